Background: an optimization exercise with open tools, aiming at small area, a short achievable clock period and few clock cycles per item. Do not read the settings as production practice. RTL that was checked went through simulation tests only; none was proved equivalent to the original. Order is by start time. A run may have started before the one above it ended, and the first run may already hold edits. The series may have gaps, and a smaller design here may also do less where the tests do not look. No functional check of the RTL was part of runs 2, 7 and 10 to 12.

**flow/run.sh**
```bash
#!/bin/bash
# synth_recipe.tcl (not shown) runs the flow's synth.tcl, then flattens the netlist and writes it again
# the make line also repeats each setting of config.mk as NAME=value (left out here)
make -C /OpenROAD-flow-scripts/flow DESIGN_CONFIG=/design/flow/config.mk WORK_HOME=/design/flow/orfs CLKGATE_MAP_FILE= SYNTH_SCRIPT=/design/flow/synth_recipe.tcl finish
```
**flow/config.mk**
```make
export PLATFORM = sky130hd
export DESIGN_NAME = ssp_xform
export DESIGN_NICKNAME = ssp_xform
export VERILOG_FILES = /design/flow/design.v
export SDC_FILE = /design/flow/constraint.sdc
export NUM_CORES = 4
export LEC_CHECK = 0
export CAP_MARGIN = 20
export CORE_MARGIN = 2
export CORE_UTILIZATION = 40
export SLEW_MARGIN = 20
```
**flow/constraint.sdc**
```tcl
create_clock -name core_clock -period 10.0 [get_ports {clk}]
set_input_delay 2.0000 -clock core_clock [delete_from_list [all_inputs] [get_ports {clk}]]
set_output_delay 2.0000 -clock core_clock [all_outputs]
set_load 0.01 [all_outputs]
```
**flow/design.v**
```verilog
module ssp_xform (
    input  wire        clk,
    input  wire        rst,
    input  wire        cfg_we,
    input  wire [7:0]  cfg_addr,
    input  wire [15:0] cfg_wdata,
    input  wire        cmd_valid,
    output wire        cmd_ready,
    input  wire [63:0] cmd_word,
    output reg         mem_en,
    output reg  [14:0] mem_addr,
    input  wire [7:0]  mem_rdata,
    output reg         res_valid,
    input  wire        res_ready,
    output reg  [31:0] res_data,
    output reg  [3:0]  res_err
);
    localparam AW = 15;
    localparam [7:0] OP_PERMUTE = 8'h10;
    localparam [7:0] OP_DECODE  = 8'h20;
    localparam [7:0] OP_ENCODE  = 8'h21;
    localparam [3:0] ERR_NONE    = 4'd0;
    localparam [3:0] ERR_RANGE   = 4'd4;   
    localparam [3:0] ERR_PHYS    = 4'd5;   
    localparam [3:0] ERR_ILLEGAL = 4'd6;   
    localparam [1:0] S_IDLE  = 2'd0;
    localparam [1:0] S_EXEC  = 2'd1;
    localparam [1:0] S_FETCH = 2'd2;
    localparam [1:0] S_RESP  = 2'd3;
    reg [AW-1:0]   amask;
    reg [AW:0]     bussize;
    reg [AW:0]     srclen;
    reg            dshare;
    reg [5:0]      gwin;
    reg [5:0]      glen;
    reg [4*AW-1:0] aord;     
    reg [3*8-1:0]  dord;     
    reg [3*8-1:0]  eord;
    reg [5*32-1:0] gord;     
    always @(posedge clk) begin
        if (cfg_we) begin
            case (cfg_addr)
                8'h10: amask   <= cfg_wdata[AW-1:0];
                8'h11: bussize <= cfg_wdata[AW:0];
                8'h12: srclen  <= cfg_wdata[AW:0];
                8'h13: dshare  <= cfg_wdata[0];
                8'h15: gwin    <= cfg_wdata[5:0];
                8'h16: glen    <= cfg_wdata[5:0];
                default: ;
            endcase
        end
    end
    genvar k;
    generate
        for (k = 0; k < AW; k = k + 1) begin : g_aord_wr
            always @(posedge clk)
                if (cfg_we && cfg_addr == 8'h20 + k)
                    aord[4*k +: 4] <= cfg_wdata[3:0];
        end
        for (k = 0; k < 8; k = k + 1) begin : g_dord_wr
            always @(posedge clk) begin
                if (cfg_we && cfg_addr == 8'h40 + k)
                    dord[3*k +: 3] <= cfg_wdata[2:0];
                if (cfg_we && cfg_addr == 8'h48 + k)
                    eord[3*k +: 3] <= cfg_wdata[2:0];
            end
        end
        for (k = 0; k < 32; k = k + 1) begin : g_gord_wr
            always @(posedge clk)
                if (cfg_we && cfg_addr == 8'h60 + k)
                    gord[5*k +: 5] <= cfg_wdata[4:0];
        end
    endgenerate
    reg [1:0]  state;
    reg [63:0] cmd_q;
    wire [7:0]  op  = cmd_q[7:0];
    wire [1:0]  sel = cmd_q[9:8];
    wire [31:0] arg = cmd_q[63:32];
    wire is_permute = (op == OP_PERMUTE) && (cmd_q[31:10] == 22'd0);
    wire is_decode  = (op == OP_DECODE)  && (cmd_q[31:8]  == 24'd0);
    wire is_encode  = (op == OP_ENCODE)  && (cmd_q[31:8]  == 24'd0);
    wire illegal    = !(is_permute || is_decode || is_encode) ||
                      (is_permute && sel == 2'd2 && dshare);
    wire [AW-1:0] perm_aord;
    wire [AW-1:0] addr_x = arg[AW-1:0] ^ amask;
    wire [AW-1:0] addr_pa;
    wire [7:0] perm_dord;
    wire [7:0] perm_eord;
    wire [7:0] data_dord;
    wire [7:0] data_eord;
    wire [31:0] gord_full;
    generate
        for (k = 0; k < AW; k = k + 1) begin : g_aperm
            wire [15:0] v_arg  = {1'b0, arg[AW-1:0]};
            wire [15:0] v_addr = {1'b0, addr_x};
            assign perm_aord[AW-1-k] = v_arg[aord[4*k +: 4]];
            assign addr_pa[AW-1-k]   = v_addr[aord[4*k +: 4]];
        end
        for (k = 0; k < 8; k = k + 1) begin : g_dperm
            assign perm_dord[7-k] = arg[dord[3*k +: 3]];
            assign perm_eord[7-k] = arg[eord[3*k +: 3]];
            assign data_dord[7-k] = mem_rdata[dord[3*k +: 3]];
            assign data_eord[7-k] = mem_rdata[eord[3*k +: 3]];
        end
        for (k = 0; k < 32; k = k + 1) begin : g_gperm
            assign gord_full[31-k] = arg[gord[5*k +: 5]];
        end
    endgenerate
    wire [5:0]  gshift    = 6'd32 - glen;
    wire [31:0] perm_gord = gord_full >> gshift;
    reg [31:0] permute_result;
    always @(*) begin
        case (sel)
            2'd0:    permute_result = {{(32-AW){1'b0}}, perm_aord};
            2'd1:    permute_result = {24'd0, perm_dord};
            2'd2:    permute_result = {24'd0, perm_eord};
            default: permute_result = perm_gord;
        endcase
    end
    wire out_of_range  = arg >= {{(32-AW-1){1'b0}}, bussize};
    wire phys_of_range = {1'b0, addr_pa} >= srclen;
    wire [7:0] fetched_result = (op[0] && !dshare) ? data_eord : data_dord;
    always @(*) begin
        mem_addr = addr_pa;
        mem_en   = (state == S_EXEC) && !illegal && !is_permute &&
                   !out_of_range && !phys_of_range;
    end
    assign cmd_ready = (state == S_IDLE);
    always @(posedge clk) begin
        if (rst) begin
            state     <= S_IDLE;
            res_valid <= 1'b0;
        end else begin
            case (state)
                S_IDLE: begin
                    if (cmd_valid)
                        state <= S_EXEC;
                end
                S_EXEC: begin
                    if (illegal) begin
                        res_err   <= ERR_ILLEGAL;
                        res_data  <= 32'd0;
                        res_valid <= 1'b1;
                        state     <= S_RESP;
                    end else if (is_permute) begin
                        res_err   <= ERR_NONE;
                        res_data  <= permute_result;
                        res_valid <= 1'b1;
                        state     <= S_RESP;
                    end else if (out_of_range) begin
                        res_err   <= ERR_RANGE;
                        res_data  <= arg;
                        res_valid <= 1'b1;
                        state     <= S_RESP;
                    end else if (phys_of_range) begin
                        res_err   <= ERR_PHYS;
                        res_data  <= arg;
                        res_valid <= 1'b1;
                        state     <= S_RESP;
                    end else begin
                        state     <= S_FETCH;
                    end
                end
                S_FETCH: begin
                    res_err   <= ERR_NONE;
                    res_data  <= {24'd0, fetched_result};
                    res_valid <= 1'b1;
                    state     <= S_RESP;
                end
                default: begin  
                    if (res_ready) begin
                        res_valid <= 1'b0;
                        state     <= S_IDLE;
                    end
                end
            endcase
        end
    end
    always @(posedge clk) begin
        if (state == S_IDLE && cmd_valid)
            cmd_q <= cmd_word;
    end
endmodule
```
==> results of run 1 <==
[final cells by class]
type	count	area, um^2	share of cell area [%]
timing repair buffer	228	2070	5.94
clock buffer	57	1320	3.78
sequential	424	12700	36.4
multi-input combinational	1529	17000	48.6
clock inverter	34	334	0.958
tap	1040	1300	3.73
antenna	1	2.50	0.00717
inverter	50	188	0.538
[logic make-up after synthesis]
group                      count (synthesis)
other                                      1
AOI/OAI and AO/OA                        305
xor gates and xnor gates                  25
and+or+nand+nor                          474
muxes                                    685
adders and majority gates                 39
buffers and inverters                    351
DFF                                      424
[synthesized netlist by cell type (9+ instances only)]
cell type / instances
o22ai_1: 27
nor2_1: 172
xor2_1: 15
nand3_1: 34
a211oi_1: 22
inv_1: 49
a21oi_1: 61
nand3b_1: 16
mux2_2: 49
nor4_1: 17
nor3_1: 25
nor4b_1: 10
o211ai_1: 20
mux2i_1: 248
o21ai_0: 82
buf_2: 20
ha_1: 39
nand4_1: 10
edfxtp_1: 421
mux4_1: 38
a22o_1: 9
a21o_1: 13
mux4_2: 350
nor2b_1: 26
clkbuf_1: 223
a22oi_1: 13
buf_1: 27
nand2_1: 108
clkbuf_2: 9
nand2b_1: 14
xnor2_1: 10
[flip-flops by register name, indices dropped and copies added, names as in the netlist]
name and flops:
amask 15, aord 60, bussize 16, cmd_q 64, dord 24, dshare 1, eord 24, glen 6
gord 160, res_data 32, res_err 3, res_valid 1, srclen 16, state 2
[stage by stage]
stage | instances | area [um^2] | hold slack (ns) | setup slack [ns] | utilization [%]
finish | 3363 | 34900 | 0.480 | 2.44 | 45.2
global route | 3362 | 34900 | 0.497 | 2.08 | 45.2
CTS | 3362 | 34900 | 0.488 | 2.42 | 45.2
detailed placement | 3271 | 33200 | 0.484 | 3.12 | 43.0
global placement | 3271 | 33200 | 0.465 | 3.19 | 43.0
floorplan | 2304 | 31100 | 0.496 | 3.72 | -
[path summary, 6_finish.rpt]
check	from	to	slack (ns)
worst min register to register	res_valid$_SDFFE_PP0P_	res_valid$_SDFFE_PP0P_	0.48
worst max register to register	cmd_q[34]$_DFFE_PP_	res_data[15]$_SDFFCE_PP0P_	5.06
worst max-delay path	cmd_q[34]$_DFFE_PP_	mem_en	2.44
worst min-delay path	res_valid$_SDFFE_PP0P_	res_valid$_SDFFE_PP0P_	0.48
[layer usage]
| layer | part of all wire, % | vias to the layer above |
|---|---|---|
| met5 | 0 | - |
| met4 | 4.8 | 0 |
| met3 | 12 | 293 |
| met2 | 46 | 1615 |
| met1 | 38 | 11700 |
| li1 | - | 9249 |
[critical path, delay by kind of cell, from the launching register on]
kind | cells | cell delay, ns
AOI/OAI and AO/OA | 9 | 1.72
DFF | 1 | 0.45
buffers and inverters | 1 | 0.62
adders and majority gates | 1 | 0.30
xor gates and xnor gates | 1 | 0.94
and+or+nand+nor | 3 | 0.51
muxes | 1 | 0.42
==> results.txt, run 1 <==
For this design, the sink count on the clock tree is 424. The net count of the finished layout is 2,424, and the aggregate global routing overflow is 0. Insertion delay to the later sink of the worst-skew pair: 0.62 ns.

The number of hold-slack violations in the final timing report was 0; the endpoint required time on the critical path was 8.00 ns. In this design, the critical path's most frequently occurring cell is a21o_1. The die covers 80,000 um^2.

The run finished with no timing, DRC or antenna violations. The layout cell share with drive strength beyond 1 is 24.8%, and the timing-limited maximum frequency is 132 MHz. Number of max-slew violations in the final report: 0. The area fraction in and, or, nand and nor cells after synthesis works out to 7.35%.

The tools report the post-synthesis instance area as 31,100 um^2. The tools report the remaining routing DRC violations as 0. The total of endpoints with negative setup slack in the final report came out at 0. For the final weighted congestion in routability-driven placement, the log shows 0.902. In the finished design, the share of the clock period the worst path needs comes to 75.6%. The top-level port count was 155; the delay of the slowest cell on the worst path was 0.94 ns.

Counting flops with a built-in enable in the synthesized netlist gives 421. Number of buffers added on ports: 153. The synthesized netlist devotes 6.37% of its cell area to compound gates. The first TritonRoute pass finished after 5 iterations. The top-area cell type share of the netlist area was 40.6%.

In this run the worst hold path is classified as flop to flop. The first global-routing pass estimated 163 mm of wire. Along the worst path, the maximum fanout reaches 15.

The global routing stage identified its most utilized layer as met2. The clock passes through at most 3 buffers. For this block, the initial DRC count from the detailed router was 3,271. The die is 283 um tall. In this run, post-CTS hold repair placed 0 buffers. The HPWL after detailed placement is 68.0 mm. After clock tree synthesis, the repair step resized 0 gates. Post-CTS timing repair inserted 0 buffers for setup. The number of antenna violations at the first check in global routing was 2.

The minimum clock period is 7.56 ns, and the number of global-route vias before repair is 22,900. The H-tree level count was 2. The tree is rooted in a clkbuf_16. Largest area contributor in the synthesized netlist: edfxtp_1.

Via count: 22,900. For this run, asynchronously set or reset flops after synthesis account for 0%. The number of different library cells in the post-synthesis netlist was 77. Each instance of the synthesized netlist takes up on average 13.5 um^2.

Clock-pin slew was measured on the worst setup and hold paths at 0.07 ns. In the synthesized netlist the dominant register cell turns out to be edfxtp_1. Dividing the detail-routed wire length by the instance count gives 33.6 um. The residual antenna-violating net count after detailed routing was 0.

The relative slew slack was 22.5%; the total wire length after detailed routing was 113 mm. For the worst setup path, the data arrival time is 5.56 ns. STA classifies the critical path startpoint as a flop. By area the synthesized netlist is led by edfxtp_1 41%, mux4_2 25%, mux2i_1 8.0%. Global routing consumed, on the met1 layer, 37.2% of the routing resources.

The fill cell total of the finished layout is 6,802, and the synthesized-area fraction occupied by adder cells is 1.57%. The worst reg-to-reg path cell count is 16, and the post-synthesis to final-layout area growth is 12.1%. In the global route stage, met3 resource usage came out at 6.11%. In this run, synthesis produced a sequential element count of 424. The slowest stage of the critical path is the xor2_1 cell. The xor and xnor area share after synthesis was 0.704%. The most frequent standard cell in the layout excluding fill and tap cells is edfxtp_1. Global routing used 27.6% of the available tracks across all layers. Buffers inserted during clock tree synthesis total 51. For the pin with the worst max-slew slack, the measured transition is 1.16 ns. In the layout the commonest cells are 421 x edfxtp_1, 350 x mux4_2, 248 x mux2i_1. The clock skew after layout is 0.0384 ns, and the area of the core is 77,200 um^2.

In the final timing run, aggregate negative setup slack is 0 ns. The tool flagged a number of max-cap violations equal to 0. TritonCTS built the clock tree. The kind of capture point of the worst setup path was an output pin. The number of nets handed over by synthesis was 2,444. Counting every instance in the synthesized netlist gives 2,304. Using the TritonRoute via totals, the vias-per-cell ratio works out to 6.80. The die outline width was 283 um.

Setup repair after global routing left no endpoint under its margin. The initial utilization of the core area, before any placement, comes to 40.3%. The part of the Yosys area used for sequential elements was 40.8%; the warning count from the yosys run was 1.

Walking the worst path, the cells encountered are xor2_1 > mux4_2 > nor2_1 > a211oi_1 > a21oi_1 > ha_1 > nand2b_1 > a21o_1 > a21o_1 > a21o_1 > a2111oi_0 > o21bai_1 > a21oi_1 > o211ai_1 > nor2_1 > clkdlybuf4s50_1. The critical path is of the flop to output pin type. The count of standard-cell rows is 102.

The largest net degree at the start of global routing was 66; the cell count of the worst hold path was 2. Portion of netlist area occupied by mux cells: 38.3%. By area, the combinational part of the netlist is dominated by multiplexers. Global routing consumed, on the met2 layer, 43.1% of the routing resources.
Testbench counts, summed over its fixed seeds: cycles 57,935, items 16,000.
Power of run 1 is not shown: the default activity estimate is doubtful for this run.
==> inputs of run 2 (changes only) <==
==> flow/design.v (replaced) <==
module ssp_xform (
    input  wire        clk,
    input  wire        rst,
    input  wire        cfg_we,
    input  wire [7:0]  cfg_addr,
    input  wire [15:0] cfg_wdata,
    input  wire        cmd_valid,
    output wire        cmd_ready,
    input  wire [63:0] cmd_word,
    output wire        mem_en,
    output wire [14:0] mem_addr,
    input  wire [7:0]  mem_rdata,
    output reg         res_valid,
    input  wire        res_ready,
    output reg  [31:0] res_data,
    output wire [3:0]  res_err
);
    localparam AW = 15;
    reg [AW-1:0]   amask;
    reg [AW:0]     bussize;
    reg [AW:0]     srclen;
    reg            dshare;
    reg [5:0]      glen;
    reg [4*AW-1:0] aord;     
    reg [3*8-1:0]  dord;     
    reg [3*8-1:0]  eord;
    reg [5*32-1:0] gord;     
    always @(posedge clk) begin
        if (cfg_we) begin
            case (cfg_addr)
                8'h10: amask   <= cfg_wdata[AW-1:0];
                8'h11: bussize <= cfg_wdata[AW:0];
                8'h12: srclen  <= cfg_wdata[AW:0];
                8'h13: dshare  <= cfg_wdata[0];
                8'h16: glen    <= cfg_wdata[5:0];
                default: ;
            endcase
        end
    end
    genvar k;
    generate
        for (k = 0; k < AW; k = k + 1) begin : g_aord_wr
            always @(posedge clk)
                if (cfg_we && cfg_addr == 8'h20 + k)
                    aord[4*k +: 4] <= cfg_wdata[3:0];
        end
        for (k = 0; k < 8; k = k + 1) begin : g_dord_wr
            always @(posedge clk) begin
                if (cfg_we && cfg_addr == 8'h40 + k)
                    dord[3*k +: 3] <= cfg_wdata[2:0];
                if (cfg_we && cfg_addr == 8'h48 + k)
                    eord[3*k +: 3] <= cfg_wdata[2:0];
            end
        end
        for (k = 0; k < 32; k = k + 1) begin : g_gord_wr
            always @(posedge clk)
                if (cfg_we && cfg_addr == 8'h60 + k)
                    gord[5*k +: 5] <= cfg_wdata[4:0];
        end
    endgenerate
    reg  s_full;
    wire go = !s_full;
    assign cmd_ready = go;
    wire [7:0] w_op  = cmd_word[7:0];
    wire [1:0] w_sel = cmd_word[9:8];
    wire w_rsv8  = |cmd_word[31:10];
    wire w_perm  = (w_op == 8'h10) && !w_rsv8 &&
                   !(w_sel == 2'd2 && dshare);
    wire w_mem   = (w_op[7:1] == 7'h10) && !w_rsv8 && (w_sel == 2'd0);
    reg        a_valid;
    reg        a_perm;
    reg        a_mem;
    reg [1:0]  a_mode;
    reg        a_use_e;      
    reg [31:0] a_arg;
    always @(posedge clk) begin
        if (rst)
            a_valid <= 1'b0;
        else if (go)
            a_valid <= cmd_valid;
        if (go) begin
            a_perm  <= w_perm;
            a_mem   <= w_mem;
            a_mode  <= w_perm ? w_sel : 2'd0;
            a_use_e <= w_op[0] && !dshare;
            a_arg   <= cmd_word[63:32];
        end
    end
    wire [31:0] px = {a_arg[31:AW], a_arg[AW-1:0] ^ (amask & {AW{a_mem}})};
    wire [31:0] pu;
    generate
        for (k = 0; k < 32; k = k + 1) begin : g_perm
            reg [4:0] idx;
            always @(*) begin
                idx = gord[5*(31-k) +: 5];
                if (k < 15 && a_mode == 2'd0) idx = {1'b0, aord[4*((14-k)%15) +: 4]};
                if (k < 8  && a_mode == 2'd1) idx = {2'b0, dord[3*((7-k)%8) +: 3]};
                if (k < 8  && a_mode == 2'd2) idx = {2'b0, eord[3*((7-k)%8) +: 3]};
            end
            assign pu[k] = px[idx];
        end
    endgenerate
    wire [AW-1:0] pa = pu[AW-1:0];
    wire oor  = (|a_arg[31:16]) || (a_arg[15:0] >= bussize);
    wire phys = ({1'b0, pa} >= srclen);
    reg        b_valid;
    reg        b_fetch;      
    reg [AW-1:0] b_pa;       
    reg [AW-1:0] b_arglo;    
    reg [31:AW] b_hi;        
    reg        b_mem;
    reg [1:0]  b_mode;
    reg        b_ill;
    reg [1:0]  b_err;
    reg        b_use_e;
    always @(posedge clk) begin
        if (rst) begin
            b_valid <= 1'b0;
            b_fetch <= 1'b0;
        end else if (go) begin
            b_valid <= a_valid;
            b_fetch <= a_valid && a_mem && !oor && !phys;
        end
        if (go) begin
            b_pa    <= pa;
            b_arglo <= a_arg[AW-1:0];
            b_hi    <= a_mem ? a_arg[31:AW] : pu[31:AW];
            b_mem   <= a_mem;
            b_mode  <= a_mode;
            b_ill   <= !a_mem && !a_perm;
            b_err   <= (!a_mem && !a_perm) ? 2'd3 :
                       !a_mem ? 2'd0 :
                       oor    ? 2'd1 :
                       phys   ? 2'd2 : 2'd0;
            b_use_e <= a_use_e;
        end
    end
    assign mem_en   = b_fetch;
    assign mem_addr = b_pa;
    wire [31:0] b_perm_raw = {b_hi, b_pa};
    wire [5:0]  gsh        = (b_mode == 2'd3) ? (6'd32 - glen) : 6'd0;
    wire [31:0] b_perm_sh  = b_perm_raw >> gsh;
    wire [31:0] b_mask     = b_ill            ? 32'h0 :
                             (b_mode == 2'd0) ? 32'h0000_7FFF :
                             (b_mode == 2'd3) ? 32'hFFFF_FFFF : 32'h0000_00FF;
    wire [31:0] b_data     = b_mem ? {b_hi, b_arglo} : (b_perm_sh & b_mask);
    reg        c_valid;
    reg        c_fetch;      
    reg        c_fresh;      
    reg        c_use_e;
    reg [1:0]  c_err;
    reg [31:0] c_data;
    wire [7:0] dx;
    generate
        for (k = 0; k < 8; k = k + 1) begin : g_dperm
            wire [2:0] di = c_use_e ? eord[3*(7-k) +: 3] : dord[3*(7-k) +: 3];
            assign dx[k] = mem_rdata[di];
        end
    endgenerate
    wire c_fix = c_fresh && c_fetch && !go;
    always @(posedge clk) begin
        if (rst) begin
            c_valid <= 1'b0;
            c_fetch <= 1'b0;
            c_fresh <= 1'b0;
        end else if (go) begin
            c_valid <= b_valid;
            c_fetch <= b_fetch;
            c_fresh <= 1'b1;
        end else begin
            c_fresh <= 1'b0;
            if (c_fix) c_fetch <= 1'b0;
        end
        if (go) begin
            c_use_e <= b_use_e;
            c_err   <= b_err;
            c_data  <= b_data;
        end else if (c_fix) begin
            c_data  <= {24'd0, dx};
        end
    end
    wire [31:0] c_res_data = c_fetch ? {24'd0, dx} : c_data;
    wire [2:0]  c_res_err  = {c_err != 2'd0, c_err == 2'd3, c_err == 2'd2};
    reg [2:0]  r_err;
    reg [31:0] s_data;
    reg [2:0]  s_err;
    assign res_err = {1'b0, r_err};
    wire take = res_valid && res_ready;
    always @(posedge clk) begin
        if (rst) begin
            res_valid <= 1'b0;
            s_full    <= 1'b0;
        end else if (s_full) begin
            if (take) s_full <= 1'b0;
        end else begin
            if (!res_valid || take)
                res_valid <= c_valid;
            else if (c_valid)
                s_full <= 1'b1;
        end
        if (s_full) begin
            if (take) begin
                res_data <= s_data;
                r_err    <= s_err;
            end
        end else if (!res_valid || take) begin
            res_data <= c_res_data;
            r_err    <= c_res_err;
        end
        if (go) begin
            s_data <= c_res_data;
            s_err  <= c_res_err;
        end
    end
endmodule
==> run 2 against run 1 <==
Against the previous run: synthesized cell count grew 28%; sequential share of layout area up 2.9 points; register-to-register slack got worse by 0.75 ns; clock skew down 0.019 ns; first-iteration DRC count increased by 5.7%; cell area increased by 15%; wire length grew 17%.
==> results.txt, run 2 <==
The run finished with no timing, DRC or antenna violations. Routed signal wires occupy layers up through met4. Compared with the post-synthesis result, the final layout area differs by 12.3%. The final setup slack of the worst path was 4.31 ns (+1.87 ns); the clock tree buffer depth was 3 (unchanged). The top cell types in the final layout, fill and taps aside, are 518 x edfxtp_1, 280 x mux2i_1, 265 x mux4_2.

The most frequent cell after synthesis is edfxtp_1. The area of the core came out at 88,400 um^2 (+14%). The number of different library cells in the post-synthesis netlist is 81 (+5.2%).

The post-synthesis register bit count was 526 (+24%). The post-synthesis instance total was 2,939 (+28%); the highest fanout seen on the critical path was 33 (+18). The logs give 0 (unchanged) for the total of endpoints with negative setup slack in the final report and 59 (+58) for the warning count from the yosys run. The H-tree level count is 2 (unchanged), and the post-detailed-placement half-perimeter wirelength is 84.3 mm (+24%). The fill cell total of the finished layout came out at 7,962 (+17%). The largest area contributor in the synthesized netlist was edfxtp_1. The global router's overall resource usage came out at 28.3% (+0.70 points). Setup repair after global routing left no endpoint under its margin.

The net count of the finished layout is 3,058 (+26%). The logs give 40.3% (about the same) for the starting utilization of the core area and 155 (unchanged) for the top-level port count. The final critical-path share of the clock period was 56.9% (-19 points); the number of hold-slack violations in the final timing report was 0 (unchanged). In the final layout, the registers with the most flip-flops are gord: 160 flops, aord: 60 flops. The number of enable flip-flop cells after synthesis came out at 518 (+23%). The register with the most flip-flops in the final layout is gord. The wire length of the first global-routing pass is 190 mm (+16%). The top-area cell type share of the netlist area works out to 43.7% (+3.0 points). Timing-limited maximum frequency: 176 MHz (+33%). Ratio of routed vias to standard cells: 6.75 (-0.67%).

Total of hold buffers inserted after clock tree synthesis: 0 (unchanged). The share of flip-flops with an asynchronous set or reset after synthesis is 0% (unchanged), and the total wire length after detailed routing is 132 mm (+17%). The wire length per cell came out at 31.8 um (-5.3%). The remaining routing DRC violations was 0 (unchanged); the via count was 28,000 (+22%). The post-cts gate resize count is 0 (unchanged), and the transition time at the pin with the least slew margin is 1.31 ns (+0.152 ns). TritonCTS built the clock tree. For the routed length on met1, the log shows 51.2 mm (+20%).

The run gives 60.4 mm (+17%) as the total length of routed met2 wires. The clock-pin slew on the worst setup and hold paths was 0.06 ns (about the same); the mean instance size in the synthesized netlist was 12.1 um^2 (-10%). The area of the multi-input gates came out at 18,200 um^2 (+7.4%). The part of the Yosys area used for sequential elements was 44.1% (+3.3 points); the routed wire length on met3 was 13.4 mm (+2.5%). The number of buffers created by CTS is 60 (+18%), and the count of max-cap constraint violations is 0 (unchanged). The number of buffers added on ports came out at 153 (unchanged). For the setup TNS, the log shows 0 ns (unchanged).

The layout cell share with drive strength beyond 1 was 19.5% (-5.2 points). The post-synthesis instance area is 35,600 um^2 (+15%), and the insertion delay to the later sink of the worst-skew pair is 0.65 ns (+0.03 ns). The clock skew after layout was 0.0194 ns (-0.0190 ns). For the clock sink total, the log shows 526 (+24%). Ranked by total cell area, the synthesized netlist is headed by edfxtp_1 44%, mux4_2 17%, mux2i_1 7.9%. The vertical extent of the die works out to 302 um (+6.9%).

Leaving out fill and tap cells, the most frequent cell in the layout is edfxtp_1. The first-pass iteration count of the detailed router was 6 (+1). The flip-flop count of the largest register after layout is 160 (unchanged), and the number of antenna violations at the first check in global routing is 6 (+4). The tools report the die area as 91,500 um^2 (+14%). Among all flip-flop cells after synthesis, the most frequent one is edfxtp_1. The run gives 3,073 (+26%) as the post-synth net total. In the synthesized netlist, the cells that appear most often are 518 x edfxtp_1, 280 x mux2i_1, 265 x mux4_2. The run gives 3,456 (+5.7%) as the initial DRC count.

CTS placed an instance of clkbuf_16 at the clock tree root. The tools report the final weighted congestion in routability-driven placement as 0.934 (+3.5%). The worst endpoint data arrival time is 6.05 ns (+0.49 ns).

The die outline width is 302 um (+6.9%). The footprint of the flip-flops and latches is 15,700 um^2 (+24%). The residual antenna-violating net count after detailed routing is 0 (unchanged), and the relative slew slack is 11.5% (-11 points).

The tools report the number of global-route vias before repair as 27,600 (+21%). The largest net degree at the start of global routing was 150 (+130%). For the post-placement setup slack, the log shows 4.30 ns (+1.18 ns).

The type of the worst setup path is flop to flop. The number of buffers inserted to repair setup after CTS was 0 (unchanged). The count of standard-cell rows was 109 (+6.9%).

STA classifies the critical path endpoint as a flop. The minimum clock period works out to 5.69 ns (-1.87 ns). The startpoint type of the worst setup path is a flop.

The aggregate global routing overflow was 0 (unchanged); the endpoint required time on the critical path was 10.37 ns (+2.37 ns). In this run the worst hold path is classified as flop to flop. The number of max-slew violations in the final report was 0 (unchanged).
[run 2: area by class of cell]
cell class | instances | share of cell area, %
antenna | 2 | 0.0125
clock buffer | 71 | 3.96
clock inverter | 42 | 1.32
inverter | 94 | 0.900
multi-input combinational | 2004 | 45.5
sequential | 526 | 39.3
tap | 1165 | 3.64
timing repair buffer | 238 | 5.40
[run 2: path summary, 6_finish.rpt]
kind,end,depth (start not counted),startpoint,slack (ns)
worst max-delay path,b_err[1]$_SDFFCE_PP1N_,16,a_mode[1]$_SDFFCE_PN0N_,4.31
worst min-delay path,b_use_e$_DFFE_PN_,0,a_use_e$_DFFE_PN_,0.42
worst max register to register,b_err[1]$_SDFFCE_PP1N_,16,a_mode[1]$_SDFFCE_PN0N_,4.31
worst min register to register,b_use_e$_DFFE_PN_,0,a_use_e$_DFFE_PN_,0.42
[run 2: through the flow]
step | hold WS [ns] | instance area (um^2) | utilization, % | cells
after floorplan | 0.400 | 35600 | - | 2939
after global placement | 0.404 | 37900 | 42.9 | 4027
after detailed placement | 0.411 | 37900 | 42.9 | 4027
after CTS | 0.426 | 40000 | 45.3 | 4140
after global routing | 0.443 | 40000 | 45.3 | 4140
final | 0.422 | 40000 | 45.3 | 4142
[run 2: metal layers]
metal / vias up / GRT usage (%)
met2: 1832 / 44.6
met1: 14200 / 37.8
met3: 341 / 5.62
met5: - / 0
li1: 11600 / -
met4: 0 / 13.4
[run 2: critical path, cell delays in order (launching register included)]
cell,delay [ns]
edfxtp_1,0.32
buf_4,0.29
buf_4,0.47
or2_1,0.32
buf_4,0.45
mux2i_1,0.46
mux4_2,0.55
mux2_2,0.28
a211oi_1,0.23
mux2i_1,0.13
ha_1,0.30
a21o_1,0.17
a21oi_1,0.16
nor2b_1,0.07
a2111oi_1,0.85
o22a_1,0.21
o22ai_1,0.06
[run 2: logic make-up after synthesis]
| kind of cell | after synthesis | synth area share, % |
|---|---|---|
| simple gates | 707 | 9.65 |
| mux | 633 | 27.7 |
| compound gates | 622 | 12.3 |
| flops | 526 | 44.1 |
| buf+inv | 409 | 4.91 |
| fa+ha+maj | 33 | 1.16 |
| xor+xnor | 8 | 0.197 |
| other cells | 1 | 0.0105 |
Power of run 2 is not shown: the default activity estimate is doubtful for this run.
==> inputs of run 3 (changes only) <==
==> flow/design.v (replaced) <==
module ssp_xform (
    input  wire        clk,
    input  wire        rst,
    input  wire        cfg_we,
    input  wire [7:0]  cfg_addr,
    input  wire [15:0] cfg_wdata,
    input  wire        cmd_valid,
    output wire        cmd_ready,
    input  wire [63:0] cmd_word,
    output wire        mem_en,
    output wire [14:0] mem_addr,
    input  wire [7:0]  mem_rdata,
    output reg         res_valid,
    input  wire        res_ready,
    output reg  [31:0] res_data,
    output wire [3:0]  res_err
);
    localparam AW = 15;
    reg [AW-1:0]   amask;
    reg [AW:0]     bussize;
    reg [AW:0]     srclen;
    reg            dshare;
    reg [5:0]      gsh;
    reg [4*AW-1:0] aord;     
    reg [3*8-1:0]  dord;     
    reg [3*8-1:0]  eord;
    reg [5*32-1:0] gord;     
    reg        cq_we;
    reg [7:0]  cq_addr;
    reg [15:0] cq_wdata;
    always @(posedge clk) begin
        cq_we    <= cfg_we;
        cq_addr  <= cfg_addr;
        cq_wdata <= cfg_wdata;
    end
    always @(posedge clk) begin
        if (cq_we) begin
            case (cq_addr)
                8'h10: amask   <= cq_wdata[AW-1:0];
                8'h11: bussize <= cq_wdata[AW:0];
                8'h12: srclen  <= cq_wdata[AW:0];
                8'h13: dshare  <= cq_wdata[0];
                8'h16: gsh     <= 6'd32 - cq_wdata[5:0];
                default: ;
            endcase
        end
    end
    genvar k;
    generate
        for (k = 0; k < AW; k = k + 1) begin : g_aord_wr
            always @(posedge clk)
                if (cq_we && cq_addr == 8'h20 + k)
                    aord[4*k +: 4] <= cq_wdata[3:0];
        end
        for (k = 0; k < 8; k = k + 1) begin : g_dord_wr
            always @(posedge clk) begin
                if (cq_we && cq_addr == 8'h40 + k)
                    dord[3*k +: 3] <= cq_wdata[2:0];
                if (cq_we && cq_addr == 8'h48 + k)
                    eord[3*k +: 3] <= cq_wdata[2:0];
            end
        end
        for (k = 0; k < 32; k = k + 1) begin : g_gord_wr
            always @(posedge clk)
                if (cq_we && cq_addr == 8'h60 + k)
                    gord[5*k +: 5] <= cq_wdata[4:0];
        end
    endgenerate
    reg  s_full;
    reg  rdy_q;
    wire go = !s_full;
    assign cmd_ready = rdy_q;
    wire [7:0] w_op  = cmd_word[7:0];
    wire [1:0] w_sel = cmd_word[9:8];
    wire w_rsv8  = |cmd_word[31:10];
    wire w_perm  = (w_op == 8'h10) && !w_rsv8;
    wire w_mem   = (w_op[7:1] == 7'h10) && !w_rsv8 && (w_sel == 2'd0);
    reg        a_valid;
    reg        a_perm;       
    reg        a_mem;        
    reg [1:0]  a_sel;
    reg        a_op0;
    reg [31:0] a_x;
    always @(posedge clk) begin
        if (rst)
            a_valid <= 1'b0;
        else if (go)
            a_valid <= cmd_valid && rdy_q;
        if (go) begin
            a_perm  <= w_perm;
            a_mem   <= w_mem;
            a_sel   <= w_sel;
            a_op0   <= w_op[0];
            a_x     <= {cmd_word[63:32+AW],
                        cmd_word[32+AW-1:32] ^ (amask & {AW{w_mem}})};
        end
    end
    wire a_de = a_sel[1] ^ a_sel[0];
    wire [AW-1:0] pa;
    wire [31:0]   gb;
    generate
        for (k = 0; k < AW; k = k + 1) begin : g_abank
            wire [15:0] xv = {1'b0, a_x[AW-1:0]};
            assign pa[k] = xv[aord[4*(14-k) +: 4]];
        end
        for (k = 0; k < 32; k = k + 1) begin : g_gbank
            wire [4:0] idx;
            if (k < 8) begin : g_de
                wire [2:0] di = a_sel[1] ? eord[3*(7-k) +: 3] : dord[3*(7-k) +: 3];
                assign idx = a_de ? {2'b0, di} : gord[5*(31-k) +: 5];
            end else begin : g_g
                assign idx = gord[5*(31-k) +: 5];
            end
            assign gb[k] = a_x[idx];
        end
    endgenerate
    wire oor  = (|a_x[31:16]) || ({a_x[15], a_x[AW-1:0] ^ amask} >= bussize);
    wire phys = ({1'b0, pa} >= srclen);
    wire ill  = !(a_mem || a_perm) || (a_perm && a_sel == 2'd2 && dshare);
    reg          b_valid;
    reg          b_fetch;      
    reg [AW-1:0] b_pa;         
    reg [AW-1:0] b_lo;         
    reg [31:AW]  b_hi;         
    reg [1:0]    b_kind;
    reg          b_ill;
    reg [1:0]    b_err;
    reg          b_use_e;
    always @(posedge clk) begin
        if (rst) begin
            b_valid <= 1'b0;
            b_fetch <= 1'b0;
        end else if (go) begin
            b_valid <= a_valid;
            b_fetch <= a_valid && a_mem && !oor && !phys;
        end
        if (go) begin
            b_pa    <= pa;
            b_lo    <= a_mem ? a_x[AW-1:0] : gb[AW-1:0];
            b_hi    <= a_mem ? a_x[31:AW]  : gb[31:AW];
            b_kind  <= a_mem ? 2'd0 : {a_sel[1] | a_sel[0], !(a_sel[1] ^ a_sel[0])};
            b_ill   <= ill;
            b_err   <= ill    ? 2'd3 :
                       !a_mem ? 2'd0 :
                       oor    ? 2'd1 :
                       phys   ? 2'd2 : 2'd0;
            b_use_e <= a_op0 && !dshare;
        end
    end
    assign mem_en   = b_fetch;
    assign mem_addr = b_pa;
    wire [31:0] b_g     = {b_hi, b_lo} >> ((b_kind == 2'd3) ? gsh : 6'd0);
    wire [31:0] b_data  = b_ill             ? 32'd0 :
                          (b_kind == 2'd0)  ? {b_hi, b_lo ^ amask} :
                          (b_kind == 2'd1)  ? {17'd0, b_pa} :
                          (b_kind == 2'd2)  ? {24'd0, b_lo[7:0]} : b_g;
    reg        c_valid;
    reg        c_fetch;      
    reg        c_fresh;      
    reg        c_use_e;
    reg [1:0]  c_err;
    reg [31:0] c_data;
    wire [7:0] dx;
    generate
        for (k = 0; k < 8; k = k + 1) begin : g_dperm
            wire [2:0] di = c_use_e ? eord[3*(7-k) +: 3] : dord[3*(7-k) +: 3];
            assign dx[k] = mem_rdata[di];
        end
    endgenerate
    wire c_fix = c_fresh && c_fetch && !go;
    always @(posedge clk) begin
        if (rst) begin
            c_valid <= 1'b0;
            c_fetch <= 1'b0;
            c_fresh <= 1'b0;
        end else if (go) begin
            c_valid <= b_valid;
            c_fetch <= b_fetch;
            c_fresh <= 1'b1;
        end else begin
            c_fresh <= 1'b0;
            if (c_fix) c_fetch <= 1'b0;
        end
        if (go) begin
            c_use_e <= b_use_e;
            c_err   <= b_err;
            c_data  <= b_data;
        end else if (c_fix) begin
            c_data  <= {24'd0, dx};
        end
    end
    wire [31:0] c_res_data = c_fetch ? {24'd0, dx} : c_data;
    wire [2:0]  c_res_err  = {c_err != 2'd0, c_err == 2'd3, c_err == 2'd2};
    reg [2:0]  r_err;
    reg [31:0] s_data;
    reg [2:0]  s_err;
    assign res_err = {1'b0, r_err};
    wire take = res_valid && res_ready;
    always @(posedge clk)
        rdy_q <= !cfg_we && (s_full ? take : (!res_valid || take || !c_valid));
    always @(posedge clk) begin
        if (rst) begin
            res_valid <= 1'b0;
            s_full    <= 1'b0;
        end else if (s_full) begin
            if (take) s_full <= 1'b0;
        end else begin
            if (!res_valid || take)
                res_valid <= c_valid;
            else if (c_valid)
                s_full <= 1'b1;
        end
        if (s_full) begin
            if (take) begin
                res_data <= s_data;
                r_err    <= s_err;
            end
        end else if (!res_valid || take) begin
            res_data <= c_res_data;
            r_err    <= c_res_err;
        end
        if (go) begin
            s_data <= c_res_data;
            s_err  <= c_res_err;
        end
    end
endmodule
==> flow/flow/run.sh (new file) <==
#!/bin/bash
set -euo pipefail
MARGIN=$(cat flow/margin.txt)
bash standard.sh SETUP_SLACK_MARGIN=$MARGIN finish > flow_make.log 2>&1
==> flow/flow/margin.txt (new file) <==
6.0
==> flow/standard.sh (new file) <==
#!/bin/bash
# synth_recipe.tcl (not shown) runs the flow's synth.tcl, then flattens the netlist and writes it again
# the make line also repeats each setting of config.mk as NAME=value (left out here)
make -C /OpenROAD-flow-scripts/flow DESIGN_CONFIG=/design/flow/config.mk WORK_HOME=/design/flow/orfs CLKGATE_MAP_FILE= SYNTH_SCRIPT=/design/flow/synth_recipe.tcl "${@:-finish}"
--- a/flow/config.mk
+++ b/flow/config.mk
@@ -5,6 +5,7 @@
 export SDC_FILE = /design/flow/constraint.sdc
 export NUM_CORES = 4
 export LEC_CHECK = 0
+export ABC_CLOCK_PERIOD_IN_PS = 3000
 export CAP_MARGIN = 20
 export CORE_MARGIN = 2
 export CORE_UTILIZATION = 40
removed: flow/run.sh
==> run 3 against run 2 <==
Against the previous run: clock skew increased by 0.0081 ns; critical path type unchanged; synthesized cell count decreased by 18%; fmax increased by 49%; utilization increased by 0.72 points; register-to-register slack improved by 1.9 ns; wire length decreased by 13%; still clean on timing, DRC and antenna; global-route usage decreased by 2.0 points; sequential cell count increased by 25; sequential share of layout area increased by 2.9 points; cell count decreased by 13%; critical path depth decreased by 5; largest cell class unchanged; setup slack improved by 1.9 ns.
==> results.txt, run 3 <==
The cell count of the worst hold path is 0 (unchanged). The run gives 28.6% (+17 points) as the relative slew slack. The most frequent standard cell in the layout excluding fill and tap cells is edfxtp_1. The initial DRC count is 3,277 (-5.2%). The aggregate global routing overflow is 0 (unchanged). The tools report the H-tree level count as 3 (+1). The warning count from the yosys run is 1 (-98%), and the clock skew after layout is 0.0275 ns (+0.00807 ns).

The buffering stage count on the worst path with inverters included is 4 (+1). From synthesis to final layout, the design area changed by 13.9%. The endpoint identified for the worst register-to-register timing path is b_lo[4]$_DFFE_PN_.

The top-level port count was 155 (unchanged). Grouping stages by cell kind, the critical path spends the most delay in buffers and inverters. The tools report the post-synth net total as 2,558 (-17%). The total wire length after detailed routing is 115 mm (-13%). The worst endpoint data arrival time came out at 4.17 ns (-1.88 ns). The worst slack on hold paths is 0.419 ns (-0.00241 ns). For the endpoint required time on the critical path, the log shows 10.36 ns (about the same). STA classifies the critical path startpoint as a flop. The tools report the clock tree buffer depth as 3 (unchanged). The root buffer cell chosen for the clock tree is clkbuf_16.

The tools report the number of global-route vias before repair as 23,800 (-14%). By instance count, the leading cell after synthesis is edfxtp_1. The count of standard-cell rows was 106 (-2.8%); the part of the Yosys area used for sequential elements was 48.0% (+3.9 points). For the post-synthesis instance total, the log shows 2,423 (-18%). The slowest stage of the critical path belongs to the cell ha_4. For the footprint of the flip-flops and latches, the log shows 16,200 um^2 (+3.1%). The count of max-cap constraint violations is 0 (unchanged), and the post-detailed-placement half-perimeter wirelength is 69.1 mm (-18%). The logs give 551 (+4.8%) for the clock sink total and 7,266 (-8.7%) for the fill cell total of the finished layout. The insertion delay to the later sink of the worst-skew pair came out at 0.63 ns (-0.02 ns). The final critical-path share of the clock period was 38.1% (-19 points). TritonCTS built the clock tree. The number of max-slew violations in the final report was 0 (unchanged).

The highest fanout seen on the critical path works out to 27 (-18%). The largest registers in the layout are gord: 160 flops, aord: 60 flops. The transition time at the pin with the least slew margin works out to 1.07 ns (-0.239 ns). The share of flip-flops with an asynchronous set or reset after synthesis is 0% (unchanged).

Walking the worst path, the cells encountered are buf_4 > inv_1 > ha_4 > buf_6 > mux2i_1 > buf_4 > mux2i_1 > mux2i_1 > mux4_2 > or3b_1 > a22o_1. In this run the critical register-to-register path is launched from a_sel[1]$_DFFE_PN_. The layout cell share with drive strength beyond 1 works out to 24.9% (+5.4 points).

The number of hold-slack violations in the final timing report was 0 (unchanged). The top-area cell type share of the netlist area is 46.0% (+2.4 points). The tools report the number of different library cells in the post-synthesis netlist as 75 (-7.4%).

The number of buffers created by CTS was 67 (+12%); the number of antenna violations at the first check in global routing was 4 (-2). The number of enable flip-flop cells after synthesis works out to 517 (-0.19%). Sorting the synthesized cells by how often they occur yields 517 x edfxtp_1, 334 x mux4_2, 236 x clkbuf_1, 236 x mux2i_1, 162 x nand2_1.

Among all flip-flop cells after synthesis, the most frequent one is edfxtp_1. The tools report the via count as 23,700 (-15%). The run finished with no timing, DRC or antenna violations. The end-of-flow core utilization is 46.0% (+0.72 points). In this run the most critical hold path is launched from b_err[0]$_SDFFCE_PP1N_.

The delay of the slowest cell on the worst path was 0.53 ns (-0.32 ns). The logs give 26.3% (-2.0 points) for the global router's overall resource usage and 6.19 ns (+1.88 ns) for the flop-to-flop setup slack. The timing-limited maximum frequency was 262 MHz (+49%). By startpoint and endpoint, the worst setup path is classified as flop to flop. Ratio of routed vias to standard cells: 6.60 (-2.3%).

The final weighted congestion in routability-driven placement came out at 0.972 (+4.1%). The wire length per cell is 32.0 um (+0.51%), and the wire length of the first global-routing pass is 166 mm (-13%). Clock-pin slew on the worst setup and hold paths: 0.05 ns (about the same). The vertical extent of the die works out to 294 um (-2.6%). Ranked by total cell area, the synthesized netlist is headed by edfxtp_1 46%, mux4_2 22%, mux2i_1 7.0%. The total of endpoints with negative setup slack in the final report is 0 (unchanged), and the number of buffers added on ports is 153 (unchanged).

The post-synthesis instance area is 33,700 um^2 (-5.3%), and the area of the multi-input gates is 16,300 um^2 (-10%). The worst reg-to-reg path cell count is 11 (-5). The tools report the starting utilization of the core area as 40.4% (+0.066 points).

Kind of path behind the tightest hold check: flop to flop. The worst setup path is captured at a flop. The flip-flop count of the largest register after layout works out to 160 (unchanged). The run gives 0 (unchanged) as the residual antenna-violating net count after detailed routing. The library cells used most frequently in the layout, excluding fill and tap cells, are 517 x edfxtp_1, 334 x mux4_2, 235 x mux2i_1.

The most frequent cell on the critical path was mux2i_1. Mean instance size in the synthesized netlist: 13.9 um^2 (+15%). Setup repair after global routing left no endpoint under its margin. For the first-pass iteration count of the detailed router, the log shows 6 (unchanged). The area of the core came out at 83,600 um^2 (-5.5%). The path with the worst hold slack has its endpoint at c_err[0]$_DFFE_PN_.

The run gives 2,588 (-15%) as the net count of the finished layout. The die area was 86,700 um^2 (-5.2%). Largest area contributor in the synthesized netlist: edfxtp_1.

More flip-flops sit in one register than any other, and that register is gord. The die outline width is 294 um (-2.6%). The minimum clock period came out at 3.81 ns (-1.88 ns).

The logs give 71 (-53%) for the largest net degree at the start of global routing and 0 ns (unchanged) for the setup TNS. The remaining routing DRC violations is 0 (unchanged), and the post-synthesis register bit count is 551 (+4.8%).
run 3: area by class of cell:
| class | instances | share of cell area [%] |
|---|---|---|
| tap | 1080 | 3.52 |
| inverter | 49 | 0.501 |
| sequential | 551 | 42.2 |
| antenna | 2 | 0.0130 |
| clock buffer | 91 | 4.86 |
| timing repair buffer | 229 | 5.49 |
| clock inverter | 31 | 1.00 |
| multi-input combinational | 1555 | 42.5 |
run 3: through the flow:
step / instance area [um^2] / worst slack, ns / std cells
global placement: 36100 / 5.48 / 3459
CTS: 38400 / 6.09 / 3581
floorplan: 33800 / 6.15 / 2423
global route: 38400 / 6.00 / 3586
detailed placement: 36100 / 5.47 / 3459
finish: 38400 / 6.19 / 3588
run 3: timing repair:
item / 4_1_cts / 5_1_grt
gates resized for setup: 2 / 2
hold buffers: 0 / 0
gates cloned: 0 / 0
setup buffers: 0 / 5
setup endpoints to repair: 2 / 18
pin swaps: 0 / 1
run 3: logic make-up (layout without fill, tap and decap cells):
family,Yosys count,after routing,synth area share (%)
AND/OR/NAND/NOR,481,481,6.46
flip-flops,551,551,48.0
multiplexers,667,667,32.9
buffers and inverters,317,400,3.74
other,1,3,0.0111
adder cells (fa/ha/maj),34,34,1.26
XOR/XNOR,49,49,1.27
AO/OA/AOI/OAI,323,323,6.31
run 3: routing by layer:
layer,wire length [um],global-route usage (%),vias to the layer above
li1,-,-,9684
met1,43700,34.9,11900
met5,22,0.0567,-
met2,52100,40.7,1683
met3,12900,6.78,365
met4,5900,12.0,4
run 3: how the worst max path moves through the flow:
stage | start | endpoint | cells past startpoint | slack [ns]
floorplan | res_ready | r_err[0]$_DFFE_PP_ | 2 | 6.15
global placement | cmd_word[11] | a_x[7]$_DFFE_PN_ | 7 | 5.48
detailed placement | cmd_word[1] | a_x[8]$_DFFE_PN_ | 7 | 5.47
CTS | a_x[4]$_DFFE_PN_ | b_err[1]$_SDFFCE_PP1N_ | 11 | 6.09
global route | a_sel[1]$_DFFE_PN_ | b_lo[4]$_DFFE_PN_ | 11 | 6.00
finish | a_sel[1]$_DFFE_PN_ | b_lo[4]$_DFFE_PN_ | 11 | 6.19
Testbench counts for the RTL of run 3, summed over its fixed seeds: cycles 16,040, items 16,000.
Power of run 3 is not shown: the default activity estimate is doubtful for this run.
==> inputs of run 4 (changes only) <==
==> flow/flow/margin.txt (replaced) <==
6.5
==> run 4 against run 3 <==
Against the previous run: largest cell class unchanged; register-to-register slack better by 0.31 ns; wire length rose by 1.3%; setup slack improved by 0.31 ns; cell area is 0.49% higher; highest routed layer is now met4; first-iteration DRC count down 5.9%; area after synthesis is the same; cell count up 0.39%; sequential share of layout area shrank 0.20 points; count of clock-buffer cells in the layout fell by 10; critical path depth down 2; clock skew hardly changed.
==> results.txt, run 4 <==
The run finished with no timing, DRC or antenna violations. Clock-pin slew on the worst setup and hold paths: 0.06 ns (about the same). Highest fanout seen on the critical path: 34 (+26%).

The area fraction in and, or, nand and nor cells after synthesis was 6.46% (unchanged). The run gives 3,457 (-0.058%) as the total instance count after detailed placement. The vertical extent of the die is 294 um (unchanged). The tools report the post-synth net total as 2,558 (unchanged). The portion of netlist area occupied by mux cells came out at 32.9% (unchanged).

Die outline width: 294 um (unchanged). The number of global-route vias before repair came out at 23,800 (-0.0042%). On the critical path the largest part of the delay comes from compound AO/OA/AOI/OAI gates. The min-delay analysis places its worst path in the category flop to flop. The run gives 1 (-3) as the number of antenna violations at the first check in global routing. Initial DRC count: 3,084 (-5.9%).

The clock sink total is 551 (unchanged). The most frequent cell after synthesis was edfxtp_1. For the largest net degree at the start of global routing, the log shows 66 (-7.0%). The clock skew after layout was 0.0274 ns (-0.000101 ns); the post-synthesis register bit count was 551 (unchanged). The aggregate global routing overflow came out at 0 (unchanged).

Routing usage on met3: 6.03% (-0.75 points). The tree is rooted in a clkbuf_16. The largest registers in the layout are gord: 160 flops, aord: 60 flops. The timing-limited maximum frequency was 285 MHz (+8.8%).

The library cells used most frequently in the layout, excluding fill and tap cells, are 517 x edfxtp_1, 334 x mux4_2, 233 x mux2i_1. The run gives 75 (unchanged) as the number of different library cells in the post-synthesis netlist. The run gives 83,600 um^2 (unchanged) as the area of the core. The buffering stage count on the worst path with inverters included came out at 2 (-2).

The mean instance size in the synthesized netlist is 13.9 um^2 (unchanged). Fraction of met2 tracks used by global routing: 41.9% (+1.2 points). The setup TNS is 0 ns (unchanged). The placed cell area is 36,100 um^2 (about the same), and the transition time at the pin with the least slew margin is 0.966 ns (-0.105 ns).

The number of max-slew violations in the final report came out at 0 (unchanged). The signal on the critical path passes through buf_4 > and3_1 > buf_6 > mux2i_1 > mux2i_1 > mux2i_1 > a21oi_1 > a221oi_1 > o22ai_1. The wire length per cell works out to 32.3 um (+0.94%).

The run gives 3.83 ns (-0.34 ns) as the worst endpoint data arrival time. The top-level port count was 155 (unchanged); the die area was 86,700 um^2 (unchanged). The total wire length after detailed routing came out at 116 mm (+1.3%).

The startpoint type of the worst setup path was a flop. The dominant combinational cell family by area after synthesis is multiplexers. After synthesis, the cell types taking the most area are edfxtp_1 46%, mux4_2 22%, mux2i_1 7.0%.

The wire length of the first global-routing pass was 168 mm (+1.6%). Among all flip-flop cells after synthesis, the most frequent one is edfxtp_1. Top-area cell type share of the netlist area: 46.0% (unchanged). Cell at the slowest stage of the critical path: a221oi_1. The number of buffers created by CTS is 66 (-1.5%). The number of buffers added on ports is 153 (unchanged). Total of hold buffers inserted after clock tree synthesis: 0 (unchanged). The synthesized-area fraction occupied by adder cells is 1.26% (unchanged).

The layout cell share with drive strength beyond 1 is 25.6% (+0.71 points). The clock tree buffer depth is 3 (unchanged). The part of the Yosys area used for sequential elements came out at 48.0% (unchanged).

The tools report the post-synthesis instance total as 2,423 (unchanged). The global router's overall resource usage was 26.8% (+0.49 points). The most frequent cell on the critical path was mux2i_1. The share of flip-flops with an asynchronous set or reset after synthesis works out to 0% (unchanged). The run gives 0 (unchanged) as the number of hold-slack violations in the final timing report. TritonCTS built the clock tree.

The run gives 0.971 (-0.13%) as the final weighted congestion in routability-driven placement. The via count is 23,900 (+0.82%), and the relative slew slack is 33.8% (+5.2 points). The endpoint required time on the critical path was 10.33 ns (-0.03 ns). The count of max-cap constraint violations came out at 0 (unchanged). The top register by number of flip-flops is gord. Setup repair after global routing could not meet its margin everywhere. The delay of the slowest cell on the worst path works out to 0.67 ns (+0.14 ns).

The tools report the H-tree level count as 3 (unchanged). First-pass iteration count of the detailed router: 5 (-1). The count of standard-cell rows was 106 (unchanged). The worst setup path is captured at a flop. The post-detailed-placement half-perimeter wirelength was 69.3 mm (+0.24%); the residual antenna-violating net count after detailed routing was 0 (unchanged). The warning count from the yosys run was 1 (unchanged); the compound-gate portion of the synthesized area was 6.31% (unchanged).

The post-synthesis instance area was 33,700 um^2 (unchanged); the xor and xnor area share after synthesis was 1.27% (unchanged). For the remaining routing DRC violations, the log shows 0 (unchanged). The post-synthesis to final-layout area growth works out to 14.5%. The synthesized design spends more area on one cell type than any other, namely edfxtp_1. The number of enable flip-flop cells after synthesis came out at 517 (unchanged). The filler-free cell count of the finished design came out at 3,602 (+0.39%).

The total of endpoints with negative setup slack in the final report is 0 (unchanged). The run gives 0.62 ns (about the same) as the insertion delay to the later sink of the worst-skew pair. By count the netlist is led by 517 x edfxtp_1, 334 x mux4_2, 236 x clkbuf_1, 236 x mux2i_1, 162 x nand2_1.

The critical path in this run is classified as flop to flop. For the starting utilization of the core area, the log shows 40.4% (unchanged). The met1 global-route usage is 36.0% (+1.1 points).

The end-of-flow core utilization was 46.2% (+0.23 points). Leaving out fill and tap cells, the most frequent cell in the layout is edfxtp_1. Most utilized layer in the global route result: met2.

The ratio of routed vias to standard cells is 6.63 (+0.43%), and the final critical-path share of the clock period is 35.0% (-3.1 points). The total non-filler cell area in the finished layout is 38,600 um^2 (+0.49%). The net count of the finished layout is 2,609 (+0.81%), and the antenna diode count is 0 (-2).

The flip-flop count of the largest register after layout came out at 160 (unchanged). The minimum clock period was 3.50 ns (-0.308 ns).
[run 4: cell count changes in the layout (fill, tap and decap cells not counted), moves of 3 or more]
cell	before	now
clkdlybuf4s50_1	153	105
dlygate4sd2_1	0	34
dlymetal6s2s_1	0	14
buf_6	2	8
clkinv_1	8	14
buf_12	0	5
buf_8	0	5
bufinv_16	8	3
clkbuf_8	6	1
bufbuf_16	0	4
clkinv_2	7	11
clkbuf_1	16	13
clkinvlp_4	3	0
[run 4: worst paths after layout]
check	from	endpoint	slack, ns	cells past startpoint
setup / recovery	b_kind[0]$_SDFFCE_PP0N_	c_data[1]$_DFFE_PP_	6.50	9
hold / removal	b_err[1]$_SDFFCE_PP1N_	c_err[1]$_DFFE_PN_	0.42	0
setup reg to reg	b_kind[0]$_SDFFCE_PP0N_	c_data[1]$_DFFE_PP_	6.50	9
hold reg to reg	b_err[1]$_SDFFCE_PP1N_	c_err[1]$_DFFE_PN_	0.42	0
[run 4: kinds of logic after synthesis]
logic type	Yosys count
AO/OA/AOI/OAI	323
XOR/XNOR	49
adder cells (fa/ha/maj)	34
buffers and inverters	317
flip-flops	551
multiplexers	667
other	1
AND/OR/NAND/NOR	481
[run 4: layout make-up]
type | count | area, um^2
multi-input cells | 1555 | 16400
clock buffers | 81 | 1740
fillers | 7270 | 44900
repair buffers | 251 | 2490
well taps | 1080 | 1350
flip-flops and latches | 551 | 16200
inverters | 49 | 190
clock inverters | 35 | 278
[run 4: timing repair]
item                                    4_1_cts  5_1_grt
gates cloned                                  4        0
endpoints found under the setup margin       61       37
setup buffers                                23        2
gates resized for setup                      64       33
pin swaps                                     1        1
[run 4: layer usage]
layer	vias to the layer above	routed length, um
met5	-	0
met4	0	5700
met3	343	12900
met2	1666	53300
met1	12200	44300
li1	9700	-
[run 4: metrics by stage]
stage	hold WS (ns)	setup WS (ns)
floorplan	0.400	6.53
global placement	0.405	5.43
detailed placement	0.413	5.45
CTS	0.426	6.50
global route	0.435	6.48
finish	0.423	6.50
Power of run 4 is not shown: the default activity estimate is doubtful for this run.
==> inputs of run 5 (changes only) <==
==> flow/flow/run.sh (replaced) <==
#!/bin/bash
set -euo pipefail
MARGIN=$(cat flow/margin.txt)
bash standard.sh SETUP_SLACK_MARGIN=$MARGIN \
  "BUFFER_PORTS_ARGS=-buffer_cell sky130_fd_sc_hd__buf_2" finish > flow_make.log 2>&1
--- a/flow/config.mk
+++ b/flow/config.mk
@@ -8,5 +8,7 @@
 export ABC_CLOCK_PERIOD_IN_PS = 3000
 export CAP_MARGIN = 20
 export CORE_MARGIN = 2
-export CORE_UTILIZATION = 40
+export CORE_UTILIZATION = 60
+export CTS_BUF_LIST = sky130_fd_sc_hd__clkbuf_8
+export CTS_CLUSTER_SIZE = 24
 export SLEW_MARGIN = 20
==> run 5 against run 4 <==
Against the previous run: global-route usage grew 11 points; utilization is 21 points higher; non-clock buffer count shrank 28; first-iteration DRC count rose by 7.6%; wire length decreased by 6.4%; sequential share of layout area grew 1.9 points; cell count shrank 8.3%; synthesized cell count is the same; register-to-register slack gained 0.05 ns; critical path depth decreased by 8.
==> results.txt, run 5 <==
The run finished with no timing, DRC or antenna violations. The worst setup path is of the flop to output pin kind. The number of buffers added on ports was 153 (unchanged); the top-area cell type share of the netlist area was 46.0% (unchanged). The ratio of routed vias to standard cells is 7.26 (+9.5%), and the worst endpoint data arrival time is 1.45 ns (-2.38 ns).

The area of the multi-input gates was 16,300 um^2 (-0.21%). In the layout the commonest cells are 517 x edfxtp_1, 334 x mux4_2, 235 x mux2i_1. The number of global-route vias before repair is 23,600 (-0.60%). The worst flop-to-flop path endpoint is b_err[1]$_SDFFCE_PP1N_.

Most frequent cell after synthesis: edfxtp_1. The global router's overall resource usage was 37.8% (+11 points); the wire length per cell was 32.9 um (+2.1%). The minimum clock period is 3.45 ns (-0.0508 ns), and the post-synth net total is 2,558 (unchanged). Worst reg-to-reg path cell count: 12 (+3). Clock tree synthesis selected as its root buffer the cell clkbuf_8.

The post-synthesis instance area is 33,700 um^2 (unchanged), and the fill cell total of the finished layout is 3,994 (-45%). The highest fanout seen on the critical path was 2 (-94%); the total of hold buffers inserted after clock tree synthesis was 0 (unchanged). The kind of capture point of the worst setup path is an output pin. Die outline width: 241 um (-18%). STA classifies the critical path startpoint as a flop. The post-synthesis to final-layout area growth works out to 9.53%.

Setup repair after global routing could not meet its margin everywhere. The cell at the slowest stage of the critical path is edfxtp_1. By count the netlist is led by 517 x edfxtp_1, 334 x mux4_2, 236 x clkbuf_1, 236 x mux2i_1, 162 x nand2_1. The tools report the aggregate global routing overflow as 0 (unchanged).

The mean instance size in the synthesized netlist works out to 13.9 um^2 (unchanged). The path with the worst hold slack has its endpoint at c_err[0]$_DFFE_PN_. The run gives 1 (unchanged) as the warning count from the yosys run. Counting flops per register, the top entry is gord. Part of the Yosys area used for sequential elements: 48.0% (unchanged). The logs give 81 (+23%) for the largest net degree at the start of global routing and 0 (unchanged) for the count of max-cap constraint violations.

Clock tree buffer depth: 3 (unchanged). Buffering stage count on the worst path with inverters included: 1 (-1). Remaining routing DRC violations: 0 (unchanged).

The share of flip-flops with an asynchronous set or reset after synthesis is 0% (unchanged), and the die area is 58,200 um^2 (-33%). The run gives 0 (unchanged) as the total of endpoints with negative setup slack in the final report. The largest area contributor in the synthesized netlist is edfxtp_1. The post-synthesis register bit count is 551 (unchanged), and the delay of the slowest cell on the worst path is 0.51 ns (-0.16 ns).

The transition time at the pin with the least slew margin was 1.06 ns (+0.0928 ns). The area of the core was 55,300 um^2 (-34%). By area the synthesized netlist is led by edfxtp_1 46%, mux4_2 22%, mux2i_1 7.0%. The final critical-path share of the clock period came out at 34.5% (-0.51 points). The number of antenna violations at the first check in global routing is 4 (+3), and the number of max-slew violations in the final report is 0 (unchanged). The initial DRC count came out at 3,318 (+7.6%). The logs give 29.2% (-4.5 points) for the relative slew slack and 3,120 (-9.7%) for the total instance count after detailed placement. For the post-detailed-placement half-perimeter wirelength, the log shows 65.1 mm (-6.0%). Walking the worst path, the cells encountered are buf_2.

Leaving out fill and tap cells, the most frequent cell in the layout is edfxtp_1. In the synthesized netlist the dominant register cell turns out to be edfxtp_1. The clock-pin slew on the worst setup and hold paths is 0.06 ns (about the same). The flop-to-flop setup slack is 6.55 ns (+0.05 ns), and the insertion delay to the later sink of the worst-skew pair is 0.74 ns (+0.12 ns).

The number of enable flip-flop cells after synthesis works out to 517 (unchanged). The tightest min-delay check is of the flop to flop type. The end-of-flow core utilization is 66.8% (+21 points).

In the final layout, the registers with the most flip-flops are gord: 160 flops, aord: 60 flops. The number of buffers created by CTS is 95 (+44%). The run gives 0.0501 ns (+0.0227 ns) as the clock skew after layout.

Residual antenna-violating net count after detailed routing: 0 (unchanged). The footprint of the flip-flops and latches is 16,200 um^2 (about the same), and the vertical extent of the die is 241 um (-18%). The filler-free cell count of the finished design was 3,303 (-8.3%). The clock sink total came out at 551 (unchanged).

The count of standard-cell rows is 86 (-19%), and the setup TNS is 0 ns (unchanged). TritonCTS built the clock tree. The flip-flop count of the largest register after layout is 160 (unchanged). The logs give 290 MHz (+1.5%) for the timing-limited maximum frequency and 155 (unchanged) for the top-level port count. The launch instance of the worst register-to-register path is a_x[9]$_DFFE_PN_. The layout cell share with drive strength beyond 1 came out at 31.2% (+5.6 points). The worst hold path begins at b_err[0]$_SDFFCE_PP1N_. For the final weighted congestion in routability-driven placement, the log shows 0.972 (+0.18%). The total wire length after detailed routing was 109 mm (-6.4%).

The run gives 24,000 (+0.44%) as the via count. The starting utilization of the core area was 61.0% (+21 points); the post-synthesis instance total was 2,423 (unchanged). The number of different library cells in the post-synthesis netlist came out at 75 (unchanged). The endpoint required time on the critical path is 8.00 ns (-2.33 ns), and the net count of the finished layout is 2,610 (+0.038%). Wire length of the first global-routing pass: 156 mm (-7.0%). The H-tree level count is 3 (unchanged), and the first-pass iteration count of the detailed router is 6 (+1). The number of hold-slack violations in the final timing report is 0 (unchanged), and the cell count of the worst hold path is 0 (unchanged). Cell type group with the largest total delay on the critical path: flip-flops.
run 5: final cells by class:
type                    count  share of cell area [%]
multi-input cells        1555                    44.2
flip-flops and latches    551                    43.9
repair buffers            223                    3.97
clock buffers             101                    3.76
well taps                 748                    2.53
clock inverters            75                    1.16
inverters                  49                   0.515
diodes                      1                 0.00677
run 5: what timing repair did:
action / in CTS / in global routing
cloned: 0 / 1
setup endpoints to repair: 22 / 22
endpoints found under the hold margin: 0 / 0
setup buffers: 4 / 1
resized for setup: 16 / 28
pin swaps: 0 / 3
run 5: metrics by stage:
stage                     hold slack [ns]  cell area (um^2)  setup slack (ns)
after floorplan                     0.400             33800              6.53
after global placement              0.404             34900              5.68
after detailed placement            0.418             34900              5.61
after CTS                           0.431             36800              6.51
after global routing                0.453             37000              6.44
final                               0.428             37000              6.55
run 5: logic make-up (layout without fill, tap and decap cells):
kind of cell               count (synthesis)  count (layout)  synth area share, %
xor gates and xnor gates                  49              49                 1.27
and+or+nand+nor                          481             481                 6.46
AOI/OAI and AO/OA                        323             323                 6.31
adders and majority gates                 34              34                 1.26
DFF                                      551             551                 48.0
muxes                                    667             667                 32.9
other                                      1               2               0.0111
buffers and inverters                    317             448                 3.74
run 5: worst max path at each step:
stage                     slack, ns                      to                from  depth (start not counted)
final                          6.55             mem_addr[1]   b_pa[1]$_DFFE_PN_                          1
after global routing           6.44       b_lo[4]$_DFFE_PN_  a_sel[1]$_DFFE_PN_                         10
after CTS                      6.51  b_err[1]$_SDFFCE_PP1N_    a_x[2]$_DFFE_PN_                         12
after detailed placement       5.61        a_x[4]$_DFFE_PN_         cmd_word[1]                          7
after global placement         5.68        a_x[3]$_DFFE_PN_         cmd_word[1]                          7
after floorplan                6.53        a_x[6]$_DFFE_PN_         cmd_word[2]                          8
run 5: routing by layer:
metal	up-vias	global-route usage (%)	wire [um]
li1	9729	-	-
met1	11800	50.9	39200
met2	1966	56.7	48700
met3	456	9.64	14000
met4	6	20.7	6880
met5	-	0	34
Power of run 5 is not shown: the default activity estimate is doubtful for this run.
==> inputs of run 6 (changes only) <==
--- a/flow/config.mk
+++ b/flow/config.mk
@@ -9,6 +9,4 @@
 export CAP_MARGIN = 20
 export CORE_MARGIN = 2
 export CORE_UTILIZATION = 60
-export CTS_BUF_LIST = sky130_fd_sc_hd__clkbuf_8
-export CTS_CLUSTER_SIZE = 24
 export SLEW_MARGIN = 20
==> run 6 against run 5 <==
Against the previous run: cell count fell by 1.6%; via count fell by 0.45%; sequential cell count did not move; fmax rose by 0.91%; synthesized cell count did not move; utilization rose by 0.36 points; register-to-register slack improved by 0.03 ns; non-clock buffer count rose by 10; largest cell class unchanged.
==> results.txt, run 6 <==
The run finished with no timing, DRC or antenna violations. The run gives 0 (unchanged) as the number of max-slew violations in the final report. The part of the Yosys area used for sequential elements was 48.0% (unchanged); the total wire length after detailed routing was 109 mm (about the same).

The vertical extent of the die is 241 um (unchanged). The flip-flop count of the largest register after layout works out to 160 (unchanged). The number of hold-slack violations in the final timing report is 0 (unchanged), and the post-detailed-placement half-perimeter wirelength is 65.1 mm (unchanged). Xor and xnor area share after synthesis: 1.27% (unchanged). The first-pass iteration count of the detailed router was 7 (+1); the final critical-path share of the clock period was 34.2% (-0.31 points). The delay of the slowest cell on the worst path was 0.49 ns (-0.02 ns). Number of global-route vias before repair: 23,300 (-1.1%). By area, the combinational part of the netlist is dominated by multiplexers. In the post-synthesis netlist, the cell with the most instances is edfxtp_1. The tools report the largest net degree at the start of global routing as 81 (unchanged). The compound-gate portion of the synthesized area works out to 6.31% (unchanged). The run gives 0.972 (unchanged) as the final weighted congestion in routability-driven placement. The area of the core was 55,300 um^2 (unchanged); the wire length per cell was 33.4 um (+1.5%). The layout cell share with drive strength beyond 1 came out at 31.0% (-0.21 points). The tools report the count of standard-cell rows as 86 (unchanged). Wire length of the first global-routing pass: 156 mm (-0.30%).

The worst setup path is launched from a flop. Leaving out fill and tap cells, the most frequent cell in the layout is edfxtp_1. Clock tree synthesis selected as its root buffer the cell clkbuf_16. The largest area contributor in the synthesized netlist was edfxtp_1. The tools report the worst endpoint data arrival time as 3.84 ns (+2.39 ns).

The logs give 59 (-38%) for the number of buffers created by CTS and 0 (unchanged) for the count of max-cap constraint violations. The library cells used most frequently in the layout, excluding fill and tap cells, are 517 x edfxtp_1, 334 x mux4_2, 235 x mux2i_1. Timing-limited maximum frequency: 292 MHz (+0.91%).

The cell that appears most often on the critical path is a21o_1. The post-placement setup slack was 5.61 ns (unchanged). The post-synthesis instance area was 33,700 um^2 (unchanged); the remaining routing DRC violations was 0 (unchanged). The number of enable flip-flop cells after synthesis is 517 (unchanged), and the ratio of routed vias to standard cells is 7.34 (+1.2%). The post-synth net total was 2,558 (unchanged).

The dominant synthesized flop cell was edfxtp_1. The tools report the H-tree level count as 2 (-1). The number of antenna violations at the first check in global routing was 4 (unchanged); the clock skew after layout was 0.0468 ns (-0.00329 ns).

The die outline width works out to 241 um (unchanged). The commonest cells after synthesis are 517 x edfxtp_1, 334 x mux4_2, 236 x clkbuf_1, 236 x mux2i_1, 162 x nand2_1. For the total non-filler cell area in the finished layout, the log shows 37,200 um^2 (+0.54%).

The minimum clock period was 3.42 ns (-0.0310 ns). The worst register-to-register path begins at a_x[3]$_DFFE_PN_. Top register by number of flip-flops: gord. The final setup slack of the worst path came out at 6.58 ns (+0.0310 ns). The post-synthesis to final-layout area growth came out at 10.1%.

The tools report the clock tree buffer depth as 3 (unchanged). The relative slew slack was 28.6% (-0.61 points). For the initial DRC count, the log shows 3,252 (-2.0%).

TritonCTS built the clock tree. Type of the worst setup path: flop to flop. The run gives 10.42 ns (+2.42 ns) as the endpoint required time on the critical path. The transition time at the pin with the least slew margin works out to 1.07 ns (+0.00906 ns). Die area: 58,200 um^2 (unchanged). The highest fanout seen on the critical path was 41 (+39); the starting utilization of the core area was 61.0% (unchanged). The total of hold buffers inserted after clock tree synthesis was 0 (unchanged).

The worst slack on hold paths was 0.427 ns (-0.000991 ns). The post-synthesis register bit count works out to 551 (unchanged). The aggregate global routing overflow is 0 (unchanged), and the number of different library cells in the post-synthesis netlist is 75 (unchanged). The critical path goes through buf_6 > mux4_2 > nor2b_1 > a211oi_1 > a21o_1 > ha_1 > nand2b_1 > a21o_1 > a21o_1 > a21oi_2 > o21ai_1 > a21o_1 > a31o_2. The tools report the total of endpoints with negative setup slack in the final report as 0 (unchanged). The largest individual stage delay along the critical path comes from the cell mux4_2.

In the final layout, the registers with the most flip-flops are gord: 160 flops, aord: 60 flops. The tools report the warning count from the yosys run as 1 (unchanged). In this run the most critical hold path is launched from b_err[0]$_SDFFCE_PP1N_. The share of flip-flops with an asynchronous set or reset after synthesis came out at 0% (unchanged). Tracing the worst setup path back leads to its startpoint at a_x[3]$_DFFE_PN_. The synthesized-area fraction occupied by adder cells works out to 1.26% (unchanged). The global router's overall resource usage is 37.5% (-0.22 points), and the area fraction in and, or, nand and nor cells after synthesis is 6.46% (unchanged).

Number of buffers added on ports: 153 (unchanged). The mean instance size in the synthesized netlist was 13.9 um^2 (unchanged). The run gives 155 (unchanged) as the top-level port count.

The insertion delay to the later sink of the worst-skew pair came out at 0.66 ns (-0.08 ns). The clock-pin slew on the worst setup and hold paths was 0.06 ns (about the same). The clock sink total was 551 (unchanged); the portion of netlist area occupied by mux cells was 32.9% (unchanged).

The placed cell area is 34,900 um^2 (unchanged), and the net count of the finished layout is 2,584 (-1.0%). Setup repair after global routing left no endpoint under its margin. Setup TNS: 0 ns (unchanged). For the post-synthesis instance total, the log shows 2,423 (unchanged). Ranked by total cell area, the synthesized netlist is headed by edfxtp_1 46%, mux4_2 22%, mux2i_1 7.0%. STA classifies the critical path endpoint as a flop.

The kind of path behind the tightest hold check was flop to flop. The top-area cell type share of the netlist area works out to 46.0% (unchanged). The residual antenna-violating net count after detailed routing is 0 (unchanged), and the via count is 23,900 (-0.45%).
==> run 6: logic make-up after synthesis <==
| kind of cell | after synthesis |
|---|---|
| other | 1 |
| and+or+nand+nor | 481 |
| DFF | 551 |
| adders and majority gates | 34 |
| AOI/OAI and AO/OA | 323 |
| xor gates and xnor gates | 49 |
| buffers and inverters | 317 |
| muxes | 667 |
==> run 6: layout make-up <==
cell class	instances	area (um^2)
diodes	2	5.00
clock buffers	84	1660
clock inverters	28	260
fillers	3986	18100
inverters	49	190
multi-input cells	1555	16300
flip-flops and latches	551	16200
well taps	748	936
repair buffers	233	1560
==> run 6: routing by layer <==
metal / up-vias / track usage [%] / wire (um)
met2: 1898 / 56.9 / 49000
met4: 6 / 20.4 / 6790
met3: 472 / 9.17 / 13700
li1: 9660 / - / -
met5: - / 0 / 38
met1: 11800 / 50.4 / 39100
==> run 6: worst paths after layout <==
kind | end | slack (ns) | cells after the start
worst max register to register | b_err[1]$_SDFFCE_PP1N_ | 6.58 | 13
worst max-delay path | b_err[1]$_SDFFCE_PP1N_ | 6.58 | 13
worst min-delay path | c_err[0]$_DFFE_PN_ | 0.43 | 0
worst min register to register | c_err[0]$_DFFE_PN_ | 0.43 | 0
==> run 6: what timing repair did <==
action                     CTS  global route
setup buffers                4            10
resized for setup           15            30
setup endpoints to repair   22            26
pin swaps                    0             1
gates cloned                 0             2
==> run 6: stage by stage <==
step,cells,utilization (%)
4_1_cts,3236,66.7
3_3_place_gp,3119,63.0
5_1_grt,3249,67.2
6_report,3250,67.2
2_1_floorplan,2423,-
3_5_place_dp,3120,63.1
==> run 6: worst max-delay path: cells and delay by family, from the launching register on <==
family	cells	cell delay [ns]
flops	1	0.45
buf+inv	1	0.27
mux	1	0.49
compound gates	8	1.43
fa+ha+maj	1	0.23
simple gates	2	0.28
Power of run 6 is not shown: the default activity estimate is doubtful for this run.
==> inputs of run 7 (changes only) <==
--- a/flow/design.v
+++ b/flow/design.v
@@ -74,11 +74,14 @@
     wire [1:0] w_sel = cmd_word[9:8];
     wire w_rsv8  = |cmd_word[31:10];
     wire w_perm  = (w_op == 8'h10) && !w_rsv8;
-    wire w_mem   = (w_op[7:1] == 7'h10) && !w_rsv8 && (w_sel == 2'd0);
+    wire w_memop = (w_op[7:1] == 7'h10);
+    wire w_mem   = w_memop && !w_rsv8 && (w_sel == 2'd0);
     reg        a_valid;
     reg        a_perm;       
     reg        a_mem;        
     reg [1:0]  a_sel;
+    reg        a_isd;        
+    reg        a_ise;
     reg        a_op0;
     reg [31:0] a_x;
     always @(posedge clk) begin
@@ -90,12 +93,14 @@
             a_perm  <= w_perm;
             a_mem   <= w_mem;
             a_sel   <= w_sel;
+            a_isd   <= (w_sel == 2'd1);
+            a_ise   <= (w_sel == 2'd2);
             a_op0   <= w_op[0];
             a_x     <= {cmd_word[63:32+AW],
-                        cmd_word[32+AW-1:32] ^ (amask & {AW{w_mem}})};
-        end
-    end
-    wire a_de = a_sel[1] ^ a_sel[0];
+                        cmd_word[32+AW-1:32] ^ (amask & {AW{w_memop}})};
+        end
+    end
+    wire a_isg = !(a_isd || a_ise);
     wire [AW-1:0] pa;
     wire [31:0]   gb;
     generate
@@ -106,8 +111,9 @@
         for (k = 0; k < 32; k = k + 1) begin : g_gbank
             wire [4:0] idx;
             if (k < 8) begin : g_de
-                wire [2:0] di = a_sel[1] ? eord[3*(7-k) +: 3] : dord[3*(7-k) +: 3];
-                assign idx = a_de ? {2'b0, di} : gord[5*(31-k) +: 5];
+                assign idx = ({5{a_isg}} & gord[5*(31-k) +: 5]) |
+                             ({5{a_isd}} & {2'b0, dord[3*(7-k) +: 3]}) |
+                             ({5{a_ise}} & {2'b0, eord[3*(7-k) +: 3]});
             end else begin : g_g
                 assign idx = gord[5*(31-k) +: 5];
             end
@@ -123,6 +129,7 @@
     reg [AW-1:0] b_lo;         
     reg [31:AW]  b_hi;         
     reg [1:0]    b_kind;
+    reg [5:0]    b_sh;         
     reg          b_ill;
     reg [1:0]    b_err;
     reg          b_use_e;
@@ -139,6 +146,7 @@
             b_lo    <= a_mem ? a_x[AW-1:0] : gb[AW-1:0];
             b_hi    <= a_mem ? a_x[31:AW]  : gb[31:AW];
             b_kind  <= a_mem ? 2'd0 : {a_sel[1] | a_sel[0], !(a_sel[1] ^ a_sel[0])};
+            b_sh    <= (!a_mem && a_sel == 2'd3) ? gsh : 6'd0;
             b_ill   <= ill;
             b_err   <= ill    ? 2'd3 :
                        !a_mem ? 2'd0 :
@@ -149,7 +157,7 @@
     end
     assign mem_en   = b_fetch;
     assign mem_addr = b_pa;
-    wire [31:0] b_g     = {b_hi, b_lo} >> ((b_kind == 2'd3) ? gsh : 6'd0);
+    wire [31:0] b_g     = {b_hi, b_lo} >> b_sh;
     wire [31:0] b_data  = b_ill             ? 32'd0 :
                           (b_kind == 2'd0)  ? {b_hi, b_lo ^ amask} :
                           (b_kind == 2'd1)  ? {17'd0, b_pa} :
==> flow/flow/run.sh (replaced) <==
#!/bin/bash
set -euo pipefail
MARGIN=$(cat flow/margin.txt)
bash standard.sh SETUP_SLACK_MARGIN=$MARGIN \
  "BUFFER_PORTS_ARGS=-buffer_cell sky130_fd_sc_hd__buf_2" \
  "CTS_ARGS=-sink_clustering_enable -repair_clock_nets -dont_use_dummy_load" \
  finish > flow_make.log 2>&1
==> run 7 against run 6 <==
Against the previous run: still clean; fmax shrank 2.0%; hold slack lost 0.0098 ns; sequential cell count rose by 8; die area grew 1.8%; first-iteration DRC count grew 9.7%; cell area increased by 1.1%; utilization down 0.71 points; global-route usage hardly changed; cell count up 4.3%; critical path type unchanged; critical endpoint unchanged.
==> results.txt, run 7 <==
In the synthesized netlist, the cells that appear most often are 525 x edfxtp_1, 341 x mux4_2, 236 x clkbuf_1. The buffering stage count on the worst path with inverters included was 2 (+1); the endpoint required time on the critical path was 10.37 ns (-0.05 ns). Post-synthesis instance total: 2,602 (+7.4%). After detailed routing, no signal wire sits above met5. Global router's overall resource usage: 37.5% (about the same).

The run gives 59,200 um^2 (+1.8%) as the die area. The highest fanout seen on the critical path was 49 (+20%). Kind of path behind the tightest hold check: flop to flop. The mean instance size in the synthesized netlist is 13.2 um^2 (-5.1%). By instance count, the leading cell after synthesis is edfxtp_1. The clock-pin slew on the worst setup and hold paths is 0.06 ns (about the same). The share of flip-flops with an asynchronous set or reset after synthesis was 0% (unchanged); the top-area cell type share of the netlist area was 45.9% (-0.14 points). Worst slack on hold paths: 0.417 ns (-0.00985 ns). The die outline width was 243 um (+0.91%); the logic depth of the worst setup path including buffers was 11 (-2).

The minimum clock period was 3.49 ns (+0.0700 ns); the clock skew after layout was 0.0497 ns (+0.00292 ns). The final weighted congestion in routability-driven placement was 0.962 (-1.1%); the setup TNS was 0 ns (unchanged). The root buffer cell chosen for the clock tree is clkbuf_16. The startpoint identified for the worst register-to-register timing path is a_x[9]$_DFFE_PN_.

Total length of routed met2 wires: 50.1 mm (+2.2%). The delay of the slowest cell on the worst path was 0.52 ns (+0.03 ns). The remaining routing DRC violations was 0 (unchanged).

The residual antenna-violating net count after detailed routing was 0 (unchanged); the number of different library cells in the post-synthesis netlist was 81 (+8.0%). Setup repair after global routing left no endpoint under its margin. The largest registers in the layout are gord: 160 flops, aord: 60 flops. The routed length on met1 was 40.2 mm (+2.7%); the final critical-path share of the clock period was 34.9% (+0.70 points).

For the warning count from the yosys run, the log shows 1 (unchanged). Clock tree buffer depth: 3 (unchanged). The tools report the count of standard-cell rows as 87 (+1.2%). The number of hold-slack violations in the final timing report came out at 0 (unchanged). In this run the worst setup path begins at a_x[9]$_DFFE_PN_. The worst setup path is of the flop to flop kind. TritonCTS built the clock tree.

The relative slew slack came out at 28.1% (-0.54 points). The first-pass iteration count of the detailed router is 6 (-1), and the flip-flop count of the largest register after layout is 160 (unchanged). End point of the critical path: b_err[1]$_SDFFCE_PP1N_. The flow ran to the end and the layout has no timing, DRC or antenna violations. The run gives 34,400 um^2 (+1.9%) as the post-synthesis instance area. The total of hold buffers inserted after clock tree synthesis was 0 (unchanged). Walking the worst path, the cells encountered are buf_6 > mux4_2 > mux4_2 > ha_1 > a21o_1 > a21o_1 > a21o_1 > a31oi_1 > o41ai_2 > buf_4 > a31o_2. The number of enable flip-flop cells after synthesis is 525 (+1.5%), and the total wire length after detailed routing is 113 mm (+3.9%). The flop-to-flop setup slack was 6.51 ns (-0.07 ns). The post-synthesis register bit count came out at 559 (+1.5%). The top register by number of flip-flops was gord. The logs give 0 (unchanged) for the aggregate global routing overflow and 7 (+3) for the number of antenna violations at the first check in global routing.

The routed wire length on met3 is 16.0 mm (+16%), and the wire length of the first global-routing pass is 163 mm (+4.3%). For this design, the slowest cell found on the critical path is mux4_2. The startpoint type of the worst setup path is a flop.

The ratio of routed vias to standard cells was 7.52 (+2.4%). The largest area contributor in the synthesized netlist was edfxtp_1. The number of buffers added on ports was 153 (unchanged). The filler-free cell count of the finished design was 3,389 (+4.3%).

The placed cell area is 35,500 um^2 (+1.7%), and the insertion delay to the later sink of the worst-skew pair is 0.65 ns (about the same). Leaving out fill and tap cells, the most frequent cell in the layout is edfxtp_1. By area the synthesized netlist is led by edfxtp_1 46%, mux4_2 22%, mux2i_1 3.8%. The count of max-cap constraint violations came out at 0 (unchanged). The total instance count after detailed placement was 3,297 (+5.7%).

The cell that appears most often on the critical path is a21o_1. The number of buffers created by CTS was 60 (+1.7%). The vertical extent of the die is 243 um (+0.91%), and the post-synth net total is 2,738 (+7.0%). The starting utilization of the core area is 60.8% (-0.17 points). The cell type group with the largest total delay on the critical path was compound AO/OA/AOI/OAI gates.

The top-level port count is 155 (unchanged), and the net count of the finished layout is 2,769 (+7.2%). From synthesis to final layout, the design area changed by 9.26%. The post-detailed-placement half-perimeter wirelength is 66.6 mm (+2.3%). The largest net degree at the start of global routing was 112 (+38%); the wire length per cell was 33.3 um (-0.34%). The area of the core came out at 56,500 um^2 (+2.1%). Dominant synthesized flop cell: edfxtp_1. The endpoint identified for the worst register-to-register timing path is b_err[1]$_SDFFCE_PP1N_. The number of max-slew violations in the final report was 0 (unchanged); the transition time at the pin with the least slew margin was 1.08 ns (+0.0107 ns).

Worst endpoint data arrival time: 3.86 ns (+0.02 ns). In the layout the commonest cells are 525 x edfxtp_1, 341 x mux4_2, 183 x nor2_1. Part of the Yosys area used for sequential elements: 47.8% (-0.18 points). The layout cell share with drive strength beyond 1 was 28.2% (-2.9 points). The tools report the clock sink total as 559 (+1.5%). The run gives 3,569 (+9.7%) as the initial DRC count. The worst setup path is captured at a flop. The timing-limited maximum frequency is 286 MHz (-2.0%), and the H-tree level count is 2 (unchanged). Total non-filler cell area in the finished layout: 37,600 um^2 (+1.1%). The logs give 0 (unchanged) for the total of endpoints with negative setup slack in the final report and 24,700 (+6.0%) for the number of global-route vias before repair. The run gives 25,500 (+6.7%) as the via count. The worst reg-to-reg path cell count came out at 11 (-2).
[run 7: how the worst min path moves through the flow]
| stage | slack (ns) | to | cells past startpoint | startpoint |
|---|---|---|---|---|
| finish | 0.42 | c_use_e$_DFFE_PN_ | 0 | b_use_e$_DFFE_PN_ |
| global route | 0.44 | c_use_e$_DFFE_PN_ | 0 | b_use_e$_DFFE_PN_ |
| CTS | 0.42 | c_use_e$_DFFE_PN_ | 0 | b_use_e$_DFFE_PN_ |
| detailed placement | 0.41 | c_err[1]$_DFFE_PN_ | 0 | b_err[1]$_SDFFCE_PP1N_ |
| global placement | 0.41 | c_use_e$_DFFE_PN_ | 0 | b_use_e$_DFFE_PN_ |
| floorplan | 0.40 | c_err[0]$_DFFE_PN_ | 0 | b_err[0]$_SDFFCE_PP1N_ |
[run 7: per-layer routing]
layer / vias to the layer above / global-route usage (%)
met4: 10 / 18.5
li1: 10300 / -
met1: 12600 / 51.3
met2: 2095 / 56.4
met3: 469 / 9.74
met5: - / 0
[run 7: through the flow]
step | util (%) | worst slack, ns
finish | 66.5 | 6.51
CTS | 66.0 | 6.50
global route | 66.5 | 6.49
floorplan | - | 6.39
global placement | 62.8 | 6.09
detailed placement | 62.8 | 5.99
[run 7: what timing repair did]
item                                    CTS  global route
pin swaps                                 1             3
setup buffers                            10            12
gates cloned                              3             5
endpoints found under the setup margin    2             4
resized for setup                        23            22
[run 7: logic make-up after synthesis]
logic type / synth area share (%)
other: 0.0109
AO/OA/AOI/OAI: 9.65
multiplexers: 28.0
flip-flops: 47.8
AND/OR/NAND/NOR: 8.15
adder cells (fa/ha/maj): 1.27
XOR/XNOR: 1.10
buffers and inverters: 4.00
[run 7: area by class of cell]
class | count | area, um^2
fillers | 4014 | 18900
multi-input cells | 1699 | 16600
flip-flops and latches | 559 | 16500
repair buffers | 244 | 1770
clock buffers | 60 | 1500
well taps | 756 | 946
inverters | 69 | 264
diodes | 2 | 5.00
Power of run 7 is not shown: the default activity estimate is doubtful for this run.
==> inputs of run 8 (changes only) <==
==> flow/design.v: back to that of run 3 <==
==> flow/flow/run.sh (replaced) <==
#!/bin/bash
set -euo pipefail
MARGIN=$(cat flow/margin.txt)
bash standard.sh SETUP_SLACK_MARGIN=$MARGIN \
  "BUFFER_PORTS_ARGS=-buffer_cell sky130_fd_sc_hd__buf_2" \
  "CTS_ARGS=-sink_clustering_enable -repair_clock_nets -dont_use_dummy_load -sink_clustering_size 25 -sink_clustering_max_diameter 120" \
  finish > flow_make.log 2>&1
==> flow/flow/margin.txt (replaced) <==
7.0
==> run 8 against run 7 <==
Against the previous run: utilization increased by 0.55 points; cell count fell by 5.2%; fmax grew 3.5%; largest cell class unchanged.
==> results.txt, run 8 <==
TritonCTS built the clock tree. The via count was 23,900 (-6.2%). The run gives 0 (unchanged) as the number of max-slew violations in the final report. The timing-limited maximum frequency was 297 MHz (+3.5%).

The post-synthesis register bit count was 551 (-1.4%). The vertical extent of the die was 241 um (-0.90%); the H-tree level count was 1 (-1). The worst setup path is of the flop to flop kind.

The top-area cell type share of the netlist area is 46.0% (+0.14 points), and the layout cell share with drive strength beyond 1 is 33.3% (+5.1 points). The insertion delay to the later sink of the worst-skew pair is 0.63 ns (-0.02 ns). The run gives 1 (unchanged) as the warning count from the yosys run. The final critical-path share of the clock period is 33.7% (-1.2 points), and the clock skew after layout is 0.0431 ns (-0.00660 ns).

The most common cell in the synthesized netlist is edfxtp_1. The clock-pin slew on the worst setup and hold paths was 0.10 ns (+0.04 ns). The number of enable flip-flop cells after synthesis is 517 (-1.5%), and the area of the core is 55,300 um^2 (-2.1%).

For the post-synthesis instance total, the log shows 2,423 (-6.9%). Startpoint type of the worst setup path: a flop. The tools report the aggregate global routing overflow as 0 (unchanged). The part of the Yosys area used for sequential elements is 48.0% (+0.18 points). Sorting the synthesized cells by how often they occur yields 517 x edfxtp_1, 334 x mux4_2, 236 x clkbuf_1, 236 x mux2i_1, 162 x nand2_1. The number of hold-slack violations in the final timing report was 0 (unchanged); the count of max-cap constraint violations was 0 (unchanged). The residual antenna-violating net count after detailed routing is 0 (unchanged), and the number of buffers added on ports is 153 (unchanged). The count of standard-cell rows is 86 (-1.1%), and the wire length of the first global-routing pass is 160 mm (-1.6%). For the total of hold buffers inserted after clock tree synthesis, the log shows 0 (unchanged). Endpoint required time on the critical path: 10.37 ns (about the same). For the net count of the finished layout, the log shows 2,600 (-6.1%). The largest total area in the synthesized netlist belongs to edfxtp_1.

Cell at the slowest stage of the critical path: mux4_2. The relative slew slack came out at 25.0% (-3.2 points). The end-of-flow core utilization is 67.0% (+0.55 points). The remaining routing DRC violations was 0 (unchanged); the number of antenna violations at the first check in global routing was 4 (-3). Number of buffers created by CTS: 26 (-57%). The run finished with no timing, DRC or antenna violations. Walking the worst path, the cells encountered are buf_6 > mux4_2 > mux4_2 > ha_1 > a21o_1 > a211oi_1 > o21ai_2 > a21o_1 > a31o_2.

Ratio of routed vias to standard cells: 7.44 (-0.98%). The top-level port count is 155 (unchanged), and the setup TNS is 0 ns (unchanged). The clock tree buffer depth came out at 3 (unchanged). For the clock sink total, the log shows 551 (-1.4%). The total of endpoints with negative setup slack in the final report is 0 (unchanged), and the global router's overall resource usage is 38.6% (+1.1 points).

The logs give 3,499 (-2.0%) for the initial DRC count and 3,893 (-3.0%) for the fill cell total of the finished layout. Dominant synthesized flop cell: edfxtp_1. The worst slack on hold paths was 0.425 ns (+0.00727 ns). Leaving out fill and tap cells, the most frequent cell in the layout is edfxtp_1. The die area is 58,200 um^2 (-1.8%), and the mean instance size in the synthesized netlist is 13.9 um^2 (+5.4%). Ranked by total cell area, the synthesized netlist is headed by edfxtp_1 46%, mux4_2 22%, mux2i_1 7.0%. The tree is rooted in a clkbuf_16.

The post-placement setup slack was 5.71 ns (-0.281 ns); the minimum clock period was 3.37 ns (-0.119 ns). In the final layout, the registers with the most flip-flops are gord: 160 flops, aord: 60 flops. The flip-flop count of the largest register after layout is 160 (unchanged), and the transition time at the pin with the least slew margin is 1.12 ns (+0.0446 ns).

The tools report the largest net degree at the start of global routing as 71 (-37%). The die outline width came out at 241 um (-0.90%). The worst endpoint data arrival time came out at 3.74 ns (-0.12 ns). For the final weighted congestion in routability-driven placement, the log shows 0.953 (-0.88%).

Counting flops per register, the top entry is gord. The number of global-route vias before repair was 23,500 (-4.9%); the number of different library cells in the post-synthesis netlist was 75 (-7.4%). The kind of path behind the tightest hold check is flop to flop.

The highest fanout seen on the critical path is 35 (-29%). Share of flip-flops with an asynchronous set or reset after synthesis: 0% (unchanged). The delay of the slowest cell on the worst path was 0.56 ns (+0.04 ns); the post-synthesis instance area was 33,700 um^2 (-1.8%).

The logs give 6 (unchanged) for the first-pass iteration count of the detailed router and 112 mm (-1.1%) for the total wire length after detailed routing. The run gives 66.0 mm (-1.0%) as the post-detailed-placement half-perimeter wirelength. Setup repair after global routing could not meet its margin everywhere.

The wire length per cell was 34.8 um (+4.3%). Relative to the synthesized area, the layout overhead comes to 9.86%. The run gives 2,558 (-6.6%) as the post-synth net total.

The logs give 61.0% (+0.17 points) for the starting utilization of the core area and 6.63 ns (+0.119 ns) for the final setup slack of the worst path. In the layout the commonest cells are 517 x edfxtp_1, 334 x mux4_2, 226 x mux2i_1. The kind of capture point of the worst setup path was a flop.
[run 8: cell types whose count changed after synthesis, sizes merged, moves of 29 or more]
cell   before  now
nor2      191  155
a22oi      47    8
nand3      90   35
mux2       55   84
mux2i     131  249
o21ai     127   71
[run 8: stage by stage]
step,area (um^2),std cells
2_1_floorplan,34000,2423
3_5_place_dp,35000,3118
4_1_cts,36500,3191
6_report,37100,3212
3_3_place_gp,35000,3118
5_1_grt,37100,3211
[run 8: final cells by class]
| class | count | area, um^2 | share of cell area, % |
|---|---|---|---|
| multi-input cells | 1555 | 16800 | 45.3 |
| repair buffers | 282 | 2270 | 6.13 |
| diodes | 1 | 2.50 | 0.00675 |
| inverters | 49 | 193 | 0.520 |
| flip-flops and latches | 551 | 16200 | 43.8 |
| well taps | 748 | 936 | 2.52 |
| clock buffers | 26 | 651 | 1.76 |
[run 8: timing repair]
item / 4_1_cts / 5_1_grt
gates resized for setup: 76 / 72
setup endpoints to repair: 96 / 90
setup buffers: 39 / 19
pin swaps: 13 / 21
cloned: 8 / 1
[run 8: logic make-up (layout without fill, tap and decap cells)]
| group | Yosys count | count (layout) | share of synthesized area (%) |
|---|---|---|---|
| mux | 667 | 667 | 32.9 |
| other cells | 1 | 2 | 0.0111 |
| buf+inv | 317 | 357 | 3.74 |
| xor+xnor | 49 | 49 | 1.27 |
| simple gates | 481 | 481 | 6.46 |
| fa+ha+maj | 34 | 34 | 1.26 |
| compound gates | 323 | 323 | 6.31 |
| flops | 551 | 551 | 48.0 |
[run 8: metal layers]
metal / global-route usage (%) / up-vias / wire (um)
li1: - / 9639 / -
met1: 51.0 / 11900 / 39100
met2: 58.6 / 1907 / 50600
met3: 9.46 / 464 / 14500
met4: 22.6 / 6 / 7440
met5: 0 / - / 50
[run 8: path summary, 6_finish.rpt]
kind	startpoint	endpoint	slack (ns)	cells after the start
setup / recovery	a_x[1]$_DFFE_PN_	b_err[1]$_SDFFCE_PP1N_	6.63	9
hold / removal	b_use_e$_DFFE_PN_	c_use_e$_DFFE_PN_	0.42	0
setup reg to reg	a_x[1]$_DFFE_PN_	b_err[1]$_SDFFCE_PP1N_	6.63	9
hold reg to reg	b_use_e$_DFFE_PN_	c_use_e$_DFFE_PN_	0.42	0
[run 8: worst max-delay path: cells and delay by family, from the launching register on]
kind / cells / cell delay (ns)
buffers and inverters: 1 / 0.29
adders and majority gates: 1 / 0.33
muxes: 2 / 1.05
AOI/OAI and AO/OA: 5 / 1.00
DFF: 1 / 0.49
Testbench counts for the RTL of run 8, summed over its fixed seeds: cycles 16,040, items 16,000.
Power of run 8 is not shown: the default activity estimate is doubtful for this run.
==> inputs of run 9 (changes only) <==
==> flow/flow/margin.txt (replaced) <==
6.5
==> run 9 against run 8 <==
Against the previous run: non-clock buffer count fell by 48; count of clock-buffer cells in the layout stayed put; fmax is 0.27% higher; critical path depth rose by 3; die area stayed put; wire length fell by 3.2%; clock skew is 0.031 ns higher.
==> results.txt, run 9 <==
The warning count from the yosys run was 1 (unchanged); the part of the Yosys area used for sequential elements was 48.0% (unchanged). Traced cell by cell, the critical path runs through buf_4 > mux4_2 > o21ai_0 > a21o_1 > ha_1 > nand2b_1 > a21o_1 > a21o_1 > a21oi_2 > o21ai_1 > a21o_1 > a31o_2. The largest registers in the layout are gord: 160 flops, aord: 60 flops. The logs give 0 (unchanged) for the total of hold buffers inserted after clock tree synthesis and 0 ns (unchanged) for the setup TNS. The number of buffers added on ports came out at 153 (unchanged).

The vertical extent of the die works out to 241 um (unchanged). The net count of the finished layout is 2,552 (-1.8%), and the remaining routing DRC violations is 0 (unchanged). The post-synthesis instance area came out at 33,700 um^2 (unchanged).

On the critical path, the stage with the largest delay is an instance of mux4_2. Routing usage on met3: 8.85% (-0.61 points). Wire length per cell: 34.2 um (-1.8%). The die outline width is 241 um (unchanged). The tools report the kind of capture point of the worst setup path as a flop.

The top-area cell type share of the netlist area came out at 46.0% (unchanged). The post-detailed-placement half-perimeter wirelength was 65.1 mm (-1.3%). Largest area contributor in the synthesized netlist: edfxtp_1. The tools report the number of different library cells in the post-synthesis netlist as 75 (unchanged). For the starting utilization of the core area, the log shows 61.0% (unchanged).

Setup repair after global routing left no endpoint under its margin. The area of the core was 55,300 um^2 (unchanged); the transition time at the pin with the least slew margin was 1.05 ns (-0.0746 ns). The tools report the first-pass iteration count of the detailed router as 5 (-1). The clock tree buffer depth came out at 3 (unchanged). The ratio of routed vias to standard cells is 7.45 (about the same). The via count is 23,600 (-1.4%).

The post-placement setup slack is 5.61 ns (-0.0949 ns), and the cell count of the worst hold path is 0 (unchanged). The number of global-route vias before repair was 22,900 (-2.5%). The count of standard-cell rows came out at 86 (unchanged). The run gives 29.9% (+5.0 points) as the relative slew slack. In this run the critical register-to-register path is launched from a_x[10]$_DFFE_PN_. The clock skew after layout was 0.0745 ns (+0.0314 ns). The highest fanout seen on the critical path is 49 (+40%). The minimum clock period came out at 3.36 ns (-0.00921 ns). The flow ran to the end and the layout has no timing, DRC or antenna violations. The antenna diode count is 0 (-1). Worst flop-to-flop path endpoint: b_err[1]$_SDFFCE_PP1N_. In the layout the commonest cells are 517 x edfxtp_1, 334 x mux4_2, 235 x mux2i_1. The run gives 2,558 (unchanged) as the post-synth net total. The total wire length after detailed routing is 108 mm (-3.2%).

The wire length of the first global-routing pass is 154 mm (-3.6%), and the number of enable flip-flop cells after synthesis is 517 (unchanged). By area the synthesized netlist is led by edfxtp_1 46%, mux4_2 22%, mux2i_1 7.0%. Initial DRC count: 3,320 (-5.1%).

The most utilized layer in the global route result was met2. The total non-filler cell area in the finished layout came out at 36,000 um^2 (-3.0%). Startpoint type of the worst setup path: a flop. For the aggregate global routing overflow, the log shows 0 (unchanged). For the die area, the log shows 58,200 um^2 (unchanged). Type of the worst setup path: flop to flop. The final critical-path share of the clock period was 33.6% (-0.092 points); the placed cell area was 34,900 um^2 (-0.18%). The share of flip-flops with an asynchronous set or reset after synthesis came out at 0% (unchanged). For the fraction of met2 tracks used by global routing, the log shows 56.7% (-1.9 points). For the count of max-cap constraint violations, the log shows 0 (unchanged). Yosys instantiated no cell more often than edfxtp_1. The clock sink total came out at 551 (unchanged). The layout cell share with drive strength beyond 1 is 29.6% (-3.7 points).

The path with the worst hold slack has its endpoint at c_err[0]$_DFFE_PN_. For the flop-to-flop setup slack, the log shows 6.64 ns (about the same). The most frequent cell on the critical path is a21o_1.

The insertion delay to the later sink of the worst-skew pair came out at 0.64 ns (about the same). The tools report the number of max-slew violations in the final report as 0 (unchanged). The post-synthesis instance total came out at 2,423 (unchanged).

The H-tree level count came out at 1 (unchanged). Among all flip-flop cells after synthesis, the most frequent one is edfxtp_1. For the largest net degree at the start of global routing, the log shows 81 (+14%).

Sorting the synthesized cells by how often they occur yields 517 x edfxtp_1, 334 x mux4_2, 236 x clkbuf_1, 236 x mux2i_1, 162 x nand2_1. The residual antenna-violating net count after detailed routing was 0 (unchanged); the number of hold-slack violations in the final timing report was 0 (unchanged). The clock root buffer is clkbuf_16.

Post-synthesis register bit count: 551 (unchanged). The flip-flop count of the largest register after layout works out to 160 (unchanged). The global router's overall resource usage is 37.1% (-1.5 points), and the clock-pin slew on the worst setup and hold paths is 0.10 ns (about the same).

The top-level port count came out at 155 (unchanged). The most frequent standard cell in the layout excluding fill and tap cells was edfxtp_1. For the timing-limited maximum frequency, the log shows 297 MHz (+0.27%). The total of endpoints with negative setup slack in the final report is 0 (unchanged), and the number of antenna violations at the first check in global routing is 4 (unchanged). The worst hold path begins at b_err[0]$_SDFFCE_PP1N_. Ranked by flip-flop count, first place goes to gord. The post-synthesis to final-layout area growth is 6.54%. The worst reg-to-reg path cell count was 12 (+3). The tightest min-delay check is of the flop to flop type.

The met1 global-route usage is 50.0% (-0.98 points). The endpoint required time on the critical path was 10.39 ns (+0.02 ns); the final weighted congestion in routability-driven placement was 0.972 (+2.0%). The mean instance size in the synthesized netlist was 13.9 um^2 (unchanged). For the number of buffers created by CTS, the log shows 26 (unchanged). The delay of the slowest cell on the worst path is 0.56 ns (about the same). The worst endpoint data arrival time was 3.76 ns (+0.02 ns); the final setup slack of the worst path was 6.64 ns (+0.00921 ns). TritonCTS built the clock tree.
[run 9: cell counts after synthesis]
No cell type changed its count.
[run 9: worst max path at each step]
stage | slack [ns] | end | startpoint
6_report | 6.64 | b_err[1]$_SDFFCE_PP1N_ | a_x[10]$_DFFE_PN_
3_3_place_gp | 5.68 | a_x[3]$_DFFE_PN_ | cmd_word[1]
4_1_cts | 6.51 | b_err[1]$_SDFFCE_PP1N_ | a_x[4]$_DFFE_PN_
3_5_place_dp | 5.61 | a_x[4]$_DFFE_PN_ | cmd_word[1]
5_1_grt | 6.53 | b_err[1]$_SDFFCE_PP1N_ | a_x[2]$_DFFE_PN_
2_1_floorplan | 6.53 | a_x[6]$_DFFE_PN_ | cmd_word[2]
[run 9: per-stage QoR]
stage	utilization, %	hold WS [ns]	instances
floorplan	-	0.400	2423
global placement	63.0	0.404	3119
detailed placement	63.1	0.418	3120
CTS	64.4	0.441	3150
global route	65.0	0.463	3163
finish	65.0	0.438	3163
[run 9: area by class of cell]
type,instances,area [um^2]
fillers,4062,19400
multi-input cells,1555,16300
flip-flops and latches,551,16200
repair buffers,234,1620
well taps,748,936
clock buffers,26,651
inverters,49,189
[run 9: kinds of logic after synthesis]
family	count (synthesis)	synth area share [%]
simple gates	481	6.46
buf+inv	317	3.74
mux	667	32.9
flops	551	48.0
fa+ha+maj	34	1.26
compound gates	323	6.31
other cells	1	0.0111
xor+xnor	49	1.27
[run 9: critical path, delay by kind of cell (launching register included)]
| family | cells | cell delay (ns) |
|---|---|---|
| fa+ha+maj | 1 | 0.23 |
| compound gates | 8 | 1.50 |
| mux | 1 | 0.56 |
| simple gates | 1 | 0.14 |
| flops | 1 | 0.37 |
| buf+inv | 1 | 0.36 |
[run 9: repair_timing]
| action | in CTS | in global routing |
|---|---|---|
| gates cloned | 0 | 4 |
| pin swaps | 0 | 3 |
| resized for setup | 14 | 35 |
| endpoints found under the setup margin | 23 | 24 |
| hold endpoints to repair | 0 | 0 |
| setup buffers | 4 | 9 |
[run 9: routing by layer]
layer | part of all wire [%] | routed length [um]
met5 | 0.035 | 38
met3 | 12 | 13300
met2 | 45 | 48900
met1 | 36 | 39400
met4 | 5.9 | 6390
Power of run 9 is not shown: the default activity estimate is doubtful for this run.
==> inputs of run 10 (changes only) <==
--- a/flow/design.v
+++ b/flow/design.v
@@ -74,11 +74,14 @@
     wire [1:0] w_sel = cmd_word[9:8];
     wire w_rsv8  = |cmd_word[31:10];
     wire w_perm  = (w_op == 8'h10) && !w_rsv8;
-    wire w_mem   = (w_op[7:1] == 7'h10) && !w_rsv8 && (w_sel == 2'd0);
+    wire w_memop = (w_op[7:1] == 7'h10);
+    wire w_mem   = w_memop && !w_rsv8 && (w_sel == 2'd0);
     reg        a_valid;
     reg        a_perm;       
     reg        a_mem;        
     reg [1:0]  a_sel;
+    reg        a_isd;        
+    reg        a_ise;
     reg        a_op0;
     reg [31:0] a_x;
     always @(posedge clk) begin
@@ -90,12 +93,14 @@
             a_perm  <= w_perm;
             a_mem   <= w_mem;
             a_sel   <= w_sel;
+            a_isd   <= (w_sel == 2'd1);
+            a_ise   <= (w_sel == 2'd2);
             a_op0   <= w_op[0];
             a_x     <= {cmd_word[63:32+AW],
-                        cmd_word[32+AW-1:32] ^ (amask & {AW{w_mem}})};
-        end
-    end
-    wire a_de = a_sel[1] ^ a_sel[0];
+                        cmd_word[32+AW-1:32] ^ (amask & {AW{w_memop}})};
+        end
+    end
+    wire a_isg = !(a_isd || a_ise);
     wire [AW-1:0] pa;
     wire [31:0]   gb;
     generate
@@ -106,8 +111,9 @@
         for (k = 0; k < 32; k = k + 1) begin : g_gbank
             wire [4:0] idx;
             if (k < 8) begin : g_de
-                wire [2:0] di = a_sel[1] ? eord[3*(7-k) +: 3] : dord[3*(7-k) +: 3];
-                assign idx = a_de ? {2'b0, di} : gord[5*(31-k) +: 5];
+                assign idx = ({5{a_isg}} & gord[5*(31-k) +: 5]) |
+                             ({5{a_isd}} & {2'b0, dord[3*(7-k) +: 3]}) |
+                             ({5{a_ise}} & {2'b0, eord[3*(7-k) +: 3]});
             end else begin : g_g
                 assign idx = gord[5*(31-k) +: 5];
             end
@@ -122,8 +128,10 @@
     reg [AW-1:0] b_pa;         
     reg [AW-1:0] b_lo;         
     reg [31:AW]  b_hi;         
-    reg [1:0]    b_kind;
-    reg          b_ill;
+    reg          b_km;         
+    reg          b_ka;         
+    reg          b_kd;
+    reg          b_kg;
     reg [1:0]    b_err;
     reg          b_use_e;
     always @(posedge clk) begin
@@ -138,8 +146,10 @@
             b_pa    <= pa;
             b_lo    <= a_mem ? a_x[AW-1:0] : gb[AW-1:0];
             b_hi    <= a_mem ? a_x[31:AW]  : gb[31:AW];
-            b_kind  <= a_mem ? 2'd0 : {a_sel[1] | a_sel[0], !(a_sel[1] ^ a_sel[0])};
-            b_ill   <= ill;
+            b_km    <= a_mem;
+            b_ka    <= a_perm && a_sel == 2'd0;
+            b_kd    <= a_perm && (a_sel == 2'd1 || (a_sel == 2'd2 && !dshare));
+            b_kg    <= a_perm && a_sel == 2'd3;
             b_err   <= ill    ? 2'd3 :
                        !a_mem ? 2'd0 :
                        oor    ? 2'd1 :
@@ -149,11 +159,11 @@
     end
     assign mem_en   = b_fetch;
     assign mem_addr = b_pa;
-    wire [31:0] b_g     = {b_hi, b_lo} >> ((b_kind == 2'd3) ? gsh : 6'd0);
-    wire [31:0] b_data  = b_ill             ? 32'd0 :
-                          (b_kind == 2'd0)  ? {b_hi, b_lo ^ amask} :
-                          (b_kind == 2'd1)  ? {17'd0, b_pa} :
-                          (b_kind == 2'd2)  ? {24'd0, b_lo[7:0]} : b_g;
+    wire [31:0] b_g     = {b_hi, b_lo} >> gsh;
+    wire [31:0] b_data  = ({32{b_km}} & {b_hi, b_lo ^ amask}) |
+                          ({32{b_ka}} & {17'd0, b_pa}) |
+                          ({32{b_kd}} & {24'd0, b_lo[7:0]}) |
+                          ({32{b_kg}} & b_g);
     reg        c_valid;
     reg        c_fetch;      
     reg        c_fresh;      
==> run 10 against run 9 <==
Against the previous run: still clean; global-route usage down 0.71 points; critical path depth shrank 2; die area is 0.47% higher; wire length is 0.73% lower; clock skew decreased by 0.014 ns; largest cell class is now flip-flops and latches; highest routed layer unchanged.
==> results.txt, run 10 <==
The clock-pin slew on the worst setup and hold paths is 0.10 ns (about the same). The tools report the clock sink total as 554 (+0.54%). TritonCTS built the clock tree. Top-area cell type share of the netlist area: 46.1% (+0.048 points).

For the total wire length after detailed routing, the log shows 107 mm (-0.73%). The most frequent cell after synthesis was edfxtp_1. Final critical-path share of the clock period: 35.4% (+1.8 points).

Highest fanout seen on the critical path: 42 (-14%). The synthesized design spends more area on one cell type than any other, namely edfxtp_1. The clock root buffer is clkbuf_16.

The relative slew slack was 31.3% (+1.4 points); the post-synthesis register bit count was 554 (+0.54%). The area of the core came out at 56,200 um^2 (+1.6%). The area growth from synthesis to layout is 5.49%.

Aggregate global routing overflow: 0 (unchanged). The run gives 35,800 um^2 (-0.52%) as the total non-filler cell area in the finished layout. The top register by number of flip-flops was gord. For the number of max-slew violations in the final report, the log shows 0 (unchanged). By area the synthesized netlist is led by edfxtp_1 46%, mux4_2 21%, mux2i_1 6.8%. The minimum clock period is 3.54 ns (+0.175 ns), and the flop-to-flop setup slack is 6.46 ns (-0.18 ns). Placed cell area: 35,000 um^2 (+0.31%). The logs give 10.48 ns (+0.09 ns) for the endpoint required time on the critical path and 0.61 ns (-0.03 ns) for the insertion delay to the later sink of the worst-skew pair. The mean instance size in the synthesized netlist is 13.8 um^2 (-0.88%), and the via count is 23,900 (+1.2%). The starting utilization of the core area is 60.4% (-0.65 points). The kind of capture point of the worst setup path was a flop.

The fill cell total of the finished layout came out at 4,163 (+2.5%). The startpoint identified for the worst hold timing path is b_use_e$_DFFE_PN_. Initial DRC count: 3,226 (-2.8%). Among all flip-flop cells after synthesis, the most frequent one is edfxtp_1. Number of enable flip-flop cells after synthesis: 520 (+0.58%). The end point of the most critical hold path is c_use_e$_DFFE_PN_. The number of buffers added on ports was 153 (unchanged); the ratio of routed vias to standard cells was 7.47 (+0.29%). The delay of the slowest cell on the worst path is 0.52 ns (-0.04 ns). In the synthesized netlist, the cells that appear most often are 520 x edfxtp_1, 312 x mux4_2, 232 x mux2i_1.

The logs give 283 MHz (-5.0%) for the timing-limited maximum frequency and 0 (unchanged) for the total of endpoints with negative setup slack in the final report. First-pass iteration count of the detailed router: 8 (+3). Count of max-cap constraint violations: 0 (unchanged).

The worst reg-to-reg path cell count came out at 10 (-2). The largest net degree at the start of global routing was 100 (+23%). The logs give 48.1% (about the same) for the part of the Yosys area used for sequential elements and 74 (-1.3%) for the number of different library cells in the post-synthesis netlist. The worst setup path is of the flop to flop kind. The share of flip-flops with an asynchronous set or reset after synthesis is 0% (unchanged), and the residual antenna-violating net count after detailed routing is 0 (unchanged). The run gives 0.988 (+1.6%) as the final weighted congestion in routability-driven placement. The wire length per cell came out at 33.6 um (-1.6%).

The warning count from the yosys run was 1 (unchanged). The antenna diode count is 0 (unchanged), and the layout cell share with drive strength beyond 1 is 27.2% (-2.4 points). The number of buffers created by CTS came out at 26 (unchanged). The critical path goes through buf_8 > mux4_2 > mux4_2 > ha_1 > a21o_1 > a21o_1 > a21oi_1 > o22ai_1 > a211o_1 > o41ai_1.

On the critical path, the stage with the largest delay is an instance of mux4_2. Clock tree buffer depth: 3 (unchanged). The die outline width is 242 um (+0.23%). The cell count of the worst hold path was 0 (unchanged); the H-tree level count was 1 (unchanged).

The most frequent standard cell in the layout excluding fill and tap cells was edfxtp_1. The post-synthesis instance total is 2,456 (+1.4%). For the post-synth net total, the log shows 2,589 (+1.2%). The start point of the critical path is a_x[6]$_DFFE_PN_. The setup TNS was 0 ns (unchanged); the wire length of the first global-routing pass was 157 mm (+1.8%). For the number of antenna violations at the first check in global routing, the log shows 3 (-1).

The run finished with no timing, DRC or antenna violations. The startpoint identified for the worst register-to-register timing path is a_x[6]$_DFFE_PN_. The remaining routing DRC violations was 0 (unchanged); the net count of the finished layout was 2,571 (+0.74%).

Top-level port count: 155 (unchanged). The clock skew after layout is 0.0607 ns (-0.0138 ns). Die area: 58,400 um^2 (+0.47%). The run gives 4.02 ns (+0.26 ns) as the worst endpoint data arrival time. Setup repair after global routing could not meet its margin everywhere. The endpoint identified for the worst register-to-register timing path is b_fetch$_SDFFE_PP0N_.

The vertical extent of the die works out to 242 um (+0.23%). Number of hold-slack violations in the final timing report: 0 (unchanged). The count of standard-cell rows is 87 (+1.2%), and the number of global-route vias before repair is 23,600 (+2.8%).

The library cells used most frequently in the layout, excluding fill and tap cells, are 520 x edfxtp_1, 312 x mux4_2, 232 x mux2i_1. Flip-flop count of the largest register after layout: 160 (unchanged). For the end-of-flow core utilization, the log shows 63.7% (-1.3 points). Transition time at the pin with the least slew margin: 1.03 ns (-0.0182 ns). The startpoint type of the worst setup path was a flop. The min-delay analysis places its worst path in the category flop to flop. In the final layout, the registers with the most flip-flops are gord: 160 flops, aord: 60 flops. For the post-detailed-placement half-perimeter wirelength, the log shows 66.5 mm (+2.1%).

For the post-synthesis instance area, the log shows 33,900 um^2 (+0.47%). The global router's overall resource usage is 36.4% (-0.71 points).
run 10: cell type report:
cell class	instances	area, um^2	share of cell area, %
Clock buffer	26	651	1.82
Inverter	61	234	0.654
Multi-Input combinational cell	1565	16300	45.5
Sequential cell	554	16300	45.6
Tap cell	756	946	2.64
Timing Repair Buffer	230	1370	3.83
run 10: how the worst max path moves through the flow:
stage | endpoint | slack, ns
3_5_place_dp | a_x[4]$_DFFE_PN_ | 5.76
2_1_floorplan | a_x[7]$_DFFE_PN_ | 6.39
5_1_grt | b_fetch$_SDFFE_PP0N_ | 6.43
4_1_cts | b_fetch$_SDFFE_PP0N_ | 6.47
3_3_place_gp | a_x[12]$_DFFE_PN_ | 5.80
6_report | b_fetch$_SDFFE_PP0N_ | 6.46
run 10: cells by family (layout without fill, tap and decap cells):
group,after synthesis,in the layout,share of synthesized area (%)
multiplexers,594,594,29.2
flip-flops,554,554,48.1
AO/OA/AOI/OAI,492,492,10.5
AND/OR/NAND/NOR,398,398,5.61
buffers and inverters,337,317,4.13
XOR/XNOR,48,48,1.24
adder cells (fa/ha/maj),32,32,1.18
other,1,1,0.0111
run 10: layer usage:
metal  routed length (um)  track usage [%]
met1                39300             49.4
met5                   34                0
met3                13300             9.39
met4                 6350             17.7
met2                48300             55.2
run 10: stage by stage:
| step | cells | hold WS (ns) | setup slack [ns] |
|---|---|---|---|
| floorplan | 2456 | 0.400 | 6.39 |
| detailed placement | 3156 | 0.407 | 5.76 |
| CTS | 3192 | 0.431 | 6.47 |
| global placement | 3156 | 0.405 | 5.80 |
| global route | 3192 | 0.442 | 6.43 |
| finish | 3192 | 0.432 | 6.46 |
run 10: worst max-delay path: cells and delay by family (launching register included):
family	cells	cell delay, ns
DFF	1	0.49
AOI/OAI and AO/OA	6	1.29
muxes	2	1.02
buffers and inverters	1	0.24
adders and majority gates	1	0.33
run 10: timing repair:
action / in CTS / in global routing
setup endpoints to repair: 17 / 4
setup buffers: 10 / 0
hold buffers: 0 / 0
resized for setup: 1 / 7
pin swaps: 1 / 0
Power of run 10 is not shown: the default activity estimate is doubtful for this run.
==> inputs of run 11 (changes only) <==
--- a/flow/design.v
+++ b/flow/design.v
@@ -25,22 +25,14 @@
     reg [3*8-1:0]  dord;     
     reg [3*8-1:0]  eord;
     reg [5*32-1:0] gord;     
-    reg        cq_we;
-    reg [7:0]  cq_addr;
-    reg [15:0] cq_wdata;
-    always @(posedge clk) begin
-        cq_we    <= cfg_we;
-        cq_addr  <= cfg_addr;
-        cq_wdata <= cfg_wdata;
-    end
-    always @(posedge clk) begin
-        if (cq_we) begin
-            case (cq_addr)
-                8'h10: amask   <= cq_wdata[AW-1:0];
-                8'h11: bussize <= cq_wdata[AW:0];
-                8'h12: srclen  <= cq_wdata[AW:0];
-                8'h13: dshare  <= cq_wdata[0];
-                8'h16: gsh     <= 6'd32 - cq_wdata[5:0];
+    always @(posedge clk) begin
+        if (cfg_we) begin
+            case (cfg_addr)
+                8'h10: amask   <= cfg_wdata[AW-1:0];
+                8'h11: bussize <= cfg_wdata[AW:0];
+                8'h12: srclen  <= cfg_wdata[AW:0];
+                8'h13: dshare  <= cfg_wdata[0];
+                8'h16: gsh     <= 6'd32 - cfg_wdata[5:0];
                 default: ;
             endcase
         end
@@ -49,21 +41,21 @@
     generate
         for (k = 0; k < AW; k = k + 1) begin : g_aord_wr
             always @(posedge clk)
-                if (cq_we && cq_addr == 8'h20 + k)
-                    aord[4*k +: 4] <= cq_wdata[3:0];
+                if (cfg_we && cfg_addr == 8'h20 + k)
+                    aord[4*k +: 4] <= cfg_wdata[3:0];
         end
         for (k = 0; k < 8; k = k + 1) begin : g_dord_wr
             always @(posedge clk) begin
-                if (cq_we && cq_addr == 8'h40 + k)
-                    dord[3*k +: 3] <= cq_wdata[2:0];
-                if (cq_we && cq_addr == 8'h48 + k)
-                    eord[3*k +: 3] <= cq_wdata[2:0];
+                if (cfg_we && cfg_addr == 8'h40 + k)
+                    dord[3*k +: 3] <= cfg_wdata[2:0];
+                if (cfg_we && cfg_addr == 8'h48 + k)
+                    eord[3*k +: 3] <= cfg_wdata[2:0];
             end
         end
         for (k = 0; k < 32; k = k + 1) begin : g_gord_wr
             always @(posedge clk)
-                if (cq_we && cq_addr == 8'h60 + k)
-                    gord[5*k +: 5] <= cq_wdata[4:0];
+                if (cfg_we && cfg_addr == 8'h60 + k)
+                    gord[5*k +: 5] <= cfg_wdata[4:0];
         end
     endgenerate
     reg  s_full;
@@ -207,7 +199,7 @@
     assign res_err = {1'b0, r_err};
     wire take = res_valid && res_ready;
     always @(posedge clk)
-        rdy_q <= !cfg_we && (s_full ? take : (!res_valid || take || !c_valid));
+        rdy_q <= s_full ? take : (!res_valid || take || !c_valid);
     always @(posedge clk) begin
         if (rst) begin
             res_valid <= 1'b0;
==> run 11 against run 10 <==
Against the previous run: cell count fell by 1.3%; register-to-register slack got worse by 0.04 ns; critical path type unchanged; wire length barely moved; sequential share of layout area fell by 0.62 points; fmax fell by 1.1%; critical endpoint is now b_err[1]$_SDFFCE_PP1N_; setup slack got worse by 0.039 ns; still clean on timing, DRC and antenna; cell area fell by 1.8%.
==> results.txt, run 11 <==
The tools report the largest net degree at the start of global routing as 98 (-2.0%). The number of enable flip-flop cells after synthesis was 520 (unchanged). For the net count of the finished layout, the log shows 2,539 (-1.2%).

The tree is rooted in a clkbuf_16. Summed over all instances, the cell type with the most area after synthesis is edfxtp_1. The tools report the clock skew after layout as 0.0662 ns (+0.00551 ns). In the final layout, the registers with the most flip-flops are gord: 160 flops, aord: 60 flops.

Ratio of routed vias to standard cells: 7.58 (+1.5%). Warning count from the yosys run: 1 (unchanged). The run gives 0 ns (unchanged) as the setup TNS.

The global router's overall resource usage came out at 37.2% (+0.84 points). TritonCTS built the clock tree. Area fraction in and, or, nand and nor cells after synthesis: 5.74% (+0.12 points). In this run the worst hold path is classified as flop to flop. The relative slew slack is 30.8% (-0.53 points). Leaving out fill and tap cells, the most frequent cells in the layout are 520 x edfxtp_1, 312 x mux4_2, 229 x mux2i_1. Most frequent cell after synthesis: edfxtp_1. The top-area cell type share of the netlist area came out at 46.8% (+0.70 points). H-tree level count: 1 (unchanged).

The final critical-path share of the clock period is 35.8% (+0.39 points), and the minimum clock period is 3.58 ns (+0.0391 ns). The tools report the insertion delay to the later sink of the worst-skew pair as 0.61 ns (about the same). The tools report the total wire length after detailed routing as 107 mm (about the same). For the endpoint required time on the critical path, the log shows 10.34 ns (-0.14 ns).

Aggregate global routing overflow: 0 (unchanged). For the filler-free cell count of the finished design, the log shows 3,152 (-1.3%). The number of different library cells in the post-synthesis netlist was 73 (-1.4%). The initial DRC count came out at 3,871 (+20%). The critical path goes through buf_4 > mux4_2 > mux4_2 > ha_1 > a21o_1 > a21o_1 > a21oi_1 > o22ai_1 > a211oi_1 > o21bai_1. For the total of endpoints with negative setup slack in the final report, the log shows 0 (unchanged). Vertical extent of the die: 240 um (-0.74%).

In the synthesized netlist the dominant register cell turns out to be edfxtp_1. The tools report the number of hold-slack violations in the final timing report as 0 (unchanged). Setup repair after global routing could not meet its margin everywhere.

The post-synthesis register bit count came out at 529 (-4.5%). The clock sink total is 529 (-4.5%), and the timing-limited maximum frequency is 280 MHz (-1.1%). Mean instance size in the synthesized netlist: 13.7 um^2 (-0.72%). The run gives 0.906 (-8.3%) as the final weighted congestion in routability-driven placement.

The die area is 57,600 um^2 (-1.5%), and the portion of netlist area occupied by mux cells is 29.5% (+0.25 points). The starting utilization of the core area came out at 60.6% (+0.26 points). Yosys attributes the largest share of cell area to edfxtp_1 47%, mux4_2 21%, mux2i_1 6.9%. The register with the most flip-flops in the final layout is gord. The wire length per cell was 34.0 um (+1.3%).

For the post-synthesis instance area, the log shows 33,400 um^2 (-1.5%). The run gives 65.0 mm (-2.3%) as the post-detailed-placement half-perimeter wirelength. For the footprint of the flip-flops and latches, the log shows 15,800 um^2 (-3.1%).

The count of standard-cell rows was 86 (-1.1%); the transition time at the pin with the least slew margin was 1.04 ns (+0.00799 ns). Number of max-slew violations in the final report: 0 (unchanged). Ranked by instance count, the synthesized netlist is headed by 520 x edfxtp_1, 312 x mux4_2, 229 x mux2i_1.

The logs give 3 (unchanged) for the clock tree buffer depth and 2 (-1) for the number of antenna violations at the first check in global routing. The tools report the count of max-cap constraint violations as 0 (unchanged). The cell at the slowest stage of the critical path is mux4_2. Synthesized-area fraction occupied by adder cells: 1.20% (+0.018 points). The area of the multi-input gates came out at 16,300 um^2 (about the same). The residual antenna-violating net count after detailed routing is 0 (unchanged), and the die outline width is 240 um (-0.74%). The clock-pin slew on the worst setup and hold paths was 0.11 ns (about the same); the antenna diode count was 0 (unchanged). The tools report the first-pass iteration count of the detailed router as 7 (-1). The type of the worst setup path was flop to flop. The highest fanout seen on the critical path was 49 (+17%). The library cell used most frequently in the layout, excluding fill and tap cells, is edfxtp_1. The compound-gate portion of the synthesized area was 10.8% (+0.30 points).

The number of buffers created by CTS came out at 25 (-3.8%). The logs give 154 mm (-2.0%) for the wire length of the first global-routing pass and 47.3% (-0.77 points) for the part of the Yosys area used for sequential elements. The delay of the slowest cell on the worst path came out at 0.53 ns (about the same).

The remaining routing DRC violations was 0 (unchanged); the share of flip-flops with an asynchronous set or reset after synthesis was 0% (unchanged). Top-level port count: 155 (unchanged). The logs give 3.92 ns (-0.10 ns) for the worst endpoint data arrival time and 55,100 um^2 (-1.9%) for the area of the core. The post-synthesis instance total was 2,437 (-0.77%); the total instance count after detailed placement was 3,122 (-1.1%).

The tools report the via count as 23,900 (+0.23%). STA classifies the critical path endpoint as a flop. The layout cell share with drive strength beyond 1 works out to 26.9% (-0.30 points). The flip-flop count of the largest register after layout is 160 (unchanged), and the number of buffers added on ports is 153 (unchanged). Post-synth net total: 2,570 (-0.73%).

Startpoint type of the worst setup path: a flop. The number of global-route vias before repair was 22,800 (-3.4%); the post-synthesis to final-layout area growth was 5.20%. Xor and xnor area share after synthesis: 1.26% (+0.019 points). The flow ran to the end and the layout has no timing, DRC or antenna violations.

The fill cell total of the finished layout was 4,078 (-2.0%). The dominant combinational cell family by area after synthesis is multiplexers.
## run 11: cell count changes after synthesis, sizes merged, moves of 3 or more
cell and change:
mux2 -3, clkbuf -4, o21ai +6, mux2i -3
buf +5, o211ai +3, dfxtp -25, a21oi -7
## run 11: repair_timing
| action | 4_1_cts | 5_1_grt |
|---|---|---|
| gates resized for setup | 3 | 2 |
| hold endpoints to repair | 0 | 0 |
| setup buffers | 3 | 1 |
| hold buffers | 0 | 0 |
| endpoints found under the setup margin | 96 | 26 |
## run 11: cells by family (layout without fill, tap and decap cells)
logic type                 count (synthesis)  count (layout)
and+or+nand+nor                          400             400
muxes                                    588             588
buffers and inverters                    339             306
adders and majority gates                 32              32
DFF                                      529             529
xor gates and xnor gates                  48              48
AOI/OAI and AO/OA                        500             500
other                                      1               1
## run 11: cell type report
class	instances	share of cell area, %
clock buffer	25	1.78
multi-input combinational	1569	46.3
tap	748	2.66
inverter	62	0.677
timing repair buffer	219	3.62
sequential	529	45.0
## run 11: critical path, delay by kind of cell, from the launching register on
| family | cells | cell delay (ns) |
|---|---|---|
| muxes | 2 | 1.01 |
| AOI/OAI and AO/OA | 6 | 1.13 |
| buffers and inverters | 1 | 0.41 |
| adders and majority gates | 1 | 0.30 |
| DFF | 1 | 0.43 |
## run 11: per-layer routing
metal / part of all wire, % / up-vias / GRT usage [%]
met2: 43 / 2069 / 55.4
met4: 4.8 / 0 / 15.6
met1: 37 / 11800 / 51.6
met5: 0 / - / 0
met3: 15 / 327 / 10.8
li1: - / 9684 / -
## run 11: through the flow
step           util (%)  setup WS, ns  hold WS [ns]  instance area [um^2]
2_1_floorplan         -          6.39         0.400                 33500
3_3_place_gp       62.5          5.72         0.410                 34400
3_5_place_dp       62.5          5.69         0.407                 34400
4_1_cts            63.7          6.51         0.434                 35100
5_1_grt            63.8          6.41         0.442                 35100
6_report           63.8          6.42         0.434                 35100
## run 11: final timing paths
kind / start / end / slack (ns) / cells after the start
max: a_x[1]$_DFFE_PN_ / b_err[1]$_SDFFCE_PP1N_ / 6.42 / 10
min: b_err[0]$_SDFFCE_PP1N_ / c_err[0]$_DFFE_PN_ / 0.43 / 0
max reg2reg: a_x[1]$_DFFE_PN_ / b_err[1]$_SDFFCE_PP1N_ / 6.42 / 10
min reg2reg: b_err[0]$_SDFFCE_PP1N_ / c_err[0]$_DFFE_PN_ / 0.43 / 0
Power of run 11 is not shown: the default activity estimate is doubtful for this run.
==> inputs of run 12 (changes only) <==
--- a/flow/design.v
+++ b/flow/design.v
@@ -113,7 +113,26 @@
         end
     endgenerate
     wire oor  = (|a_x[31:16]) || ({a_x[15], a_x[AW-1:0] ^ amask} >= bussize);
-    wire phys = ({1'b0, pa} >= srclen);
+    wire [15:0] ph_g0 = {1'b0, pa & ~srclen[AW-1:0]};
+    wire [15:0] ph_e0 = {~srclen[AW], ~(pa ^ srclen[AW-1:0])};
+    wire [7:0]  ph_g1, ph_e1;
+    wire [3:0]  ph_g2, ph_e2;
+    wire [1:0]  ph_g3, ph_e3;
+    generate
+        for (k = 0; k < 8; k = k + 1) begin : g_ph1
+            assign ph_g1[k] = ph_g0[2*k+1] | (ph_e0[2*k+1] & ph_g0[2*k]);
+            assign ph_e1[k] = ph_e0[2*k+1] & ph_e0[2*k];
+        end
+        for (k = 0; k < 4; k = k + 1) begin : g_ph2
+            assign ph_g2[k] = ph_g1[2*k+1] | (ph_e1[2*k+1] & ph_g1[2*k]);
+            assign ph_e2[k] = ph_e1[2*k+1] & ph_e1[2*k];
+        end
+        for (k = 0; k < 2; k = k + 1) begin : g_ph3
+            assign ph_g3[k] = ph_g2[2*k+1] | (ph_e2[2*k+1] & ph_g2[2*k]);
+            assign ph_e3[k] = ph_e2[2*k+1] & ph_e2[2*k];
+        end
+    endgenerate
+    wire phys = ph_g3[1] | (ph_e3[1] & (ph_g3[0] | ph_e3[0]));
     wire ill  = !(a_mem || a_perm) || (a_perm && a_sel == 2'd2 && dshare);
     reg          b_valid;
     reg          b_fetch;      
==> run 12 against run 11 <==
Against the previous run: cell count grew 0.22%; wire length shrank 1.8%; via count shrank 1.5%; critical path depth grew 1; utilization shrank 0.074 points; synthesized cell count shrank 0.25%; setup slack gained 0.14 ns; fmax grew 4.0%.
==> results.txt, run 12 <==
The post-synthesis instance total was 2,431 (-0.25%); the number of max-slew violations in the final report was 0 (unchanged). Worst flop-to-flop path endpoint: b_err[1]$_SDFFCE_PP1N_. The tools report the kind of capture point of the worst setup path as a flop. The remaining routing DRC violations came out at 0 (unchanged). The minimum clock period is 3.44 ns (-0.139 ns), and the top-area cell type share of the netlist area is 46.4% (-0.40 points).

The routed wire length on met3 was 14.4 mm (-10%). The post-synth net total is 2,564 (-0.23%). The post-synthesis to final-layout area growth is 4.59%. Tracing the worst setup path back leads to its startpoint at a_x[7]$_DFFE_PN_.

The vertical extent of the die was 241 um (+0.42%). The type of the worst setup path was flop to flop. Die area: 58,100 um^2 (+0.84%).

The number of buffers created by CTS was 25 (unchanged); the post-synthesis instance area was 33,700 um^2 (+0.85%). The xor and xnor area share after synthesis was 1.25% (-0.011 points). The logic depth of the worst setup path including buffers was 11 (+1). The tools report the largest net degree at the start of global routing as 109 (+11%). The flip-flop count of the largest register after layout came out at 160 (unchanged). In the post-synthesis netlist, the biggest area contributors are edfxtp_1 46%, mux4_2 21%, mux2i_1 8.1%. The layout cell share with drive strength beyond 1 works out to 27.6% (+0.74 points). The total instance count after detailed placement was 3,120 (-0.064%). The tools report the top-level port count as 155 (unchanged). The mean instance size in the synthesized netlist is 13.9 um^2 (+1.1%), and the final critical-path share of the clock period is 34.4% (-1.4 points). The largest area contributor in the synthesized netlist is edfxtp_1. Number of different library cells in the post-synthesis netlist: 76 (+4.1%).

The tools report the number of antenna violations at the first check in global routing as 2 (unchanged). The setup TNS is 0 ns (unchanged). The run gives 0.929 (+2.6%) as the final weighted congestion in routability-driven placement.

By count the netlist is led by 520 x edfxtp_1, 313 x mux4_2, 274 x mux2i_1. The portion of netlist area occupied by mux cells is 30.8% (+1.3 points). The dominant synthesized flop cell was edfxtp_1.

The cell at the slowest stage of the critical path is mux4_2. The wire length of the first global-routing pass is 153 mm (-0.94%). The cell count of the worst hold path came out at 0 (unchanged).

Yosys instantiated no cell more often than edfxtp_1. The detailed router used layers up to and including met4. The post-synthesis register bit count was 529 (unchanged); the routed length on met1 was 40.1 mm (+1.3%). The compound-gate portion of the synthesized area is 8.53% (-2.3 points). The run gives 3 (unchanged) as the clock tree buffer depth. The worst hold path terminates at c_use_e$_DFFE_PN_.

The logs give 291 MHz (+4.0%) for the timing-limited maximum frequency and 0 (unchanged) for the total of endpoints with negative setup slack in the final report. The ratio of routed vias to standard cells works out to 7.46 (-1.7%). Traced cell by cell, the critical path runs through buf_4 > mux4_2 > mux4_2 > ha_1 > a21o_1 > a21oi_1 > nor2b_1 > o21ai_0 > o21a_1 > nor2b_1 > o21bai_1.

For the post-detailed-placement half-perimeter wirelength, the log shows 64.8 mm (-0.32%). The worst endpoint data arrival time was 3.80 ns (-0.12 ns); the insertion delay to the later sink of the worst-skew pair was 0.61 ns (about the same). In the final layout, the registers with the most flip-flops are gord: 160 flops, aord: 60 flops. The clock-pin slew on the worst setup and hold paths is 0.10 ns (about the same), and the delay of the slowest cell on the worst path is 0.53 ns (about the same).

The global router's overall resource usage was 36.5% (-0.75 points). The share of flip-flops with an asynchronous set or reset after synthesis came out at 0% (unchanged). The highest fanout seen on the critical path is 24 (-51%). The run gives 8 (+1) as the first-pass iteration count of the detailed router.

Clock root buffer: clkbuf_16. The total wire length after detailed routing was 105 mm (-1.8%); the number of buffers added on ports was 153 (unchanged). The net count of the finished layout was 2,543 (+0.16%); the number of enable flip-flop cells after synthesis was 520 (unchanged). Clock skew after layout: 0.0695 ns (+0.00329 ns). The run gives 28.1% (-2.6 points) as the relative slew slack. The clock sink total was 529 (unchanged). The worst reg-to-reg path cell count came out at 11 (+1).

The residual antenna-violating net count after detailed routing came out at 0 (unchanged). STA classifies the critical path startpoint as a flop. The transition time at the pin with the least slew margin was 1.08 ns (+0.0396 ns); the worst slack on hold paths was 0.447 ns (+0.0136 ns).

Setup repair after global routing could not meet its margin everywhere. The number of hold-slack violations in the final timing report is 0 (unchanged). The warning count from the yosys run is 1 (unchanged). The tools report the launch instance of the worst register-to-register path as a_x[7]$_DFFE_PN_. The count of max-cap constraint violations was 0 (unchanged). Area fraction in and, or, nand and nor cells after synthesis: 6.46% (+0.73 points). The startpoint identified for the worst hold timing path is b_use_e$_DFFE_PN_. TritonCTS built the clock tree. The aggregate global routing overflow was 0 (unchanged); the total length of routed met2 wires was 46.1 mm (-1.1%). By area, the combinational part of the netlist is dominated by multiplexers.

The area of the core is 55,300 um^2 (+0.39%). The worst hold path belongs to the class flop to flop. The flop-to-flop setup slack was 6.56 ns (+0.14 ns). The part of the Yosys area used for sequential elements was 46.9% (-0.40 points); the number of global-route vias before repair was 22,900 (+0.61%). Leaving out fill and tap cells, the most frequent cell in the layout is edfxtp_1. The synthesized-area fraction occupied by adder cells works out to 1.19% (-0.010 points). The buffering stage count on the worst path with inverters included works out to 1 (unchanged).

The starting utilization of the core area came out at 60.9% (+0.28 points). The H-tree level count is 1 (unchanged). In the layout the commonest cells are 520 x edfxtp_1, 313 x mux4_2, 274 x mux2i_1.

The die outline width works out to 241 um (+0.42%). The tools report the initial DRC count as 3,391 (-12%). The run gives 10.36 ns (+0.02 ns) as the endpoint required time on the critical path. The kind of cell with the highest combined delay along the critical path is multiplexers. The run gives 3,159 (+0.22%) as the filler-free cell count of the finished design. The run finished with no timing, DRC or antenna violations. The wire length per cell works out to 33.3 um (-2.1%). The via count came out at 23,600 (-1.5%). The top register by number of flip-flops was gord.

For the count of standard-cell rows, the log shows 86 (unchanged).
[run 12: logic make-up (layout without fill, tap and decap cells)]
group	Yosys count	after routing
xor gates and xnor gates	48	48
adders and majority gates	32	32
and+or+nand+nor	449	449
AOI/OAI and AO/OA	403	403
muxes	639	639
other	1	4
buffers and inverters	330	307
DFF	529	529
[run 12: timing repair]
item,CTS,global route
endpoints found under the setup margin,67,40
hold buffers,0,0
gates resized for setup,2,5
pin swaps,1,0
gates cloned,0,0
setup buffers,6,3
[run 12: layout make-up]
| cell class | instances | area [um^2] |
|---|---|---|
| Timing Repair Buffer | 226 | 1360 |
| Tap cell | 748 | 936 |
| Clock buffer | 25 | 626 |
| Inverter | 56 | 215 |
| Sequential cell | 529 | 15800 |
| Antenna cell | 3 | 7.51 |
| Multi-Input combinational cell | 1572 | 16300 |
| Fill cell | 4167 | 20100 |
[run 12: through the flow]
step	util, %	cell area [um^2]	worst slack (ns)
after global placement	62.3	34500	5.77
after CTS	63.5	35100	6.47
after floorplan	-	33700	6.41
final	63.7	35200	6.56
after global routing	63.7	35200	6.38
after detailed placement	62.3	34500	5.73
[run 12: worst max-delay path by stage]
stage,slack (ns),to
6_report,6.56,b_err[1]$_SDFFCE_PP1N_
5_1_grt,6.38,b_err[1]$_SDFFCE_PP1N_
4_1_cts,6.47,bussize[4]$_DFFE_PP_
3_5_place_dp,5.73,a_x[10]$_DFFE_PN_
3_3_place_gp,5.77,a_x[10]$_DFFE_PN_
2_1_floorplan,6.41,a_x[5]$_DFFE_PN_
[run 12: layer usage]
layer / global-route usage [%] / vias up
li1: - / 9599
met1: 52.7 / 11700
met2: 53.2 / 1910
met3: 8.80 / 327
met4: 15.6 / 0
met5: 0 / -
Power of run 12 is not shown: the default activity estimate is doubtful for this run.
==> inputs of run 13 (changes only) <==
--- a/flow/design.v
+++ b/flow/design.v
@@ -69,6 +69,7 @@
     wire w_memop = (w_op[7:1] == 7'h10);
     wire w_mem   = w_memop && !w_rsv8 && (w_sel == 2'd0);
     reg        a_valid;
+    reg        a_vmem;       
     reg        a_perm;       
     reg        a_mem;        
     reg [1:0]  a_sel;
@@ -77,10 +78,13 @@
     reg        a_op0;
     reg [31:0] a_x;
     always @(posedge clk) begin
-        if (rst)
+        if (rst) begin
             a_valid <= 1'b0;
-        else if (go)
+            a_vmem  <= 1'b0;
+        end else if (go) begin
             a_valid <= cmd_valid && rdy_q;
+            a_vmem  <= cmd_valid && rdy_q && w_mem;
+        end
         if (go) begin
             a_perm  <= w_perm;
             a_mem   <= w_mem;
@@ -133,7 +137,6 @@
         end
     endgenerate
     wire phys = ph_g3[1] | (ph_e3[1] & (ph_g3[0] | ph_e3[0]));
-    wire ill  = !(a_mem || a_perm) || (a_perm && a_sel == 2'd2 && dshare);
     reg          b_valid;
     reg          b_fetch;      
     reg [AW-1:0] b_pa;         
@@ -143,7 +146,7 @@
     reg          b_ka;         
     reg          b_kd;
     reg          b_kg;
-    reg [1:0]    b_err;
+    reg          b_oor;
     reg          b_use_e;
     always @(posedge clk) begin
         if (rst) begin
@@ -151,7 +154,7 @@
             b_fetch <= 1'b0;
         end else if (go) begin
             b_valid <= a_valid;
-            b_fetch <= a_valid && a_mem && !oor && !phys;
+            b_fetch <= a_vmem && !oor && !phys;
         end
         if (go) begin
             b_pa    <= pa;
@@ -161,10 +164,7 @@
             b_ka    <= a_perm && a_sel == 2'd0;
             b_kd    <= a_perm && (a_sel == 2'd1 || (a_sel == 2'd2 && !dshare));
             b_kg    <= a_perm && a_sel == 2'd3;
-            b_err   <= ill    ? 2'd3 :
-                       !a_mem ? 2'd0 :
-                       oor    ? 2'd1 :
-                       phys   ? 2'd2 : 2'd0;
+            b_oor   <= oor;
             b_use_e <= a_op0 && !dshare;
         end
     end
@@ -204,7 +204,10 @@
         end
         if (go) begin
             c_use_e <= b_use_e;
-            c_err   <= b_err;
+            c_err   <= (b_ka || b_kd || b_kg) ? 2'd0 :
+                       !b_km   ? 2'd3 :
+                       b_oor   ? 2'd1 :
+                       !b_fetch ? 2'd2 : 2'd0;
             c_data  <= b_data;
         end else if (c_fix) begin
             c_data  <= {24'd0, dx};
==> run 13 against run 12 <==
Against the previous run: critical path depth down 4; area after synthesis down 1.4%; cell area down 0.60%; via count up 1.1%; non-clock buffer count down 11; utilization up 0.12 points; count of clock-buffer cells in the layout unchanged; cell count down 0.95%; synthesized cell count up 0.86%; critical endpoint is now res_data[4]$_DFFE_PP_; wire length up 0.17%; global-route usage up 0.57 points.
==> results.txt, run 13 <==
Wire length of the first global-routing pass: 154 mm (+1.1%). The residual antenna-violating net count after detailed routing is 0 (unchanged), and the highest fanout seen on the critical path is 10 (-58%). Setup repair after global routing could not meet its margin everywhere. The net count of the finished layout was 2,560 (+0.67%); the timing-limited maximum frequency was 291 MHz (-0.10%). The tools report the post-synth net total as 2,585 (+0.82%). For the starting utilization of the core area, the log shows 60.5% (-0.38 points). STA classifies the critical path startpoint as an input port. The largest area contributor in the synthesized netlist is edfxtp_1. The clock tree buffer depth was 3 (unchanged); the total non-filler cell area in the finished layout was 35,000 um^2 (-0.60%).

The total of endpoints with negative setup slack in the final report was 0 (unchanged). The ratio of routed vias to standard cells is 7.61 (+2.0%). In this run the worst hold path is classified as flop to flop.

The run gives 29.1% (+0.91 points) as the relative slew slack. Top-area cell type share of the netlist area: 46.9% (+0.56 points). Compared with the post-synthesis result, the final layout area differs by 5.44%.

The insertion delay to the later sink of the worst-skew pair is 0.63 ns (+0.02 ns), and the count of standard-cell rows is 86 (unchanged). The number of antenna violations at the first check in global routing is 2 (unchanged). In the final layout, the registers with the most flip-flops are gord: 160 flops, aord: 60 flops. The tools report the post-synthesis instance area as 33,200 um^2 (-1.4%). The logs give 2,452 (+0.86%) for the post-synthesis instance total and 37.0% (+0.57 points) for the global router's overall resource usage. For the area of the core, the log shows 54,900 um^2 (-0.78%).

The largest individual stage delay along the critical path comes from the cell mux2i_1. The clock sink total came out at 529 (unchanged). The commonest cells after synthesis are 519 x edfxtp_1, 337 x mux4_2, 225 x clkbuf_1.

The number of buffers added on ports came out at 153 (unchanged). The cell family contributing the most delay on the critical path is compound AO/OA/AOI/OAI gates. Final weighted congestion in routability-driven placement: 0.949 (+2.2%). The library cell used most frequently in the layout, excluding fill and tap cells, is edfxtp_1. The wire length per cell is 33.7 um (+1.1%).

The type of the worst setup path was input port to flop. Layout cell share with drive strength beyond 1: 27.4% (-0.19 points). The flow ran to the end and the layout has no timing, DRC or antenna violations.

The number of global-route vias before repair was 23,500 (+2.5%); the delay of the slowest cell on the worst path was 0.47 ns (-0.06 ns). Buffering stage count on the worst path with inverters included: 1 (unchanged). The largest net degree at the start of global routing is 92 (-16%). The antenna diode count was 0 (-3). The logs give 0 ns (unchanged) for the setup TNS and 25 (unchanged) for the number of buffers created by CTS.

The mean instance size in the synthesized netlist was 13.5 um^2 (-2.2%); the first-pass iteration count of the detailed router was 8 (unchanged). The die outline width came out at 239 um (-0.68%). The signal on the critical path passes through buf_2 > a211oi_1 > nor2_1 > o221a_2 > mux2i_1 > a21oi_1 > mux2_2. The worst setup path is captured at a flop. Top register by number of flip-flops: gord. Clock tree synthesis selected as its root buffer the cell clkbuf_16. TritonCTS built the clock tree. Top-level port count: 155 (unchanged). The initial DRC count is 3,048 (-10%), and the flip-flop count of the largest register after layout is 160 (unchanged). The part of the Yosys area used for sequential elements was 47.5% (+0.63 points). The post-synthesis register bit count was 529 (unchanged); the H-tree level count was 1 (unchanged). The post-detailed-placement half-perimeter wirelength came out at 64.0 mm (-1.2%). For the number of different library cells in the post-synthesis netlist, the log shows 73 (-3.9%). The tools report the die area as 57,300 um^2 (-1.4%). The via count was 23,800 (+1.1%); the count of max-cap constraint violations was 0 (unchanged).

The number of enable flip-flop cells after synthesis is 519 (-0.19%). Leaving out fill and tap cells, the most frequent cells in the layout are 519 x edfxtp_1, 337 x mux4_2, 163 x mux2i_1. The warning count from the yosys run is 1 (unchanged), and the remaining routing DRC violations is 0 (unchanged).

The most frequent cell after synthesis was edfxtp_1. The logs give 0 (unchanged) for the aggregate global routing overflow and 0 (unchanged) for the number of hold-slack violations in the final timing report. The tools report the total wire length after detailed routing as 106 mm (+0.17%). The clock skew after layout was 0.0623 ns (-0.00721 ns); the transition time at the pin with the least slew margin was 1.06 ns (-0.0163 ns). The clock-pin slew on the worst setup and hold paths is 0.09 ns (about the same). The final critical-path share of the clock period is 34.4% (+0.035 points), and the vertical extent of the die is 239 um (-0.68%). The share of flip-flops with an asynchronous set or reset after synthesis came out at 0% (unchanged). Placed cell area: 34,300 um^2 (-0.54%).

The run gives 0 (unchanged) as the number of max-slew violations in the final report. Endpoint required time on the critical path: 10.33 ns (-0.03 ns). The worst endpoint data arrival time is 3.78 ns (-0.02 ns), and the minimum clock period is 3.44 ns (+0.00346 ns). The dominant synthesized flop cell was edfxtp_1. In the post-synthesis netlist, the biggest area contributors are edfxtp_1 47%, mux4_2 23%, mux2i_1 4.9%.
-- run 13: changes by cell type after synthesis, sizes merged, moves of 14 or more --
cell and change:
nand3b -14, o21ai +21, a22oi +22, buf -18, nand3 +28, mux2i -111, nor2 +28, mux4 +24
-- run 13: path summary, 6_finish.rpt --
path	startpoint	end	slack, ns	cells after the start
min	b_use_e$_DFFE_PN_	c_use_e$_DFFE_PN_	0.46	0
max reg2reg	a_x[3]$_DFFE_PN_	b_fetch$_SDFFE_PP0N_	6.57	11
min reg2reg	b_use_e$_DFFE_PN_	c_use_e$_DFFE_PN_	0.46	0
max	mem_rdata[0]	res_data[4]$_DFFE_PP_	6.56	7
-- run 13: cell type report --
class                      instances  area, um^2
tap                              704         881
multi-input combinational       1594       16200
fill                            4052       19900
inverter                          62         238
timing repair buffer             215        1290
sequential                       529       15800
clock buffer                      25         626
-- run 13: logic make-up (layout without fill, tap and decap cells) --
kind of cell | count (synthesis) | after routing | synth area share (%)
flops | 529 | 529 | 47.5
compound gates | 467 | 467 | 9.51
buf+inv | 329 | 302 | 3.92
other cells | 1 | 1 | 0.0113
xor+xnor | 48 | 48 | 1.27
simple gates | 500 | 500 | 7.24
mux | 546 | 546 | 29.3
fa+ha+maj | 32 | 32 | 1.21
-- run 13: repair_timing --
item	in CTS	in global routing
endpoints found under the setup margin	8	37
resized for setup	1	18
setup buffers	4	1
pin swaps	1	1
hold buffers	0	0
-- run 13: per-stage QoR --
stage	hold WS (ns)	cells	setup slack (ns)	utilization [%]
finish	0.455	3129	6.56	63.8
global placement	0.423	3099	5.90	62.4
global route	0.488	3129	6.39	63.8
detailed placement	0.443	3099	5.78	62.4
CTS	0.470	3128	6.52	63.7
floorplan	0.400	2452	6.40	-
-- run 13: per-layer routing --
metal / global-route usage [%] / vias up / routed length, um
li1: - / 9734 / -
met1: 50.8 / 11800 / 38300
met2: 57.2 / 1869 / 48300
met3: 9.40 / 370 / 13800
met4: 14.9 / 4 / 5020
met5: 0 / - / 27
Testbench counts for the RTL of run 13, summed over its fixed seeds: cycles 16,032, items 16,000.
Power of run 13 is not shown: the default activity estimate is doubtful for this run.
==> inputs of run 14 (changes only) <==
==> flow/flow/margin.txt (replaced) <==
6.8
==> run 14 against run 13 <==
Against the previous run: highest routed layer unchanged; utilization is 1.9 points higher; first-iteration DRC count is 23% higher; count of clock-buffer cells in the layout stayed put; register-to-register slack better by 0.29 ns; wire length is 6.0% higher; via count is 2.8% higher; non-clock buffer count is 67 higher; critical path depth is 6 lower; cell count is 2.2% higher; critical endpoint is now mem_addr[0]; hold slack better by 0.013 ns; synthesized cell count stayed put.
==> results.txt, run 14 <==
The flow ran to the end and the layout has no timing, DRC or antenna violations. The via count is 24,500 (+2.8%). The residual antenna-violating net count after detailed routing was 0 (unchanged); the synthesized-area fraction occupied by adder cells was 1.21% (unchanged).

The run gives 3 (unchanged) as the clock tree buffer depth. The area of the core is 54,900 um^2 (unchanged), and the die area is 57,300 um^2 (unchanged). The post-synthesis instance area was 33,200 um^2 (unchanged); the total wire length after detailed routing was 112 mm (+6.0%). Clock sink total: 529 (unchanged). Setup repair after global routing could not meet its margin everywhere. The dominant synthesized flop cell was edfxtp_1. The vertical extent of the die is 239 um (unchanged). The largest area contributor in the synthesized netlist was edfxtp_1.

The delay of the slowest cell on the worst path was 0.52 ns (+0.05 ns); the mean instance size in the synthesized netlist was 13.5 um^2 (unchanged). The area fraction in and, or, nand and nor cells after synthesis is 7.24% (unchanged), and the transition time at the pin with the least slew margin is 1.09 ns (+0.0305 ns). The xor and xnor area share after synthesis is 1.27% (unchanged), and the global router's overall resource usage is 37.6% (+0.57 points). The endpoint required time on the critical path is 8.00 ns (-2.33 ns), and the total instance count after detailed placement is 3,103 (+0.13%). The worst endpoint data arrival time is 1.32 ns (-2.46 ns). The total non-filler cell area in the finished layout came out at 36,100 um^2 (+3.0%). The number of global-route vias before repair was 23,700 (+0.74%); the wire length of the first global-routing pass was 156 mm (+1.1%). The flip-flop count of the largest register after layout is 160 (unchanged), and the post-synth net total is 2,585 (unchanged).

The starting utilization of the core area came out at 60.5% (unchanged). For the count of max-cap constraint violations, the log shows 0 (unchanged). By instance count, the leading cell after synthesis is edfxtp_1. TritonCTS built the clock tree. For the initial DRC count, the log shows 3,743 (+23%). Ranked by instance count, the synthesized netlist is headed by 519 x edfxtp_1, 337 x mux4_2, 225 x clkbuf_1. The number of buffers created by CTS came out at 25 (unchanged). Share of flip-flops with an asynchronous set or reset after synthesis: 0% (unchanged). The cell type group with the largest total delay on the critical path was flip-flops. The final critical-path share of the clock period came out at 33.2% (-1.3 points). The minimum clock period is 3.32 ns (-0.126 ns).

The portion of netlist area occupied by mux cells is 29.3% (unchanged). The critical path goes through buf_2. The buffering stage count on the worst path with inverters included is 1 (unchanged), and the total of endpoints with negative setup slack in the final report is 0 (unchanged). The run gives 93 (+1.1%) as the largest net degree at the start of global routing.

The number of buffers added on ports is 153 (unchanged), and the fill cell total of the finished layout is 3,969 (-2.0%). Final weighted congestion in routability-driven placement: 0.960 (+1.1%). For the first-pass iteration count of the detailed router, the log shows 6 (-2). For this design, the slowest cell found on the critical path is edfxtp_1. The wire length per cell works out to 35.0 um (+3.7%). Count of standard-cell rows: 86 (unchanged).

The post-placement setup slack was 5.81 ns (+0.0312 ns). The tree is rooted in a clkbuf_16. The die outline width was 239 um (unchanged). STA classifies the critical path endpoint as an output pin. For the filler-free cell count of the finished design, the log shows 3,199 (+2.2%). The tools report the clock skew after layout as 0.0499 ns (-0.0124 ns). The number of hold-slack violations in the final timing report was 0 (unchanged). The number of antenna violations at the first check in global routing is 3 (+1), and the number of different library cells in the post-synthesis netlist is 73 (unchanged). For the insertion delay to the later sink of the worst-skew pair, the log shows 0.62 ns (about the same). The number of enable flip-flop cells after synthesis came out at 519 (unchanged). The post-synthesis instance total was 2,452 (unchanged). Compound-gate portion of the synthesized area: 9.51% (unchanged). The clock-pin slew on the worst setup and hold paths was 0.10 ns (about the same). The warning count from the yosys run was 1 (unchanged). The final setup slack of the worst path was 6.68 ns (+0.126 ns); the layout cell share with drive strength beyond 1 was 31.9% (+4.4 points). The ratio of routed vias to standard cells was 7.65 (+0.60%).

The run gives 0 (unchanged) as the remaining routing DRC violations. Post-synthesis to final-layout area growth: 8.58%. The dominant combinational cell family by area after synthesis is multiplexers. The highest fanout seen on the critical path was 2 (-8); the number of max-slew violations in the final report was 0 (unchanged). The relative slew slack was 27.2% (-1.9 points).

For the post-detailed-placement half-perimeter wirelength, the log shows 65.0 mm (+1.5%). The net count of the finished layout is 2,627 (+2.6%), and the placed cell area is 34,400 um^2 (+0.31%). The run gives 0 (unchanged) as the aggregate global routing overflow. STA classifies the critical path startpoint as a flop. More flip-flops sit in one register than any other, and that register is gord.

The min-delay analysis places its worst path in the category flop to flop. For the setup TNS, the log shows 0 ns (unchanged). The post-synthesis register bit count works out to 529 (unchanged). The setup path with the least slack is of type flop to output pin. In the final layout, the registers with the most flip-flops are gord: 160 flops, aord: 60 flops.

In the post-synthesis netlist, the biggest area contributors are edfxtp_1 47%, mux4_2 23%, mux2i_1 4.9%. For the H-tree level count, the log shows 1 (unchanged). The timing-limited maximum frequency came out at 302 MHz (+3.8%). Leaving out fill and tap cells, the most frequent cells in the layout are 519 x edfxtp_1, 337 x mux4_2, 160 x mux2i_1. Leaving out fill and tap cells, the most frequent cell in the layout is edfxtp_1. The run gives 47.5% (unchanged) as the part of the Yosys area used for sequential elements. The top-level port count is 155 (unchanged). The top-area cell type share of the netlist area is 46.9% (unchanged).
## run 14: cell counts after synthesis
Identical to the previous run, type by type.
## run 14: cell families after synthesis
group	after synthesis
buf+inv	329
other cells	1
xor+xnor	48
compound gates	467
fa+ha+maj	32
mux	546
flops	529
simple gates	500
## run 14: timing repair
item                                    4_1_cts  5_1_grt
cloned                                        1       13
hold buffers                                  0        0
setup buffers                                28       26
resized for setup                            48       56
pin swaps                                     7       12
endpoints found under the setup margin      145      167
## run 14: final cells by class
class | count | area (um^2) | area share, %
multi-input combinational | 1594 | 16500 | 45.6
sequential | 529 | 15800 | 43.8
timing repair buffer | 282 | 2060 | 5.71
tap | 704 | 881 | 2.44
clock buffer | 25 | 626 | 1.73
inverter | 62 | 241 | 0.670
antenna | 3 | 7.51 | 0.0208
## run 14: worst min-delay path: cells and delay by family, from the launching register on
family,cells,cell delay [ns]
flip-flops,1,0.32
AO/OA/AOI/OAI,1,0.05
AND/OR/NAND/NOR,1,0.06
## run 14: worst paths after layout
| kind | from | end | slack, ns | depth (start not counted) |
|---|---|---|---|---|
| max | b_pa[0]$_DFFE_PN_ | mem_addr[0] | 6.68 | 1 |
| min | a_valid$_SDFFE_PP0N_ | a_valid$_SDFFE_PP0N_ | 0.47 | 2 |
| max reg2reg | a_x[13]$_DFFE_PN_ | b_fetch$_SDFFE_PP0N_ | 6.86 | 11 |
| min reg2reg | a_valid$_SDFFE_PP0N_ | a_valid$_SDFFE_PP0N_ | 0.47 | 2 |
## run 14: stage by stage
stage	hold slack, ns	utilization, %
finish	0.469	65.7
global route	0.502	65.7
CTS	0.474	64.6
detailed placement	0.461	62.6
global placement	0.448	62.6
floorplan	0.400	-
## run 14: routing by layer
layer / global-route usage [%] / vias to the layer above / wire length (um)
li1: - / 9855 / -
met1: 51.5 / 12100 / 39500
met2: 57.2 / 2094 / 49400
met3: 8.89 / 406 / 15900
met4: 18.2 / 2 / 7070
met5: 0 / - / 13
Power of run 14 is not shown: the default activity estimate is doubtful for this run.
==> inputs of run 15 (changes only) <==
==> flow/flow/margin.txt (replaced) <==
6.7
--- a/flow/config.mk
+++ b/flow/config.mk
@@ -8,5 +8,5 @@
 export ABC_CLOCK_PERIOD_IN_PS = 3000
 export CAP_MARGIN = 20
 export CORE_MARGIN = 2
-export CORE_UTILIZATION = 60
+export CORE_UTILIZATION = 70
 export SLEW_MARGIN = 20
==> run 15 against run 14 <==
Against the previous run: utilization is 9.9 points higher; setup slack got worse by 0.12 ns; area after synthesis did not move; die area fell by 14%.
==> results.txt, run 15 <==
The flow ran to the end and the layout has no timing, DRC or antenna violations. Total wire length after detailed routing: 104 mm (-6.7%). The warning count from the yosys run was 1 (unchanged); the die outline width was 222 um (-7.3%). The remaining routing DRC violations was 0 (unchanged). Leaving out fill and tap cells, the most frequent cell in the layout is edfxtp_1. The vertical extent of the die is 222 um (-7.3%), and the flip-flop count of the largest register after layout is 160 (unchanged). The die area was 49,200 um^2 (-14%).

Delay of the slowest cell on the worst path: 0.68 ns (+0.16 ns). The tools report the launch instance of the worst register-to-register path as a_x[11]$_DFFE_PN_. The clock-pin slew on the worst setup and hold paths works out to 0.10 ns (about the same).

The mean instance size in the synthesized netlist works out to 13.5 um^2 (unchanged). The tools report the wire length of the first global-routing pass as 153 mm (-2.0%). Worst flop-to-flop path endpoint: b_fetch$_SDFFE_PP0N_. The largest total area in the synthesized netlist belongs to edfxtp_1. The layout cell share with drive strength beyond 1 came out at 29.0% (-2.8 points). The H-tree level count came out at 1 (unchanged). The most used flip-flop cell after synthesis is edfxtp_1. The worst hold path startpoint was b_use_e$_DFFE_PN_.

The number of buffers added on ports came out at 153 (unchanged). The routed wire length on met3 was 17.2 mm (+8.3%). CTS placed an instance of clkbuf_16 at the clock tree root.

The run gives 3,001 (-3.3%) as the total instance count after detailed placement. Most frequent cell on the critical path: nor2_1. The clock sink total came out at 529 (unchanged). By area the synthesized netlist is led by edfxtp_1 47%, mux4_2 23%, mux2i_1 4.9%. The tools report the count of standard-cell rows as 79 (-8.1%).

Leaving out fill and tap cells, the most frequent cells in the layout are 519 x edfxtp_1, 337 x mux4_2, 161 x mux2i_1. The aggregate global routing overflow came out at 0 (unchanged). In the final layout, the registers with the most flip-flops are gord: 160 flops, aord: 60 flops. The tools report the fill cell total of the finished layout as 2,794 (-30%).

For the area of the core, the log shows 46,700 um^2 (-15%). The run gives 24,600 (+0.40%) as the via count. The transition time at the pin with the least slew margin was 1.06 ns (-0.0356 ns); the share of flip-flops with an asynchronous set or reset after synthesis was 0% (unchanged). The run gives 73 (unchanged) as the number of different library cells in the post-synthesis netlist.

STA classifies the critical path endpoint as a flop. Wire length per cell: 34.2 um (-2.1%). Setup repair after global routing could not meet its margin everywhere. The residual antenna-violating net count after detailed routing is 0 (unchanged), and the total length of routed met2 wires is 46.7 mm (-5.4%).

The post-synthesis register bit count came out at 529 (unchanged). For hold timing, the worst endpoint is c_use_e$_DFFE_PN_. The post-synth net total was 2,585 (unchanged). The post-synthesis instance area came out at 33,200 um^2 (unchanged). Ranked by flip-flop count, first place goes to gord. The setup TNS came out at 0 ns (unchanged).

The cell at the slowest stage of the critical path was nand3_1. The area growth from synthesis to layout is 6.24%. The initial DRC count is 4,293 (+15%). In this run the top signal layer used is met5. For the net count of the finished layout, the log shows 2,576 (-1.9%). The logs give 0 (unchanged) for the total of endpoints with negative setup slack in the final report and 108 (+16%) for the largest net degree at the start of global routing. The insertion delay to the later sink of the worst-skew pair was 0.64 ns (+0.02 ns); the count of max-cap constraint violations was 0 (unchanged). The post-detailed-placement half-perimeter wirelength is 63.5 mm (-2.3%). The ratio of routed vias to standard cells is 8.06 (+5.3%), and the post-synthesis instance total is 2,452 (unchanged).

The final weighted congestion in routability-driven placement was 0.945 (-1.5%). The cell count of the worst hold path is 0 (-2). The run gives 25 (unchanged) as the number of buffers created by CTS. TritonCTS built the clock tree. The first-pass iteration count of the detailed router was 7 (+1).

Number of max-slew violations in the final report: 0 (unchanged). The run gives 10.21 ns (+2.21 ns) as the endpoint required time on the critical path. Among cell families on the critical path, the largest total delay comes from simple AND/OR/NAND/NOR gates. The commonest cells after synthesis are 519 x edfxtp_1, 337 x mux4_2, 225 x clkbuf_1. The final critical-path share of the clock period was 34.4% (+1.2 points); the top-level port count was 155 (unchanged). The filler-free cell count of the finished design was 3,051 (-4.6%). For the starting utilization of the core area, the log shows 71.2% (+11 points). The buffering stage count on the worst path with inverters included came out at 1 (unchanged). The flop-to-flop setup slack came out at 6.65 ns (-0.21 ns). The timing-limited maximum frequency is 291 MHz (-3.6%). The clock skew after layout was 0.0942 ns (+0.0443 ns).

The relative slew slack was 29.6% (+2.4 points). The critical path is of the input port to flop type. The top-area cell type share of the netlist area was 46.9% (unchanged); the number of global-route vias before repair was 24,300 (+2.7%). The global router's overall resource usage is 42.0% (+4.4 points). The number of antenna violations at the first check in global routing is 4 (+1), and the worst endpoint data arrival time is 3.65 ns (+2.33 ns). By instance count, the leading cell after synthesis is edfxtp_1. The min-delay analysis places its worst path in the category flop to flop. Highest fanout seen on the critical path: 7 (+5).

Traced cell by cell, the critical path runs through buf_2 > nor2_1 > nand3_1 > nor2_1. For the number of hold-slack violations in the final timing report, the log shows 0 (unchanged). The minimum clock period is 3.44 ns (+0.123 ns).

The run gives 3 (unchanged) as the clock tree buffer depth. The worst reg-to-reg path cell count was 11 (unchanged). The number of enable flip-flop cells after synthesis came out at 519 (unchanged). The routed length on met1 is 33.6 mm (-15%).

The tools report the startpoint type of the worst setup path as an input port. The part of the Yosys area used for sequential elements was 47.5% (unchanged).
-- run 15: cell types whose count changed in the layout (fill, tap and decap cells not counted), moves of 4 or more --
cell,previous run,this run
nor2_1,124,143
clkbuf_16,32,27
a21oi_2,8,4
buf_4,98,60
buf_6,21,6
a21oi_1,84,88
nor2_2,28,11
-- run 15: cells by family (layout without fill, tap and decap cells) --
family	Yosys count	after routing	synth area share (%)
flops	529	529	47.5
other cells	1	4	0.0113
buf+inv	329	318	3.92
simple gates	500	500	7.24
fa+ha+maj	32	32	1.21
mux	546	546	29.3
compound gates	467	467	9.51
xor+xnor	48	48	1.27
-- run 15: layout make-up --
cell class                 count  area (um^2)  area share, %
timing repair buffer         231         1560           4.41
tap                          607          759           2.15
antenna                        3         7.51         0.0213
inverter                      62          241          0.684
sequential                   529        15800           44.7
clock buffer                  25          626           1.77
multi-input combinational   1594        16300           46.2
-- run 15: how the worst max path moves through the flow --
| stage | from | to | cells past startpoint |
|---|---|---|---|
| final | cfg_addr[3] | dshare$_DFFE_PP_ | 4 |
| after global routing | cfg_addr[7] | srclen[5]$_DFFE_PP_ | 4 |
| after CTS | a_x[4]$_DFFE_PN_ | b_fetch$_SDFFE_PP0N_ | 11 |
| after detailed placement | cmd_word[7] | a_x[1]$_DFFE_PN_ | 5 |
| after global placement | cmd_word[7] | a_vmem$_SDFFE_PP0N_ | 6 |
| after floorplan | cmd_word[7] | a_x[5]$_DFFE_PN_ | 5 |
-- run 15: repair_timing --
action | 4_1_cts | 5_1_grt
gates cloned | 0 | 2
resized for setup | 15 | 63
setup buffers | 8 | 11
pin swaps | 3 | 4
setup endpoints to repair | 65 | 108
hold buffers | 0 | 0
-- run 15: per-layer routing --
layer,global-route usage (%),up-vias
li1,-,9766
met1,55.0,11800
met2,63.6,2455
met3,13.4,571
met4,22.4,4
met5,0,-
-- run 15: through the flow --
step                cell area, um^2  hold slack (ns)  setup WS [ns]  utilization, %
floorplan                     33300            0.400           6.40               -
CTS                           34900            0.427           6.49            74.9
global placement              34200            0.412           5.89            73.3
finish                        35300            0.429           6.56            75.6
detailed placement            34200            0.405           5.80            73.3
global route                  35300            0.432           6.55            75.6
Power of run 15 is not shown: the default activity estimate is doubtful for this run.
==> inputs of run 16 (changes only) <==
==> flow/flow/margin.txt (replaced) <==
6.9
--- a/flow/config.mk
+++ b/flow/config.mk
@@ -8,5 +8,5 @@
 export ABC_CLOCK_PERIOD_IN_PS = 3000
 export CAP_MARGIN = 20
 export CORE_MARGIN = 2
-export CORE_UTILIZATION = 70
+export CORE_UTILIZATION = 60
 export SLEW_MARGIN = 20
==> run 16 against run 15 <==
Against the previous run: sequential cell count did not move; sequential share of layout area fell by 1.2 points; utilization shrank 9.6 points; cell area is 2.7% higher; non-clock buffer count grew 40; global-route usage shrank 4.7 points; critical path type is now flop to flop; largest cell class unchanged.
==> results.txt, run 16 <==
The insertion delay to the later sink of the worst-skew pair is 0.62 ns (-0.02 ns), and the number of enable flip-flop cells after synthesis is 519 (unchanged). H-tree level count: 1 (unchanged). The run gives 33,200 um^2 (unchanged) as the post-synthesis instance area. Remaining routing DRC violations: 0 (unchanged). In the synthesized netlist the dominant register cell turns out to be edfxtp_1. The net count of the finished layout came out at 2,616 (+1.6%). The top-level port count is 155 (unchanged). The post-synthesis register bit count works out to 529 (unchanged).

The top-area cell type share of the netlist area came out at 46.9% (unchanged). The logs give 2 (-2) for the number of antenna violations at the first check in global routing and 0 (unchanged) for the number of max-slew violations in the final report. The post-synth net total was 2,585 (unchanged). The delay of the slowest cell on the worst path is 0.53 ns (-0.15 ns), and the number of buffers created by CTS is 25 (unchanged). The largest registers in the layout are gord: 160 flops, aord: 60 flops. The ratio of routed vias to standard cells was 7.58 (-5.9%). For the clock tree buffer depth, the log shows 3 (unchanged).

By count the netlist is led by 519 x edfxtp_1, 337 x mux4_2, 225 x clkbuf_1. The flip-flop count of the largest register after layout is 160 (unchanged). Clock root buffer: clkbuf_16.

The final critical-path share of the clock period came out at 33.1% (-1.3 points). The highest fanout seen on the critical path was 49 (+42); the wire length per cell was 33.8 um (-1.2%). For the number of global-route vias before repair, the log shows 23,700 (-2.5%). The number of hold-slack violations in the final timing report came out at 0 (unchanged). The fraction of met2 tracks used by global routing was 57.3% (-6.3 points); the clock skew after layout was 0.0435 ns (-0.0507 ns). The total of endpoints with negative setup slack in the final report was 0 (unchanged); the mean instance size in the synthesized netlist was 13.5 um^2 (unchanged).

The worst setup path is launched from a flop. The logs give 0 (unchanged) for the residual antenna-violating net count after detailed routing and 87 (-19%) for the largest net degree at the start of global routing. Relative to the synthesized area, the layout overhead comes to 9.12%.

Aggregate global routing overflow: 0 (unchanged). The layer flagged by global routing as most heavily used is met2. The minimum clock period came out at 3.31 ns (-0.126 ns).

By area the synthesized netlist is led by edfxtp_1 47%, mux4_2 23%, mux2i_1 4.9%. The run gives 0 (unchanged) as the count of max-cap constraint violations. The worst setup path is of the flop to flop kind.

The top register by number of flip-flops is gord. For the global router's overall resource usage, the log shows 37.3% (-4.7 points). The worst setup path is captured at a flop. The met1 global-route usage was 51.1% (-3.9 points); the clock sink total was 529 (unchanged). Count of standard-cell rows: 86 (+8.9%). The slowest stage of the critical path is the mux4_2 cell.

Of all cell types, the one taking the most synthesized area is edfxtp_1. The die area is 57,300 um^2 (+16%), and the final weighted congestion in routability-driven placement is 0.953 (+0.77%). For the via count, the log shows 24,200 (-1.7%).

Warning count from the yosys run: 1 (unchanged). The tools report the total instance count after detailed placement as 3,100 (+3.3%). For the relative slew slack, the log shows 26.3% (-3.3 points). The layout cell share with drive strength beyond 1 was 33.1% (+4.0 points).

The run gives 302 MHz (+3.8%) as the timing-limited maximum frequency. Setup repair after global routing could not meet its margin everywhere. For the filler-free cell count of the finished design, the log shows 3,187 (+4.5%). The total wire length after detailed routing was 108 mm (+3.2%); the vertical extent of the die was 239 um (+7.9%). Fill cell total of the finished layout: 3,886 (+39%).

TritonCTS built the clock tree. The flow ran to the end and the layout has no timing, DRC or antenna violations. The routing usage on met3 is 9.22% (-4.2 points), and the number of buffers added on ports is 153 (unchanged).

Traced cell by cell, the critical path runs through buf_6 > mux4_2 > mux4_2 > ha_1 > a21o_1 > a21o_1 > a21oi_2 > nand2_1 > o21ai_0 > a21oi_1 > o31ai_1. The initial DRC count came out at 3,500 (-18%). The part of the Yosys area used for sequential elements is 47.5% (unchanged), and the clock-pin slew on the worst setup and hold paths is 0.10 ns (about the same). The die outline width is 239 um (+7.9%), and the total of hold buffers inserted after clock tree synthesis is 0 (unchanged). The starting utilization of the core area was 60.5% (-11 points); the transition time at the pin with the least slew margin was 1.11 ns (+0.0491 ns). The run gives 155 mm (+1.4%) as the wire length of the first global-routing pass. The number of different library cells in the post-synthesis netlist was 73 (unchanged); the first-pass iteration count of the detailed router was 6 (-1). Leaving out fill and tap cells, the most frequent cells in the layout are 519 x edfxtp_1, 337 x mux4_2, 160 x mux2i_1.

The worst hold path belongs to the class flop to flop. The logs give 10.51 ns (+0.30 ns) for the endpoint required time on the critical path and 54,900 um^2 (+18%) for the area of the core. The run gives 0 ns (unchanged) as the setup TNS. The most frequent cell after synthesis was edfxtp_1. The share of flip-flops with an asynchronous set or reset after synthesis came out at 0% (unchanged). The run gives 2,452 (unchanged) as the post-synthesis instance total. The run gives 3.82 ns (+0.17 ns) as the worst endpoint data arrival time.

The post-detailed-placement half-perimeter wirelength was 64.5 mm (+1.6%). The most frequent standard cell in the layout excluding fill and tap cells is edfxtp_1.
==> run 16: worst max-delay path: cells and delay by family, from the launching register on <==
family | cells | cell delay [ns]
DFF | 1 | 0.39
muxes | 2 | 1.05
and+or+nand+nor | 1 | 0.06
adders and majority gates | 1 | 0.32
AOI/OAI and AO/OA | 6 | 1.05
buffers and inverters | 1 | 0.24
==> run 16: what timing repair did <==
item / 4_1_cts / 5_1_grt
resized for setup: 52 / 101
endpoints found under the setup margin: 235 / 208
gates cloned: 0 / 6
setup buffers: 29 / 25
pin swaps: 13 / 26
==> run 16: final cells by class <==
| cell class | instances | area [um^2] | area share [%] |
|---|---|---|---|
| timing repair buffer | 271 | 1940 | 5.36 |
| inverter | 62 | 244 | 0.673 |
| tap | 704 | 881 | 2.43 |
| clock buffer | 25 | 626 | 1.73 |
| multi-input combinational | 1594 | 16800 | 46.2 |
| sequential | 529 | 15800 | 43.6 |
| antenna | 2 | 5.00 | 0.0138 |
==> run 16: layer usage <==
| layer | up-vias | wire length (um) |
|---|---|---|
| met5 | - | 25 |
| met2 | 1938 | 49600 |
| met1 | 12000 | 38100 |
| met4 | 4 | 5260 |
| met3 | 367 | 14800 |
| li1 | 9848 | - |
==> run 16: cell families (layout without fill, tap and decap cells) <==
kind of cell,after synthesis,after routing,share of synthesized area [%]
buffers and inverters,329,358,3.92
XOR/XNOR,48,48,1.27
flip-flops,529,529,47.5
adder cells (fa/ha/maj),32,32,1.21
AND/OR/NAND/NOR,500,500,7.24
multiplexers,546,546,29.3
AO/OA/AOI/OAI,467,467,9.51
other,1,3,0.0113
==> run 16: worst paths after layout <==
check | from | to | slack (ns) | cells past startpoint
hold reg to reg | a_valid$_SDFFE_PP0N_ | a_valid$_SDFFE_PP0N_ | 0.47 | 2
setup reg to reg | a_x[4]$_DFFE_PN_ | b_fetch$_SDFFE_PP0N_ | 6.69 | 11
setup / recovery | a_x[4]$_DFFE_PN_ | b_fetch$_SDFFE_PP0N_ | 6.69 | 11
hold / removal | a_valid$_SDFFE_PP0N_ | a_valid$_SDFFE_PP0N_ | 0.47 | 2
==> run 16: through the flow <==
step,hold WS [ns],cell area (um^2),setup WS (ns),util (%)
after global placement,0.452,34500,5.84,62.9
final,0.475,36200,6.69,66.0
after global routing,0.496,36200,6.63,66.0
after floorplan,0.400,33600,6.40,-
after detailed placement,0.466,34500,5.79,62.9
after CTS,0.478,35600,6.50,64.8
Power of run 16 is not shown: the default activity estimate is doubtful for this run.
==> inputs of run 17 (changes only) <==
==> flow/flow/margin.txt (replaced) <==
6.8
--- a/flow/config.mk
+++ b/flow/config.mk
@@ -8,5 +8,5 @@
 export ABC_CLOCK_PERIOD_IN_PS = 3000
 export CAP_MARGIN = 20
 export CORE_MARGIN = 2
-export CORE_UTILIZATION = 60
+export CORE_UTILIZATION = 50
 export SLEW_MARGIN = 20
==> run 17 against run 16 <==
Against the previous run: fmax decreased by 0.88%; global-route usage down 5.0 points; wire length up 4.0%; hold slack worse by 0.0070 ns; cell area is 0.76% lower; non-clock buffer count down 16; area after synthesis unchanged; sequential cell count unchanged; via count decreased by 0.53%; utilization fell by 11 points.
==> results.txt, run 17 <==
The run gives 10.27 ns (-0.24 ns) as the endpoint required time on the critical path. The top register by number of flip-flops is gord. Top routing layer in use: met5. The die area is 68,500 um^2 (+20%).

TritonCTS built the clock tree. Number of different library cells in the post-synthesis netlist: 73 (unchanged). The tools report the count of max-cap constraint violations as 0 (unchanged). Remaining routing DRC violations: 0 (unchanged). The dominant combinational cell family by area after synthesis was multiplexers. The final critical-path share of the clock period came out at 33.4% (+0.30 points). The run gives 51.9 mm (+4.7%) as the total length of routed met2 wires.

The cell count of the worst hold path is 2 (unchanged). The tools report the top-level port count as 155 (unchanged). Setup repair after global routing could not meet its margin everywhere. For the clock skew after layout, the log shows 0.0440 ns (+0.000586 ns).

Ratio of routed vias to standard cells: 7.22 (-4.8%). STA classifies the critical path endpoint as a flop. The count of standard-cell rows is 94 (+9.3%). The run gives 24,000 (-0.53%) as the via count.

Timing-limited maximum frequency: 299 MHz (-0.88%). The setup TNS is 0 ns (unchanged), and the routed wire length on met3 is 13.7 mm (-6.9%). The largest net degree at the start of global routing is 101 (+16%), and the warning count from the yosys run is 1 (unchanged). The footprint of the flip-flops and latches came out at 15,800 um^2 (about the same).

For the total wire length after detailed routing, the log shows 112 mm (+4.0%). The delay of the slowest cell on the worst path is 0.55 ns (+0.02 ns). The post-synthesis instance area is 33,200 um^2 (unchanged), and the post-synth net total is 2,585 (unchanged). The top cell types in the final layout, fill and taps aside, are 519 x edfxtp_1, 337 x mux4_2, 161 x mux2i_1. The vertical extent of the die is 262 um (+9.4%), and the die outline width is 262 um (+9.4%). The first-pass iteration count of the detailed router is 10 (+4), and the residual antenna-violating net count after detailed routing is 0 (unchanged).

The tools report the net count of the finished layout as 2,600 (-0.61%). The largest registers in the layout are gord: 160 flops, aord: 60 flops. In the post-synthesis netlist, the cell with the most instances is edfxtp_1. The wire length of the first global-routing pass was 159 mm (+2.9%). The number of enable flip-flop cells after synthesis is 519 (unchanged). The routed length on met1 is 41.4 mm (+8.7%), and the flip-flop count of the largest register after layout is 160 (unchanged).

The fill cell total of the finished layout was 5,367 (+38%). From synthesis to final layout, the design area changed by 8.29%. The global router's overall resource usage was 32.3% (-5.0 points); the final weighted congestion in routability-driven placement was 0.899 (-5.6%). The highest fanout seen on the critical path is 7 (-86%), and the share of flip-flops with an asynchronous set or reset after synthesis is 0% (unchanged).

The relative slew slack was 29.2% (+2.9 points). The insertion delay to the later sink of the worst-skew pair was 0.61 ns (about the same). The total of endpoints with negative setup slack in the final report is 0 (unchanged). After synthesis, the cell types taking the most area are edfxtp_1 47%, mux4_2 23%, mux2i_1 4.9%. The number of buffers added on ports is 153 (unchanged), and the mean instance size in the synthesized netlist is 13.5 um^2 (unchanged).

The run gives 0 (unchanged) as the number of max-slew violations in the final report. The worst flop-to-flop path endpoint is b_fetch$_SDFFE_PP0N_. The flop-to-flop setup slack was 6.77 ns (+0.08 ns). The tools report the initial DRC count as 3,004 (-14%).

The area fraction in and, or, nand and nor cells after synthesis was 7.24% (unchanged); the starting utilization of the core area was 50.5% (-10 points). The cell sitting at the root of the clock tree is a clkbuf_16. The largest total area in the synthesized netlist belongs to edfxtp_1. The number of antenna violations at the first check in global routing was 2 (unchanged); the number of global-route vias before repair was 23,500 (-0.97%). The flow ran to the end and the layout has no timing, DRC or antenna violations.

Type of the worst setup path: input port to flop. The path with the worst hold slack has its endpoint at a_valid$_SDFFE_PP0N_. The layout cell share with drive strength beyond 1 came out at 31.2% (-1.9 points). Counting instances in the post-synthesis netlist gives the leading cell types as 519 x edfxtp_1, 337 x mux4_2, 225 x clkbuf_1.

The clock tree buffer depth is 3 (unchanged), and the area of the multi-input gates is 16,500 um^2 (-1.8%). The area of the core was 65,700 um^2 (+20%). The transition time at the pin with the least slew margin was 1.06 ns (-0.0430 ns); the part of the Yosys area used for sequential elements was 47.5% (unchanged).

The launch instance of the worst register-to-register path is a_x[4]$_DFFE_PN_. The top-area cell type share of the netlist area works out to 46.9% (unchanged). The worst endpoint data arrival time is 3.61 ns (-0.21 ns), and the xor and xnor area share after synthesis is 1.27% (unchanged). The post-synthesis register bit count works out to 529 (unchanged). The startpoint type of the worst setup path is an input port. Worst hold path startpoint: a_valid$_SDFFE_PP0N_. The clock-pin slew on the worst setup and hold paths works out to 0.10 ns (about the same).

The minimum clock period works out to 3.34 ns (+0.0296 ns). The total of hold buffers inserted after clock tree synthesis was 0 (unchanged); the post-synthesis instance total was 2,452 (unchanged). Dominant synthesized flop cell: edfxtp_1. The worst reg-to-reg path cell count came out at 11 (unchanged). The run gives 67.2 mm (+4.3%) as the post-detailed-placement half-perimeter wirelength. The worst hold path belongs to the class flop to flop. The most frequent standard cell in the layout excluding fill and tap cells is edfxtp_1.

The clock sink total was 529 (unchanged). The synthesized-area fraction occupied by adder cells works out to 1.21% (unchanged). The aggregate global routing overflow was 0 (unchanged). The wire length per cell is 33.7 um (-0.42%). The signal on the critical path passes through buf_2 > nor2b_1 > nand2_1 > nor2_1.

The run gives 1 (unchanged) as the H-tree level count. Number of buffers created by CTS: 25 (unchanged). Compound-gate portion of the synthesized area: 9.51% (unchanged).

Start point of the critical path: cfg_addr[2]. The number of hold-slack violations in the final timing report came out at 0 (unchanged). The portion of netlist area occupied by mux cells is 29.3% (unchanged). The cell at the slowest stage of the critical path is nand2_1.
## run 17: kinds of logic (layout without fill, tap and decap cells)
group           after synthesis  after routing
xor+xnor                     48             48
simple gates                500            500
fa+ha+maj                    32             32
buf+inv                     329            342
mux                         546            546
compound gates              467            467
other cells                   1              2
flops                       529            529
## run 17: per-stage QoR
step | hold WS, ns | worst slack, ns | utilization, % | area, um^2 | std cells
global placement | 0.452 | 5.69 | 52.5 | 34500 | 3259
global route | 0.487 | 6.65 | 54.7 | 36000 | 3329
finish | 0.468 | 6.66 | 54.7 | 36000 | 3330
floorplan | 0.400 | 6.40 | - | 33400 | 2452
detailed placement | 0.461 | 5.71 | 52.5 | 34500 | 3259
CTS | 0.474 | 6.50 | 54.0 | 35500 | 3311
## run 17: repair_timing
item / CTS / global route
resized for setup: 25 / 80
cloned: 0 / 3
hold endpoints to repair: 0 / 0
setup endpoints to repair: 315 / 208
setup buffers: 27 / 15
pin swaps: 6 / 6
## run 17: worst max-delay path: cells and delay by family
family                 cells  cell delay (ns)
AND/OR/NAND/NOR            3             1.42
buffers and inverters      1             0.18
## run 17: final cells by class
| type | instances | area share [%] |
|---|---|---|
| multi-input combinational | 1594 | 45.8 |
| sequential | 529 | 43.9 |
| timing repair buffer | 255 | 4.93 |
| tap | 864 | 3.01 |
| clock buffer | 25 | 1.74 |
| inverter | 62 | 0.671 |
| antenna | 1 | 0.00696 |
## run 17: how the worst max path moves through the flow
stage,endpoint,slack [ns],depth (start not counted)
floorplan,a_x[5]$_DFFE_PN_,6.40,5
global placement,a_vmem$_SDFFE_PP0N_,5.69,6
detailed placement,a_vmem$_SDFFE_PP0N_,5.71,6
CTS,b_fetch$_SDFFE_PP0N_,6.50,11
global route,b_fetch$_SDFFE_PP0N_,6.65,11
finish,aord[27]$_DFFE_PP_,6.66,4
## run 17: layer usage
| metal | track usage (%) | vias to the layer above |
|---|---|---|
| met2 | 51.4 | 1680 |
| li1 | - | 9813 |
| met4 | 13.0 | 4 |
| met1 | 42.9 | 12200 |
| met5 | 1.18 | - |
| met3 | 7.58 | 331 |
Power of run 17 is not shown: the default activity estimate is doubtful for this run.
==> inputs of run 18 (changes only) <==
--- a/flow/config.mk
+++ b/flow/config.mk
@@ -8,5 +8,6 @@
 export ABC_CLOCK_PERIOD_IN_PS = 3000
 export CAP_MARGIN = 20
 export CORE_MARGIN = 2
-export CORE_UTILIZATION = 50
+export CORE_UTILIZATION = 60
 export SLEW_MARGIN = 20
+export TNS_END_PERCENT = 30
==> run 18 against run 17 <==
Against the previous run: hold slack lost 0.019 ns; die area shrank 16%; sequential share of layout area grew 0.65 points; area after synthesis is the same; largest cell class unchanged.
==> results.txt, run 18 <==
The flow ran to the end and the layout has no timing, DRC or antenna violations. The post-synthesis instance area came out at 33,200 um^2 (unchanged). The largest net degree at the start of global routing is 89 (-12%). The tools report the timing-limited maximum frequency as 299 MHz (about the same). The logs give 60.5% (+10 points) for the starting utilization of the core area and 16,300 um^2 (-1.2%) for the area of the multi-input gates.

For the endpoint required time on the critical path, the log shows 10.23 ns (-0.04 ns). For the warning count from the yosys run, the log shows 1 (unchanged). In this run the most critical hold path is launched from b_use_e$_DFFE_PN_. Post-synthesis register bit count: 529 (unchanged). The footprint of the flip-flops and latches came out at 15,800 um^2 (about the same). The number of buffers created by CTS came out at 25 (unchanged).

Setup repair after global routing could not meet its margin everywhere. The mean instance size in the synthesized netlist is 13.5 um^2 (unchanged). For the aggregate global routing overflow, the log shows 0 (unchanged). The clock tree buffer depth is 3 (unchanged), and the layout cell share with drive strength beyond 1 is 28.8% (-2.3 points). The clock-pin slew on the worst setup and hold paths works out to 0.11 ns (about the same).

The clock root buffer was clkbuf_16. For the number of hold-slack violations in the final timing report, the log shows 0 (unchanged). The most critical setup path has its startpoint at cfg_addr[0]. The area of the core was 54,900 um^2 (-17%).

The wire length per cell was 33.6 um (about the same); the filler-free cell count of the finished design was 3,154 (-5.3%). The run gives 3,445 (+15%) as the initial DRC count. The vertical extent of the die came out at 239 um (-8.6%).

Kind of capture point of the worst setup path: a flop. For the residual antenna-violating net count after detailed routing, the log shows 0 (unchanged). The run gives 0.63 ns (+0.02 ns) as the insertion delay to the later sink of the worst-skew pair.

The top-level port count was 155 (unchanged). Yosys attributes the largest share of cell area to edfxtp_1 47%, mux4_2 23%, mux2i_1 4.9%. The kind of path behind the tightest hold check is flop to flop. The count of standard-cell rows is 86 (-8.5%), and the clock skew after layout is 0.0728 ns (+0.0287 ns).

The ratio of routed vias to standard cells is 7.60 (+5.3%), and the via count is 24,000 (-0.23%). Most frequent cell after synthesis: edfxtp_1. The logs give 57,300 um^2 (-16%) for the die area and 3.57 ns (-0.04 ns) for the worst endpoint data arrival time.

The critical path in this run is classified as input port to flop. The share of flip-flops with an asynchronous set or reset after synthesis is 0% (unchanged). The startpoint identified for the worst register-to-register timing path is a_x[2]$_DFFE_PN_.

The fill cell total of the finished layout is 4,078 (-24%). gord holds more flip-flops than any other register. Number of max-slew violations in the final report: 0 (unchanged).

TritonCTS built the clock tree. The run gives 0 ns (unchanged) as the setup TNS. The top-area cell type share of the netlist area is 46.9% (unchanged). H-tree level count: 1 (unchanged).

The wire length of the first global-routing pass was 153 mm (-3.7%); the flip-flop count of the largest register after layout was 160 (unchanged). By count the netlist is led by 519 x edfxtp_1, 337 x mux4_2, 225 x clkbuf_1. The most used flip-flop cell after synthesis is edfxtp_1. The total wire length after detailed routing is 106 mm (-5.3%). The remaining routing DRC violations was 0 (unchanged). The top cell types in the final layout, fill and taps aside, are 519 x edfxtp_1, 337 x mux4_2, 161 x mux2i_1. The total instance count after detailed placement was 3,104 (-4.8%); the number of antenna violations at the first check in global routing was 4 (+2). Startpoint type of the worst setup path: an input port. The post-detailed-placement half-perimeter wirelength is 63.9 mm (-5.0%). The clock sink total was 529 (unchanged); the final critical-path share of the clock period was 33.4% (about the same). Post-synthesis to final-layout area growth: 6.70%. The first-pass iteration count of the detailed router came out at 10 (unchanged). The number of enable flip-flop cells after synthesis is 519 (unchanged), and the final weighted congestion in routability-driven placement is 0.969 (+7.7%). The run gives 23,200 (-1.3%) as the number of global-route vias before repair. Highest fanout seen on the critical path: 7 (unchanged). The relative slew slack is 20.0% (-9.1 points), and the die outline width is 239 um (-8.6%). The minimum clock period was 3.34 ns (-0.00259 ns); the global router's overall resource usage was 36.9% (+4.6 points). The logs give 2,452 (unchanged) for the post-synthesis instance total and 47.5% (unchanged) for the part of the Yosys area used for sequential elements. The count of max-cap constraint violations is 0 (unchanged), and the number of buffers added on ports is 153 (unchanged). The most frequent standard cell in the layout excluding fill and tap cells is edfxtp_1. The total of endpoints with negative setup slack in the final report is 0 (unchanged). The synthesized design spends more area on one cell type than any other, namely edfxtp_1. The transition time at the pin with the least slew margin is 1.20 ns (+0.137 ns), and the number of different library cells in the post-synthesis netlist is 73 (unchanged).

The tools report the net count of the finished layout as 2,583 (-0.65%). The post-synth net total came out at 2,585 (unchanged). The largest registers in the layout are gord: 160 flops, aord: 60 flops.
## run 18: cell counts after synthesis
No cell type changed its count.
## run 18: critical path, cell delays in order
cell and delay [ns]:
buf_2 0.14, nor2_1 0.24, nand3_1 0.61, nor2_1 0.58
## run 18: repair_timing
item,4_1_cts,5_1_grt
gates resized for setup,23,65
endpoints found under the setup margin,147,255
hold buffers,0,0
setup buffers,12,5
pin swaps,6,0
cloned,0,5
## run 18: cell type report
cell class              count  share of cell area [%]
diodes                      2                  0.0141
clock buffers              25                    1.77
inverters                  62                   0.671
multi-input cells        1594                    45.9
flip-flops and latches    529                    44.5
well taps                 704                    2.49
repair buffers            238                    4.64
## run 18: worst paths after layout
path | to | slack (ns) | cells past startpoint
max | gord[141]$_DFFE_PP_ | 6.66 | 4
min | c_use_e$_DFFE_PN_ | 0.45 | 0
max reg2reg | b_fetch$_SDFFE_PP0N_ | 6.68 | 11
min reg2reg | c_use_e$_DFFE_PN_ | 0.45 | 0
## run 18: cells by family (layout without fill, tap and decap cells)
kind of cell,Yosys count,in the layout,share of synthesized area [%]
compound gates,467,467,9.51
xor+xnor,48,48,1.27
fa+ha+maj,32,32,1.21
buf+inv,329,325,3.92
flops,529,529,47.5
mux,546,546,29.3
other cells,1,3,0.0113
simple gates,500,500,7.24
## run 18: stage by stage
| stage | utilization (%) | instance area (um^2) | hold slack [ns] | worst slack [ns] |
|---|---|---|---|---|
| 2_1_floorplan | - | 33200 | 0.400 | 6.18 |
| 3_3_place_gp | 62.5 | 34300 | 0.409 | 5.83 |
| 3_5_place_dp | 62.5 | 34300 | 0.427 | 5.78 |
| 4_1_cts | 63.9 | 35100 | 0.454 | 6.53 |
| 5_1_grt | 64.6 | 35400 | 0.461 | 6.60 |
| 6_report | 64.6 | 35400 | 0.448 | 6.66 |
## run 18: per-layer routing
| metal | up-vias | GRT usage, % | routed length [um] |
|---|---|---|---|
| met1 | 11900 | 51.4 | 38700 |
| met4 | 10 | 15.3 | 5300 |
| met3 | 320 | 9.10 | 14000 |
| li1 | 9773 | - | - |
| met2 | 1929 | 56.1 | 48000 |
| met5 | - | 0 | 56 |
Power of run 18 is not shown: the default activity estimate is doubtful for this run.
==> inputs of run 19 (changes only) <==
==> flow/flow/margin.txt (replaced) <==
6.75
--- a/flow/config.mk
+++ b/flow/config.mk
@@ -10,4 +10,3 @@
 export CORE_MARGIN = 2
 export CORE_UTILIZATION = 60
 export SLEW_MARGIN = 20
-export TNS_END_PERCENT = 30
==> run 19 against run 18 <==
Against the previous run: sequential cell count is the same; cell count is the same; die area is the same; hold slack gained 0.019 ns; critical endpoint is now gsh[3]$_DFFE_PP_.
==> results.txt, run 19 <==
Launch instance of the worst register-to-register path: a_x[13]$_DFFE_PN_. Traced cell by cell, the critical path runs through buf_2 > nor2b_1 > nand2_1 > nor2_2. The largest registers in the layout are gord: 160 flops, aord: 60 flops.

The number of hold-slack violations in the final timing report is 0 (unchanged). edfxtp_1 is the most common cell in the netlist. Leaving out fill and tap cells, the most frequent cells in the layout are 519 x edfxtp_1, 337 x mux4_2, 161 x mux2i_1. The tree is rooted in a clkbuf_16. The top-area cell type share of the netlist area is 46.9% (unchanged), and the final setup slack of the worst path is 6.65 ns (-0.00501 ns).

The post-placement setup slack is 5.77 ns (-0.00322 ns), and the minimum clock period is 3.35 ns (+0.00501 ns). The number of buffers added on ports was 153 (unchanged); the die outline width was 239 um (unchanged). The post-synthesis to final-layout area growth was 6.71% (about the same); the number of different library cells in the post-synthesis netlist was 73 (unchanged). The flow ran to the end and the layout has no timing, DRC or antenna violations. The final critical-path share of the clock period was 33.5% (+0.050 points). Start point of the critical path: cfg_addr[1]. More flip-flops sit in one register than any other, and that register is gord. The count of max-cap constraint violations is 0 (unchanged), and the post-synthesis register bit count is 529 (unchanged). The highest fanout seen on the critical path came out at 7 (unchanged). The most frequent standard cell in the layout excluding fill and tap cells was edfxtp_1.

The H-tree level count came out at 1 (unchanged). TritonCTS built the clock tree. The number of antenna violations at the first check in global routing is 4 (unchanged).

Top-level port count: 155 (unchanged). The setup TNS was 0 ns (unchanged); the mean instance size in the synthesized netlist was 13.5 um^2 (unchanged). The flip-flop count of the largest register after layout was 160 (unchanged); the timing-limited maximum frequency was 299 MHz (-0.15%).

Wire length of the first global-routing pass: 155 mm (+1.2%). The synthesized design spends more area on one cell type than any other, namely edfxtp_1. The run gives 60.5% (unchanged) as the starting utilization of the core area. The insertion delay to the later sink of the worst-skew pair was 0.61 ns (-0.02 ns). The number of global-route vias before repair is 23,500 (+1.3%), and the global router's overall resource usage is 37.3% (+0.40 points).

Post-detailed-placement half-perimeter wirelength: 64.6 mm (+1.1%). The clock tree buffer depth came out at 3 (unchanged). The clock sink total was 529 (unchanged). The wire length per cell was 33.8 um (+0.38%); the aggregate global routing overflow was 0 (unchanged).

The post-synthesis instance total was 2,452 (unchanged). The tightest min-delay check is of the flop to flop type. The logs give 107 mm (+0.38%) for the total wire length after detailed routing and 2,585 (+0.077%) for the net count of the finished layout. The worst setup path is launched from an input port.

The initial DRC count is 3,044 (-12%). Sorting the synthesized cells by how often they occur yields 519 x edfxtp_1, 337 x mux4_2, 225 x clkbuf_1. The ratio of routed vias to standard cells works out to 7.59 (-0.13%). The cell at the slowest stage of the critical path was nand2_1. The worst hold path startpoint is a_valid$_SDFFE_PP0N_.

The tools report the antenna diode count as 0 (-2). STA classifies the critical path endpoint as a flop. Largest net degree at the start of global routing: 88 (-1.1%).

The final weighted congestion in routability-driven placement came out at 0.977 (+0.85%). Setup repair after global routing could not meet its margin everywhere. The layout cell share with drive strength beyond 1 is 30.0% (+1.1 points). Warning count from the yosys run: 1 (unchanged).

The post-synth net total is 2,585 (unchanged), and the delay of the slowest cell on the worst path is 0.56 ns (-0.05 ns). The transition time at the pin with the least slew margin works out to 1.09 ns (-0.108 ns). For the relative slew slack, the log shows 27.2% (+7.2 points). The endpoint required time on the critical path is 10.24 ns (about the same). The vertical extent of the die was 239 um (unchanged). The clock skew after layout was 0.0437 ns (-0.0291 ns).

Among all flip-flop cells after synthesis, the most frequent one is edfxtp_1. The post-synthesis instance area is 33,200 um^2 (unchanged), and the share of flip-flops with an asynchronous set or reset after synthesis is 0% (unchanged). The residual antenna-violating net count after detailed routing is 0 (unchanged), and the die area is 57,300 um^2 (unchanged). The number of enable flip-flop cells after synthesis was 519 (unchanged).

The part of the Yosys area used for sequential elements came out at 47.5% (unchanged). By area the synthesized netlist is led by edfxtp_1 47%, mux4_2 23%, mux2i_1 4.9%. Number of buffers created by CTS: 25 (unchanged).

The count of standard-cell rows was 86 (unchanged). The first-pass iteration count of the detailed router is 6 (-4), and the worst endpoint data arrival time is 3.59 ns (+0.02 ns). The fill cell total of the finished layout was 4,017 (-1.5%). The tools report the number of max-slew violations in the final report as 0 (unchanged). The type of the worst setup path is input port to flop.

The logs give 54,900 um^2 (unchanged) for the area of the core and 0 (unchanged) for the total of endpoints with negative setup slack in the final report. The clock-pin slew on the worst setup and hold paths is 0.09 ns (-0.02 ns), and the remaining routing DRC violations is 0 (unchanged). For the via count, the log shows 24,000 (-0.13%).
run 19: cell counts after synthesis:
No cell type changed its count.
run 19: kinds of logic after synthesis:
| family | Yosys count | synth area share (%) |
|---|---|---|
| compound gates | 467 | 9.51 |
| flops | 529 | 47.5 |
| simple gates | 500 | 7.24 |
| other cells | 1 | 0.0113 |
| fa+ha+maj | 32 | 1.21 |
| mux | 546 | 29.3 |
| buf+inv | 329 | 3.92 |
| xor+xnor | 48 | 1.27 |
run 19: layer usage:
layer	part of all wire, %	vias to the layer above	wire length [um]	GRT usage, %
met2	45	1937	48100	56.4
met5	0.034	-	36	0
met4	5.7	6	6090	18.4
met1	36	11900	38200	50.2
met3	13	396	14100	10.2
li1	-	9761	-	-
run 19: path summary, 6_finish.rpt:
path                     endpoint  slack [ns]  depth (start not counted)
max              gsh[3]$_DFFE_PP_        6.65                          4
min          a_valid$_SDFFE_PP0N_        0.47                          2
max reg2reg  b_fetch$_SDFFE_PP0N_        6.70                          9
min reg2reg  a_valid$_SDFFE_PP0N_        0.47                          2
run 19: worst max-delay path, delay by kind of cell:
| kind | cells | cell delay, ns |
|---|---|---|
| AND/OR/NAND/NOR | 3 | 1.42 |
| buffers and inverters | 1 | 0.16 |
run 19: area by class of cell:
type	count	area [um^2]	share of cell area, %
multi-input cells	1594	16400	46.2
flip-flops and latches	529	15800	44.5
repair buffers	240	1520	4.29
well taps	704	881	2.49
clock buffers	25	626	1.76
inverters	62	238	0.671
run 19: what timing repair did:
action                                  CTS  global route
cloned                                    0             0
setup buffers                            10            17
endpoints found under the setup margin   77           185
hold buffers                              0             0
hold endpoints to repair                  0             0
gates resized for setup                  21            45
pin swaps                                 2             7
run 19: per-stage QoR:
step	hold WS [ns]	instance area (um^2)	utilization [%]	cells
global placement	0.450	34300	62.6	3102
finish	0.468	35400	64.6	3154
global route	0.487	35400	64.6	3154
CTS	0.470	35100	64.0	3137
detailed placement	0.457	34300	62.6	3102
floorplan	0.400	33400	-	2452
Power of run 19 is not shown: the default activity estimate is doubtful for this run.
==> inputs of run 20 (changes only) <==
--- a/flow/config.mk
+++ b/flow/config.mk
@@ -8,5 +8,5 @@
 export ABC_CLOCK_PERIOD_IN_PS = 3000
 export CAP_MARGIN = 20
 export CORE_MARGIN = 2
-export CORE_UTILIZATION = 60
+export CORE_UTILIZATION = 55
 export SLEW_MARGIN = 20
==> run 20 against run 19 <==
Against the previous run: count of clock-buffer cells in the layout did not move; cell count rose by 2.9%; utilization fell by 5.1 points; global-route usage fell by 2.8 points; critical path depth did not move; clock skew rose by 0.016 ns; fmax fell by 2.0%; hold slack improved by 0.0032 ns; highest routed layer unchanged; via count barely moved; largest cell class unchanged; wire length rose by 3.6%; sequential cell count did not move; die area rose by 8.9%.
==> results.txt, run 20 <==
The warning count from the yosys run came out at 1 (unchanged). The wire length per cell is 34.0 um (+0.71%), and the setup TNS is 0 ns (unchanged). The top-area cell type share of the netlist area came out at 46.9% (unchanged).

Type of the worst setup path: input port to flop. By count the netlist is led by 519 x edfxtp_1, 337 x mux4_2, 225 x clkbuf_1. The clock-pin slew on the worst setup and hold paths works out to 0.10 ns (about the same). The library cell used most frequently in the layout, excluding fill and tap cells, is edfxtp_1. Post-detailed-placement half-perimeter wirelength: 65.4 mm (+1.3%). The final setup slack of the worst path is 6.59 ns (-0.0666 ns), and the total of hold buffers inserted after clock tree synthesis is 0 (unchanged).

The endpoint required time on the critical path was 10.21 ns (-0.03 ns); the number of different library cells in the post-synthesis netlist was 73 (unchanged). The number of buffers added on ports is 153 (unchanged), and the flip-flop count of the largest register after layout is 160 (unchanged). The starting utilization of the core area was 55.3% (-5.2 points); the number of antenna violations at the first check in global routing was 3 (-1). The via count was 24,000 (+0.021%). The most frequent cell after synthesis is edfxtp_1. The remaining routing DRC violations is 0 (unchanged).

Transition time at the pin with the least slew margin: 0.957 ns (-0.134 ns). For the final weighted congestion in routability-driven placement, the log shows 0.949 (-2.9%). The vertical extent of the die was 250 um (+4.4%); the layout cell share with drive strength beyond 1 was 30.2% (+0.22 points).

The count of max-cap constraint violations was 0 (unchanged). The post-synthesis instance area was 33,200 um^2 (unchanged). Number of global-route vias before repair: 23,200 (-1.4%). The largest area contributor in the synthesized netlist is edfxtp_1. The residual antenna-violating net count after detailed routing came out at 0 (unchanged). The tools report the post-synth net total as 2,585 (unchanged). The share of flip-flops with an asynchronous set or reset after synthesis was 0% (unchanged); the clock tree buffer depth was 3 (unchanged). The post-placement setup slack was 5.80 ns (+0.0239 ns). The dominant synthesized flop cell was edfxtp_1. The cell count of the worst hold path is 2 (unchanged), and the aggregate global routing overflow is 0 (unchanged). The die outline width was 250 um (+4.4%).

The highest fanout seen on the critical path works out to 7 (unchanged). By area the synthesized netlist is led by edfxtp_1 47%, mux4_2 23%, mux2i_1 4.9%. For the part of the Yosys area used for sequential elements, the log shows 47.5% (unchanged). The startpoint type of the worst setup path is an input port. TritonCTS built the clock tree. The largest net degree at the start of global routing was 100 (+14%); the initial DRC count was 3,452 (+13%).

The total wire length after detailed routing was 110 mm (+3.6%); the minimum clock period was 3.41 ns (+0.0666 ns). Setup repair after global routing could not meet its margin everywhere. The logs give 0 (unchanged) for the total of endpoints with negative setup slack in the final report and 62,400 um^2 (+8.9%) for the die area.

The flow ran to the end and the layout has no timing, DRC or antenna violations. The tools report the total instance count after detailed placement as 3,174 (+2.3%). The insertion delay to the later sink of the worst-skew pair is 0.62 ns (about the same). The post-synthesis to final-layout area growth is 7.56%, and the filler-free cell count of the finished design is 3,246 (+2.9%). The timing-limited maximum frequency was 293 MHz (-2.0%). The logs give 0 (unchanged) for the number of max-slew violations in the final report and 25 (unchanged) for the number of buffers created by CTS.

The tree is rooted in a clkbuf_16. The count of standard-cell rows is 90 (+4.7%). The first-pass iteration count of the detailed router was 9 (+3); the clock sink total was 529 (unchanged). The net count of the finished layout is 2,597 (+0.46%). The top cell types in the final layout, fill and taps aside, are 519 x edfxtp_1, 337 x mux4_2, 161 x mux2i_1.

The post-synthesis register bit count was 529 (unchanged). The largest registers in the layout are gord: 160 flops, aord: 60 flops. The post-synthesis instance total was 2,452 (unchanged). The clock skew after layout came out at 0.0600 ns (+0.0163 ns). The number of hold-slack violations in the final timing report is 0 (unchanged), and the top-level port count is 155 (unchanged).

The number of enable flip-flop cells after synthesis works out to 519 (unchanged). The mean instance size in the synthesized netlist was 13.5 um^2 (unchanged). The top register by number of flip-flops was gord. The relative slew slack is 34.5% (+7.3 points). The run gives 158 mm (+1.7%) as the wire length of the first global-routing pass.

The global router's overall resource usage came out at 34.4% (-2.8 points). H-tree level count: 1 (unchanged). Kind of path behind the tightest hold check: flop to flop. The worst endpoint data arrival time was 3.63 ns (+0.04 ns); the ratio of routed vias to standard cells was 7.38 (-2.8%). The worst setup path is captured at a flop.

The run gives 60,000 um^2 (+9.4%) as the area of the core. The final critical-path share of the clock period was 34.1% (+0.67 points); the worst reg-to-reg path cell count was 9 (unchanged).
==> run 20: stage by stage <==
step | util (%) | area [um^2] | hold WS, ns
2_1_floorplan | - | 33400 | 0.400
3_3_place_gp | 57.3 | 34400 | 0.448
6_report | 59.5 | 35700 | 0.471
4_1_cts | 58.7 | 35200 | 0.470
3_5_place_dp | 57.3 | 34400 | 0.456
5_1_grt | 59.5 | 35700 | 0.507
==> run 20: cell type report <==
cell class	instances	area [um^2]
clock buffers	25	626
repair buffers	252	1720
multi-input cells	1594	16400
diodes	2	5.00
well taps	782	978
fillers	4624	24300
flip-flops and latches	529	15800
inverters	62	238
==> run 20: cell families after synthesis <==
kind of cell	count (synthesis)	share of synthesized area [%]
mux	546	29.3
flops	529	47.5
simple gates	500	7.24
compound gates	467	9.51
buf+inv	329	3.92
xor+xnor	48	1.27
fa+ha+maj	32	1.21
other cells	1	0.0113
==> run 20: final timing paths <==
kind / startpoint / slack [ns] / end
worst max-delay path: cfg_addr[2] / 6.59 / aord[28]$_DFFE_PP_
worst min-delay path: a_valid$_SDFFE_PP0N_ / 0.47 / a_valid$_SDFFE_PP0N_
worst max register to register: a_x[12]$_DFFE_PN_ / 6.66 / b_fetch$_SDFFE_PP0N_
worst min register to register: a_valid$_SDFFE_PP0N_ / 0.47 / a_valid$_SDFFE_PP0N_
==> run 20: layer usage <==
metal / GRT usage [%] / wire length, um / vias to the layer above
li1: - / - / 9814
met1: 48.3 / 41600 / 12100
met2: 53.1 / 50000 / 1772
met3: 6.68 / 13400 / 313
met4: 14.7 / 5380 / 4
met5: 0.309 / 23 / -
==> run 20: worst max-delay path, stage by stage <==
cell     delay, ns
buf_2         0.17
nor2b_1       0.34
nand3_1       0.58
nor2_2        0.53
==> run 20: timing repair <==
item / CTS / global route
pin swaps: 4 / 7
gates resized for setup: 23 / 71
setup buffers: 13 / 28
endpoints found under the setup margin: 86 / 180
gates cloned: 0 / 4
endpoints found under the hold margin: 0 / 0
Power of run 20 is not shown: the default activity estimate is doubtful for this run.

[port drivers added, routing unchanged]
No port has a modelled driver above. Below, the same layouts with a new extraction and two added sets of constraints.
Step 1 sets driving cells, clkbuf_16 on the clock port and buf_2 on the other inputs (assumed; they add their load-dependent delay and slew).
Step 2 times the ports against the registers' clock, not the clock port: input delays grow and output delays shrink by t, the midpoint of the rising clock arrivals with the driver on.
Three values: no drivers, after step 1, after step 2; two values: the first two.
run	t (ns)	slack for setup (ns)	worst setup path after step 2	clock arrival spread, ns	pins driven straight from the clock port
run 1	0.669	2.440 / 2.373 / 3.042	register to output	0.038 / 0.039	1
run 2	0.708	4.312 / 4.312 / 4.312	register to register	0.022 / 0.022	1
run 3	0.682	6.189 / 6.177 / 5.758	input to register	0.029 / 0.029	1
run 4	0.675	6.497 / 6.485 / 5.961	input to register	0.031 / 0.031	1
run 5	0.770	6.548 / 6.489 / 6.030	input to register	0.056 / 0.055	1
run 6	0.698	6.579 / 6.564 / 6.086	input to register	0.047 / 0.048	1
run 7	0.685	6.509 / 6.509 / 5.958	input to register	0.054 / 0.054	1
run 8	0.670	6.628 / 6.610 / 6.100	input to register	0.049 / 0.049	1
run 9	0.668	6.637 / 6.571 / 6.098	input to register	0.077 / 0.077	1
run 10	0.647	6.462 / 6.462 / 6.051	input to register	0.061 / 0.061	1
run 11	0.643	6.422 / 6.422 / 5.987	input to register	0.076 / 0.077	1
run 12	0.641	6.561 / 6.529 / 6.006	input to register	0.075 / 0.075	1
run 13	0.654	6.558 / 6.565 / 5.946	input to register	0.070 / 0.070	1
run 14	0.648	6.684 / 6.622 / 6.079	input to register	0.074 / 0.074	1
run 15	0.655	6.561 / 6.576 / 5.921	input to register	0.098 / 0.097	1
run 16	0.659	6.687 / 6.631 / 6.144	input to register	0.053 / 0.053	1
run 17	0.657	6.657 / 6.677 / 6.046	input to register	0.045 / 0.045	1
run 18	0.652	6.660 / 6.608 / 6.046	input to register	0.082 / 0.081	1
run 19	0.649	6.655 / 6.629 / 6.017	input to register	0.068 / 0.068	1
run 20	0.659	6.588 / 6.608 / 5.974	input to register	0.069 / 0.070	1
After both steps every run listed still meets setup and hold. For run 15, which loses most, drivers alone change the setup slack by +0.015 ns; drivers and shift together by -0.640 ns.
